From an optimization exercise on the open Yosys and OpenROAD flow, aimed at small area; shortcuts taken in it are not production practice. In this exercise RTL edits were held to simulation tests only and were not proved equivalent to the original. Order is by start time. A run may have started before the one above it ended, and the first run may already hold edits. Not every run is shown, and edits may drop behaviour that the tests do not exercise. No activity file was given, so power comes from the tool's default toggle rates. The flow treats the clock pin as an ideal source, which a real chip does not have.

$ cat flow/design.v
module vam_rx_fifo (
    input  wire       clk,
    input  wire       rst_n,
    input  wire       clear,
    input  wire       push,
    input  wire [7:0] push_data,
    input  wire       pop,
    output wire       empty,
    output wire [7:0] head
);
    reg [7:0] mem [0:7];
    reg [3:0] rd_ptr;
    reg [3:0] wr_ptr;
    wire full    = (wr_ptr == {~rd_ptr[3], rd_ptr[2:0]});
    wire do_push = push && !full;
    assign empty = (wr_ptr == rd_ptr);
    assign head  = mem[rd_ptr[2:0]];
    always @(posedge clk) begin
        if (do_push && !clear)
            mem[wr_ptr[2:0]] <= push_data;
    end
    always @(posedge clk) begin
        if (!rst_n || clear) begin
            rd_ptr <= 4'd0;
            wr_ptr <= 4'd0;
        end else begin
            if (do_push)
                wr_ptr <= wr_ptr + 4'd1;
            if (pop && !empty)
                rd_ptr <= rd_ptr + 4'd1;
        end
    end
endmodule
module vam_framer (
    input  wire        clk,
    input  wire        rst_n,
    input  wire        start,
    input  wire [7:0]  len,
    input  wire [7:0]  b1,
    input  wire [7:0]  b2,
    output reg         done,
    output reg  [1:0]  err,
    input  wire        stream_open,
    input  wire        timed_out,
    output wire        tmr_clr,
    output wire        tx_valid,
    output wire [7:0]  tx_data,
    input  wire        tx_ready,
    input  wire        tx_err,
    input  wire        tx_busy,
    input  wire        fifo_empty,
    output wire        fifo_pop,
    output wire [7:0]  byte_idx
);
    localparam F_IDLE  = 3'd0;
    localparam F_TX0   = 3'd1;
    localparam F_TX1   = 3'd2;
    localparam F_TX2   = 3'd3;
    localparam F_FLUSH = 3'd4;
    localparam F_RX    = 3'd5;
    reg [2:0] state;
    reg [7:0] rx_cnt;
    wire in_rx  = (state == F_RX);
    wire in_fl  = (state == F_FLUSH);
    assign tx_valid = !state[2] && (state[1:0] != 2'd0);
    assign tx_data  = state[1] ? (state[0] ? 8'h0D : b2) : b1;
    assign fifo_pop = in_rx && !fifo_empty;
    assign byte_idx = rx_cnt;
    assign tmr_clr  = fifo_pop || (in_fl && !tx_busy);
    always @(posedge clk) begin
        if (!rst_n) begin
            state <= F_IDLE;
            done  <= 1'b0;
        end else begin
            done <= 1'b0;
            case (state)
                F_IDLE: begin
                    if (start) begin
                        rx_cnt <= 8'd0;
                        if (!stream_open) begin
                            done <= 1'b1;
                            err  <= 2'd3;
                        end else
                            state <= F_TX0;
                    end
                end
                F_FLUSH: begin
                    if (!tx_busy) begin
                        if (len == 8'd0) begin
                            done  <= 1'b1;
                            err   <= 2'd0;
                            state <= F_IDLE;
                        end else
                            state <= F_RX;
                    end
                end
                F_RX: begin
                    if (!fifo_empty) begin
                        rx_cnt <= rx_cnt + 8'd1;
                        if (rx_cnt == len - 8'd1) begin
                            done  <= 1'b1;
                            err   <= 2'd0;
                            state <= F_IDLE;
                        end
                    end else if (timed_out) begin
                        done  <= 1'b1;
                        err   <= 2'd1;
                        state <= F_IDLE;
                    end
                end
                default: begin    
                    if (tx_ready) begin
                        if (tx_err) begin
                            done  <= 1'b1;
                            err   <= 2'd2;
                            state <= F_IDLE;
                        end else if (state == F_TX2)
                            state <= F_FLUSH;
                        else
                            state <= state + 3'd1;
                    end
                end
            endcase
        end
    end
endmodule
module vam_text_decode (
    input  wire [7:0] b,
    input  wire       empty,    
    output wire       keep,
    output wire       mark
);
    wire ws   = (b == 8'h20) || (b >= 8'h09 && b <= 8'h0D);
    wire nz   = (b != 8'h00);
    assign mark = nz && !ws;
    assign keep = nz && !(empty && ws);
endmodule
module vam_engine (
    input  wire        clk,
    input  wire        rst_n,         
    input  wire        host_wr,
    input  wire [11:0] host_addr,
    input  wire [31:0] host_wdata,
    output reg  [31:0] host_rdata,
    input  wire        tick_ms,
    output wire        tx_valid,
    output wire [7:0]  tx_data,
    input  wire        tx_ready,
    input  wire        tx_err,
    input  wire        tx_busy,
    input  wire        rx_valid,
    input  wire [7:0]  rx_data,
    output wire        open_req,
    input  wire        open_ack,
    input  wire [1:0]  open_status
);
    localparam ERR_NONE       = 4'd0;
    localparam ERR_ALREADY    = 4'd8;
    localparam ERR_ILLEGAL    = 4'd9;
    localparam RSN_OK         = 4'd0;
    localparam RSN_TRANSPORT  = 4'd1;
    localparam RSN_EXPIRED    = 4'd2;
    localparam RSN_VERIFY     = 4'd3;
    localparam RSN_NOTCONF    = 4'd4;
    localparam RSN_REFUSED    = 4'd5;
    localparam OP_OPEN        = 4'h1;
    localparam OP_CLOSE       = 4'h2;
    localparam OP_SEND_CMD    = 4'h3;
    localparam OP_SEND_CMDS   = 4'h4;
    localparam OP_READ_WORD   = 4'h6;
    localparam OP_DETECT_ID   = 4'h7;
    localparam S_IDLE       = 4'd0;
    localparam S_DISPATCH   = 4'd1;
    localparam S_OPEN_WAIT  = 4'd2;
    localparam S_SC_ISSUE   = 4'd3;
    localparam S_SC_WAIT    = 4'd4;
    localparam S_EXEC       = 4'd5;
    localparam S_SEND_WAIT  = 4'd6;
    localparam S_RDSEL_WAIT = 4'd7;
    localparam S_RDDAT_WAIT = 4'd8;
    localparam S_SLEEP      = 4'd9;
    localparam S_POLL_CHK   = 4'd10;
    localparam S_POLL_SLP   = 4'd11;
    localparam S_FIN        = 4'd12;
    localparam K_SEND   = 4'd0;   
    localparam K_READ   = 4'd1;   
    localparam K_READQ  = 4'd2;   
    localparam K_READU  = 4'd3;   
    localparam K_READID = 4'd4;   
    localparam K_POLL   = 4'd5;   
    localparam K_SLEEP  = 4'd6;   
    localparam K_TESTZ  = 4'd7;   
    localparam K_TESTNZ = 4'd8;   
    localparam K_SKIPNP = 4'd9;   
    localparam K_GOTO   = 4'd10;  
    localparam K_PASS   = 4'd11;  
    localparam A_FAIL = 2'd0;     
    localparam A_CONT = 2'd1;     
    localparam A_FTW  = 2'd2;     
    reg [31:0]  opreq;                 
    reg         st_done, st_reject;
    reg         stream_open;
    reg         rd_v;                  
    reg [15:0]  rdata;
    reg         fail_valid;
    reg [7:0]   fail_addr;
    reg [31:0]  cfg_baud, cfg_timeout, cfg_port;
    reg         baud_w, timeout_w, port_w;
    reg         resp_v;                
    reg [10:0]  resp_len;
    reg [255:0] resp;                  
    reg [31:0]  cmd_reg [0:7];
    reg [7:0]   cmd_w;
    reg         id_v;                  
    reg [63:0]  id_raw, id_ser;        
    reg [3:0]   id_raw_len, id_ser_len;
    reg [3:0]   state;
    reg [6:0]   pc;
    reg         ftw;
    reg [31:0]  stream_timeout;
    reg [31:0]  t_poll;                
    reg [31:0]  t_wait;                
    reg         rd_poll;
    reg [7:0]   rd_msb, rd_lsb;
    reg [255:0] resp_stage;
    reg [10:0]  resp_cnt;
    reg [2:0]   sc_idx;
    reg [63:0]  txt_raw, txt_ser;      
    reg [3:0]   txt_k;                 
    reg [3:0]   txt_raw_len, txt_ser_len;
    reg         fin_pass;
    reg [3:0]   fin_err, fin_reason;
    wire [3:0]  op      = opreq[3:0];
    wire        st_busy = (state != S_IDLE);
    reg [3:0] u_kind;
    reg [7:0] u_a, u_b;
    reg [1:0] u_act;
    reg [6:0] u_tgt;
    localparam P_FB = 8'b10_1_0_1;    
    localparam P_FT = 8'b10_1_1_1;    
    localparam P_RF = 8'b01_0_1_1;    
    localparam P_RS = 8'b11_0_1_1;    
    localparam P_RT = 8'b00_0_1_1;    
    always @(*) begin
        u_kind = K_PASS; u_a = 8'h00; u_b = 8'h00; u_act = A_FAIL; u_tgt = 7'd0;
        case (pc)
            7'd0:  begin u_kind = K_SEND;   u_a = 8'hFF; u_b = 8'hFF; end
            7'd1:  begin u_kind = K_SEND;   u_a = 8'hFF; u_b = 8'hFF; end
            7'd2:  begin u_kind = K_SEND;   u_a = 8'hFF; u_b = 8'hFF; end
            7'd3:  begin u_kind = K_PASS; end
            7'd4:  begin u_kind = K_READQ; end
            7'd5:  begin u_kind = K_PASS; end
            7'd6:  begin u_kind = K_READID; u_a = 8'h6A; u_b = 8'd0; end
            7'd7:  begin u_kind = K_READID; u_a = 8'h6C; u_b = 8'd1; end
            7'd8:  begin u_kind = K_READID; u_a = 8'h6E; u_b = 8'd2; end
            7'd9:  begin u_kind = K_READID; u_a = 8'h70; u_b = 8'd3; end
            7'd10: begin u_kind = K_READID; u_a = 8'h74; u_b = 8'd4; end
            7'd11: begin u_kind = K_READID; u_a = 8'h76; u_b = 8'd5; end
            7'd12: begin u_kind = K_READID; u_a = 8'h78; u_b = 8'd6; end
            7'd13: begin u_kind = K_READID; u_a = 8'h7A; u_b = 8'd7; end
            7'd14: begin u_kind = K_SEND;   u_a = 8'hFE; u_b = 8'h00; u_act = A_CONT; end
            7'd15: begin u_kind = K_PASS; end
            7'd16: begin u_kind = K_SEND;   u_a = 8'hFF; u_b = 8'hFF; end
            7'd17: begin u_kind = K_SEND;   u_a = 8'hFF; u_b = 8'hFF; end
            7'd18: begin u_kind = K_SEND;   u_a = 8'hFF; u_b = 8'hFF; end
            7'd19: begin u_kind = K_SLEEP;  u_b = 8'd1; end
            7'd20: begin u_kind = K_SEND;   u_a = 8'hFE; u_b = 8'h01; end
            7'd21: begin u_kind = K_SEND;   u_a = 8'h88; u_b = 8'h03; end
            7'd22: begin u_kind = K_PASS; end
            7'd23: begin u_kind = K_SEND;   u_a = 8'hFE; u_b = 8'h01; end
            7'd24: begin u_kind = K_SEND;   u_a = 8'h8A; u_b = 8'h08; end
            7'd25: begin u_kind = K_POLL;   u_a = 8'h0A; u_b = P_FB; end
            7'd26: begin u_kind = K_READ;   u_a = 8'h04; u_b = 8'h00; end
            7'd27: begin u_kind = K_TESTZ;  u_a = 8'h01; u_b = 8'h00; end
            7'd28: begin u_kind = K_PASS; end
            7'd29: begin u_kind = K_SEND;   u_a = 8'hFE; u_b = 8'h01; end
            7'd30: begin u_kind = K_SEND;   u_a = 8'h83; u_b = 8'h08; end
            7'd31: begin u_kind = K_POLL;   u_a = 8'h02; u_b = P_FT; end
            7'd32: begin u_kind = K_READ;   u_a = 8'h04; u_b = 8'h00; end
            7'd33: begin u_kind = K_TESTZ;  u_a = 8'h04; u_b = 8'h00; end
            7'd34: begin u_kind = K_POLL;   u_a = 8'h0A; u_b = P_RF; u_act = A_CONT; end
            7'd35: begin u_kind = K_PASS; end
            7'd36: begin u_kind = K_POLL;   u_a = 8'h0A; u_b = P_RT; end
            7'd37: begin u_kind = K_PASS; end
            7'd38: begin u_kind = K_SEND;   u_a = 8'hFE; u_b = 8'h01; end
            7'd39: begin u_kind = K_SEND;   u_a = 8'h8A; u_b = 8'h80; end
            7'd40: begin u_kind = K_POLL;   u_a = 8'h0A; u_b = P_RS; end
            7'd41: begin u_kind = K_PASS; end
            7'd42: begin u_kind = K_SEND;   u_a = 8'hFE; u_b = 8'h00; end
            7'd43: begin u_kind = K_SEND;   u_a = 8'h83; u_b = 8'h02; end
            7'd44: begin u_kind = K_SLEEP;  u_b = 8'd0; end
            7'd45: begin u_kind = K_READU;  u_a = 8'h02; end
            7'd46: begin u_kind = K_TESTNZ; u_a = 8'h00; u_b = 8'h04; end
            7'd47: begin u_kind = K_SEND;   u_a = 8'hFE; u_b = 8'h01; end
            7'd48: begin u_kind = K_SEND;   u_a = 8'h88; u_b = 8'h00; end
            7'd49: begin u_kind = K_SKIPNP; u_tgt = 7'd55; end
            7'd50: begin u_kind = K_SEND;   u_a = 8'hFE; u_b = 8'h01; end
            7'd51: begin u_kind = K_SEND;   u_a = 8'h8A; u_b = 8'h08; end
            7'd52: begin u_kind = K_POLL;   u_a = 8'h0A; u_b = P_FB; end
            7'd53: begin u_kind = K_READ;   u_a = 8'h04; u_b = 8'h00; end
            7'd54: begin u_kind = K_TESTZ;  u_a = 8'h01; u_b = 8'h00; end
            7'd55: begin u_kind = K_SEND;   u_a = 8'hFE; u_b = 8'h00; u_act = A_CONT; end
            7'd56: begin u_kind = K_PASS; end
            7'd57: begin u_kind = K_SKIPNP; u_tgt = 7'd72; end
            7'd58: begin u_kind = K_SEND;   u_a = 8'hFE; u_b = 8'h00; end
            7'd59: begin u_kind = K_SEND;   u_a = 8'h83; u_b = 8'h02; end
            7'd60: begin u_kind = K_SLEEP;  u_b = 8'd0; end
            7'd61: begin u_kind = K_READU;  u_a = 8'h02; end
            7'd62: begin u_kind = K_TESTNZ; u_a = 8'h00; u_b = 8'h04; end
            7'd63: begin u_kind = K_SEND;   u_a = 8'hFE; u_b = 8'h01; end
            7'd64: begin u_kind = K_SEND;   u_a = 8'h88; u_b = 8'h00; end
            7'd65: begin u_kind = K_SEND;   u_a = 8'hFE; u_b = 8'h01; end
            7'd66: begin u_kind = K_SEND;   u_a = 8'h8A; u_b = 8'h08; end
            7'd67: begin u_kind = K_POLL;   u_a = 8'h0A; u_b = P_FB; end
            7'd68: begin u_kind = K_READ;   u_a = 8'h04; u_b = 8'h00; end
            7'd69: begin u_kind = K_TESTZ;  u_a = 8'h01; u_b = 8'h00; end
            7'd70: begin u_kind = K_SEND;   u_a = 8'hFE; u_b = 8'h00; u_act = A_CONT; end
            7'd71: begin u_kind = K_GOTO;   u_tgt = 7'd73; end
            7'd72: begin u_kind = K_SEND;   u_a = 8'hFE; u_b = 8'h00; end
            7'd73: begin u_kind = K_SEND;   u_a = 8'hFF; u_b = 8'hFF; end
            7'd74: begin u_kind = K_SEND;   u_a = 8'hFF; u_b = 8'hFF; end
            7'd75: begin u_kind = K_SEND;   u_a = 8'hFF; u_b = 8'hFF; end
            7'd76: begin u_kind = K_SLEEP;  u_b = 8'd1; end
            7'd77: begin u_kind = K_SEND;   u_a = 8'hFE; u_b = 8'h01; u_act = A_FTW; u_tgt = 7'd83; end
            7'd78: begin u_kind = K_SEND;   u_a = 8'h83; u_b = 8'h08; u_act = A_FTW; u_tgt = 7'd83; end
            7'd79: begin u_kind = K_POLL;   u_a = 8'h02; u_b = P_FT;  u_act = A_FTW; u_tgt = 7'd83; end
            7'd80: begin u_kind = K_READ;   u_a = 8'h04; u_b = 8'h00; u_act = A_FTW; u_tgt = 7'd83; end
            7'd81: begin u_kind = K_TESTZ;  u_a = 8'h04; u_b = 8'h00; u_act = A_FTW; u_tgt = 7'd83; end
            7'd82: begin u_kind = K_POLL;   u_a = 8'h0A; u_b = P_RF;  u_act = A_CONT; end
            7'd83: begin u_kind = K_SEND;   u_a = 8'hFE; u_b = 8'h01; end
            7'd84: begin u_kind = K_SEND;   u_a = 8'h8A; u_b = 8'h80; end
            7'd85: begin u_kind = K_POLL;   u_a = 8'h0A; u_b = P_RS; end
            7'd86: begin u_kind = K_SLEEP;  u_b = 8'd2; end
            7'd87: begin u_kind = K_PASS; end
            7'd88: begin u_kind = K_SEND;   u_a = 8'hFF; u_b = 8'hFF; end
            7'd89: begin u_kind = K_SEND;   u_a = 8'hFF; u_b = 8'hFF; end
            7'd90: begin u_kind = K_SEND;   u_a = 8'hFF; u_b = 8'hFF; end
            7'd91: begin u_kind = K_SLEEP;  u_b = 8'd1; end
            7'd92: begin u_kind = K_SEND;   u_a = 8'hFE; u_b = 8'h01; end
            7'd93: begin u_kind = K_SEND;   u_a = 8'h88; u_b = 8'h03; end
            7'd94: begin u_kind = K_SEND;   u_a = 8'hFE; u_b = 8'h01; end
            7'd95: begin u_kind = K_SEND;   u_a = 8'h8A; u_b = 8'h08; end
            7'd96: begin u_kind = K_POLL;   u_a = 8'h0A; u_b = P_FB; end
            7'd97: begin u_kind = K_READ;   u_a = 8'h04; u_b = 8'h00; end
            7'd98: begin u_kind = K_TESTZ;  u_a = 8'h01; u_b = 8'h00; end
            7'd99: begin u_kind = K_PASS; end
            default: begin u_kind = K_PASS; end
        endcase
    end
    reg [6:0] entry_pc;
    always @(*) begin
        case (op)
            4'h5:    entry_pc = 7'd0;
            4'h6:    entry_pc = 7'd4;
            4'h7:    entry_pc = 7'd6;
            4'h8:    entry_pc = 7'd16;
            4'h9:    entry_pc = 7'd23;
            4'hA:    entry_pc = 7'd29;
            4'hB:    entry_pc = 7'd36;
            4'hC:    entry_pc = 7'd38;
            4'hD:    entry_pc = 7'd42;
            4'hE:    entry_pc = 7'd57;
            4'hF:    entry_pc = 7'd88;
            default: entry_pc = 7'd0;
        endcase
    end
    wire [7:0] r_addr = (u_kind == K_READQ) ? opreq[15:8] : u_a;
    wire       r_win  = (u_kind == K_READQ)  ? opreq[4] :
                        (u_kind == K_READID) ? 1'b1 : u_b[0];
    wire       is_read = (u_kind == K_READ) || (u_kind == K_READQ) ||
                         (u_kind == K_READID);
    wire [15:0] p_mask     = u_b[1] ? 16'h0400 : 16'h0008;
    wire [31:0] p_interval = u_b[2] ? 32'd100 : 32'd50;
    reg  [31:0] p_bound;
    always @(*) begin
        case (u_b[4:3])
            2'd0:    p_bound = {16'd0, opreq[31:16]};
            2'd1:    p_bound = 32'd2000;
            2'd2:    p_bound = 32'd5000;
            default: p_bound = 32'd7000;
        endcase
    end
    reg [31:0] s_dur;
    always @(*) begin
        case (u_b[1:0])
            2'd0:    s_dur = 32'd50;
            2'd1:    s_dur = 32'd100;
            default: s_dur = 32'd800;
        endcase
    end
    wire        poll_expired = (t_poll >= p_bound);
    wire [31:0] sleep_elapsed = t_wait;
    wire [31:0] rd_timeout   = timeout_w ? cfg_timeout : 32'd3000;
    reg        fr_start;
    reg [7:0]  fr_len, fr_b1, fr_b2;
    wire       fr_done;
    wire [1:0] fr_e;
    wire [3:0] fr_err = {1'b0, fr_e != 2'd0, fr_e[1], fr_e == 2'd3};
    wire       fr_tmr_clr;
    wire [7:0] fr_byte_idx;
    wire       fifo_empty, fifo_pop;
    wire [7:0] fifo_head;
    wire       fr_byte_valid = fifo_pop;
    wire [7:0] fr_byte_data  = fifo_head;
    wire open_ok = (state == S_OPEN_WAIT) && open_ack && (open_status == 2'd0);
    assign open_req = (state == S_OPEN_WAIT);
    vam_rx_fifo u_fifo (
        .clk       (clk),
        .rst_n     (rst_n),
        .clear     (open_ok),
        .push      (rx_valid && stream_open),
        .push_data (rx_data),
        .pop       (fifo_pop),
        .empty     (fifo_empty),
        .head      (fifo_head)
    );
    wire timed_out = (t_wait >= stream_timeout);
    vam_framer u_framer (
        .clk         (clk),
        .rst_n       (rst_n),
        .start       (fr_start),
        .len         (fr_len),
        .b1          (fr_b1),
        .b2          (fr_b2),
        .done        (fr_done),
        .err         (fr_e),
        .stream_open (stream_open),
        .timed_out   (timed_out),
        .tmr_clr     (fr_tmr_clr),
        .tx_valid    (tx_valid),
        .tx_data     (tx_data),
        .tx_ready    (tx_ready),
        .tx_err      (tx_err),
        .tx_busy     (tx_busy),
        .fifo_empty  (fifo_empty),
        .fifo_pop    (fifo_pop),
        .byte_idx    (fr_byte_idx)
    );
    wire [31:0] sc_cmd  = cmd_w[sc_idx] ? cmd_reg[sc_idx] : 32'd0;
    wire        is_sc1  = (op == OP_SEND_CMD);
    wire [7:0]  sc_len  = is_sc1 ? opreq[31:24] : sc_cmd[23:16];
    wire [7:0]  sc_b1   = is_sc1 ? opreq[15:8]  : sc_cmd[15:8];
    wire [7:0]  sc_b2   = is_sc1 ? opreq[23:16] : sc_cmd[7:0];
    wire [2:0]  sc_last = is_sc1 ? 3'd0 : opreq[10:8] - 3'd1;
    always @(*) begin
        case (state)
            S_SC_WAIT: begin
                fr_len = sc_len; fr_b1 = sc_b1; fr_b2 = sc_b2;
            end
            S_RDSEL_WAIT: begin
                fr_len = 8'd0; fr_b1 = 8'hFE; fr_b2 = {7'd0, r_win};
            end
            S_RDDAT_WAIT: begin
                fr_len = 8'd4; fr_b1 = r_addr; fr_b2 = 8'h00;
            end
            default: begin
                fr_len = 8'd0; fr_b1 = u_a; fr_b2 = u_b;
            end
        endcase
    end
    always @(*) begin
        case (state)
            S_SC_ISSUE:   fr_start = 1'b1;
            S_EXEC:       fr_start = (u_kind == K_SEND) || is_read || (u_kind == K_READU);
            S_POLL_CHK:   fr_start = !poll_expired;
            S_RDSEL_WAIT: fr_start = fr_done && (fr_e == 2'd0);
            default:      fr_start = 1'b0;
        endcase
    end
    wire [15:0] rd_word  = {rd_msb, rd_lsb};
    wire [15:0] t_mask   = {u_b, u_a};
    reg        ev_next;       
    reg        ev_fail;       
    reg [3:0]  ev_reason, ev_err;
    always @(*) begin
        ev_next   = 1'b0;
        ev_fail   = 1'b0;
        ev_reason = RSN_OK;
        ev_err    = ERR_NONE;
        case (state)
            S_EXEC: begin
                if (u_kind == K_TESTZ) begin
                    if ((rd_word & t_mask) != 16'd0) begin
                        ev_fail = 1'b1; ev_reason = RSN_VERIFY;
                    end else
                        ev_next = 1'b1;
                end else if (u_kind == K_TESTNZ) begin
                    if ((rd_word & t_mask) == 16'd0) begin
                        ev_fail = 1'b1; ev_reason = RSN_NOTCONF;
                    end else
                        ev_next = 1'b1;
                end
            end
            S_SEND_WAIT: begin
                if (fr_done) begin
                    if (fr_e != 2'd0) begin
                        ev_fail = 1'b1; ev_reason = RSN_TRANSPORT; ev_err = fr_err;
                    end else
                        ev_next = 1'b1;
                end
            end
            S_RDSEL_WAIT: begin
                if (fr_done && fr_e != 2'd0 && !rd_poll) begin
                    ev_fail = 1'b1; ev_reason = RSN_TRANSPORT; ev_err = fr_err;
                end
            end
            S_RDDAT_WAIT: begin
                if (fr_done) begin
                    if (rd_poll) begin
                        if (fr_e == 2'd0 && (rd_word & p_mask) == 16'd0)
                            ev_next = 1'b1;
                    end else if (fr_e != 2'd0) begin
                        ev_fail = 1'b1; ev_reason = RSN_TRANSPORT; ev_err = fr_err;
                    end else
                        ev_next = 1'b1;
                end
            end
            S_SLEEP: begin
                if (sleep_elapsed >= s_dur)
                    ev_next = 1'b1;
            end
            S_POLL_CHK: begin
                if (poll_expired) begin
                    ev_fail = 1'b1; ev_reason = RSN_EXPIRED;
                end
            end
            default: ;
        endcase
    end
    wire       txt_in   = fr_byte_valid && (state == S_RDDAT_WAIT) && (u_kind == K_READID) &&
                          (fr_byte_idx == 8'd2 || fr_byte_idx == 8'd3);
    wire [7:0] txt_byte = fr_byte_idx[0] ? rd_msb : fr_byte_data;
    wire       txt_keep, txt_mark;
    vam_text_decode u_dec (
        .b     (txt_byte),
        .empty (txt_k == 4'd0),
        .keep  (txt_keep),
        .mark  (txt_mark)
    );
    wire        alias_hit    = (id_raw_len == 4'd8) && (id_raw == 64'h3031_4456_3234_3341);
    wire host_is_opreq = (host_addr[11:2] == 10'h000);
    wire op_illegal    = (op == 4'h0) || (opreq[7:5] != 3'd0) ||
                         ((op == OP_SEND_CMDS) && (opreq[15:8] > 8'd8));
    wire poll_clr = (state == S_EXEC) && (u_kind == K_POLL);
    wire wait_clr = fr_tmr_clr ||
                    ((state == S_EXEC) && (u_kind == K_SLEEP)) ||
                    ((state == S_RDSEL_WAIT) && fr_done && fr_e != 2'd0 && rd_poll) ||
                    ((state == S_RDDAT_WAIT) && fr_done && rd_poll && !ev_next);
    always @(posedge clk) begin
        t_poll <= (poll_clr ? 32'd0 : t_poll) + {31'd0, tick_ms};
        t_wait <= (wait_clr ? 32'd0 : t_wait) + {31'd0, tick_ms};
    end
    wire fin_now = (state == S_FIN);
    wire is_sc   = (op == OP_SEND_CMD) || (op == OP_SEND_CMDS);
    integer k;
    always @(posedge clk) begin
        if (state == S_IDLE && host_wr && host_is_opreq)
            opreq <= host_wdata;
        if (host_wr && !st_busy) begin
            case (host_addr[11:2])
                10'h004: cfg_baud    <= host_wdata;
                10'h005: cfg_timeout <= host_wdata;
                10'h006: cfg_port    <= host_wdata;
                default: ;
            endcase
            for (k = 0; k < 8; k = k + 1)
                if (host_addr[11:2] == 10'h008 + k)
                    cmd_reg[k] <= host_wdata;
        end
        if (open_ok)
            stream_timeout <= rd_timeout;
        if (fr_byte_valid) begin
            if (state == S_SC_WAIT) begin
                if (resp_cnt < 11'd32)
                    resp_stage[8*resp_cnt[4:0] +: 8] <= fr_byte_data;
            end else begin
                if (fr_byte_idx == 8'd1) rd_msb <= fr_byte_data;
                if (fr_byte_idx == 8'd2) rd_lsb <= fr_byte_data;
            end
        end
        if (state == S_EXEC && u_kind == K_READID && u_b[1:0] == 2'd0) begin
            txt_k <= 4'd0;
            if (u_b[2]) txt_ser_len <= 4'd0;
            else        txt_raw_len <= 4'd0;
        end
        if (txt_in && txt_keep) begin
            txt_k <= txt_k + 4'd1;
            if (u_b[2]) begin
                txt_ser[8*txt_k[2:0] +: 8] <= txt_byte;
                if (txt_mark) txt_ser_len <= txt_k + 4'd1;
            end else begin
                txt_raw[8*txt_k[2:0] +: 8] <= txt_byte;
                if (txt_mark) txt_raw_len <= txt_k + 4'd1;
            end
        end
        if (fin_now) begin
            if (fin_err[2])
                fail_addr <= is_sc ? sc_b1 : r_addr;    
            if (fin_pass && op == OP_READ_WORD)
                rdata <= rd_word;
            if (fin_pass && is_sc) begin
                resp_len <= resp_cnt;
                resp     <= resp_stage;
            end
            if (fin_pass && op == OP_DETECT_ID) begin
                id_raw     <= txt_raw;
                id_ser     <= txt_ser;
                id_raw_len <= txt_raw_len;
                id_ser_len <= txt_ser_len;
            end
        end
    end
    always @(posedge clk) begin
        if (!rst_n) begin
            st_done     <= 1'b0;
            st_reject   <= 1'b0;
            stream_open <= 1'b0;
            rd_v        <= 1'b0;
            fail_valid  <= 1'b0;
            baud_w      <= 1'b0;
            timeout_w   <= 1'b0;
            port_w      <= 1'b0;
            resp_v      <= 1'b0;
            cmd_w       <= 8'd0;
            id_v        <= 1'b0;
            state       <= S_IDLE;
        end else begin
            if (host_wr && !st_busy) begin
                case (host_addr[11:2])
                    10'h004: baud_w    <= 1'b1;
                    10'h005: timeout_w <= 1'b1;
                    10'h006: port_w    <= 1'b1;
                    10'h008: cmd_w[0]  <= 1'b1;
                    10'h009: cmd_w[1]  <= 1'b1;
                    10'h00A: cmd_w[2]  <= 1'b1;
                    10'h00B: cmd_w[3]  <= 1'b1;
                    10'h00C: cmd_w[4]  <= 1'b1;
                    10'h00D: cmd_w[5]  <= 1'b1;
                    10'h00E: cmd_w[6]  <= 1'b1;
                    10'h00F: cmd_w[7]  <= 1'b1;
                    default: ;
                endcase
            end
            if (host_wr && host_is_opreq && st_busy)
                st_reject <= 1'b1;
            if (ev_fail) begin
                if (u_act == A_FAIL)
                    state <= S_FIN;
                else
                    state <= S_EXEC;
            end else if (ev_next)
                state <= S_EXEC;
            case (state)
                S_IDLE: begin
                    if (host_wr && host_is_opreq) begin
                        st_done   <= 1'b0;
                        st_reject <= 1'b0;
                        state     <= S_DISPATCH;
                    end
                end
                S_OPEN_WAIT: begin
                    if (open_ack) begin
                        if (open_status == 2'd0)
                            stream_open <= 1'b1;
                        state <= S_FIN;
                    end
                end
                S_DISPATCH: begin
                    if (op_illegal)
                        state <= S_FIN;
                    else begin
                        case (op)
                            OP_OPEN:      state <= stream_open ? S_FIN : S_OPEN_WAIT;
                            OP_CLOSE: begin
                                stream_open <= 1'b0;
                                state       <= S_FIN;
                            end
                            OP_SEND_CMD:  state <= S_SC_ISSUE;
                            OP_SEND_CMDS: state <= (opreq[15:8] == 8'd0) ? S_FIN : S_SC_ISSUE;
                            default:      state <= S_EXEC;
                        endcase
                    end
                end
                S_SC_ISSUE: state <= S_SC_WAIT;
                S_SC_WAIT: begin
                    if (fr_done && (fr_e != 2'd0 || sc_idx == sc_last))
                        state <= S_FIN;
                    else if (fr_done)
                        state <= S_SC_ISSUE;
                end
                S_EXEC: begin
                    case (u_kind)
                        K_SEND:   state <= S_SEND_WAIT;
                        K_READ, K_READQ, K_READID:
                                  state <= S_RDSEL_WAIT;
                        K_READU:  state <= S_RDDAT_WAIT;
                        K_POLL:   state <= S_POLL_CHK;
                        K_SLEEP:  state <= S_SLEEP;
                        K_PASS:   state <= S_FIN;
                        default: ;
                    endcase
                end
                S_RDSEL_WAIT: begin
                    if (fr_done) begin
                        if (fr_e == 2'd0)
                            state <= S_RDDAT_WAIT;
                        else if (rd_poll)
                            state <= S_POLL_SLP;
                    end
                end
                S_RDDAT_WAIT: begin
                    if (fr_done && rd_poll && !ev_next)
                        state <= S_POLL_SLP;
                end
                S_POLL_CHK: begin
                    if (!poll_expired)
                        state <= S_RDSEL_WAIT;
                end
                S_POLL_SLP: begin
                    if (sleep_elapsed >= p_interval)
                        state <= S_POLL_CHK;
                end
                S_FIN: begin
                    st_done    <= 1'b1;
                    fail_valid <= fin_err[2];
                    rd_v       <= fin_pass && (op == OP_READ_WORD);
                    resp_v     <= fin_pass && is_sc;
                    id_v       <= fin_pass && (op == OP_DETECT_ID);
                    state      <= S_IDLE;
                end
                default: ;
            endcase
        end
    end
    always @(posedge clk) begin
        case (state)
            S_DISPATCH: begin
                ftw        <= 1'b0;
                resp_cnt   <= 11'd0;
                sc_idx     <= 3'd0;
                fin_pass   <= 1'b1;
                fin_reason <= RSN_OK;
                fin_err    <= ERR_NONE;
                if (op_illegal) begin
                    fin_pass   <= 1'b0;
                    fin_reason <= RSN_REFUSED;
                    fin_err    <= ERR_ILLEGAL;
                end else if (op == OP_OPEN && stream_open) begin
                    fin_pass   <= 1'b0;
                    fin_reason <= RSN_TRANSPORT;
                    fin_err    <= ERR_ALREADY;
                end
                pc <= entry_pc;
            end
            S_OPEN_WAIT: begin
                if (open_ack && open_status != 2'd0) begin
                    fin_pass   <= 1'b0;
                    fin_reason <= RSN_TRANSPORT;
                    fin_err    <= {2'b00, open_status};
                end
            end
            S_SC_WAIT: begin
                if (fr_done) begin
                    if (fr_e != 2'd0) begin
                        fin_pass   <= 1'b0;
                        fin_reason <= RSN_TRANSPORT;
                        fin_err    <= fr_err;
                    end else
                        sc_idx <= sc_idx + 3'd1;
                end
            end
            S_EXEC: begin
                case (u_kind)
                    K_READ, K_READQ, K_READID, K_READU: rd_poll <= 1'b0;
                    K_SKIPNP: pc <= opreq[4] ? pc + 7'd1 : u_tgt;
                    K_GOTO:   pc <= u_tgt;
                    default: ;
                endcase
            end
            S_POLL_CHK: begin
                if (!poll_expired)
                    rd_poll <= 1'b1;
            end
            default: ;
        endcase
        if (fr_byte_valid && state == S_SC_WAIT)
            resp_cnt <= resp_cnt + 11'd1;
        if (ev_fail) begin
            if (u_act == A_CONT)
                pc <= pc + 7'd1;
            else if (u_act == A_FTW) begin
                ftw <= 1'b1;
                pc  <= u_tgt;
            end else begin
                fin_pass   <= 1'b0;
                fin_reason <= ev_reason;
                fin_err    <= ev_err;
            end
        end else if (ev_next)
            pc <= pc + 7'd1;
    end
    wire        started  = st_done || st_busy;
    wire [3:0]  st_lastop = started ? op : 4'd0;
    wire        st_valid  = fin_pass && (op == OP_READ_WORD || op == OP_DETECT_ID);
    wire [31:0] status_word = {12'd0, st_lastop,
                               st_done ? fin_reason : 4'd0,
                               st_done ? fin_err : 4'd0,
                               1'b0, st_reject, st_done && ftw, stream_open,
                               st_done && st_valid, st_done && fin_pass, st_done, st_busy};
    reg  [7:0]  raw_m, ser_m;
    reg  [31:0] resp_m;
    integer j;
    always @(*) begin
        for (j = 0; j < 8; j = j + 1) begin
            raw_m[j] = id_v && (id_raw_len > j);
            ser_m[j] = id_v && (id_ser_len > j);
        end
        for (j = 0; j < 32; j = j + 1)
            resp_m[j] = resp_v && (resp_len > j);
    end
    function [31:0] bmask;
        input [31:0] v;
        input [3:0]  m;
        bmask = v & {{8{m[3]}}, {8{m[2]}}, {8{m[1]}}, {8{m[0]}}};
    endfunction
    wire [63:0] raw_vis = bmask(id_raw[63:32], raw_m[7:4]) << 32 | bmask(id_raw[31:0], raw_m[3:0]);
    wire [71:0] prod_vis = alias_hit && id_v ? 72'h31_5256_3234_3541_2D4D : {8'h00, raw_vis};
    wire [3:0]  prod_len = alias_hit ? 4'd9 : id_raw_len;
    always @(*) begin
        host_rdata = 32'd0;
        if (host_addr[11]) begin
            if (host_addr[10:5] == 6'd0)
                host_rdata = bmask(resp[32*host_addr[4:2] +: 32], resp_m[4*host_addr[4:2] +: 4]);
        end else begin
            case (host_addr[10:2])
                9'h000: host_rdata = started ? opreq : 32'd0;
                9'h001: host_rdata = status_word;
                9'h002: host_rdata = rd_v ? {16'd0, rdata} : 32'd0;
                9'h003: host_rdata = fail_valid ? {23'd1, fail_addr} : 32'd0;
                9'h004: host_rdata = baud_w ? cfg_baud : 32'd460800;
                9'h005: host_rdata = rd_timeout;
                9'h006: host_rdata = port_w ? cfg_port : 32'd0;
                9'h007: host_rdata = resp_v ? {21'd0, resp_len} : 32'd0;
                9'h008: host_rdata = cmd_w[0] ? cmd_reg[0] : 32'd0;
                9'h009: host_rdata = cmd_w[1] ? cmd_reg[1] : 32'd0;
                9'h00A: host_rdata = cmd_w[2] ? cmd_reg[2] : 32'd0;
                9'h00B: host_rdata = cmd_w[3] ? cmd_reg[3] : 32'd0;
                9'h00C: host_rdata = cmd_w[4] ? cmd_reg[4] : 32'd0;
                9'h00D: host_rdata = cmd_w[5] ? cmd_reg[5] : 32'd0;
                9'h00E: host_rdata = cmd_w[6] ? cmd_reg[6] : 32'd0;
                9'h00F: host_rdata = cmd_w[7] ? cmd_reg[7] : 32'd0;
                9'h010: host_rdata = id_v ? {8'd0, 4'd0, id_ser_len, 4'd0, prod_len, 4'd0, id_raw_len} : 32'd0;
                9'h014: host_rdata = raw_vis[31:0];
                9'h015: host_rdata = raw_vis[63:32];
                9'h018: host_rdata = prod_vis[31:0];
                9'h019: host_rdata = prod_vis[63:32];
                9'h01A: host_rdata = {24'd0, prod_vis[71:64]};
                9'h01C: host_rdata = bmask(id_ser[31:0], ser_m[3:0]);
                9'h01D: host_rdata = bmask(id_ser[63:32], ser_m[7:4]);
                default: host_rdata = 32'd0;
            endcase
        end
    end
endmodule
$ cat flow/run.sh
#!/bin/bash
# synth_recipe.tcl (not shown) runs the flow's synth.tcl, then flattens the netlist and writes it again
# the make line also repeats each setting of config.mk as NAME=value (left out here)
make -C /OpenROAD-flow-scripts/flow DESIGN_CONFIG=/design/flow/config.mk WORK_HOME=/design/flow/orfs CLKGATE_MAP_FILE= SYNTH_SCRIPT=/design/flow/synth_recipe.tcl finish
$ cat flow/config.mk
export PLATFORM = sky130hd
export DESIGN_NAME = vam_engine
export DESIGN_NICKNAME = vam_engine
export VERILOG_FILES = /design/flow/design.v
export SDC_FILE = /design/flow/constraint.sdc
export NUM_CORES = 4
export LEC_CHECK = 0
export CAP_MARGIN = 35
export CORE_MARGIN = 2
export CORE_UTILIZATION = 30
export SLEW_MARGIN = 35
$ cat flow/constraint.sdc
create_clock -name core_clock -period 15.0 [get_ports {clk}]
set_input_delay 3.0000 -clock core_clock [delete_from_list [all_inputs] [get_ports {clk}]]
set_output_delay 3.0000 -clock core_clock [all_outputs]
set_load 0.01 [all_outputs]
==> run summary, run 1 <==
net switching fraction of the power=0.297; Worst path slowest cell=buf_4; share of post-route cells with drive strength above 1=0.108; mux share of post-synthesis cell area=0.0440; Hold Violations, Final=0; RSZ-0062 raised after global routing=false; XOR/XNOR share of the synthesized area=0.0134; Adder-Cell Fraction of Synth Area=0.0205; Yosys reg bits=1494; Final Slew Violations=0; Final setup viols=0; vias in the first global route=43751; synth top area cells=edfxtp_1 (60%), dfxtp_1 (4.8%), nand2_1 (3.2%); Post-Syn Area=66400 um^2; final wirelength=218000 um; Critical Path Max Stage Delay=0.63 ns; cell leakage power=25.3 nW; H-Tree Depth=4; residual DRC count=0; PostCTS Resize Cnt=0; post-synthesis cell type count=112; Yosys top cell by area=edfxtp_1; sequential share of power=0.448; CP endpoint kind=primary output; Syn Nets=5372; Root Driver=clkbuf_16; Max-cap violations=0; die height=474 um; vias per cell=5.55; I/O pins=105; Die W=474 um; register area share after synthesis=0.652; Tot Pwr=10.5 mW; total grt overflow=0; Placer Congestion=0.973; Hold Crit Class=flip-flop to flip-flop; top cells by count, synth=edfxtp_1 (1336), nand2_1 (571), nor2_1 (388); Final ANT Viol Nets=0; Reg clk slew, reported paths=0.06 ns; Post-Route Setup TNS=0 ns; Critical Path AT=8.15 ns; initial antenna violation count=19; Setup Skew=0.0419 ns; fmax=89.7 MHz; Bufs and invs on worst path=5; fin crit period=11.15 ns; Cell Int Power=7.40 mW; NetSw=3.12 mW; number of enable flip-flop cells after synthesis=1336; hold buffers post-CTS=0; Async S/R FF share, synth=0; Core Area=220000 um^2; Starting Density=0.302; status=timing/DRC/antenna clean; dpl hpwl=148000 um; FP Rows=172; TritonCTS clock tree=built; cell area power density=138 nW/um^2; Starting DRT DRC Count=7082; DR vias=46272; fin nets=5427; IO Port Bufs=102; Filler Cell Count=21452; critical path startpoint category=primary input; drt wl/cell=26.1 um; CP delay by family, top=compound AO/OA/AOI/OAI gates; Total GRT Usage=0.188; Layout Utilization=0.346; CTS Sinks=1494; CTS buffer count=151; Ys Warns=4; # Post-CTS Setup Buffers=0; pin count of the biggest net entering global routing=98; Clock Power Share=0.364; Area Growth Syn to Fin=14.8%; Combinational Power Share=0.187; post-synthesis compound-gate area fraction=0.136; Simple-Gate Fraction of Synth Area=0.108; CP Cell Sequence=clkdlybuf4s50_1, buf_4, inv_2, buf_4, nor2_1, o211ai_1, nor2_1, o21a_1, a22oi_1, nand4_1, a211oi_1, o22ai_1, clkdlybuf4s50_1; critical path fanouts, max=35; most common cell in the netlist=edfxtp_1; drt first pass iters=9; Clock Latency Late Sink=0.81 ns; WS Path Type=primary input to primary output; post-synth top area share=0.604; Post-Syn Area per Cell=12.8 um^2; main combinational cell family by area after synthesis=compound AO/OA/AOI/OAI gates; worst IR drop on VDD=0.0858 mV; WP data required=12.00 ns; Die Footprint=225000 um^2; Slew @ Worst Pin=1.05 ns; CTS Buffer Depth=3; period utilization=0.743; Synth Flop Type=edfxtp_1; Syn Inst Count=5201; first-pass GRT wire length=311000 um; Max transition margin=0.299
[placed cells by master (no fill, tap or decap), types with 105 or more instances in the layout]
cell type	count
nand3_1	118
ha_1	108
buf_4	107
edfxtp_1	1336
a21oi_1	281
a22oi_1	118
inv_1	105
clkbuf_16	155
nor2_1	355
dfxtp_1	156
o21ai_0	376
nand2_1	571
[layout make-up]
class	instances	area, um^2	area share
Sequential cell	1494	43300	0.568
Clock buffer	189	4070	0.0534
Clock inverter	84	900	0.0118
Inverter	114	428	0.00562
Multi-Input combinational cell	3276	21800	0.286
Timing Repair Buffer	219	2010	0.0264
Tap cell	2958	3700	0.0486
Antenna cell	6	15.0	0.000197
[power by group through the flow]
stage	Sequential (mW)	Combinational, mW	Clock (mW)
2_1_floorplan	4.73	1.31	0
3_3_place_gp	4.80	1.90	0
3_5_place_dp	4.80	1.91	0
4_1_cts	4.71	1.92	3.89
5_1_grt	4.73	2.11	4.05
6_report	4.72	1.97	3.83
[worst register-to-register path, cell delays in order (launching register included)]
cell	delay (ns)
dfxtp_1	0.29
buf_4	0.20
inv_1	0.12
ha_1	0.43
nor2b_1	0.26
a22oi_1	0.12
ha_1	0.32
nand2_1	0.06
o21ai_0	0.14
a2111oi_4	0.41
o31ai_2	0.12
buf_4	0.22
a211o_4	0.43
a211oi_2	0.30
nor2_4	0.17
inv_2	0.27
ha_1	0.74
inv_1	0.24
mux2_1	0.36
a2111o_1	0.42
a31o_1	0.23
o41ai_1	0.11
[final timing paths]
| check | start | slack [ns] | endpoint | cells after the start |
|---|---|---|---|---|
| min reg2reg | resp_stage[189]$_DFFE_PP_ | 0.42 | resp[189]$_DFFE_PP_ | 0 |
| min | resp_stage[189]$_DFFE_PP_ | 0.42 | resp[189]$_DFFE_PP_ | 0 |
| max | host_addr[4] | 3.85 | host_rdata[16] | 13 |
| max reg2reg | t_mask[12]$_DFF_P_ | 8.88 | t_mask[2]$_DFF_P_ | 21 |
[per-stage QoR]
stage | setup WS [ns] | hold WS (ns) | std cells | area [um^2]
floorplan | 3.91 | 0.408 | 5201 | 66400
global placement | 3.83 | 0.418 | 8054 | 71000
finish | 3.85 | 0.425 | 8340 | 76200
global route | 3.57 | 0.443 | 8337 | 76200
CTS | 3.89 | 0.427 | 8329 | 76100
detailed placement | 3.89 | 0.418 | 8056 | 71100
[routing by layer]
metal,vias to the layer above,global-route usage,part of all wire
met3,411,0.0458,0.11
met5,-,0,0.00029
li1,20208,-,-
met4,10,0.0715,0.040
met1,23106,0.265,0.42
met2,2537,0.279,0.43
[cell families after synthesis]
kind of cell	count (synthesis)
muxes	187
and+or+nand+nor	1537
buffers and inverters	431
xor gates and xnor gates	101
AOI/OAI and AO/OA	1342
DFF	1494
adders and majority gates	109
==> inputs of run 2 (changes only) <==
--- a/flow/design.v
+++ b/flow/design.v
@@ -9,14 +9,16 @@
     output wire [7:0] head
 );
-    reg [7:0] mem [0:7];
-    reg [3:0] rd_ptr;
-    reg [3:0] wr_ptr;
+    reg [63:0] mem;                    
+    reg [3:0]  rd_ptr;
+    reg [3:0]  wr_ptr;
     wire full    = (wr_ptr == {~rd_ptr[3], rd_ptr[2:0]});
     wire do_push = push && !full;
     assign empty = (wr_ptr == rd_ptr);
-    assign head  = mem[rd_ptr[2:0]];
+    assign head  = mem[8*rd_ptr[2:0] +: 8];
+    integer i;
     always @(posedge clk) begin
-        if (do_push && !clear)
-            mem[wr_ptr[2:0]] <= push_data;
+        for (i = 0; i < 8; i = i + 1)
+            if (do_push && !clear && wr_ptr[2:0] == i)
+                mem[8*i +: 8] <= push_data;
     end
     always @(posedge clk) begin
@@ -51,5 +53,5 @@
     input  wire        fifo_empty,
     output wire        fifo_pop,
-    output wire [7:0]  byte_idx
+    output reg  [7:0]  rx_left
 );
     localparam F_IDLE  = 3'd0;
@@ -60,5 +62,4 @@
     localparam F_RX    = 3'd5;
     reg [2:0] state;
-    reg [7:0] rx_cnt;
     wire in_rx  = (state == F_RX);
     wire in_fl  = (state == F_FLUSH);
@@ -66,5 +67,4 @@
     assign tx_data  = state[1] ? (state[0] ? 8'h0D : b2) : b1;
     assign fifo_pop = in_rx && !fifo_empty;
-    assign byte_idx = rx_cnt;
     assign tmr_clr  = fifo_pop || (in_fl && !tx_busy);
     always @(posedge clk) begin
@@ -77,5 +77,5 @@
                 F_IDLE: begin
                     if (start) begin
-                        rx_cnt <= 8'd0;
+                        rx_left <= len;
                         if (!stream_open) begin
                             done <= 1'b1;
@@ -87,5 +87,5 @@
                 F_FLUSH: begin
                     if (!tx_busy) begin
-                        if (len == 8'd0) begin
+                        if (rx_left == 8'd0) begin
                             done  <= 1'b1;
                             err   <= 2'd0;
@@ -97,6 +97,6 @@
                 F_RX: begin
                     if (!fifo_empty) begin
-                        rx_cnt <= rx_cnt + 8'd1;
-                        if (rx_cnt == len - 8'd1) begin
+                        rx_left <= rx_left - 8'd1;
+                        if (rx_left == 8'd1) begin
                             done  <= 1'b1;
                             err   <= 2'd0;
@@ -185,5 +185,4 @@
     localparam K_SEND   = 4'd0;   
     localparam K_READ   = 4'd1;   
-    localparam K_READQ  = 4'd2;   
     localparam K_READU  = 4'd3;   
     localparam K_READID = 4'd4;   
@@ -201,18 +200,11 @@
     reg         st_done, st_reject;
     reg         stream_open;
-    reg         rd_v;                  
-    reg [15:0]  rdata;
-    reg         fail_valid;
-    reg [7:0]   fail_addr;
     reg [31:0]  cfg_baud, cfg_timeout, cfg_port;
     reg         baud_w, timeout_w, port_w;
-    reg         resp_v;                
-    reg [10:0]  resp_len;
-    reg [255:0] resp;                  
-    reg [31:0]  cmd_reg [0:7];
+    reg [255:0] cmd_reg;               
     reg [7:0]   cmd_w;
-    reg         id_v;                  
-    reg [63:0]  id_raw, id_ser;        
-    reg [3:0]   id_raw_len, id_ser_len;
+    reg         resp_v, id_v, rd_v, fail_valid;
+    reg [10:0]  resp_len;
+    reg [255:0] resp;
     reg [3:0]   state;
     reg [6:0]   pc;
@@ -222,11 +214,10 @@
     reg [31:0]  t_wait;                
     reg         rd_poll;
-    reg [7:0]   rd_msb, rd_lsb;
     reg [255:0] resp_stage;
     reg [10:0]  resp_cnt;
+    wire [7:0]  rd_lsb = resp_stage[8*8 +: 8];
+    wire [7:0]  rd_msb = resp_stage[8*9 +: 8];
+    wire [2:0]  txt_k  = resp_cnt[10:8];
     reg [2:0]   sc_idx;
-    reg [63:0]  txt_raw, txt_ser;      
-    reg [3:0]   txt_k;                 
-    reg [3:0]   txt_raw_len, txt_ser_len;
     reg         fin_pass;
     reg [3:0]   fin_err, fin_reason;
@@ -249,5 +240,5 @@
             7'd2:  begin u_kind = K_SEND;   u_a = 8'hFF; u_b = 8'hFF; end
             7'd3:  begin u_kind = K_PASS; end
-            7'd4:  begin u_kind = K_READQ; end
+            7'd4:  begin u_kind = K_READ;   u_a = opreq[15:8]; u_b = {7'd0, opreq[4]}; end
             7'd5:  begin u_kind = K_PASS; end
             7'd6:  begin u_kind = K_READID; u_a = 8'h6A; u_b = 8'd0; end
@@ -362,12 +353,9 @@
             4'hE:    entry_pc = 7'd57;
             4'hF:    entry_pc = 7'd88;
-            default: entry_pc = 7'd0;
+            default: entry_pc = {3'd0, op};    
         endcase
     end
-    wire [7:0] r_addr = (u_kind == K_READQ) ? opreq[15:8] : u_a;
-    wire       r_win  = (u_kind == K_READQ)  ? opreq[4] :
-                        (u_kind == K_READID) ? 1'b1 : u_b[0];
-    wire       is_read = (u_kind == K_READ) || (u_kind == K_READQ) ||
-                         (u_kind == K_READID);
+    wire       r_win   = (u_kind == K_READID) ? 1'b1 : u_b[0];
+    wire       is_read = (u_kind == K_READ) || (u_kind == K_READID);
     wire [15:0] p_mask     = u_b[1] ? 16'h0400 : 16'h0008;
     wire [31:0] p_interval = u_b[2] ? 32'd100 : 32'd50;
@@ -389,18 +377,17 @@
         endcase
     end
-    wire        poll_expired = (t_poll >= p_bound);
-    wire [31:0] sleep_elapsed = t_wait;
-    wire [31:0] rd_timeout   = timeout_w ? cfg_timeout : 32'd3000;
+    wire poll_expired = (t_poll >= p_bound);
+    wire wait_over    = (t_wait == 32'd0);
+    wire timed_out    = wait_over || (stream_timeout == 32'd0);
     reg        fr_start;
     reg [7:0]  fr_len, fr_b1, fr_b2;
     wire       fr_done;
     wire [1:0] fr_e;
-    wire [3:0] fr_err = {1'b0, fr_e != 2'd0, fr_e[1], fr_e == 2'd3};
+    wire       fr_ok  = (fr_e == 2'd0);
+    wire [3:0] fr_err = {1'b0, !fr_ok, fr_e[1], fr_e == 2'd3};
     wire       fr_tmr_clr;
-    wire [7:0] fr_byte_idx;
+    wire [7:0] rx_left;
     wire       fifo_empty, fifo_pop;
     wire [7:0] fifo_head;
-    wire       fr_byte_valid = fifo_pop;
-    wire [7:0] fr_byte_data  = fifo_head;
     wire open_ok = (state == S_OPEN_WAIT) && open_ack && (open_status == 2'd0);
     assign open_req = (state == S_OPEN_WAIT);
@@ -415,5 +402,4 @@
         .head      (fifo_head)
     );
-    wire timed_out = (t_wait >= stream_timeout);
     vam_framer u_framer (
         .clk         (clk),
@@ -435,7 +421,14 @@
         .fifo_empty  (fifo_empty),
         .fifo_pop    (fifo_pop),
-        .byte_idx    (fr_byte_idx)
+        .rx_left     (rx_left)
     );
-    wire [31:0] sc_cmd  = cmd_w[sc_idx] ? cmd_reg[sc_idx] : 32'd0;
+    reg  [23:0] sc_cmd;
+    integer     n;
+    always @(*) begin
+        sc_cmd = 24'd0;
+        for (n = 0; n < 8; n = n + 1)
+            if (sc_idx == n && cmd_w[n])
+                sc_cmd = sc_cmd | cmd_reg[32*n +: 24];
+    end
     wire        is_sc1  = (op == OP_SEND_CMD);
     wire [7:0]  sc_len  = is_sc1 ? opreq[31:24] : sc_cmd[23:16];
@@ -444,18 +437,17 @@
     wire [2:0]  sc_last = is_sc1 ? 3'd0 : opreq[10:8] - 3'd1;
     always @(*) begin
-        case (state)
-            S_SC_WAIT: begin
-                fr_len = sc_len; fr_b1 = sc_b1; fr_b2 = sc_b2;
-            end
-            S_RDSEL_WAIT: begin
-                fr_len = 8'd0; fr_b1 = 8'hFE; fr_b2 = {7'd0, r_win};
-            end
-            S_RDDAT_WAIT: begin
-                fr_len = 8'd4; fr_b1 = r_addr; fr_b2 = 8'h00;
-            end
-            default: begin
-                fr_len = 8'd0; fr_b1 = u_a; fr_b2 = u_b;
-            end
-        endcase
+        if (state == S_SC_ISSUE)
+            fr_len = sc_len;
+        else if (state == S_RDSEL_WAIT || (state == S_EXEC && u_kind == K_READU))
+            fr_len = 8'd4;
+        else
+            fr_len = 8'd0;
+    end
+    wire st_sc    = (state == S_SC_WAIT);
+    wire st_rdsel = (state == S_RDSEL_WAIT);
+    wire st_rddat = (state == S_RDDAT_WAIT);
+    always @(*) begin
+        fr_b1 = st_sc ? sc_b1 : st_rdsel ? 8'hFE : u_a;
+        fr_b2 = st_sc ? sc_b2 : st_rdsel ? {7'd0, r_win} : st_rddat ? 8'h00 : u_b;
     end
     always @(*) begin
@@ -464,5 +456,5 @@
             S_EXEC:       fr_start = (u_kind == K_SEND) || is_read || (u_kind == K_READU);
             S_POLL_CHK:   fr_start = !poll_expired;
-            S_RDSEL_WAIT: fr_start = fr_done && (fr_e == 2'd0);
+            S_RDSEL_WAIT: fr_start = fr_done && fr_ok;
             default:      fr_start = 1'b0;
         endcase
@@ -494,5 +486,5 @@
             S_SEND_WAIT: begin
                 if (fr_done) begin
-                    if (fr_e != 2'd0) begin
+                    if (!fr_ok) begin
                         ev_fail = 1'b1; ev_reason = RSN_TRANSPORT; ev_err = fr_err;
                     end else
@@ -501,5 +493,5 @@
             end
             S_RDSEL_WAIT: begin
-                if (fr_done && fr_e != 2'd0 && !rd_poll) begin
+                if (fr_done && !fr_ok && !rd_poll) begin
                     ev_fail = 1'b1; ev_reason = RSN_TRANSPORT; ev_err = fr_err;
                 end
@@ -508,7 +500,7 @@
                 if (fr_done) begin
                     if (rd_poll) begin
-                        if (fr_e == 2'd0 && (rd_word & p_mask) == 16'd0)
+                        if (fr_ok && (rd_word & p_mask) == 16'd0)
                             ev_next = 1'b1;
-                    end else if (fr_e != 2'd0) begin
+                    end else if (!fr_ok) begin
                         ev_fail = 1'b1; ev_reason = RSN_TRANSPORT; ev_err = fr_err;
                     end else
@@ -517,5 +509,5 @@
             end
             S_SLEEP: begin
-                if (sleep_elapsed >= s_dur)
+                if (wait_over)
                     ev_next = 1'b1;
             end
@@ -528,26 +520,37 @@
         endcase
     end
-    wire       txt_in   = fr_byte_valid && (state == S_RDDAT_WAIT) && (u_kind == K_READID) &&
-                          (fr_byte_idx == 8'd2 || fr_byte_idx == 8'd3);
-    wire [7:0] txt_byte = fr_byte_idx[0] ? rd_msb : fr_byte_data;
-    wire       txt_keep, txt_mark;
+    wire sc_byte = fifo_pop && st_sc;
+    wire rd_byte = fifo_pop && !st_sc;
+    wire txt_in  = fifo_pop && st_rddat && (u_kind == K_READID) &&
+                   (rx_left == 8'd2 || rx_left == 8'd1);
+    wire txt_keep, txt_mark;
+    wire [7:0] stg_wd = (txt_in && rx_left[0]) ? rd_msb : fifo_head;
     vam_text_decode u_dec (
-        .b     (txt_byte),
-        .empty (txt_k == 4'd0),
+        .b     (stg_wd),
+        .empty (txt_k == 3'd0),
         .keep  (txt_keep),
         .mark  (txt_mark)
     );
-    wire        alias_hit    = (id_raw_len == 4'd8) && (id_raw == 64'h3031_4456_3234_3341);
+    wire [4:0] txt_pos = {u_b[2], 1'b0, txt_k};
+    reg [31:0] stg_we;
+    integer    m;
+    always @(*) begin
+        for (m = 0; m < 32; m = m + 1)
+            stg_we[m] = (sc_byte && resp_cnt[10:5] == 6'd0 && resp_cnt[4:0] == m) ||
+                        (txt_in && txt_keep && txt_pos == m);
+        stg_we[8] = stg_we[8] || (rd_byte && rx_left == 8'd2);
+        stg_we[9] = stg_we[9] || (rd_byte && rx_left == 8'd3);
+    end
     wire host_is_opreq = (host_addr[11:2] == 10'h000);
     wire op_illegal    = (op == 4'h0) || (opreq[7:5] != 3'd0) ||
                          ((op == OP_SEND_CMDS) && (opreq[15:8] > 8'd8));
-    wire poll_clr = (state == S_EXEC) && (u_kind == K_POLL);
-    wire wait_clr = fr_tmr_clr ||
-                    ((state == S_EXEC) && (u_kind == K_SLEEP)) ||
-                    ((state == S_RDSEL_WAIT) && fr_done && fr_e != 2'd0 && rd_poll) ||
-                    ((state == S_RDDAT_WAIT) && fr_done && rd_poll && !ev_next);
+    wire poll_clr   = (state == S_EXEC) && (u_kind == K_POLL);
+    wire sleep_ld   = (state == S_EXEC) && (u_kind == K_SLEEP);
+    wire pslp_ld    = (st_rdsel && fr_done && !fr_ok && rd_poll) ||
+                      (st_rddat && fr_done && rd_poll && !ev_next);
+    wire [31:0] wait_ld = fr_tmr_clr ? stream_timeout : sleep_ld ? s_dur : p_interval;
     always @(posedge clk) begin
         t_poll <= (poll_clr ? 32'd0 : t_poll) + {31'd0, tick_ms};
-        t_wait <= (wait_clr ? 32'd0 : t_wait) + {31'd0, tick_ms};
+        t_wait <= ((fr_tmr_clr || sleep_ld || pslp_ld) ? wait_ld : t_wait) - {31'd0, tick_ms};
     end
     wire fin_now = (state == S_FIN);
@@ -566,47 +569,18 @@
             for (k = 0; k < 8; k = k + 1)
                 if (host_addr[11:2] == 10'h008 + k)
-                    cmd_reg[k] <= host_wdata;
+                    cmd_reg[32*k +: 32] <= host_wdata;
         end
         if (open_ok)
-            stream_timeout <= rd_timeout;
-        if (fr_byte_valid) begin
-            if (state == S_SC_WAIT) begin
-                if (resp_cnt < 11'd32)
-                    resp_stage[8*resp_cnt[4:0] +: 8] <= fr_byte_data;
-            end else begin
-                if (fr_byte_idx == 8'd1) rd_msb <= fr_byte_data;
-                if (fr_byte_idx == 8'd2) rd_lsb <= fr_byte_data;
-            end
-        end
-        if (state == S_EXEC && u_kind == K_READID && u_b[1:0] == 2'd0) begin
-            txt_k <= 4'd0;
-            if (u_b[2]) txt_ser_len <= 4'd0;
-            else        txt_raw_len <= 4'd0;
-        end
-        if (txt_in && txt_keep) begin
-            txt_k <= txt_k + 4'd1;
-            if (u_b[2]) begin
-                txt_ser[8*txt_k[2:0] +: 8] <= txt_byte;
-                if (txt_mark) txt_ser_len <= txt_k + 4'd1;
-            end else begin
-                txt_raw[8*txt_k[2:0] +: 8] <= txt_byte;
-                if (txt_mark) txt_raw_len <= txt_k + 4'd1;
-            end
-        end
+            stream_timeout <= timeout_w ? cfg_timeout : 32'd3000;
+        for (k = 0; k < 32; k = k + 1)
+            if (stg_we[k])
+                resp_stage[8*k +: 8] <= stg_wd;
         if (fin_now) begin
             if (fin_err[2])
-                fail_addr <= is_sc ? sc_b1 : r_addr;    
-            if (fin_pass && op == OP_READ_WORD)
-                rdata <= rd_word;
-            if (fin_pass && is_sc) begin
+                resp_len <= {3'd0, is_sc ? sc_b1 : u_a};    
+            if (fin_pass && (is_sc || op == OP_DETECT_ID))
                 resp_len <= resp_cnt;
-                resp     <= resp_stage;
-            end
-            if (fin_pass && op == OP_DETECT_ID) begin
-                id_raw     <= txt_raw;
-                id_ser     <= txt_ser;
-                id_raw_len <= txt_raw_len;
-                id_ser_len <= txt_ser_len;
-            end
+            if (fin_pass && (is_sc || op == OP_DETECT_ID || op == OP_READ_WORD))
+                resp <= resp_stage;
         end
     end
@@ -631,23 +605,15 @@
                     10'h005: timeout_w <= 1'b1;
                     10'h006: port_w    <= 1'b1;
-                    10'h008: cmd_w[0]  <= 1'b1;
-                    10'h009: cmd_w[1]  <= 1'b1;
-                    10'h00A: cmd_w[2]  <= 1'b1;
-                    10'h00B: cmd_w[3]  <= 1'b1;
-                    10'h00C: cmd_w[4]  <= 1'b1;
-                    10'h00D: cmd_w[5]  <= 1'b1;
-                    10'h00E: cmd_w[6]  <= 1'b1;
-                    10'h00F: cmd_w[7]  <= 1'b1;
                     default: ;
                 endcase
+                for (k = 0; k < 8; k = k + 1)
+                    if (host_addr[11:2] == 10'h008 + k)
+                        cmd_w[k] <= 1'b1;
             end
             if (host_wr && host_is_opreq && st_busy)
                 st_reject <= 1'b1;
-            if (ev_fail) begin
-                if (u_act == A_FAIL)
-                    state <= S_FIN;
-                else
-                    state <= S_EXEC;
-            end else if (ev_next)
+            if (ev_fail)
+                state <= (u_act == A_FAIL) ? S_FIN : S_EXEC;
+            else if (ev_next)
                 state <= S_EXEC;
             case (state)
@@ -659,11 +625,4 @@
                     end
                 end
-                S_OPEN_WAIT: begin
-                    if (open_ack) begin
-                        if (open_status == 2'd0)
-                            stream_open <= 1'b1;
-                        state <= S_FIN;
-                    end
-                end
                 S_DISPATCH: begin
                     if (op_illegal)
@@ -682,20 +641,24 @@
                     end
                 end
+                S_OPEN_WAIT: begin
+                    if (open_ack) begin
+                        if (open_status == 2'd0)
+                            stream_open <= 1'b1;
+                        state <= S_FIN;
+                    end
+                end
                 S_SC_ISSUE: state <= S_SC_WAIT;
                 S_SC_WAIT: begin
-                    if (fr_done && (fr_e != 2'd0 || sc_idx == sc_last))
-                        state <= S_FIN;
-                    else if (fr_done)
-                        state <= S_SC_ISSUE;
+                    if (fr_done)
+                        state <= (!fr_ok || sc_idx == sc_last) ? S_FIN : S_SC_ISSUE;
                 end
                 S_EXEC: begin
                     case (u_kind)
-                        K_SEND:   state <= S_SEND_WAIT;
-                        K_READ, K_READQ, K_READID:
-                                  state <= S_RDSEL_WAIT;
-                        K_READU:  state <= S_RDDAT_WAIT;
-                        K_POLL:   state <= S_POLL_CHK;
-                        K_SLEEP:  state <= S_SLEEP;
-                        K_PASS:   state <= S_FIN;
+                        K_SEND:           state <= S_SEND_WAIT;
+                        K_READ, K_READID: state <= S_RDSEL_WAIT;
+                        K_READU:          state <= S_RDDAT_WAIT;
+                        K_POLL:           state <= S_POLL_CHK;
+                        K_SLEEP:          state <= S_SLEEP;
+                        K_PASS:           state <= S_FIN;
                         default: ;
                     endcase
@@ -703,5 +666,5 @@
                 S_RDSEL_WAIT: begin
                     if (fr_done) begin
-                        if (fr_e == 2'd0)
+                        if (fr_ok)
                             state <= S_RDDAT_WAIT;
                         else if (rd_poll)
@@ -718,5 +681,5 @@
                 end
                 S_POLL_SLP: begin
-                    if (sleep_elapsed >= p_interval)
+                    if (wait_over)
                         state <= S_POLL_CHK;
                 end
@@ -762,5 +725,5 @@
             S_SC_WAIT: begin
                 if (fr_done) begin
-                    if (fr_e != 2'd0) begin
+                    if (!fr_ok) begin
                         fin_pass   <= 1'b0;
                         fin_reason <= RSN_TRANSPORT;
@@ -772,5 +735,5 @@
             S_EXEC: begin
                 case (u_kind)
-                    K_READ, K_READQ, K_READID, K_READU: rd_poll <= 1'b0;
+                    K_READ, K_READID, K_READU: rd_poll <= 1'b0;
                     K_SKIPNP: pc <= opreq[4] ? pc + 7'd1 : u_tgt;
                     K_GOTO:   pc <= u_tgt;
@@ -784,6 +747,15 @@
             default: ;
         endcase
-        if (fr_byte_valid && state == S_SC_WAIT)
+        if (sc_byte)
             resp_cnt <= resp_cnt + 11'd1;
+        if (state == S_EXEC && u_kind == K_READID && u_b[2:0] == 3'd4)
+            resp_cnt[10:8] <= 3'd0;
+        if (txt_in && txt_keep) begin
+            resp_cnt[10:8] <= txt_k + 3'd1;
+            if (txt_mark) begin
+                if (u_b[2]) resp_cnt[7:4] <= {1'b0, txt_k} + 4'd1;
+                else        resp_cnt[3:0] <= {1'b0, txt_k} + 4'd1;
+            end
+        end
         if (ev_fail) begin
             if (u_act == A_CONT)
@@ -800,65 +772,59 @@
             pc <= pc + 7'd1;
     end
-    wire        started  = st_done || st_busy;
-    wire [3:0]  st_lastop = started ? op : 4'd0;
+    wire        started   = st_done || st_busy;
     wire        st_valid  = fin_pass && (op == OP_READ_WORD || op == OP_DETECT_ID);
-    wire [31:0] status_word = {12'd0, st_lastop,
+    wire [31:0] status_word = {12'd0, started ? op : 4'd0,
                                st_done ? fin_reason : 4'd0,
                                st_done ? fin_err : 4'd0,
                                1'b0, st_reject, st_done && ftw, stream_open,
                                st_done && st_valid, st_done && fin_pass, st_done, st_busy};
-    reg  [7:0]  raw_m, ser_m;
-    reg  [31:0] resp_m;
-    integer j;
-    always @(*) begin
-        for (j = 0; j < 8; j = j + 1) begin
-            raw_m[j] = id_v && (id_raw_len > j);
-            ser_m[j] = id_v && (id_ser_len > j);
-        end
-        for (j = 0; j < 32; j = j + 1)
-            resp_m[j] = resp_v && (resp_len > j);
-    end
-    function [31:0] bmask;
-        input [31:0] v;
-        input [3:0]  m;
-        bmask = v & {{8{m[3]}}, {8{m[2]}}, {8{m[1]}}, {8{m[0]}}};
-    endfunction
-    wire [63:0] raw_vis = bmask(id_raw[63:32], raw_m[7:4]) << 32 | bmask(id_raw[31:0], raw_m[3:0]);
-    wire [71:0] prod_vis = alias_hit && id_v ? 72'h31_5256_3234_3541_2D4D : {8'h00, raw_vis};
-    wire [3:0]  prod_len = alias_hit ? 4'd9 : id_raw_len;
-    always @(*) begin
-        host_rdata = 32'd0;
-        if (host_addr[11]) begin
-            if (host_addr[10:5] == 6'd0)
-                host_rdata = bmask(resp[32*host_addr[4:2] +: 32], resp_m[4*host_addr[4:2] +: 4]);
-        end else begin
-            case (host_addr[10:2])
-                9'h000: host_rdata = started ? opreq : 32'd0;
-                9'h001: host_rdata = status_word;
-                9'h002: host_rdata = rd_v ? {16'd0, rdata} : 32'd0;
-                9'h003: host_rdata = fail_valid ? {23'd1, fail_addr} : 32'd0;
-                9'h004: host_rdata = baud_w ? cfg_baud : 32'd460800;
-                9'h005: host_rdata = rd_timeout;
-                9'h006: host_rdata = port_w ? cfg_port : 32'd0;
-                9'h007: host_rdata = resp_v ? {21'd0, resp_len} : 32'd0;
-                9'h008: host_rdata = cmd_w[0] ? cmd_reg[0] : 32'd0;
-                9'h009: host_rdata = cmd_w[1] ? cmd_reg[1] : 32'd0;
-                9'h00A: host_rdata = cmd_w[2] ? cmd_reg[2] : 32'd0;
-                9'h00B: host_rdata = cmd_w[3] ? cmd_reg[3] : 32'd0;
-                9'h00C: host_rdata = cmd_w[4] ? cmd_reg[4] : 32'd0;
-                9'h00D: host_rdata = cmd_w[5] ? cmd_reg[5] : 32'd0;
-                9'h00E: host_rdata = cmd_w[6] ? cmd_reg[6] : 32'd0;
-                9'h00F: host_rdata = cmd_w[7] ? cmd_reg[7] : 32'd0;
-                9'h010: host_rdata = id_v ? {8'd0, 4'd0, id_ser_len, 4'd0, prod_len, 4'd0, id_raw_len} : 32'd0;
-                9'h014: host_rdata = raw_vis[31:0];
-                9'h015: host_rdata = raw_vis[63:32];
-                9'h018: host_rdata = prod_vis[31:0];
-                9'h019: host_rdata = prod_vis[63:32];
-                9'h01A: host_rdata = {24'd0, prod_vis[71:64]};
-                9'h01C: host_rdata = bmask(id_ser[31:0], ser_m[3:0]);
-                9'h01D: host_rdata = bmask(id_ser[63:32], ser_m[7:4]);
-                default: host_rdata = 32'd0;
+    wire [3:0]  raw_len   = resp_len[3:0];
+    wire [3:0]  ser_len   = resp_len[7:4];
+    wire        alias_hit = id_v && (raw_len == 4'd8) && (resp[63:0] == 64'h3031_4456_3234_3341);
+    wire [3:0]  prod_len  = alias_hit ? 4'd9 : raw_len;
+    wire        a_lo   = !host_addr[11];
+    wire [8:0]  ia     = host_addr[10:2];
+    wire        a_resp = host_addr[11] && (host_addr[10:5] == 6'd0);
+    wire        a_rd   = a_lo && (ia == 9'h002);
+    wire        a_raw  = a_lo && (ia[8:1] == 8'h0A);                      
+    wire        a_prod = a_lo && (ia[8:1] == 8'h0C);                      
+    wire        a_pr2  = a_lo && (ia == 9'h01A);                          
+    wire        a_ser  = a_lo && (ia[8:1] == 8'h0E);                      
+    wire [2:0]  w      = {host_addr[4] && !a_raw, host_addr[3:2]};
+    wire [31:0] word   = resp[32*w +: 32];
+    reg  [3:0]  lane;
+    integer     j;
+    always @(*) begin
+        for (j = 0; j < 4; j = j + 1)
+            lane[j] = (a_resp && resp_v && ({host_addr[4:2], j[1:0]} < resp_len)) ||
+                      (id_v && (a_raw || (a_prod && !alias_hit)) && ({host_addr[2], j[1:0]} < raw_len)) ||
+                      (id_v && a_ser && ({host_addr[2], j[1:0]} < ser_len)) ||
+                      (a_rd && rd_v && j < 2);
+    end
+    wire [31:0] word_rd  = word & {{8{lane[3]}}, {8{lane[2]}}, {8{lane[1]}}, {8{lane[0]}}};
+    wire [31:0] alias_rd = !alias_hit ? 32'd0 :
+                           a_pr2 ? 32'h0000_0031 :
+                           !a_prod ? 32'd0 :
+                           host_addr[2] ? 32'h5256_3234 : 32'h3541_2D4D;
+    reg [31:0] reg_rd;
+    always @(*) begin
+        reg_rd = 32'd0;
+        if (a_lo) begin
+            case (ia)
+                9'h000: reg_rd = started ? opreq : 32'd0;
+                9'h001: reg_rd = status_word;
+                9'h003: reg_rd = fail_valid ? {23'd1, resp_len[7:0]} : 32'd0;
+                9'h004: reg_rd = baud_w ? cfg_baud : 32'd460800;
+                9'h005: reg_rd = timeout_w ? cfg_timeout : 32'd3000;
+                9'h006: reg_rd = port_w ? cfg_port : 32'd0;
+                9'h007: reg_rd = resp_v ? {21'd0, resp_len} : 32'd0;
+                9'h010: reg_rd = id_v ? {12'd0, ser_len, 4'd0, prod_len, 4'd0, raw_len} : 32'd0;
+                default: ;
             endcase
+            for (j = 0; j < 8; j = j + 1)
+                if (ia == 9'h008 + j && cmd_w[j])
+                    reg_rd = cmd_reg[32*j +: 32];
         end
     end
+    always @(*) host_rdata = reg_rd | word_rd | alias_rd;
 endmodule
--- a/flow/config.mk
+++ b/flow/config.mk
@@ -8,4 +8,5 @@
 export CAP_MARGIN = 35
 export CORE_MARGIN = 2
-export CORE_UTILIZATION = 30
+export CORE_UTILIZATION = 65
+export PLACE_DENSITY = 0.75
 export SLEW_MARGIN = 35
==> run summary, run 2 <==
status=timing/DRC/antenna clean; RSZ-0062 raised after global routing=false; CP Cell Sequence=clkdlybuf4s50_1, nor2b_1, and2_0, and3_2, a22o_1, a221o_1, a221oi_1, a31oi_1, a221oi_1, o221ai_1, clkdlybuf4s50_1; Ys Warns=3; Reg clk slew, reported paths=0.06 ns; PostCTS Resize Cnt=0; pin count of the biggest net entering global routing=83; Placer Congestion=1.02; Die Footprint=78600 um^2; most common cell in the netlist=edfxtp_1; Core Area=75800 um^2; I/O pins=105; DR vias=35330; top cells by count, synth=edfxtp_1 (1020), nor2_1 (267), nand2_1 (200); Post-Route Setup TNS=0 ns; Critical Path AT=7.81 ns; CP delay by family, top=compound AO/OA/AOI/OAI gates; dpl hpwl=105000 um; critical path startpoint category=primary input; final worst slack=4.19 ns; TritonCTS clock tree=built; initial antenna violation count=13; reg2reg start=pc[0]$_DFF_P_; drt first pass iters=9; cell area power density=145 nW/um^2; flop-to-flop setup slack=8.28 ns; Post-Syn Area=49600 um^2; Slew @ Worst Pin=0.986 ns; cell leakage power=18.2 nW; Hold Crit Class=flip-flop to flip-flop; drt wl/cell=34.6 um; Syn Inst Count=3545; first-pass GRT wire length=231000 um; Hold Violations, Final=0; Final ANT Viol Nets=0; Starting DRT DRC Count=5950; total grt overflow=0; final wirelength=163000 um; most common cell after layout, fill and taps aside=edfxtp_1; Final setup viols=0; Hold Path Sink=resp[21]$_DFFE_PP_; Post-Syn Area per Cell=14.0 um^2; die height=280 um; final hold slack=0.417 ns; H-Tree Depth=3; register area share after synthesis=0.667; Synth Flop Type=edfxtp_1; CTS Sinks=1143; fin area=55500 um^2; hold path cells=0; Yosys top cell by area=edfxtp_1; Max transition margin=0.343; FP Rows=101; Total GRT Usage=0.412; vias in the first global route=33874; Root Driver=clkbuf_16; CP endpoint kind=primary output; DP Area=51900 um^2; hold buffers post-CTS=0; Worst path slowest cell=a221oi_1; Yosys reg bits=1143; WP data required=12.00 ns; CTS buffer count=107; Hold Startpoint=resp_stage[21]$_DFFE_PP_; Async S/R FF share, synth=0; r2r worst-path depth=21; post-synthesis cell type count=108; CTS Buffer Depth=3; fin crit period=10.81 ns; Max-cap violations=0; share of post-route cells with drive strength above 1=0.121; IO Port Bufs=102; post-synth top area share=0.617; Die W=280 um; Bufs and invs on worst path=2; critical path fanouts, max=30; WS Path Type=primary input to primary output; residual DRC count=0; Starting Density=0.655; Critical Path Max Stage Delay=0.77 ns; Place WS=4.43 ns; Area Growth Syn to Fin=11.8%; Final Slew Violations=0; Syn Nets=3676; period utilization=0.721; most frequent cells in the layout=edfxtp_1 (1020), nor2_1 (256), nand2_1 (200); Clock Latency Late Sink=0.71 ns; # Post-CTS Setup Buffers=0; fin nets=3764; fmax=92.5 MHz; Critical R2R Capture=u_framer.rx_left[6]$_DFFE_PP_; vias per cell=7.50; worst IR drop on VDD=0.124 mV; synth top area cells=edfxtp_1 (62%), dfxtp_1 (5.0%), mux4_2 (3.6%); Setup Skew=0.0445 ns; number of enable flip-flop cells after synthesis=1020
==> run 2: changes by cell type after synthesis, sizes merged, moves of 35 or more <==
cell	previous run	this run
nand2	572	201
edfxtp	1336	1020
o21ai	391	120
a21oi	282	158
nor2	393	269
clkbuf	251	153
a22o	65	18
inv	113	68
mux2i	70	27
ha	108	68
dfxtp	158	123
==> run 2: through the flow <==
stage,util,power (mW),instances
4_1_cts,0.731,7.99,4699
2_1_floorplan,-,4.70,3545
5_1_grt,0.732,8.26,4703
3_5_place_dp,0.684,5.28,4498
6_report,0.732,8.04,4708
3_3_place_gp,0.682,5.25,4492
==> run 2: worst max-delay path by stage <==
stage | from | end | slack (ns) | cells past startpoint
2_1_floorplan | state[0]$_SDFF_PN0_ | resp[0]$_DFFE_PP_ | 0.57 | 5
3_3_place_gp | host_addr[6] | host_rdata[24] | 4.50 | 12
3_5_place_dp | host_addr[5] | host_rdata[24] | 4.43 | 11
4_1_cts | host_addr[5] | host_rdata[24] | 4.34 | 11
5_1_grt | host_addr[5] | host_rdata[9] | 4.11 | 13
6_report | host_addr[5] | host_rdata[30] | 4.19 | 11
==> run 2: kinds of logic after synthesis <==
group / Yosys count / share of synthesized area
AOI/OAI and AO/OA: 829 / 0.124
xor gates and xnor gates: 85 / 0.0150
adders and majority gates: 68 / 0.0171
buffers and inverters: 269 / 0.0227
DFF: 1143 / 0.667
muxes: 143 / 0.0499
and+or+nand+nor: 1008 / 0.105
==> run 2: power breakdown <==
| part | internal, mW | switching (mW) | leakage, nW |
|---|---|---|---|
| combinational | 0.579 | 1.10 | 6.31 |
| clock | 1.53 | 1.23 | 1.73 |
| sequential | 3.52 | 0.0877 | 10.2 |
| total | 5.63 | 2.41 | 18.2 |
==> run 2: cell type report <==
| cell class | instances | area, um^2 |
|---|---|---|
| antenna | 5 | 12.5 |
| clock buffer | 137 | 2850 |
| clock inverter | 64 | 704 |
| fill | 4490 | 20300 |
| inverter | 68 | 255 |
| multi-input combinational | 2133 | 15700 |
| sequential | 1143 | 33100 |
| tap | 978 | 1220 |
| timing repair buffer | 180 | 1680 |
==> run 2: per-layer routing <==
layer	GRT usage	wire, um	up-vias
met4	0.273	13800	10
met3	0.0981	20100	688
met2	0.641	74200	3071
li1	-	-	14374
met5	0	57	-
met1	0.519	54700	17187
==> inputs of run 3 (changes only) <==
--- a/flow/config.mk
+++ b/flow/config.mk
@@ -9,4 +9,6 @@
 export CORE_MARGIN = 2
 export CORE_UTILIZATION = 65
+export CTS_BUF_LIST = sky130_fd_sc_hd__clkbuf_8
+export CTS_CLUSTER_SIZE = 20
 export PLACE_DENSITY = 0.75
 export SLEW_MARGIN = 35
==> run summary, run 3 <==
residual DRC count=0; post-synthesis cell type count=108; fin area=55300 um^2; Bufs and invs on worst path=2; initial antenna violation count=9; I/O pins=105; most common cell after layout, fill and taps aside=edfxtp_1; Final setup viols=0; Post-Syn Area per Cell=14.0 um^2; Yosys top cell by area=edfxtp_1; most common cell in the netlist=edfxtp_1; Max-cap violations=0; DR vias=34835; Syn Inst Count=3545; Final ANT Viol Nets=0; Place WS=4.43 ns; post-synth top area share=0.617; vias in the first global route=33628; total grt overflow=0; Critical Path AT=7.86 ns; CTS Sinks=1143; sequential share of power=0.465; RSZ-0062 raised after global routing=false; CTS buffer count=173; final hold slack=0.385 ns; Core Area=75800 um^2; Clock Latency Late Sink=0.87 ns; number of enable flip-flop cells after synthesis=1020; Max transition margin=0.369; Area Growth Syn to Fin=11.4%; Combinational Power Share=0.215; placed cells=4498; final wirelength=155000 um; Placer Congestion=1.02; dpl hpwl=105000 um; FP Rows=101; critical path fanouts, max=32; status=timing/DRC/antenna clean; CTS Buffer Depth=3; CP Cell Sequence=clkdlybuf4s50_1, nor2b_1, and2_0, and3_2, a221oi_1, nand3_1, a221oi_1, a2bb2oi_1, a21oi_1, a221oi_1, o211ai_1, clkdlybuf4s50_1; top cells by count, synth=edfxtp_1 (1020), nor2_1 (267), nand2_1 (200); Root Driver=clkbuf_8; Starting Density=0.655; WP data required=12.00 ns; final std cells w/o fill=4813; Top cell by count, worst path=a221oi_1; # Post-CTS Setup Buffers=0; vias per cell=7.24; pin count of the biggest net entering global routing=83; register area share after synthesis=0.667; Die Footprint=78600 um^2; H-Tree Depth=4; cell area power density=140 nW/um^2; CP endpoint kind=primary output; Yosys reg bits=1143; IO Port Bufs=102; Hold Crit Class=flip-flop to flip-flop; first-pass GRT wire length=222000 um; net switching fraction of the power=0.313; die height=280 um; Final Slew Violations=0; critical path startpoint category=primary input; Die W=280 um; Hold Violations, Final=0; final worst slack=4.14 ns; synth top area cells=edfxtp_1 (62%), dfxtp_1 (5.0%), mux4_2 (3.6%); Filler Cell Count=4591; CP delay by family, top=compound AO/OA/AOI/OAI gates; hold buffers post-CTS=0; Ys Warns=3; Slew @ Worst Pin=0.946 ns; Post-Route Setup TNS=0 ns; NetSw=2.43 mW; WS Path Type=primary input to primary output; worst IR drop on VDD=0.103 mV; Clock Power Share=0.320; Synth Flop Type=edfxtp_1; Total GRT Usage=0.392; Syn Nets=3676; Cell Int Power=5.33 mW; DP Area=51900 um^2; share of post-route cells with drive strength above 1=0.134; Setup Skew=0.0546 ns; cell leakage power=18.4 nW; Starting DRT DRC Count=5703; Reg clk slew, reported paths=0.07 ns; fin nets=3830; drt first pass iters=12; drt wl/cell=32.2 um; Worst path slowest cell=a221oi_1; fmax=92.1 MHz; TritonCTS clock tree=built; Post-Syn Area=49600 um^2; period utilization=0.724; PostCTS Resize Cnt=0; fin crit period=10.86 ns; most frequent cells in the layout=edfxtp_1 (1020), nor2_1 (256), nand2_1 (200); Async S/R FF share, synth=0; Critical Path Max Stage Delay=0.86 ns
==> run 3: worst paths after layout <==
path                           startpoint                       endpoint  slack [ns]  cells after the start
hold reg to reg   resp_stage[3]$_DFFE_PP_              resp[3]$_DFFE_PP_        0.38                      0
setup reg to reg            pc[0]$_DFF_P_  u_framer.rx_left[0]$_DFFE_PP_        8.24                     22
setup / recovery             host_addr[5]                  host_rdata[9]        4.14                     12
hold / removal    resp_stage[3]$_DFFE_PP_              resp[3]$_DFFE_PP_        0.38                      0
==> run 3: layer usage <==
metal | wire, um | part of all wire | track usage | up-vias
met2 | 71000 | 0.46 | 0.610 | 2681
li1 | - | - | - | 14528
met1 | 53300 | 0.34 | 0.493 | 17030
met3 | 18500 | 0.12 | 0.0955 | 590
met5 | 29 | 0.00019 | 0 | -
met4 | 12000 | 0.078 | 0.262 | 6
==> run 3: cell type report <==
| class | instances | area, um^2 | share of cell area |
|---|---|---|---|
| sequential | 1143 | 33100 | 0.598 |
| multi-input combinational | 2133 | 15700 | 0.284 |
| clock buffer | 178 | 2450 | 0.0443 |
| timing repair buffer | 180 | 1710 | 0.0309 |
| tap | 978 | 1220 | 0.0221 |
| clock inverter | 131 | 877 | 0.0159 |
| inverter | 68 | 255 | 0.00462 |
| antenna | 2 | 5.00 | 0.0000905 |
==> run 3: stage by stage <==
| stage | total power [mW] | util |
|---|---|---|
| after floorplan | 4.70 | - |
| after global placement | 5.25 | 0.682 |
| after detailed placement | 5.28 | 0.684 |
| after CTS | 7.73 | 0.728 |
| after global routing | 8.01 | 0.729 |
| final | 7.76 | 0.729 |
==> run 3: cell families after synthesis <==
logic type	synth area share
multiplexers	0.0499
adder cells (fa/ha/maj)	0.0171
AND/OR/NAND/NOR	0.105
flip-flops	0.667
AO/OA/AOI/OAI	0.124
buffers and inverters	0.0227
XOR/XNOR	0.0150
==> run 3: power by group through the flow <==
stage | clock network, mW | logic [mW] | registers [mW]
2_1_floorplan | 0 | 1.08 | 3.63
3_3_place_gp | 0 | 1.59 | 3.66
3_5_place_dp | 0 | 1.62 | 3.67
4_1_cts | 2.50 | 1.62 | 3.60
5_1_grt | 2.62 | 1.77 | 3.61
6_report | 2.48 | 1.67 | 3.61
==> run 3: worst register-to-register path: stages (launching register included) <==
cell	delay (ns)
dfxtp_1	0.51
inv_1	0.16
ha_1	0.50
a211oi_2	0.35
o211ai_1	0.15
a221oi_2	0.40
nand4_1	0.61
inv_1	0.32
ha_1	0.52
a21oi_1	0.13
or2_2	0.30
ha_1	0.28
o21ai_0	0.07
nand2b_1	0.07
a21oi_1	0.21
nor3_1	0.08
a211o_1	0.43
nor2_1	0.28
a2111oi_0	0.17
buf_4	0.20
nor2_1	0.08
nor2_1	0.05
nor2_1	0.53
==> inputs of run 4 (changes only) <==
--- a/flow/design.v
+++ b/flow/design.v
@@ -211,5 +211,4 @@
     reg         ftw;
     reg [31:0]  stream_timeout;
-    reg [31:0]  t_poll;                
     reg [31:0]  t_wait;                
     reg         rd_poll;
@@ -219,7 +218,9 @@
     wire [7:0]  rd_msb = resp_stage[8*9 +: 8];
     wire [2:0]  txt_k  = resp_cnt[10:8];
+    wire [31:0] t_poll = resp_stage[8*24 +: 32];
     reg [2:0]   sc_idx;
-    reg         fin_pass;
-    reg [3:0]   fin_err, fin_reason;
+    reg [2:0]   fin_reason;            
+    reg [3:0]   fin_err;
+    wire        fin_pass = (fin_reason == 3'd0);
     wire [3:0]  op      = opreq[3:0];
     wire        st_busy = (state != S_IDLE);
@@ -550,7 +551,21 @@
                       (st_rddat && fr_done && rd_poll && !ev_next);
     wire [31:0] wait_ld = fr_tmr_clr ? stream_timeout : sleep_ld ? s_dur : p_interval;
+    wire [31:0] tp_base = poll_clr ? 32'd0 : t_poll;
+    wire [31:0] tw_base = (fr_tmr_clr || sleep_ld || pslp_ld) ? wait_ld : t_wait;
+    reg  [32:0] tp_c, tw_b;
+    reg  [31:0] tp_nx, tw_nx;
+    integer     i;
+    always @(*) begin
+        tp_c[0] = tick_ms;
+        tw_b[0] = tick_ms;
+        for (i = 0; i < 32; i = i + 1) begin
+            tp_nx[i]   = tp_base[i] ^ tp_c[i];
+            tp_c[i+1]  = tp_c[i] & tp_base[i];
+            tw_nx[i]   = tw_base[i] ^ tw_b[i];
+            tw_b[i+1]  = tw_b[i] & !tw_base[i];
+        end
+    end
     always @(posedge clk) begin
-        t_poll <= (poll_clr ? 32'd0 : t_poll) + {31'd0, tick_ms};
-        t_wait <= ((fr_tmr_clr || sleep_ld || pslp_ld) ? wait_ld : t_wait) - {31'd0, tick_ms};
+        t_wait <= tw_nx;
     end
     wire fin_now = (state == S_FIN);
@@ -576,4 +591,6 @@
             if (stg_we[k])
                 resp_stage[8*k +: 8] <= stg_wd;
+        if (!st_sc && state != S_SC_ISSUE)
+            resp_stage[8*24 +: 32] <= tp_nx;
         if (fin_now) begin
             if (fin_err[2])
@@ -702,13 +719,10 @@
                 resp_cnt   <= 11'd0;
                 sc_idx     <= 3'd0;
-                fin_pass   <= 1'b1;
                 fin_reason <= RSN_OK;
                 fin_err    <= ERR_NONE;
                 if (op_illegal) begin
-                    fin_pass   <= 1'b0;
                     fin_reason <= RSN_REFUSED;
                     fin_err    <= ERR_ILLEGAL;
                 end else if (op == OP_OPEN && stream_open) begin
-                    fin_pass   <= 1'b0;
                     fin_reason <= RSN_TRANSPORT;
                     fin_err    <= ERR_ALREADY;
@@ -718,5 +732,4 @@
             S_OPEN_WAIT: begin
                 if (open_ack && open_status != 2'd0) begin
-                    fin_pass   <= 1'b0;
                     fin_reason <= RSN_TRANSPORT;
                     fin_err    <= {2'b00, open_status};
@@ -726,5 +739,4 @@
                 if (fr_done) begin
                     if (!fr_ok) begin
-                        fin_pass   <= 1'b0;
                         fin_reason <= RSN_TRANSPORT;
                         fin_err    <= fr_err;
@@ -765,5 +777,4 @@
                 pc  <= u_tgt;
             end else begin
-                fin_pass   <= 1'b0;
                 fin_reason <= ev_reason;
                 fin_err    <= ev_err;
@@ -775,5 +786,5 @@
     wire        st_valid  = fin_pass && (op == OP_READ_WORD || op == OP_DETECT_ID);
     wire [31:0] status_word = {12'd0, started ? op : 4'd0,
-                               st_done ? fin_reason : 4'd0,
+                               1'b0, st_done ? fin_reason : 3'd0,
                                st_done ? fin_err : 4'd0,
                                1'b0, st_reject, st_done && ftw, stream_open,
@@ -792,5 +803,4 @@
     wire        a_ser  = a_lo && (ia[8:1] == 8'h0E);                      
     wire [2:0]  w      = {host_addr[4] && !a_raw, host_addr[3:2]};
-    wire [31:0] word   = resp[32*w +: 32];
     reg  [3:0]  lane;
     integer     j;
@@ -802,5 +812,14 @@
                       (a_rd && rd_v && j < 2);
     end
-    wire [31:0] word_rd  = word & {{8{lane[3]}}, {8{lane[2]}}, {8{lane[1]}}, {8{lane[0]}}};
+    reg  [31:0] word_rd;
+    reg         bsel;
+    integer     b;
+    always @(*) begin
+        word_rd = 32'd0;
+        for (b = 0; b < 32; b = b + 1) begin
+            bsel = (w == b[4:2]) && lane[b[1:0]];
+            word_rd[8*b[1:0] +: 8] = word_rd[8*b[1:0] +: 8] | (resp[8*b +: 8] & {8{bsel}});
+        end
+    end
     wire [31:0] alias_rd = !alias_hit ? 32'd0 :
                            a_pr2 ? 32'h0000_0031 :
--- a/flow/config.mk
+++ b/flow/config.mk
@@ -8,7 +8,8 @@
 export CAP_MARGIN = 35
 export CORE_MARGIN = 2
-export CORE_UTILIZATION = 65
-export CTS_BUF_LIST = sky130_fd_sc_hd__clkbuf_8
-export CTS_CLUSTER_SIZE = 20
-export PLACE_DENSITY = 0.75
+export CORE_UTILIZATION = 55
+export CTS_BUF_LIST = sky130_fd_sc_hd__clkbuf_16
+export CTS_CLUSTER_DIAMETER = 60
+export CTS_CLUSTER_SIZE = 24
+export PLACE_DENSITY = 0.7
 export SLEW_MARGIN = 35
==> run summary, run 4 <==
status=timing/DRC/antenna clean; pin count of the biggest net entering global routing=112; fin crit period=11.54 ns; CP delay by family, top=simple AND/OR/NAND/NOR gates; Bufs and invs on worst path=3; share of post-route cells with drive strength above 1=0.106; period utilization=0.769; Die Footprint=90900 um^2; drt wl/cell=33.9 um; Async S/R FF share, synth=0; DR vias=33939; Post-Syn Area=48700 um^2; Yosys reg bits=1109; Critical Path Max Stage Delay=0.84 ns; initial antenna violation count=8; residual DRC count=0; dpl hpwl=111000 um; most common cell after layout, fill and taps aside=edfxtp_1; WS Path Type=primary input to primary output; fin nets=3761; most frequent cells in the layout=edfxtp_1 (1020), nand2_1 (226), nor2_1 (173); FP Rows=109; top cells by count, synth=edfxtp_1 (1020), nand2_1 (226), nor2_1 (190); Starting Density=0.553; post-synthesis cell type count=106; vias per cell=7.06; I/O pins=105; TritonCTS clock tree=built; Synth Flop Type=edfxtp_1; register area share after synthesis=0.666; fmax=86.6 MHz; final wirelength=163000 um; Die W=301 um; CP endpoint kind=primary output; vias in the first global route=31955; worst IR drop on VDD=0.133 mV; critical path startpoint category=primary input; total grt overflow=0; Critical Path AT=8.54 ns; IO Port Bufs=102; Reg clk slew, reported paths=0.09 ns; # Post-CTS Setup Buffers=0; Ys Warns=3; Post-Route Setup TNS=0 ns; Total GRT Usage=0.356; Syn Inst Count=3508; Max-cap violations=0; CTS buffer count=81; Final setup viols=0; Hold Crit Class=flip-flop to flip-flop; Setup Skew=0.0289 ns; CTS Buffer Depth=3; number of enable flip-flop cells after synthesis=1020; Root Driver=clkbuf_16; Max transition margin=0.300; flop-to-flop setup slack=4.23 ns; CP Cell Sequence=clkdlybuf4s50_1, or4_1, nor4_2, and2_1, buf_4, a221oi_1, a311o_1, a41oi_1, a21oi_1, o21ai_0, clkdlybuf4s50_1; final hold slack=0.402 ns; cell area power density=137 nW/um^2; die height=301 um; WP data required=12.00 ns; Worst path slowest cell=or4_1; Core Area=88000 um^2; Yosys top cell by area=edfxtp_1; H-Tree Depth=3; Syn Nets=3697; Area Growth Syn to Fin=11.1%; drt first pass iters=9; most common cell in the netlist=edfxtp_1; placed cells=4654; cell leakage power=18.3 nW; hold buffers post-CTS=0; critical path fanouts, max=17; Clock Latency Late Sink=0.69 ns; first-pass GRT wire length=230000 um; Final ANT Viol Nets=0; Slew @ Worst Pin=1.05 ns; Hold Violations, Final=0; Top cell by count, worst path=clkdlybuf4s50_1; CTS Sinks=1109; RSZ-0062 raised after global routing=false; final std cells w/o fill=4807; PostCTS Resize Cnt=0; synth top area cells=edfxtp_1 (63%), dfxtp_1 (3.7%), ha_1 (3.2%); Post-Syn Area per Cell=13.9 um^2; Placer Congestion=1.02; post-synth top area share=0.629; Final Slew Violations=0; Starting DRT DRC Count=6331
[run 4: changes by cell type after synthesis, sizes merged, moves of 22 or more]
cell	previous run	this run
a22oi	86	126
xor2	41	10
o21ai	120	152
mux4	80	44
a21o	10	55
nor3	72	44
dfxtp	123	89
nor2	269	196
o211ai	38	12
mux2i	27	57
nand2	201	227
and2	63	85
ha	68	126
a21oi	158	127
[run 4: logic make-up after synthesis]
logic type / count (synthesis) / share of synthesized area
flops: 1109 / 0.666
simple gates: 927 / 0.0997
compound gates: 904 / 0.135
buf+inv: 291 / 0.0247
fa+ha+maj: 126 / 0.0324
mux: 118 / 0.0360
xor+xnor: 33 / 0.00594
[run 4: area by class of cell]
class | instances | area, um^2
inverter | 91 | 342
multi-input combinational | 2108 | 15300
tap | 1165 | 1460
fill | 6524 | 33900
antenna | 6 | 15.0
clock inverter | 65 | 868
clock buffer | 82 | 2050
sequential | 1109 | 32400
timing repair buffer | 181 | 1630
[run 4: metrics by stage]
| stage | util | power, mW | instance area (um^2) | worst slack [ns] |
|---|---|---|---|---|
| 6_report | 0.615 | 7.42 | 54100 | 3.46 |
| 5_1_grt | 0.614 | 7.62 | 54100 | 3.46 |
| 4_1_cts | 0.614 | 7.39 | 54000 | 3.65 |
| 3_5_place_dp | 0.581 | 5.02 | 51100 | 3.68 |
| 3_3_place_gp | 0.580 | 4.99 | 51000 | 3.46 |
| 2_1_floorplan | - | 4.48 | 48700 | 0.320 |
[run 4: metal layers]
layer  vias up  wire (um)  GRT usage  share of wire
li1      14110          -          -              -
met1     16834      60200      0.481           0.37
met2      2503      73600      0.555           0.45
met3       478      18600     0.0700           0.11
met4        14      10300      0.178          0.063
met5         -        142          0        0.00087
[run 4: power by group]
group | switching, mW | total (mW) | internal [mW]
sequential | 0.122 | 3.61 | 3.49
combinational | 0.914 | 1.40 | 0.486
clock | 1.25 | 2.40 | 1.15
total | 2.29 | 7.42 | 5.13
[run 4: worst paths after layout]
check | from | end | cells after the start
worst max-delay path | host_addr[6] | host_rdata[2] | 11
worst min register to register | resp_stage[112]$_DFFE_PP_ | resp[112]$_DFFE_PP_ | 0
worst min-delay path | resp_stage[112]$_DFFE_PP_ | resp[112]$_DFFE_PP_ | 0
worst max register to register | pc[0]$_DFF_P_ | t_wait[31]$_DFF_P_ | 44
==> inputs of run 5 (changes only) <==
--- a/flow/config.mk
+++ b/flow/config.mk
@@ -11,5 +11,5 @@
 export CTS_BUF_LIST = sky130_fd_sc_hd__clkbuf_16
 export CTS_CLUSTER_DIAMETER = 60
-export CTS_CLUSTER_SIZE = 24
+export CTS_CLUSTER_SIZE = 29
 export PLACE_DENSITY = 0.7
 export SLEW_MARGIN = 35
==> run summary, run 5 <==
status=timing/DRC/antenna clean; flop-to-flop setup slack=4.25 ns; TritonCTS clock tree=built; vias per cell=7.05; hold buffers post-CTS=0; Hold Path Sink=resp[112]$_DFFE_PP_; Final ANT Viol Nets=0; most frequent cells in the layout=edfxtp_1 (1020), nand2_1 (226), nor2_1 (173); residual DRC count=0; PostCTS Resize Cnt=0; IO Port Bufs=102; worst IR drop on VDD=0.124 mV; Die W=301 um; reg2reg start=pc[0]$_DFF_P_; first-pass GRT wire length=229000 um; M3 GR Usage=0.0810; CTS Sinks=1109; cell leakage power=18.3 nW; fin area=54200 um^2; Final Slew Violations=0; fmax=86.2 MHz; WS Path Type=primary input to primary output; final wirelength=162000 um; final worst slack=3.40 ns; share of post-route cells with drive strength above 1=0.107; Async S/R FF share, synth=0; GR peak layer=met2; placed cells=4654; Hold Crit Class=flip-flop to flip-flop; top cells by count, synth=edfxtp_1 (1020), nand2_1 (226), nor2_1 (190); WP data required=12.00 ns; Syn Nets=3697; FP Rows=109; period utilization=0.774; vias in the first global route=32235; Max transition margin=0.301; total grt overflow=0; post-synth top area share=0.629; post-synthesis cell type count=106; # Post-CTS Setup Buffers=0; critical path startpoint category=primary input; met2 Use GR=0.549; cell area power density=138 nW/um^2; Critical R2R Capture=t_wait[31]$_DFF_P_; Reg clk slew, reported paths=0.10 ns; final std cells w/o fill=4806; r2r worst-path depth=44; Layout Utilization=0.616; Post-Syn Area=48700 um^2; pin count of the biggest net entering global routing=112; final hold slack=0.397 ns; most common cell after layout, fill and taps aside=edfxtp_1; fin nets=3761; fin crit period=11.60 ns; H-Tree Depth=3; Tot Pwr=7.47 mW; CTS Buffer Depth=3; Final setup viols=0; CP endpoint kind=primary output; synth top area cells=edfxtp_1 (63%), dfxtp_1 (3.7%), ha_1 (3.2%); Core Area=88000 um^2; Starting Density=0.553; met1 Use GR=0.469; initial antenna violation count=7; Yosys reg bits=1109; Hold Startpoint=resp_stage[112]$_DFFE_PP_; Place WS=3.68 ns; CTS buffer count=78; Max-cap violations=0; Yosys top cell by area=edfxtp_1; Root Driver=clkbuf_16; DP Area=51100 um^2; Placer Congestion=1.02; DR vias=33873; Critical Path AT=8.60 ns; Area Growth Syn to Fin=11.4%; drt wl/cell=33.8 um; most common cell in the netlist=edfxtp_1; Ys Warns=3; register area share after synthesis=0.666; Clock Latency Late Sink=0.71 ns; drt first pass iters=10; Hold Violations, Final=0; dpl hpwl=111000 um; Post-Route Setup TNS=0 ns; Setup Skew=0.0496 ns; Total GRT Usage=0.355; Slew @ Worst Pin=1.03 ns; Post-Syn Area per Cell=13.9 um^2; I/O pins=105; Starting DRT DRC Count=6176; die height=301 um; critical path fanouts, max=17; Synth Flop Type=edfxtp_1; hold path cells=0; number of enable flip-flop cells after synthesis=1020; RSZ-0062 raised after global routing=false; Syn Inst Count=3508; Die Footprint=90900 um^2
## run 5: cell counts after synthesis
No cell type changed its count.
## run 5: how the worst max path moves through the flow
| stage | from | endpoint | slack, ns | depth (start not counted) |
|---|---|---|---|---|
| after detailed placement | host_addr[6] | host_rdata[2] | 3.68 | 11 |
| after floorplan | state[2]$_SDFF_PN0_ | resp[0]$_DFFE_PP_ | 0.32 | 5 |
| after global routing | host_addr[6] | host_rdata[2] | 3.44 | 11 |
| after CTS | host_addr[6] | host_rdata[2] | 3.64 | 11 |
| after global placement | host_addr[6] | host_rdata[2] | 3.46 | 11 |
| final | host_addr[6] | host_rdata[2] | 3.40 | 11 |
## run 5: final cells by class
type	instances	area, um^2
fill	6520	33800
sequential	1109	32400
multi-input combinational	2108	15300
clock buffer	80	2000
timing repair buffer	184	1640
tap	1165	1460
clock inverter	65	1040
inverter	91	342
antenna	4	10.0
## run 5: cells by family (layout without fill, tap and decap cells)
| group | after synthesis | in the layout | share of synthesized area |
|---|---|---|---|
| other | 0 | 4 | 0 |
| AND/OR/NAND/NOR | 927 | 927 | 0.0997 |
| AO/OA/AOI/OAI | 904 | 904 | 0.135 |
| multiplexers | 118 | 118 | 0.0360 |
| flip-flops | 1109 | 1109 | 0.666 |
| XOR/XNOR | 33 | 33 | 0.00594 |
| buffers and inverters | 291 | 420 | 0.0247 |
| adder cells (fa/ha/maj) | 126 | 126 | 0.0324 |
## run 5: worst max-delay path: stages
cell,delay (ns)
clkdlybuf4s50_1,0.61
or4_1,0.84
nor4_2,0.75
and2_1,0.72
buf_4,0.42
a221oi_1,0.14
a311o_1,0.39
a41oi_1,0.54
a21oi_1,0.07
o21ai_0,0.38
clkdlybuf4s50_1,0.69
## run 5: where the power goes
part	internal (mW)	switching, mW
logic	0.486	0.910
clock network	1.16	1.30
registers	3.49	0.123
## run 5: layer usage
layer  vias to the layer above  share of wire
met5                         -        0.00047
met4                        12          0.068
met3                       512           0.12
met2                      2421           0.45
met1                     16815           0.36
li1                      14113              -
==> inputs of run 6 (changes only) <==
--- a/flow/design.v
+++ b/flow/design.v
@@ -605,5 +605,4 @@
         if (!rst_n) begin
             st_done     <= 1'b0;
-            st_reject   <= 1'b0;
             stream_open <= 1'b0;
             rd_v        <= 1'b0;
@@ -628,6 +627,4 @@
                         cmd_w[k] <= 1'b1;
             end
-            if (host_wr && host_is_opreq && st_busy)
-                st_reject <= 1'b1;
             if (ev_fail)
                 state <= (u_act == A_FAIL) ? S_FIN : S_EXEC;
@@ -638,5 +635,4 @@
                     if (host_wr && host_is_opreq) begin
                         st_done   <= 1'b0;
-                        st_reject <= 1'b0;
                         state     <= S_DISPATCH;
                     end
@@ -713,4 +709,7 @@
         end
     end
+    wire opreq_wr = host_wr && host_is_opreq;
+    always @(posedge clk)
+        st_reject <= rst_n && ((opreq_wr && st_busy) || (st_reject && !opreq_wr));
     always @(posedge clk) begin
         case (state)
@@ -826,23 +825,26 @@
                            !a_prod ? 32'd0 :
                            host_addr[2] ? 32'h5256_3234 : 32'h3541_2D4D;
-    reg [31:0] reg_rd;
+    wire [8:0]  ia_hot_lo = a_lo ? (9'd1 << ia[3:0]) & {9{ia[8:4] == 5'd0}} : 9'd0;
+    wire        s_opreq = ia_hot_lo[0] && started;
+    wire        s_stat  = ia_hot_lo[1];
+    wire        s_fail  = ia_hot_lo[3] && fail_valid;
+    wire        s_baud  = ia_hot_lo[4];
+    wire        s_tmo   = ia_hot_lo[5];
+    wire        s_port  = ia_hot_lo[6] && port_w;
+    wire        s_rlen  = ia_hot_lo[7] && resp_v;
+    wire        s_lens  = a_lo && (ia == 9'h010) && id_v;
+    wire        s_cmdw  = a_lo && (ia[8:3] == 6'd1);
+    reg  [31:0] reg_rd;
     always @(*) begin
-        reg_rd = 32'd0;
-        if (a_lo) begin
-            case (ia)
-                9'h000: reg_rd = started ? opreq : 32'd0;
-                9'h001: reg_rd = status_word;
-                9'h003: reg_rd = fail_valid ? {23'd1, resp_len[7:0]} : 32'd0;
-                9'h004: reg_rd = baud_w ? cfg_baud : 32'd460800;
-                9'h005: reg_rd = timeout_w ? cfg_timeout : 32'd3000;
-                9'h006: reg_rd = port_w ? cfg_port : 32'd0;
-                9'h007: reg_rd = resp_v ? {21'd0, resp_len} : 32'd0;
-                9'h010: reg_rd = id_v ? {12'd0, ser_len, 4'd0, prod_len, 4'd0, raw_len} : 32'd0;
-                default: ;
-            endcase
-            for (j = 0; j < 8; j = j + 1)
-                if (ia == 9'h008 + j && cmd_w[j])
-                    reg_rd = cmd_reg[32*j +: 32];
-        end
+        reg_rd = ({32{s_opreq}} & opreq) |
+                 ({32{s_stat}} & status_word) |
+                 ({32{s_fail}} & {23'd1, resp_len[7:0]}) |
+                 ({32{s_baud}} & (baud_w ? cfg_baud : 32'd460800)) |
+                 ({32{s_tmo}} & (timeout_w ? cfg_timeout : 32'd3000)) |
+                 ({32{s_port}} & cfg_port) |
+                 ({32{s_rlen}} & {21'd0, resp_len}) |
+                 ({32{s_lens}} & {12'd0, ser_len, 4'd0, prod_len, 4'd0, raw_len});
+        for (j = 0; j < 8; j = j + 1)
+            reg_rd = reg_rd | ({32{s_cmdw && ia[2:0] == j && cmd_w[j]}} & cmd_reg[32*j +: 32]);
     end
     always @(*) host_rdata = reg_rd | word_rd | alias_rd;
==> flow/flow/run.sh (new file) <==
#!/bin/bash
# Layout flow: the standard one, with two changes that only affect how the
# layout is built:
#  - synthesis is the standard script, except that the final ABC
#    technology mapping of the combinational logic uses an area-oriented
#    script (flow/abc_area.script) instead of the delay-oriented one; the
#    registers (dfflibmap) and their names are untouched;
#  - port buffers are buf_1 cells instead of clkdlybuf4s50_1;
#  - clock tree synthesis inserts no dummy load cells.
set -euo pipefail
here=$(pwd)
cat > my_synth.tcl <<TCL
proc synth {args} { yosys synth -nofsm -noshare {*}\$args }
proc abc {args} {
  set out {}
  set skip 0
  foreach a \$args {
    if {\$skip} { set skip 0; continue }
    if {\$a eq "-script" || \$a eq "-D"} { set skip 1; continue }
    lappend out \$a
  }
  lappend out -script $here/flow/abc_area.script
  yosys abc {*}\$out
}
TCL
tail -n +2 synth_recipe.tcl >> my_synth.tcl
export BUFFER_PORTS_ARGS="-buffer_cell sky130_fd_sc_hd__buf_1"
cts_args="-sink_clustering_enable -repair_clock_nets -sink_clustering_size 28"
cts_args="$cts_args -sink_clustering_max_diameter 90 -buf_list sky130_fd_sc_hd__clkbuf_16"
cts_args="$cts_args -dont_use_dummy_load"
bash standard.sh SYNTH_SCRIPT=$here/my_synth.tcl "CTS_ARGS=$cts_args" finish > standard.log 2>&1
==> flow/flow/abc_area.script (new file) <==
strash
&get -n
&st
&syn2
&dch -f
&nf -R 1000
&put
mfs2
strash
&get -n
&dch -f
&nf -R 1000
&put
==> flow/standard.sh (new file) <==
#!/bin/bash
# synth_recipe.tcl (not shown) runs the flow's synth.tcl, then flattens the netlist and writes it again
# the make line also repeats each setting of config.mk as NAME=value (left out here)
make -C /OpenROAD-flow-scripts/flow DESIGN_CONFIG=/design/flow/config.mk WORK_HOME=/design/flow/orfs CLKGATE_MAP_FILE= SYNTH_SCRIPT=/design/flow/synth_recipe.tcl "${@:-finish}"
--- a/flow/config.mk
+++ b/flow/config.mk
@@ -6,10 +6,10 @@
 export NUM_CORES = 4
 export LEC_CHECK = 0
-export CAP_MARGIN = 35
+export CAP_MARGIN = 25
 export CORE_MARGIN = 2
 export CORE_UTILIZATION = 55
 export CTS_BUF_LIST = sky130_fd_sc_hd__clkbuf_16
-export CTS_CLUSTER_DIAMETER = 60
-export CTS_CLUSTER_SIZE = 29
+export CTS_CLUSTER_DIAMETER = 90
+export CTS_CLUSTER_SIZE = 28
 export PLACE_DENSITY = 0.7
-export SLEW_MARGIN = 35
+export SLEW_MARGIN = 25
removed: flow/run.sh
==> run summary, run 6 <==
pin count of the biggest net entering global routing=200; drt first pass iters=9; die height=293 um; most frequent cells in the layout=edfxtp_1 (1020), nand2_1 (283), nor2_1 (230); residual DRC count=0; fin nets=3656; vias per cell=7.18; Hold Crit Class=flip-flop to flip-flop; WP data required=15.54 ns; CTS Buffer Depth=3; cell leakage power=16.3 nW; status=timing/DRC/antenna clean; met2 Use GR=0.545; Ys Warns=3; final hold slack=0.379 ns; initial antenna violation count=7; Hold Path Sink=resp[111]$_DFFE_PP_; Async S/R FF share, synth=0; Worst path slowest cell=dfxtp_1; most common cell after layout, fill and taps aside=edfxtp_1; share of post-route cells with drive strength above 1=0.0580; Critical Path Max Stage Delay=0.62 ns; hold buffers post-CTS=0; Bufs and invs on worst path=1; first-pass GRT wire length=218000 um; CTS Sinks=1109; GR peak layer=met2; Starting Density=0.557; worst IR drop on VDD=0.122 mV; H-Tree Depth=2; critical path fanouts, max=36; Final Slew Violations=0; Top cell by count, worst path=ha_1; post-synthesis cell type count=59; Hold Startpoint=resp_stage[111]$_DFFE_PP_; Syn Nets=3407; Multi-input gate area=13400 um^2; drt wl/cell=34.0 um; FP Rows=105; Max-cap violations=0; r2r worst-path depth=50; top cells by count, synth=edfxtp_1 (1020), nand2_1 (283), nor2_1 (246); Slew @ Worst Pin=1.08 ns; Die Footprint=85800 um^2; fin crit period=12.03 ns; Yosys reg bits=1109; cell area power density=122 nW/um^2; CP endpoint kind=flip-flop; most common cell in the netlist=edfxtp_1; Critical R2R Capture=t_wait[31]$_DFF_P_; number of enable flip-flop cells after synthesis=1020; Starting DRT DRC Count=5606; RSZ-0062 raised after global routing=false; reg2reg start=pc[6]$_DFF_P_; CP delay by family, top=adder cells; Total GRT Usage=0.354; flop-to-flop setup slack=2.97 ns; WS Path Type=flip-flop to flip-flop; Critical Path AT=12.57 ns; I/O pins=105; M3 GR Usage=0.0703; Area Growth Syn to Fin=8.55%; Post-Syn Area per Cell=14.3 um^2; TritonCTS clock tree=built; synth top area cells=edfxtp_1 (67%), dfxtp_1 (3.9%), ha_1 (3.4%); Hold Violations, Final=0; met1 Use GR=0.491; Die W=293 um; Final ANT Viol Nets=0; vias in the first global route=30588; PostCTS Resize Cnt=0; Layout Utilization=0.605; IO Port Bufs=102; DR vias=32595; Placer Congestion=1.00; period utilization=0.802; final wirelength=154000 um; critical path startpoint category=flip-flop; total grt overflow=0; number of cells on the critical path=50; Final setup viols=0; Setup Skew=0.116 ns; Filler Cell Count=6235; register area share after synthesis=0.706; Yosys top cell by area=edfxtp_1; # Post-CTS Setup Buffers=0; Core Area=82400 um^2; fmax=83.1 MHz; Synth Flop Type=edfxtp_1; register area=32400 um^2; Post-Route Setup TNS=0 ns; hold path cells=0; Root Driver=clkbuf_16; Post-Syn Area=45900 um^2; Max transition margin=0.276; CTS buffer count=48; Clock Latency Late Sink=0.67 ns; post-synth top area share=0.667; dpl hpwl=106000 um; Reg clk slew, reported paths=0.11 ns; Syn Inst Count=3219
-- run 6: worst max path at each step --
stage / from / endpoint
detailed placement: pc[6]$_DFF_P_ / t_wait[31]$_DFF_P_
global route: pc[6]$_DFF_P_ / t_wait[30]$_DFF_P_
floorplan: pc[6]$_DFF_P_ / t_wait[31]$_DFF_P_
global placement: pc[6]$_DFF_P_ / t_wait[30]$_DFF_P_
finish: pc[6]$_DFF_P_ / t_wait[31]$_DFF_P_
CTS: pc[6]$_DFF_P_ / t_wait[31]$_DFF_P_
-- run 6: per-stage QoR --
step	power (mW)	cell area, um^2	setup WS [ns]	cells
2_1_floorplan	4.25	45900	3.14	3219
4_1_cts	6.06	49800	3.08	4534
5_1_grt	6.28	49800	2.22	4536
3_3_place_gp	4.61	48500	3.35	4485
3_5_place_dp	4.66	48600	3.02	4486
6_report	6.08	49800	2.97	4540
-- run 6: cell families after synthesis --
kind of cell / Yosys count / share of synthesized area
mux: 28 / 0.0105
xor+xnor: 31 / 0.00591
simple gates: 1024 / 0.108
flops: 1109 / 0.706
compound gates: 818 / 0.129
fa+ha+maj: 125 / 0.0341
buf+inv: 84 / 0.00687
-- run 6: per-layer routing --
metal / share of wire / wire length [um]
met1: 0.37 / 57300
met2: 0.45 / 69200
met3: 0.12 / 19100
met4: 0.055 / 8520
met5: 0.00051 / 78
-- run 6: power by group --
group | leakage [nW] | internal [mW] | total (mW) | switching [mW]
Sequential | 9.96 | 3.48 | 3.62 | 0.142
Combinational | 5.75 | 0.359 | 0.999 | 0.640
Clock | 0.592 | 0.574 | 1.46 | 0.885
Total | 16.3 | 4.41 | 6.08 | 1.67
-- run 6: area by class of cell --
class | count | share of cell area
Antenna cell | 4 | 0.000201
Clock buffer | 48 | 0.0241
Inverter | 84 | 0.00633
Multi-Input combinational cell | 2026 | 0.269
Sequential cell | 1109 | 0.650
Tap cell | 1070 | 0.0269
Timing Repair Buffer | 199 | 0.0229
==> inputs of run 7 (changes only) <==
--- a/flow/flow/run.sh
+++ b/flow/flow/run.sh
@@ -1,9 +1,10 @@
 #!/bin/bash
-# Layout flow: the standard one, with two changes that only affect how the
+# Layout flow: the standard one, with changes that only affect how the
 # layout is built:
 #  - synthesis is the standard script, except that the final ABC
 #    technology mapping of the combinational logic uses an area-oriented
-#    script (flow/abc_area.script) instead of the delay-oriented one; the
-#    registers (dfflibmap) and their names are untouched;
+#    script (flow/abc_area.script) instead of the delay-oriented one, and
+#    adders are left to ABC rather than extracted as half/full adder cells
+#    first; the registers (dfflibmap) and their names are untouched;
 #  - port buffers are buf_1 cells instead of clkdlybuf4s50_1;
 #  - clock tree synthesis inserts no dummy load cells.
@@ -24,4 +25,5 @@
 }
 TCL
+echo 'proc extract_fa {args} { }' >> my_synth.tcl
 tail -n +2 synth_recipe.tcl >> my_synth.tcl
 export BUFFER_PORTS_ARGS="-buffer_cell sky130_fd_sc_hd__buf_1"
==> flow/flow/abc_area.script (replaced) <==
strash
&get -n
&st
&dc2
&syn2
&dc2
&dch -f
&nf -R 1000
&put
strash
&get -n
&st
&dc2
&syn2
&dc2
&dch -f
&nf -R 1000
&put
==> run summary, run 7 <==
IO Port Bufs=102; met2 Use GR=0.528; critical path startpoint category=flip-flop; # Post-CTS Setup Buffers=0; die height=289 um; fin crit period=10.79 ns; I/O pins=105; Final Slew Violations=0; post-synthesis cell type count=64; hold buffers post-CTS=0; DR vias=31666; Clock Latency Late Sink=0.66 ns; Die Footprint=83500 um^2; Syn Nets=3131; cell area power density=130 nW/um^2; total grt overflow=0; dpl hpwl=101000 um; vias per cell=7.26; Hold Violations, Final=0; Starting DRT DRC Count=5887; GR peak layer=met2; critical path fanouts, max=36; Hold Crit Class=flip-flop to flip-flop; Slew @ Worst Pin=1.20 ns; number of enable flip-flop cells after synthesis=1020; Core Area=80400 um^2; TritonCTS clock tree=built; first-pass GRT wire length=208000 um; worst IR drop on VDD=0.0963 mV; most common cell in the netlist=edfxtp_1; M3 GR Usage=0.0676; status=timing/DRC/antenna clean; Ys Warns=3; Die W=289 um; period utilization=0.719; post-synth top area share=0.686; vias in the first global route=29378; CP endpoint kind=flip-flop; final worst slack=4.21 ns; Post-Syn Area per Cell=14.6 um^2; CTS Sinks=1109; flop-to-flop setup slack=4.21 ns; WP data required=15.60 ns; Starting Density=0.555; most common cell after layout, fill and taps aside=edfxtp_1; Placer Congestion=0.997; Max transition margin=0.191; Syn Inst Count=3068; fmax=92.7 MHz; Async S/R FF share, synth=0; register area share after synthesis=0.726; most frequent cells in the layout=edfxtp_1 (1020), nand2_1 (224), nor2_1 (212); Setup Skew=0.0951 ns; CTS buffer count=49; H-Tree Depth=2; Yosys top cell by area=edfxtp_1; met1 Use GR=0.496; Post-Syn Area=44700 um^2; Post-Route Setup TNS=0 ns; Filler Cell Count=6166; Total GRT Usage=0.347; share of post-route cells with drive strength above 1=0.0540; RSZ-0062 raised after global routing=false; Final ANT Viol Nets=0; initial antenna violation count=7; Max-cap violations=0; PostCTS Resize Cnt=0; synth top area cells=edfxtp_1 (69%), dfxtp_1 (4.0%), a222oi_1 (3.5%); top cells by count, synth=edfxtp_1 (1020), nand2_1 (225), nor2_1 (224); Bufs and invs on worst path=1; FP Rows=104; drt wl/cell=33.7 um; Root Driver=clkbuf_16; Reg clk slew, reported paths=0.10 ns; Final setup viols=0; Critical Path Max Stage Delay=0.70 ns; WS Path Type=flip-flop to flip-flop; Area Growth Syn to Fin=8.43%; drt first pass iters=12; Tot Pwr=6.29 mW; cell leakage power=15.0 nW; fin nets=3362; final wirelength=147000 um; Critical Path AT=11.38 ns; CP delay by family, top=simple AND/OR/NAND/NOR gates; CTS Buffer Depth=3; Place WS=3.89 ns; Yosys reg bits=1109; Synth Flop Type=edfxtp_1; Worst path slowest cell=a311oi_1; residual DRC count=0; pin count of the biggest net entering global routing=79; Top cell by count, worst path=nand2b_1
run 7: report_power, final:
part	switching [mW]	internal, mW	leakage (nW)
registers	0.173	3.50	9.99
logic	0.786	0.351	4.41
clock network	0.890	0.585	0.604
total	1.85	4.44	15.0
run 7: path summary, 6_finish.rpt:
kind                                             to                      start  depth (start not counted)
worst max-delay path             t_wait[31]$_DFF_P_              pc[1]$_DFF_P_                         41
worst min register to register  resp[118]$_DFFE_PP_  resp_stage[118]$_DFFE_PP_                          0
worst max register to register   t_wait[31]$_DFF_P_              pc[1]$_DFF_P_                         41
worst min-delay path            resp[118]$_DFFE_PP_  resp_stage[118]$_DFFE_PP_                          0
run 7: cell type report:
class	instances	area (um^2)	share of cell area
Antenna cell	5	12.5	0.000258
Tap cell	1060	1330	0.0274
Multi-Input combinational cell	1916	12300	0.254
Sequential cell	1109	32400	0.669
Inverter	43	161	0.00333
Clock buffer	49	1230	0.0253
Timing Repair Buffer	180	978	0.0202
run 7: logic make-up after synthesis:
group | Yosys count | share of synthesized area
XOR/XNOR | 56 | 0.0110
adder cells (fa/ha/maj) | 3 | 0.000673
flip-flops | 1109 | 0.726
multiplexers | 26 | 0.0104
buffers and inverters | 43 | 0.00361
AO/OA/AOI/OAI | 850 | 0.140
AND/OR/NAND/NOR | 981 | 0.108
run 7: through the flow:
step           area [um^2]  hold slack, ns  std cells   util
2_1_floorplan        44700           0.400       3068      -
3_3_place_gp         47100           0.400       4306  0.586
3_5_place_dp         47200           0.405       4307  0.587
4_1_cts              48400           0.382       4356  0.602
5_1_grt              48400           0.406       4358  0.602
6_report             48400           0.397       4362  0.602
run 7: per-layer routing:
layer | wire length (um) | up-vias
met3 | 19100 | 379
met2 | 65500 | 2522
met1 | 54800 | 15654
met4 | 7490 | 2
li1 | - | 13109
met5 | 12 | -
run 7: worst register-to-register path, delay by kind of cell (launching register included):
family	cells	cell delay [ns]
compound gates	5	2.12
xor+xnor	1	0.13
buf+inv	1	0.27
flops	1	0.54
simple gates	34	7.77
==> inputs of run 8 (changes only) <==
--- a/flow/config.mk
+++ b/flow/config.mk
@@ -6,5 +6,5 @@
 export NUM_CORES = 4
 export LEC_CHECK = 0
-export CAP_MARGIN = 25
+export CAP_MARGIN = 10
 export CORE_MARGIN = 2
 export CORE_UTILIZATION = 55
@@ -13,3 +13,3 @@
 export CTS_CLUSTER_SIZE = 28
 export PLACE_DENSITY = 0.7
-export SLEW_MARGIN = 25
+export SLEW_MARGIN = 10
==> run summary, run 8 <==
reg2reg start=pc[1]$_DFF_P_; drt wl/cell=33.7 um; Place WS=3.87 ns; fin area=48400 um^2; Placer Congestion=0.997; Core Area=80400 um^2; most frequent cells in the layout=edfxtp_1 (1020), nand2_1 (224), nor2_1 (213); FP Rows=104; Yosys reg bits=1109; Die Footprint=83500 um^2; Area Growth Syn to Fin=8.33%; Worst path slowest cell=a32oi_1; Synth Flop Type=edfxtp_1; Starting Density=0.555; Syn Nets=3131; dpl hpwl=101000 um; Starting DRT DRC Count=5868; Filler Cell Count=6194; Total GRT Usage=0.348; Post-Syn Area per Cell=14.6 um^2; critical path fanouts, max=36; hold path cells=0; most common cell in the netlist=edfxtp_1; cell area power density=130 nW/um^2; CTS Sinks=1109; Clock Latency Late Sink=0.72 ns; Critical R2R Capture=t_wait[31]$_DFF_P_; fmax=88.4 MHz; CTS Buffer Depth=3; Async S/R FF share, synth=0; post-synth top area share=0.686; Final setup viols=0; Top cell by count, worst path=nand2b_1; RSZ-0062 raised after global routing=false; placed cells=4306; Critical Path Max Stage Delay=0.86 ns; Root Driver=clkbuf_16; Hold Crit Class=flip-flop to flip-flop; flop-to-flop setup slack=3.69 ns; Hold Path Sink=resp[112]$_DFFE_PP_; WP data required=15.60 ns; final wirelength=147000 um; IO Port Bufs=102; DR vias=31736; Reg clk slew, reported paths=0.10 ns; Yosys top cell by area=edfxtp_1; most common cell after layout, fill and taps aside=edfxtp_1; number of enable flip-flop cells after synthesis=1020; PostCTS Resize Cnt=0; share of post-route cells with drive strength above 1=0.0525; die height=289 um; first-pass GRT wire length=208000 um; Hold Startpoint=resp_stage[112]$_DFFE_PP_; H-Tree Depth=2; Max-cap violations=0; synth top area cells=edfxtp_1 (69%), dfxtp_1 (4.0%), a222oi_1 (3.5%); final std cells w/o fill=4359; I/O pins=105; cell leakage power=15.0 nW; hold buffers post-CTS=0; CTS buffer count=49; final worst slack=3.69 ns; Slew @ Worst Pin=1.23 ns; WS Path Type=flip-flop to flip-flop; residual DRC count=0; Final Slew Violations=0; fin nets=3361; fin crit period=11.31 ns; critical path startpoint category=flip-flop; post-synthesis cell type count=64; Ys Warns=3; pin count of the biggest net entering global routing=79; worst IR drop on VDD=0.0954 mV; Hold Violations, Final=0; Final ANT Viol Nets=0; CP endpoint kind=flip-flop; DP Area=47100 um^2; # Post-CTS Setup Buffers=0; period utilization=0.754; Max transition margin=0.183; status=timing/DRC/antenna clean; Post-Route Setup TNS=0 ns; Setup Skew=0.146 ns; register area share after synthesis=0.726; vias in the first global route=29435; drt first pass iters=14; final hold slack=0.346 ns; Die W=289 um; top cells by count, synth=edfxtp_1 (1020), nand2_1 (225), nor2_1 (224); TritonCTS clock tree=built; Syn Inst Count=3068; r2r worst-path depth=41; initial antenna violation count=3; vias per cell=7.28; total grt overflow=0; Post-Syn Area=44700 um^2; Critical Path AT=11.92 ns
run 8: worst max-delay path by stage:
stage	slack, ns	from	cells past startpoint	endpoint
5_1_grt	2.90	pc[4]$_DFF_P_	41	t_wait[31]$_DFF_P_
3_5_place_dp	3.87	pc[4]$_DFF_P_	41	t_wait[31]$_DFF_P_
4_1_cts	3.90	pc[4]$_DFF_P_	41	t_wait[31]$_DFF_P_
6_report	3.69	pc[1]$_DFF_P_	41	t_wait[31]$_DFF_P_
3_3_place_gp	4.11	pc[4]$_DFF_P_	41	t_wait[31]$_DFF_P_
2_1_floorplan	3.99	tx_busy	27	t_wait[31]$_DFF_P_
run 8: logic make-up (layout without fill, tap and decap cells):
group                    Yosys count  in the layout  synth area share
buffers and inverters             43            271           0.00361
multiplexers                      26             26            0.0104
XOR/XNOR                          56             56            0.0110
AO/OA/AOI/OAI                    850            850             0.140
AND/OR/NAND/NOR                  981            981             0.108
adder cells (fa/ha/maj)            3              3          0.000673
other                              0              3                 0
flip-flops                      1109           1109             0.726
run 8: cell type report:
cell class,instances,area (um^2),area share
inverters,43,161,0.00334
repair buffers,179,958,0.0198
diodes,3,7.51,0.000155
multi-input cells,1916,12300,0.254
flip-flops and latches,1109,32400,0.670
well taps,1060,1330,0.0274
clock buffers,49,1230,0.0253
run 8: per-layer routing:
metal / vias up / wire (um) / GRT usage
li1: 13135 / - / -
met1: 15754 / 54400 / 0.495
met2: 2493 / 65800 / 0.529
met3: 352 / 19200 / 0.0691
met4: 2 / 7330 / 0.145
met5: - / 16 / 0
run 8: through the flow:
step / power [mW] / utilization
after floorplan: 4.36 / -
final: 6.30 / 0.602
after global routing: 6.48 / 0.601
after CTS: 6.25 / 0.601
after global placement: 4.81 / 0.586
after detailed placement: 4.83 / 0.586
run 8: report_power, final:
group          internal (mW)  leakage [nW]  switching, mW
Clock                  0.585         0.604          0.894
Sequential              3.50          9.99          0.174
Combinational          0.350          4.40          0.790
Total                   4.44          15.0           1.86
run 8: worst max-delay path: cells and delay by family (launching register included):
family	cells	cell delay, ns
xor+xnor	1	0.12
flops	1	0.55
simple gates	34	7.66
buf+inv	1	0.27
compound gates	5	2.66
==> inputs of run 9 (changes only) <==
--- a/flow/config.mk
+++ b/flow/config.mk
@@ -8,8 +8,8 @@
 export CAP_MARGIN = 10
 export CORE_MARGIN = 2
-export CORE_UTILIZATION = 55
+export CORE_UTILIZATION = 65
 export CTS_BUF_LIST = sky130_fd_sc_hd__clkbuf_16
 export CTS_CLUSTER_DIAMETER = 90
 export CTS_CLUSTER_SIZE = 28
-export PLACE_DENSITY = 0.7
+export PLACE_DENSITY = 0.78
 export SLEW_MARGIN = 10
==> run summary, run 9 <==
Max transition margin=0.0924; hold path cells=0; Placer Congestion=1.04; die height=266 um; Critical Path Max Stage Delay=0.73 ns; Yosys reg bits=1109; total grt overflow=0; H-Tree Depth=2; Hold Crit Class=flip-flop to flip-flop; status=timing/DRC/antenna clean; Starting Density=0.653; cell area power density=131 nW/um^2; fin nets=3356; Yosys top cell by area=edfxtp_1; r2r worst-path depth=41; Hold Violations, Final=0; Syn Nets=3131; final wirelength=148000 um; Final Slew Violations=0; CTS buffer count=48; most frequent cells in the layout=edfxtp_1 (1020), nand2_1 (224), nor2_1 (213); first-pass GRT wire length=210000 um; most common cell in the netlist=edfxtp_1; hold buffers post-CTS=0; Total GRT Usage=0.416; Reg clk slew, reported paths=0.10 ns; post-synthesis cell type count=64; FP Rows=96; WS Path Type=flip-flop to flip-flop; Ys Warns=3; critical path startpoint category=flip-flop; RSZ-0062 raised after global routing=false; DR vias=32454; flop-to-flop setup slack=3.66 ns; share of post-route cells with drive strength above 1=0.0510; residual DRC count=0; Slew @ Worst Pin=1.36 ns; pin count of the biggest net entering global routing=78; synth top area cells=edfxtp_1 (69%), dfxtp_1 (4.0%), a222oi_1 (3.5%); I/O pins=105; Worst path slowest cell=a311oi_1; Hold Startpoint=resp_stage[228]$_DFFE_PP_; PostCTS Resize Cnt=0; drt first pass iters=10; Post-Route Setup TNS=0 ns; Root Driver=clkbuf_16; Tot Pwr=6.29 mW; Critical Path AT=11.89 ns; dpl hpwl=100000 um; # Post-CTS Setup Buffers=0; Synth Flop Type=edfxtp_1; TritonCTS clock tree=built; critical path fanouts, max=36; CTS Buffer Depth=3; worst IR drop on VDD=0.111 mV; top cells by count, synth=edfxtp_1 (1020), nand2_1 (225), nor2_1 (224); Final setup viols=0; Area Growth Syn to Fin=7.71%; Setup Skew=0.0906 ns; WP data required=15.56 ns; Async S/R FF share, synth=0; CP endpoint kind=flip-flop; fin crit period=11.34 ns; fmax=88.2 MHz; Hold Path Sink=resp[228]$_DFFE_PP_; Core Area=68300 um^2; cell leakage power=15.0 nW; CTS Sinks=1109; Post-Syn Area per Cell=14.6 um^2; reg2reg start=pc[6]$_DFF_P_; Post-Syn Area=44700 um^2; Die W=266 um; Die Footprint=70800 um^2; Syn Inst Count=3068; Starting DRT DRC Count=7222; vias per cell=7.77; period utilization=0.756; IO Port Bufs=102; number of enable flip-flop cells after synthesis=1020; Max-cap violations=0; post-synth top area share=0.686; Critical R2R Capture=t_wait[31]$_DFF_P_; Final ANT Viol Nets=0; initial antenna violation count=8; Clock Latency Late Sink=0.67 ns; vias in the first global route=30074; drt wl/cell=35.4 um; register area share after synthesis=0.726; Top cell by count, worst path=nand2b_1; most common cell after layout, fill and taps aside=edfxtp_1
[run 9: cell counts after synthesis]
Identical to the previous run, type by type.
[run 9: critical path, delay by kind of cell, from the launching register on]
family	cells	cell delay (ns)
AO/OA/AOI/OAI	5	2.58
XOR/XNOR	1	0.16
buffers and inverters	1	0.29
flip-flops	1	0.62
AND/OR/NAND/NOR	34	7.61
[run 9: cell families (layout without fill, tap and decap cells)]
kind of cell | after synthesis | in the layout | share of synthesized area
AOI/OAI and AO/OA | 850 | 850 | 0.140
DFF | 1109 | 1109 | 0.726
buffers and inverters | 43 | 266 | 0.00361
and+or+nand+nor | 981 | 981 | 0.108
adders and majority gates | 3 | 3 | 0.000673
other | 0 | 3 | 0
xor gates and xnor gates | 56 | 56 | 0.0110
muxes | 26 | 26 | 0.0104
[run 9: report_power, final]
part	leakage [nW]	internal [mW]	switching, mW
Clock	0.592	0.574	0.879
Sequential	9.99	3.50	0.167
Combinational	4.38	0.353	0.810
[run 9: routing by layer]
| metal | vias up | GRT usage | wire length, um | share of wire |
|---|---|---|---|---|
| met5 | - | 0 | 87 | 0.00059 |
| met4 | 10 | 0.216 | 9540 | 0.065 |
| met3 | 514 | 0.0996 | 22200 | 0.15 |
| met2 | 3103 | 0.619 | 65000 | 0.44 |
| met1 | 15721 | 0.581 | 51000 | 0.35 |
| li1 | 13106 | - | - | - |
[run 9: stage by stage]
stage / setup slack [ns] / cells / hold slack (ns) / instance area [um^2] / util
2_1_floorplan: 3.99 / 3068 / 0.400 / 44700 / -
3_3_place_gp: 4.54 / 4125 / 0.400 / 46900 / 0.686
3_5_place_dp: 4.03 / 4125 / 0.405 / 46900 / 0.686
4_1_cts: 3.96 / 4173 / 0.404 / 48100 / 0.704
5_1_grt: 3.05 / 4173 / 0.412 / 48100 / 0.704
6_report: 3.66 / 4176 / 0.405 / 48100 / 0.704
[run 9: cell type report]
class	instances	area, um^2
Fill cell	4384	20200
Antenna cell	3	7.51
Sequential cell	1109	32400
Timing Repair Buffer	175	931
Tap cell	882	1100
Multi-Input combinational cell	1916	12300
Clock buffer	48	1200
Inverter	43	161
[run 9: worst max path at each step]
stage / start / endpoint / cells after the start / slack (ns)
after CTS: pc[6]$_DFF_P_ / t_wait[31]$_DFF_P_ / 41 / 3.96
after detailed placement: pc[6]$_DFF_P_ / t_wait[31]$_DFF_P_ / 41 / 4.03
after global placement: pc[6]$_DFF_P_ / t_wait[31]$_DFF_P_ / 41 / 4.54
after floorplan: tx_busy / t_wait[31]$_DFF_P_ / 27 / 3.99
final: pc[6]$_DFF_P_ / t_wait[31]$_DFF_P_ / 41 / 3.66
after global routing: pc[6]$_DFF_P_ / t_wait[31]$_DFF_P_ / 41 / 3.05
==> inputs of run 10 (changes only) <==
--- a/flow/config.mk
+++ b/flow/config.mk
@@ -8,8 +8,9 @@
 export CAP_MARGIN = 10
 export CORE_MARGIN = 2
-export CORE_UTILIZATION = 65
+export CORE_UTILIZATION = 55
 export CTS_BUF_LIST = sky130_fd_sc_hd__clkbuf_16
 export CTS_CLUSTER_DIAMETER = 90
 export CTS_CLUSTER_SIZE = 28
-export PLACE_DENSITY = 0.78
+export GPL_TIMING_DRIVEN = 0
+export PLACE_DENSITY = 0.7
 export SLEW_MARGIN = 10
==> run summary, run 10 <==
Core Area=80400 um^2; CP delay by family, top=simple AND/OR/NAND/NOR gates; Die Footprint=83500 um^2; vias in the first global route=29504; Setup crit end=t_wait[31]$_DFF_P_; PostCTS Resize Cnt=0; Die W=289 um; drt first pass iters=8; Top cell by count, worst path=nand2b_1; hold buffers post-CTS=0; worst IR drop on VDD=0.0893 mV; Total GRT Usage=0.350; flop-to-flop setup slack=3.20 ns; drt wl/cell=34.1 um; most frequent cells in the layout=edfxtp_1 (1020), nand2_1 (224), nor2_1 (212); register area share after synthesis=0.726; Final ANT Viol Nets=0; Clock Power Share=0.233; die height=289 um; top cells by count, synth=edfxtp_1 (1020), nand2_1 (225), nor2_1 (224); final wirelength=148000 um; Yosys reg bits=1109; Reg clk slew, reported paths=0.12 ns; Starting Density=0.555; Ys Warns=3; Final Slew Violations=0; Bufs and invs on worst path=2; dpl hpwl=106000 um; Max-cap violations=0; critical path fanouts, max=20; NetSw=1.86 mW; Critical Path AT=12.39 ns; initial antenna violation count=5; CTS buffer count=48; Synth Flop Type=edfxtp_1; residual DRC count=0; synth top area cells=edfxtp_1 (69%), dfxtp_1 (4.0%), a222oi_1 (3.5%); TritonCTS clock tree=built; Syn Inst Count=3068; fin crit period=11.80 ns; IO Port Bufs=102; Worst path slowest cell=a32oi_1; Final setup viols=0; final hold slack=0.410 ns; number of enable flip-flop cells after synthesis=1020; # Post-CTS Setup Buffers=0; Setup Skew=0.109 ns; status=timing/DRC/antenna clean; vias per cell=7.30; Starting DRT DRC Count=6136; Syn Nets=3131; most common cell in the netlist=edfxtp_1; Critical Path Max Stage Delay=0.90 ns; Cell Int Power=4.43 mW; Critical R2R Capture=t_wait[31]$_DFF_P_; Worst Setup SP=pc[1]$_DFF_P_; Root Driver=clkbuf_16; pin count of the biggest net entering global routing=68; net switching fraction of the power=0.296; critical path startpoint category=flip-flop; FP Rows=104; Area Growth Syn to Fin=9.61%; r2r worst-path depth=42; most common cell after layout, fill and taps aside=edfxtp_1; RSZ-0062 raised after global routing=false; DR vias=31730; fin nets=3352; WP data required=15.59 ns; Hold Crit Class=flip-flop to flip-flop; reg2reg start=pc[1]$_DFF_P_; CTS Buffer Depth=3; cell leakage power=15.1 nW; share of post-route cells with drive strength above 1=0.0581; sequential share of power=0.585; Clock Latency Late Sink=0.65 ns; Async S/R FF share, synth=0; post-synth top area share=0.686; Placer Congestion=0.982; total grt overflow=0; Max transition margin=0.111; Combinational Power Share=0.182; Post-Syn Area per Cell=14.6 um^2; period utilization=0.787; Hold Violations, Final=0; WS Path Type=flip-flop to flip-flop; fmax=84.8 MHz; Tot Pwr=6.29 mW; cell area power density=129 nW/um^2; first-pass GRT wire length=209000 um; CP endpoint kind=flip-flop; Filler Cell Count=6078; Post-Syn Area=44700 um^2; number of cells on the critical path=42; hold path cells=0; post-synthesis cell type count=64; I/O pins=105; # diodes=0; Slew @ Worst Pin=1.33 ns; Yosys top cell by area=edfxtp_1; H-Tree Depth=2; CTS Sinks=1109
## run 10: worst min-delay path by stage
stage / startpoint / to
global route: resp_stage[112]$_DFFE_PP_ / resp[112]$_DFFE_PP_
global placement: resp_stage[107]$_DFFE_PP_ / resp[107]$_DFFE_PP_
finish: resp_stage[138]$_DFFE_PP_ / resp[138]$_DFFE_PP_
floorplan: resp_stage[0]$_DFFE_PP_ / resp[0]$_DFFE_PP_
CTS: resp_stage[112]$_DFFE_PP_ / resp[112]$_DFFE_PP_
detailed placement: resp_stage[104]$_DFFE_PP_ / resp[104]$_DFFE_PP_
## run 10: layout make-up
cell class	instances	area [um^2]	share of cell area
Timing Repair Buffer	171	1470	0.0301
Clock buffer	48	1200	0.0245
Tap cell	1060	1330	0.0271
Sequential cell	1109	32400	0.662
Multi-Input combinational cell	1916	12400	0.253
Inverter	43	163	0.00332
## run 10: through the flow
stage | setup TNS, ns | setup WS (ns) | area (um^2) | instances | util
finish | 0 | 3.20 | 48900 | 4347 | 0.609
detailed placement | 0 | 3.47 | 47700 | 4298 | 0.593
global placement | -3.77 | -0.862 | 46400 | 4230 | 0.577
floorplan | 0 | 3.99 | 44700 | 3068 | -
CTS | 0 | 3.40 | 48900 | 4346 | 0.608
global route | 0 | 2.40 | 48900 | 4347 | 0.609
## run 10: cells by family after synthesis
family                     synth area share
xor gates and xnor gates             0.0110
and+or+nand+nor                       0.108
DFF                                   0.726
buffers and inverters               0.00361
muxes                                0.0104
AOI/OAI and AO/OA                     0.140
adders and majority gates          0.000673
## run 10: layer usage
layer / part of all wire / GRT usage / up-vias
met5: 0.000088 / 0 / -
met4: 0.057 / 0.167 / 2
met3: 0.13 / 0.0746 / 385
met2: 0.44 / 0.519 / 2456
met1: 0.37 / 0.499 / 15792
li1: - / - / 13095
## run 10: power groups by stage
stage	Sequential, mW	Clock, mW	Combinational [mW]
floorplan	3.66	0	0.697
global placement	3.73	0	1.08
detailed placement	3.74	0	1.10
CTS	3.67	1.47	1.11
global route	3.69	1.57	1.23
finish	3.68	1.47	1.15
==> inputs of run 11 (changes only) <==
--- a/flow/config.mk
+++ b/flow/config.mk
@@ -8,9 +8,8 @@
 export CAP_MARGIN = 10
 export CORE_MARGIN = 2
-export CORE_UTILIZATION = 55
+export CORE_UTILIZATION = 72
 export CTS_BUF_LIST = sky130_fd_sc_hd__clkbuf_16
 export CTS_CLUSTER_DIAMETER = 90
 export CTS_CLUSTER_SIZE = 28
-export GPL_TIMING_DRIVEN = 0
-export PLACE_DENSITY = 0.7
+export PLACE_DENSITY = 0.84
 export SLEW_MARGIN = 10
==> run summary, run 11 <==
post-synthesis cell type count=64; most common cell in the netlist=edfxtp_1; NetSw=1.95 mW; flop-to-flop setup slack=2.78 ns; I/O pins=105; Die Footprint=64000 um^2; # Post-CTS Setup Buffers=0; WS Path Type=flip-flop to flip-flop; dpl hpwl=103000 um; Adder-Cell Fraction of Synth Area=0.000672; critical path startpoint category=flip-flop; Critical Path Max Stage Delay=0.85 ns; most common cell after layout, fill and taps aside=edfxtp_1; final wirelength=161000 um; violated checks=capacitance limit, slew limit; die height=253 um; FP Rows=91; Combinational Power Share=0.189; cell area power density=133 nW/um^2; Yosys reg bits=1109; post-synthesis compound-gate area fraction=0.140; Area Growth Syn to Fin=7.33%; pin count of the biggest net entering global routing=82; sequential share of power=0.580; fin crit period=12.22 ns; drt wl/cell=39.3 um; Total GRT Usage=0.502; Starting DRT DRC Count=8410; residual DRC count=0; most frequent cells in the layout=edfxtp_1 (1020), nand2_1 (224), nor2_1 (214); fmax=81.8 MHz; Core Area=61500 um^2; Simple-Gate Fraction of Synth Area=0.108; Filler Cell Count=3182; top cells by count, synth=edfxtp_1 (1020), nand2_1 (225), nor2_1 (224); Post-Syn Area=44700 um^2; Synth Flop Type=edfxtp_1; WP data required=15.59 ns; TritonCTS clock tree=built; Critical Path AT=12.82 ns; main combinational cell family by area after synthesis=compound AO/OA/AOI/OAI gates; Top cell by count, worst path=nand2b_1; hold buffers post-CTS=0; initial antenna violation count=8; Setup Skew=0.120 ns; Placer Congestion=1.02; synth top area cells=edfxtp_1 (69%), dfxtp_1 (4.0%), a222oi_1 (3.5%); CTS Sinks=1109; PostCTS Resize Cnt=0; status=failed layout checks; Post-Syn Area per Cell=14.6 um^2; H-Tree Depth=2; Die W=253 um; RSZ-0062 raised after global routing=false; drt first pass iters=13; worst IR drop on VDD=0.155 mV; Root Driver=clkbuf_16; fin nets=3352; Hold Crit Class=flip-flop to flip-flop; register area share after synthesis=0.726; Hold Startpoint=resp_stage[167]$_DFFE_PP_; CP endpoint kind=flip-flop; Hold Path Sink=resp[167]$_DFFE_PP_; critical path fanouts, max=36; Worst path slowest cell=a32oi_1; Syn Nets=3131; Ys Warns=3; hold path cells=0; DR vias=34762; Cell Int Power=4.42 mW; Reg clk slew, reported paths=0.11 ns; share of post-route cells with drive strength above 1=0.0493; net switching fraction of the power=0.306; Final Slew Violations=8; vias per cell=8.52; mux share of post-synthesis cell area=0.0104; Clock Power Share=0.232; number of enable flip-flop cells after synthesis=1020; Hold Violations, Final=0; Max transition margin=-0.00437; Starting Density=0.726; Critical R2R Capture=t_wait[31]$_DFF_P_; vias in the first global route=32641; Syn Inst Count=3068; total grt overflow=0; XOR/XNOR share of the synthesized area=0.0110; Post-Route Setup TNS=0 ns; Clock Latency Late Sink=0.70 ns; r2r worst-path depth=41; Final ANT Viol Nets=0; Final setup viols=0; reg2reg start=pc[1]$_DFF_P_; Slew @ Worst Pin=1.51 ns; period utilization=0.815; Max-cap violations=1; CTS buffer count=47; Async S/R FF share, synth=0; first-pass GRT wire length=228000 um; cell leakage power=14.9 nW; post-synth top area share=0.686; Yosys top cell by area=edfxtp_1; CTS Buffer Depth=3; IO Port Bufs=102; Tot Pwr=6.37 mW
run 11: power by group through the flow:
stage / logic, mW / clock network (mW) / registers [mW]
after global routing: 1.25 / 1.52 / 3.69
after global placement: 1.09 / 0 / 3.72
after CTS: 1.14 / 1.43 / 3.67
final: 1.20 / 1.48 / 3.69
after detailed placement: 1.11 / 0 / 3.73
after floorplan: 0.697 / 0 / 3.66
run 11: area by class of cell:
| cell class | count | area, um^2 | area share |
|---|---|---|---|
| Antenna cell | 5 | 12.5 | 0.000261 |
| Clock buffer | 47 | 1180 | 0.0245 |
| Inverter | 43 | 161 | 0.00337 |
| Multi-Input combinational cell | 1916 | 12300 | 0.256 |
| Sequential cell | 1109 | 32400 | 0.676 |
| Tap cell | 790 | 988 | 0.0206 |
| Timing Repair Buffer | 172 | 908 | 0.0190 |
run 11: metal layers:
metal	part of all wire	wire [um]	GRT usage	vias to the layer above
met5	0.00094	151	0	-
met4	0.093	14900	0.312	14
met3	0.19	30300	0.191	1123
met2	0.42	67900	0.740	4521
met1	0.29	47300	0.635	16013
li1	-	-	-	13091
run 11: critical path: cells and delay by family, from the launching register on:
kind	cells	cell delay, ns
AOI/OAI and AO/OA	5	2.75
xor gates and xnor gates	1	0.16
and+or+nand+nor	34	8.42
buffers and inverters	1	0.31
DFF	1	0.56
run 11: worst max path at each step:
stage                             start                 end  slack, ns  cells past startpoint
after CTS                 pc[1]$_DFF_P_  t_wait[31]$_DFF_P_       3.31                     41
after floorplan                 tx_busy  t_wait[31]$_DFF_P_       3.99                     27
after global placement    pc[1]$_DFF_P_  t_wait[31]$_DFF_P_       4.04                     41
after global routing      pc[1]$_DFF_P_  t_wait[31]$_DFF_P_       2.36                     41
after detailed placement  pc[1]$_DFF_P_  t_wait[31]$_DFF_P_       3.36                     41
final                     pc[1]$_DFF_P_  t_wait[31]$_DFF_P_       2.78                     41
run 11: cells by family (layout without fill, tap and decap cells):
group | count (synthesis) | in the layout
buf+inv | 43 | 262
other cells | 0 | 5
fa+ha+maj | 3 | 3
flops | 1109 | 1109
mux | 26 | 26
compound gates | 850 | 850
simple gates | 981 | 981
xor+xnor | 56 | 56
run 11: through the flow:
step	util	cell area, um^2	hold slack (ns)	setup WS [ns]	std cells
2_1_floorplan	-	44700	0.400	3.99	3068
3_3_place_gp	0.760	46700	0.400	4.04	4030
3_5_place_dp	0.760	46700	0.405	3.36	4030
4_1_cts	0.779	47900	0.389	3.31	4077
5_1_grt	0.779	47900	0.393	2.36	4077
6_report	0.779	47900	0.391	2.78	4082
==> inputs of run 12 (changes only) <==
--- a/flow/flow/run.sh
+++ b/flow/flow/run.sh
@@ -28,5 +28,5 @@
 tail -n +2 synth_recipe.tcl >> my_synth.tcl
 export BUFFER_PORTS_ARGS="-buffer_cell sky130_fd_sc_hd__buf_1"
-cts_args="-sink_clustering_enable -repair_clock_nets -sink_clustering_size 28"
+cts_args="-sink_clustering_enable -repair_clock_nets -sink_clustering_size 31"
 cts_args="$cts_args -sink_clustering_max_diameter 90 -buf_list sky130_fd_sc_hd__clkbuf_16"
 cts_args="$cts_args -dont_use_dummy_load"
--- a/flow/config.mk
+++ b/flow/config.mk
@@ -8,8 +8,8 @@
 export CAP_MARGIN = 10
 export CORE_MARGIN = 2
-export CORE_UTILIZATION = 72
+export CORE_UTILIZATION = 65
 export CTS_BUF_LIST = sky130_fd_sc_hd__clkbuf_16
 export CTS_CLUSTER_DIAMETER = 90
-export CTS_CLUSTER_SIZE = 28
-export PLACE_DENSITY = 0.84
+export CTS_CLUSTER_SIZE = 31
+export PLACE_DENSITY = 0.78
 export SLEW_MARGIN = 10
==> run summary, run 12 <==
Ys Warns=3; final hold slack=0.419 ns; WS Path Type=flip-flop to flip-flop; top cells by count, synth=edfxtp_1 (1020), nand2_1 (225), nor2_1 (224); Starting DRT DRC Count=7008; Yosys top cell by area=edfxtp_1; final wirelength=147000 um; synth top area cells=edfxtp_1 (69%), dfxtp_1 (4.0%), a222oi_1 (3.5%); CTS Sinks=1109; Final ANT Viol Nets=0; vias in the first global route=29957; CP delay by family, top=simple AND/OR/NAND/NOR gates; drt wl/cell=35.2 um; H-Tree Depth=2; Max transition margin=0.116; critical path startpoint category=flip-flop; critical path fanouts, max=36; TritonCTS clock tree=built; PostCTS Resize Cnt=0; Total GRT Usage=0.413; post-synth top area share=0.686; share of post-route cells with drive strength above 1=0.0499; drt first pass iters=11; initial antenna violation count=8; residual DRC count=0; CTS buffer count=44; I/O pins=105; Core Area=68300 um^2; Hold Violations, Final=0; dpl hpwl=100000 um; Bufs and invs on worst path=1; Die Footprint=70800 um^2; DR vias=32272; Tot Pwr=6.23 mW; Setup Skew=0.0978 ns; Area Growth Syn to Fin=7.48%; fmax=88.0 MHz; Final setup viols=0; CTS Buffer Depth=3; Slew @ Worst Pin=1.33 ns; Max-cap violations=0; Reg clk slew, reported paths=0.12 ns; Placer Congestion=1.04; Top cell by count, worst path=nand2b_1; fin nets=3352; Post-Route Setup TNS=0 ns; status=timing/DRC/antenna clean; worst IR drop on VDD=0.144 mV; FP Rows=96; Die W=266 um; most common cell in the netlist=edfxtp_1; Starting Density=0.653; Syn Nets=3131; most common cell after layout, fill and taps aside=edfxtp_1; Hold Crit Class=flip-flop to flip-flop; first-pass GRT wire length=209000 um; WP data required=15.58 ns; pin count of the biggest net entering global routing=78; RSZ-0062 raised after global routing=false; Final Slew Violations=0; die height=266 um; Post-Syn Area=44700 um^2; Critical Path Max Stage Delay=0.72 ns; Clock Latency Late Sink=0.66 ns; fin crit period=11.36 ns; Critical Path AT=11.94 ns; post-synthesis cell type count=64; hold buffers post-CTS=0; Root Driver=clkbuf_16; CP endpoint kind=flip-flop; vias per cell=7.74; number of enable flip-flop cells after synthesis=1020; total grt overflow=0; cell leakage power=14.9 nW; Async S/R FF share, synth=0; Worst path slowest cell=a311oi_1; most frequent cells in the layout=edfxtp_1 (1020), nand2_1 (224), nor2_1 (213); Syn Inst Count=3068; Yosys reg bits=1109; IO Port Bufs=102; # Post-CTS Setup Buffers=0; period utilization=0.757; register area share after synthesis=0.726; cell area power density=130 nW/um^2; Post-Syn Area per Cell=14.6 um^2; Layout Utilization=0.702; Synth Flop Type=edfxtp_1
## run 12: changes by cell type in the layout (fill, tap and decap cells not counted), sizes merged
cell | previous run | this run
clkbuf | 47 | 44
diode | 5 | 2
buf | 172 | 175
## run 12: final timing paths
check                                  from                   to  slack [ns]  depth (start not counted)
setup / recovery              pc[6]$_DFF_P_   t_wait[31]$_DFF_P_        3.64                         41
hold / removal    resp_stage[106]$_DFFE_PP_  resp[106]$_DFFE_PP_        0.42                          0
setup reg to reg              pc[6]$_DFF_P_   t_wait[31]$_DFF_P_        3.64                         41
hold reg to reg   resp_stage[106]$_DFFE_PP_  resp[106]$_DFFE_PP_        0.42                          0
## run 12: cell families (layout without fill, tap and decap cells)
group,after synthesis,in the layout,synth area share
adders and majority gates,3,3,0.000673
buffers and inverters,43,262,0.00361
DFF,1109,1109,0.726
and+or+nand+nor,981,981,0.108
other,0,2,0
muxes,26,26,0.0104
xor gates and xnor gates,56,56,0.0110
AOI/OAI and AO/OA,850,850,0.140
## run 12: final cells by class
cell class	instances	area, um^2
Sequential cell	1109	32400
Fill cell	4413	20400
Multi-Input combinational cell	1916	12300
Tap cell	882	1100
Clock buffer	44	1100
Timing Repair Buffer	175	931
Inverter	43	161
Antenna cell	2	5.00
## run 12: metal layers
layer / global-route usage / vias up / routed length, um
li1: - / 13080 / -
met4: 0.213 / 10 / 9340
met3: 0.102 / 472 / 22700
met1: 0.582 / 15628 / 50700
met2: 0.606 / 3082 / 64100
met5: 0 / - / 68
## run 12: power breakdown
group	total (mW)	internal (mW)	switching (mW)
registers	3.67	3.50	0.169
clock network	1.39	0.530	0.865
logic	1.16	0.353	0.808
## run 12: per-stage QoR
| step | area, um^2 | setup WS [ns] | std cells |
|---|---|---|---|
| finish | 48000 | 3.64 | 4171 |
| global route | 48000 | 3.05 | 4169 |
| CTS | 48000 | 3.95 | 4169 |
| detailed placement | 46900 | 4.03 | 4125 |
| global placement | 46900 | 4.54 | 4125 |
| floorplan | 44700 | 3.99 | 3068 |

-- static timing again, ports no longer ideal --
The results above use ideal ports. As a check the final layouts listed here were re-extracted and re-timed, cells and wires unchanged. Step 1, drivers: a clkbuf_16 drives clk and a buf_2 each remaining input, both assumed. Step 2 also shifts input and output timing later by t, the mid clock arrival at the registers, as if the neighbouring blocks saw the same clock. Slacks: ideal / step 1 / step 2; pairs: ideal / step 1.
run | t (ns) | setup slack, ns | hold slack, ns | clock arrival spread, ns
run 1 | 0.863 | 3.851 / 3.783 / 3.783 | 0.425 / 0.425 / 0.425 | 0.043 / 0.043
run 2 | 0.755 | 4.187 / 4.165 / 4.165 | 0.417 / 0.417 / 0.417 | 0.046 / 0.046
run 3 | 0.909 | 4.139 / 4.111 / 4.111 | 0.385 / 0.385 / 0.385 | 0.060 / 0.061
run 4 | 0.740 | 3.459 / 3.431 / 3.431 | 0.402 / 0.402 / 0.402 | 0.031 / 0.031
run 5 | 0.752 | 3.396 / 3.368 / 3.368 | 0.397 / 0.397 / 0.397 | 0.050 / 0.049
run 6 | 0.684 | 2.970 / 2.970 / 2.970 | 0.379 / 0.379 / 0.379 | 0.122 / 0.122
run 7 | 0.674 | 4.211 / 4.211 / 4.211 | 0.397 / 0.397 / 0.397 | 0.121 / 0.121
run 8 | 0.707 | 3.685 / 3.685 / 3.685 | 0.346 / 0.346 / 0.346 | 0.167 / 0.167
run 9 | 0.690 | 3.662 / 3.662 / 3.662 | 0.405 / 0.405 / 0.405 | 0.090 / 0.091
run 10 | 0.675 | 3.201 / 3.201 / 3.201 | 0.410 / 0.410 / 0.410 | 0.118 / 0.118
run 11 | 0.699 | 2.779 / 2.779 / 2.779 | 0.391 / 0.391 / 0.391 | 0.129 / 0.129
run 12 | 0.681 | 3.640 / 3.639 / 3.639 | 0.419 / 0.419 / 0.419 | 0.098 / 0.098
The setup slack of run 1, which loses most, moves by -0.068 ns with the drivers and by -0.068 ns with both steps.
